From an optimization exercise on the open Yosys and OpenROAD flow, aimed at small area, a short achievable clock period and few clock cycles per item; shortcuts taken in it are not production practice. Where RTL was checked, it was by simulation tests only, not by an equivalence proof against the original. The runs stand in the order in which they began. Some may have run side by side, so a run need not build on the results above it, and the first need not be the original design. Some runs may be left out. An edit can pass the tests and still lose a function that they never use. Only the layout flow was run in runs 4 to 6; the RTL was not checked for function there.

===== flow/design.v =====
module gps_codec (
    input  wire        clk,
    input  wire        rst,
    input  wire        in_valid,
    output wire        in_ready,
    input  wire        fix,
    input  wire [7:0]  num_sat,
    input  wire [31:0] lat,         
    input  wire [31:0] lon,         
    input  wire [15:0] speed,       
    input  wire [31:0] alt,         
    input  wire [15:0] dist_home,   
    input  wire [15:0] dir_home,    
    output reg         out_valid,
    input  wire        out_ready,
    output reg  [15:0] speed_kmh,
    output reg         lat_south,
    output reg  [15:0] lat_degmin,
    output reg  [15:0] lat_sec,
    output reg         lon_west,
    output reg  [15:0] lon_degmin,
    output reg  [15:0] lon_sec,
    output reg  [15:0] dist_out,
    output reg  [15:0] alt_out,
    output reg  [7:0]  num_sat_out,
    output reg  [7:0]  fix_char,
    output reg  [7:0]  dir_out
);
    localparam [31:0] DEG_DIVIDER = 32'd10000000;
    localparam [7:0]  SAT_3D_MIN  = 8'd5;
    localparam [15:0] ALT_OFFSET  = 16'd500;
    localparam [7:0]  FIX_NONE    = 8'h2D;   
    localparam [7:0]  FIX_2D      = 8'h32;   
    localparam [7:0]  FIX_3D      = 8'h33;   
    wire [31:0] lat_mag = lat[31] ? (~lat + 32'd1) : lat;
    wire [31:0] lon_mag = lon[31] ? (~lon + 32'd1) : lon;
    wire [31:0] lat_deg  = lat_mag / DEG_DIVIDER;
    wire [31:0] lat_frac = (lat_mag - lat_deg * DEG_DIVIDER) * 32'd6;
    wire [31:0] lat_min  = lat_frac / 32'd1000000;
    wire [31:0] lat_sc   = (lat_frac % 32'd1000000) / 32'd100;
    wire [31:0] lat_dm   = lat_deg * 32'd100 + lat_min;
    wire [31:0] lon_deg  = lon_mag / DEG_DIVIDER;
    wire [31:0] lon_frac = (lon_mag - lon_deg * DEG_DIVIDER) * 32'd6;
    wire [31:0] lon_min  = lon_frac / 32'd1000000;
    wire [31:0] lon_sc   = (lon_frac % 32'd1000000) / 32'd100;
    wire [31:0] lon_dm   = lon_deg * 32'd100 + lon_min;
    wire [15:0] spd_q    = speed / 16'd100;
    wire [15:0] spd_kmh  = spd_q * 16'd36;
    wire signed [31:0] alt_q = $signed(alt) / 32'sd10;
    wire [15:0] alt_code     = alt_q[15:0] + ALT_OFFSET;
    wire [7:0] fix_code = !fix                  ? FIX_NONE :
                          (num_sat >= SAT_3D_MIN) ? FIX_3D : FIX_2D;
    assign in_ready = !out_valid || out_ready;
    always @(posedge clk) begin
        if (rst) begin
            out_valid <= 1'b0;
        end else begin
            if (out_valid && out_ready)
                out_valid <= 1'b0;
            if (in_valid && in_ready)
                out_valid <= 1'b1;
        end
    end
    always @(posedge clk) begin
        if (in_valid && in_ready) begin
            speed_kmh   <= spd_kmh;
            lat_south   <= lat[31];
            lat_degmin  <= lat_dm[15:0];
            lat_sec     <= lat_sc[15:0];
            lon_west    <= lon[31];
            lon_degmin  <= lon_dm[15:0];
            lon_sec     <= lon_sc[15:0];
            dist_out    <= dist_home;
            alt_out     <= alt_code;
            num_sat_out <= num_sat;
            fix_char    <= fix_code;
            dir_out     <= dir_home[7:0];
        end
    end
endmodule

===== flow/run.sh =====
#!/bin/bash
# synth_recipe.tcl (not shown) runs the flow's synth.tcl, then flattens the netlist and writes it again
# the make line also repeats each setting of config.mk as NAME=value (left out here)
make -C /OpenROAD-flow-scripts/flow DESIGN_CONFIG=/design/flow/config.mk WORK_HOME=/design/flow/orfs CLKGATE_MAP_FILE= SYNTH_SCRIPT=/design/flow/synth_recipe.tcl finish

===== flow/constraint.sdc =====
create_clock -name core_clock -period 120.0 [get_ports {clk}]
set_input_delay 24.0000 -clock core_clock [delete_from_list [all_inputs] [get_ports {clk}]]
set_output_delay 24.0000 -clock core_clock [all_outputs]
set_load 0.01 [all_outputs]

===== flow/config.mk =====
export PLATFORM = sky130hd
export DESIGN_NAME = gps_codec
export DESIGN_NICKNAME = gps_codec
export VERILOG_FILES = /design/flow/design.v
export SDC_FILE = /design/flow/constraint.sdc
export NUM_CORES = 4
export LEC_CHECK = 0
export CAP_MARGIN = 20
export CORE_MARGIN = 2
export CORE_UTILIZATION = 40
export SLEW_MARGIN = 20

==> impl_metrics.yaml, run 1 <==
floorplan:
  placement_rows: 197
  die_height_um: 540.6
  floorplan.io_pins: 297
  design.die.area_um2: 292200
  fp.dieW_um: 540.6
  core_area_um2: 287200
  initial_utilization: 0.4011
placement:
  detailed_place_hpwl_um: 341700
  placement.setup.worst_slack_ns: 5.237
  gp_congestion: 0.9777
  port-buffer-count: 281
sta:
  timing.final.ws_setup_ns: 5.952
  setup_repair_after_global_routing_missed_its_margin: "no"
  setup_tns_ns: 0
  fin_worst_hold_slack_ns: 0.5391
  clock-skew-final_ns: 0.05190
  fin_crit_ns: 114.05
  highest_clock_rate_mhz: 8.768
  finalMaxSlewViolations: 0
  worst_pin_slew_ns: 1.286
  slew_headroom: 0.1396
  finalSetupViolations: 0
  hold_viol: 0
  min_period_over_period: 0.9504
clock_network:
  path_clk_slew_ns: 0.08
  cts.hold.buffers_added: 0
  numCtsBuffers: 21
  cts-root-buf: "sky130_fd_sc_hd__clkbuf_16"
  cts_tree: "built"
  ctsLongestPathBuffers: 3
  cts-htree-levels: 4
  clock_net_sink_count: 132
  clock_latency_ns: 0.64
drt:
  remaining_drc_errors: 0
  drt_first_pass_iters: 7
  first_iter_violations: 11879
  ant_nets: 0
  routed_wire_length_per_instance_um: 20.17
  routed_wirelength_um: 420400
  post_drt_via_cell_ratio: 6.256
  vias: 130372
outcome:
  status: "finished clean"
global_routing:
  gr-usage-all-layers: 0.2715
  grt_start_max_net_pins: 61
  grt_pass1_vias: 120014
  grt-ovfl-total: 0
  initial_antenna_violation_count: 8
  grt_first_pass_wirelength_um: 664400
setup_path:
  start_kind: "primary input"
  crit_arrival_ns: 114.38
  setup.worst_path.end_class: "flop"
  timing_worst_setup_path_type: "in -> reg"
  cp_slowest_stage_delay_ns: 0.98
  cp_slowest_cell: "sky130_fd_sc_hd__a211oi_1"
  worst-path-max-fanout: 30
  r2r_setup_slack_ns: 116.81
  worstPathRequired_ns: 120.33
synthesis:
  synth.top_cell.area_share: 0.1032
  yosys_most_used_dff: "sky130_fd_sc_hd__edfxtp_1"
  synth_seq_area_share: 0.03433
  synthTopCellsByArea: "sky130_fd_sc_hd__xnor2_1 10%, sky130_fd_sc_hd__nor2_1 4.8%, sky130_fd_sc_hd__nand2_1 4.7%, sky130_fd_sc_hd__xor2_1 4.5%, sky130_fd_sc_hd__ha_1 4.5%"
  yosysTopAreaCell: "sky130_fd_sc_hd__xnor2_1"
  async_reset_ff_frac: 0
  synth_top_cells_by_count: "1469 x sky130_fd_sc_hd__nor2_1, 1437 x sky130_fd_sc_hd__nand2_1, 1357 x sky130_fd_sc_hd__xnor2_1, 997 x sky130_fd_sc_hd__a21oi_1, 727 x sky130_fd_sc_hd__o21ai_0"
  number_of_enable_type_register_cells_in_the_synthesized_netlist: 131
  post_synth_inst_count: 16101
  netlist_area_um2: 115200
  synth_area_per_cell_um2: 7.153
  yosys.cell_types.count: 239
  synth_seq_cells: 132
  synth.yosys.warnings: 1
  post-synth-top-count-cell: "sky130_fd_sc_hd__nor2_1"
run:
  max-cap-violations: 0
finish:
  synthToLayoutAreaGrowth_pct: 11.37
  final_net_count: 17684
  post-route-util: 0.4467
  final.fill_count: 29865
  final_layout_size_suffix_gt1_frac: 0.1725
worst_hold_path:
  hold_path.class: "reg -> reg"
final timing paths:
| check | startpoint | depth (start not counted) | end |
|---|---|---|---|
| worst min-delay path | out_valid | 2 | out_valid |
| worst max register to register | out_valid | 5 | lat_sec[3] |
| worst min register to register | out_valid | 2 | out_valid |
| worst max-delay path | lat[0] | 311 | lat_sec[0] |
critical path, delay by kind of cell:
kind / cells / cell delay [ns]
multiplexers: 8 / 2.61
buffers and inverters: 36 / 10.42
XOR/XNOR: 14 / 4.01
AND/OR/NAND/NOR: 123 / 32.55
AO/OA/AOI/OAI: 122 / 37.81
adder cells (fa/ha/maj): 8 / 2.70
sequential cells by signal (all words and copies together) (netlist names):
register,count
lat_south,1
lon_west,1
dist_out,16
alt_out,16
out_valid,1
lon_degmin,16
speed_kmh,14
lon_sec,16
fix_char,3
dir_out,8
lat_sec,16
num_sat_out,8
lat_degmin,16
logic make-up after synthesis:
family,count (synthesis),share of synthesized area
buf+inv,1318,0.06830
compound gates,5123,0.3346
other cells,2,0.00006521
flops,132,0.03433
mux,313,0.02955
fa+ha+maj,493,0.05749
simple gates,6696,0.3158
xor+xnor,2024,0.1598
per-stage QoR:
| stage | area, um^2 | cells |
|---|---|---|
| after detailed placement | 127500 | 20803 |
| after floorplan | 115200 | 16105 |
| final | 128300 | 20841 |
| after CTS | 128100 | 20835 |
| after global routing | 128300 | 20840 |
| after global placement | 127500 | 20803 |
layout make-up:
cell class / instances / area [um^2] / area share
clock inverters: 9 / 48.80 / 0.0003804
inverters: 638 / 2494 / 0.01944
clock buffers: 23 / 533.0 / 0.004156
repair buffers: 1600 / 12820 / 0.09997
well taps: 3781 / 4731 / 0.03688
multi-input cells: 14656 / 103700 / 0.8083
diodes: 2 / 5.005 / 0.00003902
flip-flops and latches: 132 / 3954 / 0.03082
repair_timing:
item | CTS | global route
setup endpoints to repair | 0 | 2
resized for setup | 0 | 15
setup buffers | 0 | 3
cells in the final DEF, fill, tap and decap left out, types with 221 or more instances in the layout:
cell                              count
sky130_fd_sc_hd__nor2_1            1466
sky130_fd_sc_hd__nand2_1           1435
sky130_fd_sc_hd__xnor2_1           1349
sky130_fd_sc_hd__buf_4             1310
sky130_fd_sc_hd__a21oi_1            996
sky130_fd_sc_hd__o21ai_0            727
sky130_fd_sc_hd__nor3_1             590
sky130_fd_sc_hd__xor2_1             588
sky130_fd_sc_hd__inv_1              582
sky130_fd_sc_hd__nand3_1            579
sky130_fd_sc_hd__ha_1               413
sky130_fd_sc_hd__clkdlybuf4s50_1    280
sky130_fd_sc_hd__a31oi_1            246
sky130_fd_sc_hd__nor4_1             237
sky130_fd_sc_hd__nand4_1            221
layer usage:
metal	vias to the layer above	global-route usage	part of all wire
li1	63129	-	-
met1	61976	0.3642	0.45
met2	4566	0.4542	0.46
met3	699	0.02431	0.062
met4	2	0.08863	0.034
met5	-	0	0.000031
Testbench counts, summed over its fixed seeds: cycles 8,008, items 8,000.
Power of run 1 is not shown: default switching activity piles up to over one toggle a cycle in this logic, so the estimate is an artifact.
--- run 2: outline of the changes from run 1 ---
flow/design.v: 80 -> 4380 lines; modules unchanged: 0
  gps_codec: edited, 80 -> 4380 lines, shown in part
==> module gps_codec, changes in run 2, first 50 of 4445 lines <==
@@ -5,76 +5,4376 @@
     output wire        in_ready,
     input  wire        fix,
     input  wire [7:0]  num_sat,
-    input  wire [31:0] lat,         
-    input  wire [31:0] lon,         
-    input  wire [15:0] speed,       
-    input  wire [31:0] alt,         
-    input  wire [15:0] dist_home,   
-    input  wire [15:0] dir_home,    
+    input  wire [31:0] lat,
+    input  wire [31:0] lon,
+    input  wire [15:0] speed,
+    input  wire [31:0] alt,
+    input  wire [15:0] dist_home,
+    input  wire [15:0] dir_home,
     output reg         out_valid,
     input  wire        out_ready,
-    output reg  [15:0] speed_kmh,
-    output reg         lat_south,
-    output reg  [15:0] lat_degmin,
-    output reg  [15:0] lat_sec,
-    output reg         lon_west,
-    output reg  [15:0] lon_degmin,
-    output reg  [15:0] lon_sec,
-    output reg  [15:0] dist_out,
-    output reg  [15:0] alt_out,
-    output reg  [7:0]  num_sat_out,
-    output reg  [7:0]  fix_char,
-    output reg  [7:0]  dir_out
+    output wire [15:0] speed_kmh,
+    output wire        lat_south,
+    output wire [15:0] lat_degmin,
+    output wire [15:0] lat_sec,
+    output wire        lon_west,
+    output wire [15:0] lon_degmin,
+    output wire [15:0] lon_sec,
+    output wire [15:0] dist_out,
+    output wire [15:0] alt_out,
+    output wire [7:0]  num_sat_out,
+    output wire [7:0]  fix_char,
+    output wire [7:0]  dir_out
 );
-    localparam [31:0] DEG_DIVIDER = 32'd10000000;
-    localparam [7:0]  SAT_3D_MIN  = 8'd5;
-    localparam [15:0] ALT_OFFSET  = 16'd500;
-    localparam [7:0]  FIX_NONE    = 8'h2D;   
-    localparam [7:0]  FIX_2D      = 8'h32;   
-    localparam [7:0]  FIX_3D      = 8'h33;   
-    wire [31:0] lat_mag = lat[31] ? (~lat + 32'd1) : lat;
--- a/flow/config.mk
+++ b/flow/config.mk
@@ -5,6 +5,7 @@
 export SDC_FILE = /design/flow/constraint.sdc
 export NUM_CORES = 4
 export LEC_CHECK = 0
+export ABC_AREA = 1
 export CAP_MARGIN = 20
 export CORE_MARGIN = 2
 export CORE_UTILIZATION = 40
==> run 2 against run 1 <==
Still clean. Sequential share of layout area up 12 points. Design area down 80%. Utilization up 2.0 points.
==> impl_metrics.yaml, run 2 <==
clock_network:
  clock_latency_ns: 0.48
  numCtsBuffers: 17
  clock_net_sink_count: 127
  postCtsSetupBuffers: 0
  cts.hold.buffers_added: 0
  post_cts_resized: 0
  ctsLongestPathBuffers: 2
  path_clk_slew_ns: 0.07
  cts_tree: "built"
  cts-root-buf: "sky130_fd_sc_hd__clkbuf_16"
  cts-htree-levels: 4
sta:
  setup_repair_after_global_routing_missed_its_margin: "no"
  fin_crit_ns: 49.17
  hold_viol: 0
  clock-skew-final_ns: 0.01497
  slew_headroom: 0.3450
  highest_clock_rate_mhz: 20.34
  min_period_over_period: 0.4097
  worst_pin_slew_ns: 0.9795
  setup_tns_ns: 0
  finalSetupViolations: 0
  finalMaxSlewViolations: 0
finish:
  biggestRegsByFlops: "alt_q (16), dist_r (16)"
  synthToLayoutAreaGrowth_pct: 15.73
  final_layout_size_suffix_gt1_frac: 0.05900
  most_common_library_cell_in_the_layout_ignoring_fill_and_taps: "sky130_fd_sc_hd__nand2_1"
  final_net_count: 3789
  final_cell_mix: "843 x sky130_fd_sc_hd__nand2_1, 473 x sky130_fd_sc_hd__inv_1, 276 x sky130_fd_sc_hd__nand3_1"
synthesis:
  yosys.cell_types.count: 52
  synth_top_cells_by_count: "843 x sky130_fd_sc_hd__nand2_1, 473 x sky130_fd_sc_hd__inv_1, 276 x sky130_fd_sc_hd__nand3_1, 239 x sky130_fd_sc_hd__nor2_1, 207 x sky130_fd_sc_hd__xor2_1"
  post_synth_inst_count: 3185
  synth.yosys.warnings: 1
  yosysTopAreaCell: "sky130_fd_sc_hd__edfxtp_1"
  synth_area_per_cell_um2: 6.953
  post-synth-top-count-cell: "sky130_fd_sc_hd__nand2_1"
  number_of_enable_type_register_cells_in_the_synthesized_netlist: 126
  yosys_most_used_dff: "sky130_fd_sc_hd__edfxtp_1"
  synth_seq_area_share: 0.1718
  async_reset_ff_frac: 0
  synth.top_cell.area_share: 0.1708
  netlist_area_um2: 22150
  synth_seq_cells: 127
  synthTopCellsByArea: "sky130_fd_sc_hd__edfxtp_1 17%, sky130_fd_sc_hd__nand2_1 14%, sky130_fd_sc_hd__ha_1 9.0%, sky130_fd_sc_hd__fa_1 8.7%, sky130_fd_sc_hd__xor2_1 8.2%"
placement:
  detailed_place_hpwl_um: 38480
  gp_congestion: 0.7940
  port-buffer-count: 275
global_routing:
  global_route.usage.met2: 0.2748
  grtUsageMet3: 0.04103
  busiest_layer: "met2"
  initial_antenna_violation_count: 3
  gr-usage-all-layers: 0.1609
  global_route.usage.met1: 0.2026
  grt_pass1_vias: 17160
  grt-ovfl-total: 0
  grt_first_pass_wirelength_um: 76840
  grt_start_max_net_pins: 63
worst_hold_path:
  hold_path.class: "reg -> reg"
drt:
  vias: 18560
  ant_nets: 0
  routed_wire_length_per_instance_um: 10.63
  post_drt_via_cell_ratio: 4.532
  routed_wirelength_um: 43510
  remaining_drc_errors: 0
  first_iter_violations: 519
  drt_first_pass_iters: 5
outcome:
  status: "finished clean"
floorplan:
  die_height_um: 239.3
  initial_utilization: 0.4036
  placement_rows: 86
  floorplan.io_pins: 297
  fp.dieW_um: 239.3
  core_area_um2: 54880
  design.die.area_um2: 57260
setup_path:
  setup.worst_path.end_class: "primary output"
  worst-path-max-fanout: 2
  worstPathRequired_ns: 96.00
  start_kind: "primary input"
  timing_worst_setup_path_type: "in -> out"
  crit_arrival_ns: 25.17
run:
  max-cap-violations: 0
-- run 2: cell type report --
class,count,area [um^2]
antenna,1,2.502
clock buffer,17,425.4
clock inverter,15,191.4
fill,5640,29250
inverter,487,1831
multi-input combinational,2464,15710
sequential,127,3804
tap,704,880.8
timing repair buffer,280,2790
-- run 2: metal layers --
metal | vias to the layer above | wire length (um)
li1 | 10353 | -
met1 | 8012 | 20830
met2 | 164 | 19920
met3 | 27 | 2150
met4 | 4 | 586
met5 | - | 30
-- run 2: cell families after synthesis --
| logic type | count (synthesis) | synth area share |
|---|---|---|
| flip-flops | 127 | 0.1718 |
| multiplexers | 3 | 0.001356 |
| XOR/XNOR | 396 | 0.1566 |
| buffers and inverters | 603 | 0.1211 |
| adder cells (fa/ha/maj) | 255 | 0.1766 |
| AO/OA/AOI/OAI | 225 | 0.05633 |
| AND/OR/NAND/NOR | 1574 | 0.3159 |
| other | 2 | 0.0003391 |
-- run 2: worst max-delay path, stage by stage --
cell                              delay, ns
sky130_fd_sc_hd__clkdlybuf4s50_1       0.46
sky130_fd_sc_hd__inv_1                 0.07
sky130_fd_sc_hd__nand2_1               0.09
sky130_fd_sc_hd__clkdlybuf4s50_1       0.55
-- run 2: stage by stage --
stage | hold slack, ns | utilization | setup WS, ns | area [um^2] | instances
after CTS | 0.5611 | 0.4670 | 70.82 | 25630 | 4094
after floorplan | 0.5770 | - | 71.86 | 22180 | 3194
after global placement | 0.5566 | 0.4558 | 70.83 | 25010 | 4062
after detailed placement | 0.5485 | 0.4558 | 70.82 | 25010 | 4062
after global routing | 0.5933 | 0.4670 | 70.80 | 25630 | 4094
final | 0.5597 | 0.4671 | 70.83 | 25630 | 4095
-- run 2: final timing paths --
kind / start / endpoint / slack, ns / depth (start not counted)
max: out_ready / in_ready / 70.83 / 4
min: out_valid / out_valid / 0.56 / 2
max reg2reg: out_valid / lat_x[0] / 117.72 / 2
min reg2reg: out_valid / out_valid / 0.56 / 2
Testbench counts for the RTL of run 2, summed over its fixed seeds: cycles 8,008, items 8,000.
Power of run 2 is left out for the same reason.
==> run 3: changes to the inputs <==
==> flow/flow/run.sh (new file) <==
#!/bin/bash
# Standard ORFS layout, with each port buffered by the smallest buffer cell.
set -euo pipefail
bash standard.sh BUFFER_PORTS_ARGS="-buffer_cell sky130_fd_sc_hd__buf_1" finish > make_finish.log 2>&1
==> flow/standard.sh (new file) <==
#!/bin/bash
# synth_recipe.tcl (not shown) runs the flow's synth.tcl, then flattens the netlist and writes it again
# the make line also repeats each setting of config.mk as NAME=value (left out here)
make -C /OpenROAD-flow-scripts/flow DESIGN_CONFIG=/design/flow/config.mk WORK_HOME=/design/flow/orfs CLKGATE_MAP_FILE= SYNTH_SCRIPT=/design/flow/synth_recipe.tcl "${@:-finish}"
removed: flow/run.sh
==> run 3 against run 2 <==
Still clean. Final cell count about the same. Sequential share of layout area rose by 1.1 points. Synthesized cell count unchanged. Area after synthesis unchanged. Die area stayed put. Setup slack improved by 0.75 ns. Non-clock buffer count is 1 higher. Global-route usage fell by 0.83 points. Critical path type unchanged. Highest routed layer unchanged.
==> impl_metrics.yaml, run 3 <==
setup_path:
  timing_worst_setup_path_type: "in -> out"
  r2r_setup_slack_ns: 117.83
  setup.worst_path.end_class: "primary output"
  critical_path.reg2reg.endpoint: "lat_qh[5]"
  crit_arrival_ns: 24.42
  worstReg2RegStart: "out_valid"
  worstPathRequired_ns: 96.00
  start_kind: "primary input"
  worst-path-max-fanout: 2
  r2r_cells: 2
synthesis:
  number_of_enable_type_register_cells_in_the_synthesized_netlist: 126
  post_synth_inst_count: 3185
  yosys.area_share.adder: 0.1766
  post_synth_and_or_nand_nor_area_fraction: 0.3159
  largest_family_of_logic_cells_by_synthesized_area: "simple AND/OR/NAND/NOR gates"
  yosysTopAreaCell: "sky130_fd_sc_hd__edfxtp_1"
  synth_area_per_cell_um2: 6.953
  yosys_most_used_dff: "sky130_fd_sc_hd__edfxtp_1"
  synth_compound_gate_area_share: 0.05633
  async_reset_ff_frac: 0
  yosys.cell_types.count: 52
  synth_seq_area_share: 0.1718
  synth.top_cell.area_share: 0.1708
  synthTopCellsByArea: "sky130_fd_sc_hd__edfxtp_1 17%, sky130_fd_sc_hd__nand2_1 14%, sky130_fd_sc_hd__ha_1 9.0%, sky130_fd_sc_hd__fa_1 8.7%, sky130_fd_sc_hd__xor2_1 8.2%"
  post-synth-top-count-cell: "sky130_fd_sc_hd__nand2_1"
  xor_and_xnor_area_share_after_synthesis: 0.1566
  synth_seq_cells: 127
  synth_top_cells_by_count: "843 x sky130_fd_sc_hd__nand2_1, 473 x sky130_fd_sc_hd__inv_1, 276 x sky130_fd_sc_hd__nand3_1, 239 x sky130_fd_sc_hd__nor2_1, 207 x sky130_fd_sc_hd__xor2_1"
  synth.area.mux_share: 0.001356
  netlist_area_um2: 22150
  synth.yosys.warnings: 1
finish:
  final_net_count: 3790
  register_area_um2: 3804
  synthToLayoutAreaGrowth_pct: 7.961
  most_common_library_cell_in_the_layout_ignoring_fill_and_taps: "sky130_fd_sc_hd__nand2_1"
  biggestRegsByFlops: "alt_q (16), dist_r (16)"
  final.fill_count: 5863
  final_cell_mix: "843 x sky130_fd_sc_hd__nand2_1, 473 x sky130_fd_sc_hd__inv_1, 276 x sky130_fd_sc_hd__nand3_1"
  final_layout_size_suffix_gt1_frac: 0.05927
  multi_input_comb_area_um2: 15710
clock_network:
  path_clk_slew_ns: 0.07
  cts-htree-levels: 4
  clock_latency_ns: 0.45
  cts.hold.buffers_added: 0
  post_cts_resized: 0
  cts_tree: "built"
  postCtsSetupBuffers: 0
  ctsLongestPathBuffers: 2
  numCtsBuffers: 17
  clock_net_sink_count: 127
  cts-root-buf: "sky130_fd_sc_hd__clkbuf_16"
sta:
  setup_repair_after_global_routing_missed_its_margin: "no"
  clock-skew-final_ns: 0.008620
  fin_crit_ns: 48.42
  hold_viol: 0
  worst_pin_slew_ns: 0.9397
  min_period_over_period: 0.4035
  finalMaxSlewViolations: 0
  slew_headroom: 0.3736
  setup_tns_ns: 0
  finalSetupViolations: 0
  highest_clock_rate_mhz: 20.65
global_routing:
  grt_pass1_vias: 16683
  initial_antenna_violation_count: 4
  grt_first_pass_wirelength_um: 73870
  gr-usage-all-layers: 0.1526
  grt_start_max_net_pins: 70
  grt-ovfl-total: 0
floorplan:
  initial_utilization: 0.4036
  design.die.area_um2: 57260
  fp.dieW_um: 239.3
  floorplan.io_pins: 297
  core_area_um2: 54880
  placement_rows: 86
  die_height_um: 239.3
run:
  max-cap-violations: 0
outcome:
  status: "finished clean"
drt:
  ant_nets: 0
  remaining_drc_errors: 0
  vias: 18355
  routed_wire_length_per_instance_um: 10.27
  routed_wirelength_um: 42070
  drt_first_pass_iters: 5
  post_drt_via_cell_ratio: 4.480
  first_iter_violations: 516
worst_hold_path:
  hold_path.class: "reg -> reg"
  holdPathEnd: "out_valid"
  min_delay_path_depth: 2
  hold_path.startpoint: "out_valid"
placement:
  port-buffer-count: 275
  gp_congestion: 0.7800
  detailed_place_hpwl_um: 37370
-- run 3: cell counts after synthesis --
Identical to the previous run, type by type.
-- run 3: cell families after synthesis --
group                      after synthesis
AOI/OAI and AO/OA                      225
buffers and inverters                  603
xor gates and xnor gates               396
adders and majority gates              255
other                                    2
and+or+nand+nor                       1574
muxes                                    3
DFF                                    127
-- run 3: worst max-delay path, cell delays in order --
cell                      delay [ns]
sky130_fd_sc_hd__buf_1          0.07
sky130_fd_sc_hd__inv_1          0.10
sky130_fd_sc_hd__nand2_1        0.10
sky130_fd_sc_hd__buf_1          0.15
-- run 3: area by class of cell --
class / count / share of cell area
Multi-Input combinational cell: 2464 / 0.6569
Antenna cell: 2 / 0.0002093
Inverter: 487 / 0.07656
Sequential cell: 127 / 0.1591
Timing Repair Buffer: 281 / 0.04506
Clock inverter: 15 / 0.007536
Clock buffer: 17 / 0.01779
Tap cell: 704 / 0.03684
-- run 3: per-stage QoR --
step	util	area (um^2)	worst slack (ns)	hold WS, ns	cells
after floorplan	-	22180	71.86	0.5770	3194
after global placement	0.4246	23300	71.59	0.5581	4063
after detailed placement	0.4246	23300	71.59	0.5546	4063
after CTS	0.4356	23900	71.59	0.5645	4095
after global routing	0.4356	23900	71.56	0.5872	4095
final	0.4357	23910	71.58	0.5704	4097
-- run 3: worst max path at each step --
stage	start	end	slack [ns]	cells past startpoint
final	out_ready	in_ready	71.58	4
after global routing	out_ready	in_ready	71.56	4
after CTS	out_ready	in_ready	71.59	4
after detailed placement	out_ready	in_ready	71.59	4
after global placement	out_ready	in_ready	71.59	4
after floorplan	out_ready	in_ready	71.86	2
-- run 3: metal layers --
metal  vias up  routed length, um  GRT usage
met5         -                 33          0
met4         4                548    0.03447
met3        29               2033    0.03469
met2       181              18940     0.2615
met1      7798              20510     0.1948
li1      10343                  -          -
Power of run 3 is left out for the same reason.
==> run 4: changes to the inputs <==
--- a/flow/design.v
+++ b/flow/design.v
@@ -35,8 +35,7 @@
   reg [14:0] lon_x;
   reg [0:0] lon_h;
   reg [9:0] spd_q;
-  reg [15:0] alt_q;
-  reg [0:0] alt_s;
+  reg [15:0] alt_r;
   reg [15:0] dist_r;
   reg [7:0] sat_r;
   reg [7:0] dir_r;
@@ -1315,491 +1314,421 @@
   wire n1272 = ~n1258;
   wire n1273 = n1263 & n1272;
   wire n1274 = n1248 ^ n1273;
-  wire n1275 = alt[31] & alt[0];
-  wire n1276 = alt[1] ^ n1275;
-  wire n1277 = alt[0] | alt[1];
-  wire n1278 = alt[31] & n1277;
-  wire n1279 = alt[2] ^ n1278;
-  wire n1280 = n1277 | alt[2];
-  wire n1281 = alt[31] & n1280;
-  wire n1282 = alt[3] ^ n1281;
-  wire n1283 = n1280 | alt[3];
-  wire n1284 = alt[31] & n1283;
-  wire n1285 = alt[4] ^ n1284;
-  wire n1286 = n1283 | alt[4];
-  wire n1287 = alt[31] & n1286;
-  wire n1288 = alt[5] ^ n1287;
-  wire n1289 = n1286 | alt[5];
-  wire n1290 = alt[31] & n1289;
-  wire n1291 = alt[6] ^ n1290;
-  wire n1292 = n1289 | alt[6];
-  wire n1293 = alt[31] & n1292;
-  wire n1294 = alt[7] ^ n1293;
-  wire n1295 = n1292 | alt[7];
-  wire n1296 = alt[31] & n1295;
-  wire n1297 = alt[8] ^ n1296;
-  wire n1298 = n1295 | alt[8];
-  wire n1299 = alt[31] & n1298;
-  wire n1300 = alt[9] ^ n1299;
-  wire n1301 = n1298 | alt[9];
-  wire n1302 = alt[31] & n1301;
-  wire n1303 = alt[10] ^ n1302;
-  wire n1304 = n1301 | alt[10];
-  wire n1305 = alt[31] & n1304;
-  wire n1306 = alt[11] ^ n1305;
-  wire n1307 = n1304 | alt[11];
-  wire n1308 = alt[31] & n1307;
-  wire n1309 = alt[12] ^ n1308;
-  wire n1310 = n1307 | alt[12];
-  wire n1311 = alt[31] & n1310;
-  wire n1312 = alt[13] ^ n1311;
-  wire n1313 = n1310 | alt[13];
-  wire n1314 = alt[31] & n1313;
-  wire n1315 = alt[14] ^ n1314;
-  wire n1316 = n1313 | alt[14];
-  wire n1317 = alt[31] & n1316;
-  wire n1318 = alt[15] ^ n1317;
-  wire n1319 = n1316 | alt[15];
-  wire n1320 = alt[31] & n1319;
-  wire n1321 = alt[16] ^ n1320;
-  wire n1322 = n1319 | alt[16];
-  wire n1323 = alt[31] & n1322;
-  wire n1324 = alt[17] ^ n1323;
-  wire n1325 = n1322 | alt[17];
-  wire n1326 = alt[31] & n1325;
-  wire n1327 = alt[18] ^ n1326;
-  wire n1328 = n1325 | alt[18];
-  wire n1329 = alt[31] & n1328;
-  wire n1330 = alt[19] ^ n1329;
-  wire n1331 = n1328 | alt[19];
-  wire n1332 = alt[31] & n1331;
-  wire n1333 = alt[20] ^ n1332;
-  wire n1334 = n1331 | alt[20];
-  wire n1335 = alt[31] & n1334;
-  wire n1336 = alt[21] ^ n1335;
-  wire n1337 = n1334 | alt[21];
-  wire n1338 = alt[31] & n1337;
-  wire n1339 = alt[22] ^ n1338;
-  wire n1340 = n1337 | alt[22];
-  wire n1341 = alt[31] & n1340;
-  wire n1342 = alt[23] ^ n1341;
-  wire n1343 = n1340 | alt[23];
-  wire n1344 = alt[31] & n1343;
-  wire n1345 = alt[24] ^ n1344;
-  wire n1346 = n1343 | alt[24];
-  wire n1347 = alt[31] & n1346;
-  wire n1348 = alt[25] ^ n1347;
-  wire n1349 = n1346 | alt[25];
-  wire n1350 = alt[31] & n1349;
-  wire n1351 = alt[26] ^ n1350;
-  wire n1352 = n1349 | alt[26];
-  wire n1353 = alt[31] & n1352;
-  wire n1354 = alt[27] ^ n1353;
-  wire n1355 = n1352 | alt[27];
-  wire n1356 = alt[31] & n1355;
-  wire n1357 = alt[28] ^ n1356;
-  wire n1358 = n1355 | alt[28];
-  wire n1359 = alt[31] & n1358;
-  wire n1360 = alt[29] ^ n1359;
-  wire n1361 = n1358 | alt[29];
-  wire n1362 = alt[31] & n1361;
-  wire n1363 = alt[30] ^ n1362;
-  wire n1364 = n1361 | alt[30];
-  wire n1365 = alt[31] & n1364;
-  wire n1366 = alt[31] ^ n1365;
-  wire n1367 = n1364 | alt[31];
-  wire n1368 = ~n1357;
-  wire n1369 = ~n1360;
-  wire n1370 = n1369 & n1368;
-  wire n1371 = ~n1363;
-  wire n1372 = n1371 | n1370;
-  wire n1373 = ~n1366;
-  wire n1374 = n1373 & n1372;
-  wire n1375 = ~n1374;
-  wire n1376 = n1357 ^ n1375;
-  wire n1377 = n1375 & n1368;
-  wire n1378 = n1360 ^ n1377;
-  wire n1379 = ~n1370;
-  wire n1380 = n1375 & n1379;
-  wire n1381 = n1363 ^ n1380;
-  wire n1382 = ~n1354;
-  wire n1383 = ~n1376;
-  wire n1384 = n1383 & n1382;
-  wire n1385 = ~n1378;
-  wire n1386 = n1385 | n1384;
-  wire n1387 = ~n1381;
-  wire n1388 = n1387 & n1386;
-  wire n1389 = ~n1388;
-  wire n1390 = n1354 ^ n1389;
-  wire n1391 = n1389 & n1382;
-  wire n1392 = n1376 ^ n1391;
-  wire n1393 = ~n1384;
-  wire n1394 = n1389 & n1393;
-  wire n1395 = n1378 ^ n1394;
-  wire n1396 = ~n1351;
-  wire n1397 = ~n1390;
-  wire n1398 = n1397 & n1396;
-  wire n1399 = ~n1392;
-  wire n1400 = n1399 | n1398;
-  wire n1401 = ~n1395;
-  wire n1402 = n1401 & n1400;
-  wire n1403 = ~n1402;
-  wire n1404 = n1351 ^ n1403;
-  wire n1405 = n1403 & n1396;
-  wire n1406 = n1390 ^ n1405;
-  wire n1407 = ~n1398;
-  wire n1408 = n1403 & n1407;
-  wire n1409 = n1392 ^ n1408;
-  wire n1410 = ~n1348;
-  wire n1411 = ~n1404;
-  wire n1412 = n1411 & n1410;
-  wire n1413 = ~n1406;
-  wire n1414 = n1413 | n1412;
-  wire n1415 = ~n1409;
-  wire n1416 = n1415 & n1414;
-  wire n1417 = ~n1416;
-  wire n1418 = n1348 ^ n1417;
-  wire n1419 = n1417 & n1410;
-  wire n1420 = n1404 ^ n1419;
-  wire n1421 = ~n1412;
-  wire n1422 = n1417 & n1421;
-  wire n1423 = n1406 ^ n1422;
-  wire n1424 = ~n1345;
-  wire n1425 = ~n1418;
-  wire n1426 = n1425 & n1424;
-  wire n1427 = ~n1420;
-  wire n1428 = n1427 | n1426;
-  wire n1429 = ~n1423;
-  wire n1430 = n1429 & n1428;
-  wire n1431 = ~n1430;
-  wire n1432 = n1345 ^ n1431;
-  wire n1433 = n1431 & n1424;
-  wire n1434 = n1418 ^ n1433;
-  wire n1435 = ~n1426;
-  wire n1436 = n1431 & n1435;
-  wire n1437 = n1420 ^ n1436;
-  wire n1438 = ~n1342;
-  wire n1439 = ~n1432;
-  wire n1440 = n1439 & n1438;
-  wire n1441 = ~n1434;
-  wire n1442 = n1441 | n1440;
-  wire n1443 = ~n1437;
-  wire n1444 = n1443 & n1442;
-  wire n1445 = ~n1444;
-  wire n1446 = n1342 ^ n1445;
-  wire n1447 = n1445 & n1438;
-  wire n1448 = n1432 ^ n1447;
-  wire n1449 = ~n1440;
-  wire n1450 = n1445 & n1449;
-  wire n1451 = n1434 ^ n1450;
-  wire n1452 = ~n1339;
-  wire n1453 = ~n1446;
-  wire n1454 = n1453 & n1452;
-  wire n1455 = ~n1448;
-  wire n1456 = n1455 | n1454;
-  wire n1457 = ~n1451;
-  wire n1458 = n1457 & n1456;
-  wire n1459 = ~n1458;
-  wire n1460 = n1339 ^ n1459;
-  wire n1461 = n1459 & n1452;
-  wire n1462 = n1446 ^ n1461;
-  wire n1463 = ~n1454;
-  wire n1464 = n1459 & n1463;
-  wire n1465 = n1448 ^ n1464;
-  wire n1466 = ~n1336;
-  wire n1467 = ~n1460;
-  wire n1468 = n1467 & n1466;
-  wire n1469 = ~n1462;
-  wire n1470 = n1469 | n1468;
-  wire n1471 = ~n1465;
-  wire n1472 = n1471 & n1470;
-  wire n1473 = ~n1472;
-  wire n1474 = n1336 ^ n1473;
-  wire n1475 = n1473 & n1466;
-  wire n1476 = n1460 ^ n1475;
-  wire n1477 = ~n1468;
-  wire n1478 = n1473 & n1477;
-  wire n1479 = n1462 ^ n1478;
-  wire n1480 = ~n1333;
-  wire n1481 = ~n1474;
-  wire n1482 = n1481 & n1480;
-  wire n1483 = ~n1476;
-  wire n1484 = n1483 | n1482;
-  wire n1485 = ~n1479;
-  wire n1486 = n1485 & n1484;
-  wire n1487 = ~n1486;
-  wire n1488 = n1333 ^ n1487;
-  wire n1489 = n1487 & n1480;
-  wire n1490 = n1474 ^ n1489;
-  wire n1491 = ~n1482;
-  wire n1492 = n1487 & n1491;
-  wire n1493 = n1476 ^ n1492;
-  wire n1494 = ~n1330;
-  wire n1495 = ~n1488;
-  wire n1496 = n1495 & n1494;
-  wire n1497 = ~n1490;
-  wire n1498 = n1497 | n1496;
-  wire n1499 = ~n1493;
-  wire n1500 = n1499 & n1498;
-  wire n1501 = ~n1500;
-  wire n1502 = n1330 ^ n1501;
-  wire n1503 = n1501 & n1494;
-  wire n1504 = n1488 ^ n1503;
-  wire n1505 = ~n1496;
-  wire n1506 = n1501 & n1505;
-  wire n1507 = n1490 ^ n1506;
-  wire n1508 = ~n1327;
-  wire n1509 = ~n1502;
-  wire n1510 = n1509 & n1508;
-  wire n1511 = ~n1504;
-  wire n1512 = n1511 | n1510;
-  wire n1513 = ~n1507;
-  wire n1514 = n1513 & n1512;
-  wire n1515 = ~n1514;
-  wire n1516 = n1327 ^ n1515;
-  wire n1517 = n1515 & n1508;
-  wire n1518 = n1502 ^ n1517;
-  wire n1519 = ~n1510;
-  wire n1520 = n1515 & n1519;
-  wire n1521 = n1504 ^ n1520;
-  wire n1522 = ~n1324;
-  wire n1523 = ~n1516;
-  wire n1524 = n1523 & n1522;
-  wire n1525 = ~n1518;
-  wire n1526 = n1525 | n1524;
-  wire n1527 = ~n1521;
-  wire n1528 = n1527 & n1526;
-  wire n1529 = ~n1528;
-  wire n1530 = n1324 ^ n1529;
-  wire n1531 = n1529 & n1522;
-  wire n1532 = n1516 ^ n1531;
-  wire n1533 = ~n1524;
-  wire n1534 = n1529 & n1533;
-  wire n1535 = n1518 ^ n1534;
-  wire n1536 = ~n1321;
-  wire n1537 = ~n1530;
-  wire n1538 = n1537 & n1536;
-  wire n1539 = ~n1532;
-  wire n1540 = n1539 | n1538;
-  wire n1541 = ~n1535;
-  wire n1542 = n1541 & n1540;
-  wire n1543 = ~n1542;
-  wire n1544 = n1321 ^ n1543;
-  wire n1545 = n1543 & n1536;
-  wire n1546 = n1530 ^ n1545;
-  wire n1547 = ~n1538;
-  wire n1548 = n1543 & n1547;
-  wire n1549 = n1532 ^ n1548;
-  wire n1550 = ~n1318;
-  wire n1551 = ~n1544;
-  wire n1552 = n1551 & n1550;
-  wire n1553 = ~n1546;
-  wire n1554 = n1553 | n1552;
-  wire n1555 = ~n1549;
-  wire n1556 = n1555 & n1554;
-  wire n1557 = ~n1556;
-  wire n1558 = n1318 ^ n1557;
-  wire n1559 = n1557 & n1550;
-  wire n1560 = n1544 ^ n1559;
-  wire n1561 = ~n1552;
-  wire n1562 = n1557 & n1561;
-  wire n1563 = n1546 ^ n1562;
-  wire n1564 = ~n1315;
-  wire n1565 = ~n1558;
-  wire n1566 = n1565 & n1564;
-  wire n1567 = ~n1560;
-  wire n1568 = n1567 | n1566;
-  wire n1569 = ~n1563;
-  wire n1570 = n1569 & n1568;
-  wire n1571 = ~n1570;
-  wire n1572 = n1315 ^ n1571;
-  wire n1573 = n1571 & n1564;
-  wire n1574 = n1558 ^ n1573;
-  wire n1575 = ~n1566;
-  wire n1576 = n1571 & n1575;
-  wire n1577 = n1560 ^ n1576;
-  wire n1578 = ~n1312;
-  wire n1579 = ~n1572;
-  wire n1580 = n1579 & n1578;
-  wire n1581 = ~n1574;
-  wire n1582 = n1581 | n1580;
-  wire n1583 = ~n1577;
-  wire n1584 = n1583 & n1582;
-  wire n1585 = ~n1584;
-  wire n1586 = n1312 ^ n1585;
-  wire n1587 = n1585 & n1578;
-  wire n1588 = n1572 ^ n1587;
-  wire n1589 = ~n1580;
-  wire n1590 = n1585 & n1589;
-  wire n1591 = n1574 ^ n1590;
-  wire n1592 = ~n1309;
-  wire n1593 = ~n1586;
-  wire n1594 = n1593 & n1592;
-  wire n1595 = ~n1588;
-  wire n1596 = n1595 | n1594;
-  wire n1597 = ~n1591;
-  wire n1598 = n1597 & n1596;
-  wire n1599 = ~n1598;
-  wire n1600 = n1309 ^ n1599;
-  wire n1601 = n1599 & n1592;
-  wire n1602 = n1586 ^ n1601;
-  wire n1603 = ~n1594;
-  wire n1604 = n1599 & n1603;
-  wire n1605 = n1588 ^ n1604;
-  wire n1606 = ~n1306;
-  wire n1607 = ~n1600;
-  wire n1608 = n1607 & n1606;
-  wire n1609 = ~n1602;
-  wire n1610 = n1609 | n1608;
-  wire n1611 = ~n1605;
-  wire n1612 = n1611 & n1610;
-  wire n1613 = ~n1612;
-  wire n1614 = n1306 ^ n1613;
-  wire n1615 = n1613 & n1606;
-  wire n1616 = n1600 ^ n1615;
-  wire n1617 = ~n1608;
-  wire n1618 = n1613 & n1617;
-  wire n1619 = n1602 ^ n1618;
-  wire n1620 = ~n1303;
-  wire n1621 = ~n1614;
-  wire n1622 = n1621 & n1620;
-  wire n1623 = ~n1616;
-  wire n1624 = n1623 | n1622;
-  wire n1625 = ~n1619;
-  wire n1626 = n1625 & n1624;
-  wire n1627 = ~n1626;
-  wire n1628 = n1303 ^ n1627;
-  wire n1629 = n1627 & n1620;
-  wire n1630 = n1614 ^ n1629;
-  wire n1631 = ~n1622;
-  wire n1632 = n1627 & n1631;
-  wire n1633 = n1616 ^ n1632;
-  wire n1634 = ~n1300;
-  wire n1635 = ~n1628;
-  wire n1636 = n1635 & n1634;
-  wire n1637 = ~n1630;
-  wire n1638 = n1637 | n1636;
-  wire n1639 = ~n1633;
-  wire n1640 = n1639 & n1638;
-  wire n1641 = ~n1640;
-  wire n1642 = n1300 ^ n1641;
-  wire n1643 = n1641 & n1634;
-  wire n1644 = n1628 ^ n1643;
-  wire n1645 = ~n1636;
-  wire n1646 = n1641 & n1645;
-  wire n1647 = n1630 ^ n1646;
-  wire n1648 = ~n1297;
-  wire n1649 = ~n1642;
-  wire n1650 = n1649 & n1648;
-  wire n1651 = ~n1644;
-  wire n1652 = n1651 | n1650;
-  wire n1653 = ~n1647;
-  wire n1654 = n1653 & n1652;
-  wire n1655 = ~n1654;
-  wire n1656 = n1297 ^ n1655;
-  wire n1657 = n1655 & n1648;
-  wire n1658 = n1642 ^ n1657;
-  wire n1659 = ~n1650;
-  wire n1660 = n1655 & n1659;
-  wire n1661 = n1644 ^ n1660;
-  wire n1662 = ~n1294;
-  wire n1663 = ~n1656;
-  wire n1664 = n1663 & n1662;
-  wire n1665 = ~n1658;
-  wire n1666 = n1665 | n1664;
-  wire n1667 = ~n1661;
-  wire n1668 = n1667 & n1666;
-  wire n1669 = ~n1668;
-  wire n1670 = n1294 ^ n1669;
-  wire n1671 = n1669 & n1662;
-  wire n1672 = n1656 ^ n1671;
-  wire n1673 = ~n1664;
-  wire n1674 = n1669 & n1673;
-  wire n1675 = n1658 ^ n1674;
-  wire n1676 = ~n1291;
-  wire n1677 = ~n1670;
-  wire n1678 = n1677 & n1676;
-  wire n1679 = ~n1672;
-  wire n1680 = n1679 | n1678;
-  wire n1681 = ~n1675;
-  wire n1682 = n1681 & n1680;
-  wire n1683 = ~n1682;
-  wire n1684 = n1291 ^ n1683;
-  wire n1685 = n1683 & n1676;
-  wire n1686 = n1670 ^ n1685;
-  wire n1687 = ~n1678;
-  wire n1688 = n1683 & n1687;
-  wire n1689 = n1672 ^ n1688;
-  wire n1690 = ~n1288;
-  wire n1691 = ~n1684;
-  wire n1692 = n1691 & n1690;
-  wire n1693 = ~n1686;
-  wire n1694 = n1693 | n1692;
-  wire n1695 = ~n1689;
-  wire n1696 = n1695 & n1694;
-  wire n1697 = ~n1696;
-  wire n1698 = n1288 ^ n1697;
-  wire n1699 = n1697 & n1690;
-  wire n1700 = n1684 ^ n1699;
-  wire n1701 = ~n1692;
-  wire n1702 = n1697 & n1701;
-  wire n1703 = n1686 ^ n1702;
-  wire n1704 = ~n1285;
-  wire n1705 = ~n1698;
-  wire n1706 = n1705 & n1704;
-  wire n1707 = ~n1700;
-  wire n1708 = n1707 | n1706;
-  wire n1709 = ~n1703;
-  wire n1710 = n1709 & n1708;
-  wire n1711 = ~n1710;
-  wire n1712 = n1285 ^ n1711;
-  wire n1713 = n1711 & n1704;
-  wire n1714 = n1698 ^ n1713;
-  wire n1715 = ~n1706;
-  wire n1716 = n1711 & n1715;
-  wire n1717 = n1700 ^ n1716;
-  wire n1718 = ~n1282;
-  wire n1719 = ~n1712;
-  wire n1720 = n1719 & n1718;
-  wire n1721 = ~n1714;
-  wire n1722 = n1721 | n1720;
-  wire n1723 = ~n1717;
-  wire n1724 = n1723 & n1722;
-  wire n1725 = ~n1724;
-  wire n1726 = n1282 ^ n1725;
-  wire n1727 = n1725 & n1718;
-  wire n1728 = n1712 ^ n1727;
-  wire n1729 = ~n1720;
-  wire n1730 = n1725 & n1729;
-  wire n1731 = n1714 ^ n1730;
-  wire n1732 = ~n1279;
-  wire n1733 = ~n1726;
-  wire n1734 = n1733 & n1732;
-  wire n1735 = ~n1728;
-  wire n1736 = n1735 | n1734;
-  wire n1737 = ~n1731;
-  wire n1738 = n1737 & n1736;
-  wire n1739 = ~n1738;
-  wire n1740 = n1279 ^ n1739;
-  wire n1741 = n1739 & n1732;
-  wire n1742 = n1726 ^ n1741;
-  wire n1743 = ~n1734;
-  wire n1744 = n1739 & n1743;
-  wire n1745 = n1728 ^ n1744;
-  wire n1746 = ~n1276;
-  wire n1747 = ~n1740;
-  wire n1748 = n1747 & n1746;
-  wire n1749 = ~n1742;
-  wire n1750 = n1749 | n1748;
-  wire n1751 = ~n1745;
-  wire n1752 = n1751 & n1750;
-  wire n1753 = ~n1752;
-  wire n1754 = n1276 ^ n1753;
-  wire n1755 = n1753 & n1746;
-  wire n1756 = n1740 ^ n1755;
-  wire n1757 = ~n1748;
-  wire n1758 = n1753 & n1757;
-  wire n1759 = n1742 ^ n1758;
+  wire n1275 = alt[0] ^ alt[4];
+  wire n1276 = alt[0] & alt[4];
+  wire n1277 = alt[1] ^ alt[5];
+  wire n1278 = n1277 ^ n1276;
+  wire n1279 = alt[1] & alt[5];
+  wire n1280 = n1276 & n1277;
+  wire n1281 = n1279 | n1280;
+  wire n1282 = alt[2] ^ alt[6];
+  wire n1283 = n1282 ^ n1281;
+  wire n1284 = alt[2] & alt[6];
+  wire n1285 = n1281 & n1282;
+  wire n1286 = n1284 | n1285;
+  wire n1287 = alt[3] ^ alt[7];
+  wire n1288 = n1287 ^ n1286;
+  wire n1289 = alt[3] & alt[7];
+  wire n1290 = n1286 & n1287;
+  wire n1291 = n1289 | n1290;
+  wire n1292 = alt[8] ^ alt[12];
+  wire n1293 = alt[8] & alt[12];
+  wire n1294 = alt[9] ^ alt[13];
+  wire n1295 = n1294 ^ n1293;
+  wire n1296 = alt[9] & alt[13];
+  wire n1297 = n1293 & n1294;
+  wire n1298 = n1296 | n1297;
+  wire n1299 = alt[10] ^ alt[14];
+  wire n1300 = n1299 ^ n1298;
+  wire n1301 = alt[10] & alt[14];
+  wire n1302 = n1298 & n1299;
+  wire n1303 = n1301 | n1302;
+  wire n1304 = alt[11] ^ alt[15];
+  wire n1305 = n1304 ^ n1303;
+  wire n1306 = alt[11] & alt[15];
+  wire n1307 = n1303 & n1304;
+  wire n1308 = n1306 | n1307;
+  wire n1309 = alt[16] ^ alt[20];
+  wire n1310 = alt[16] & alt[20];
+  wire n1311 = alt[17] ^ alt[21];
+  wire n1312 = n1311 ^ n1310;
+  wire n1313 = alt[17] & alt[21];
+  wire n1314 = n1310 & n1311;
+  wire n1315 = n1313 | n1314;
+  wire n1316 = alt[18] ^ alt[22];
+  wire n1317 = n1316 ^ n1315;
+  wire n1318 = alt[18] & alt[22];
+  wire n1319 = n1315 & n1316;
+  wire n1320 = n1318 | n1319;
+  wire n1321 = alt[19] ^ alt[23];
+  wire n1322 = n1321 ^ n1320;
+  wire n1323 = alt[19] & alt[23];
+  wire n1324 = n1320 & n1321;
+  wire n1325 = n1323 | n1324;
+  wire n1326 = alt[24] ^ alt[28];
+  wire n1327 = alt[24] & alt[28];
+  wire n1328 = alt[25] ^ alt[29];
+  wire n1329 = n1328 ^ n1327;
+  wire n1330 = alt[25] & alt[29];
+  wire n1331 = n1327 & n1328;
+  wire n1332 = n1330 | n1331;
+  wire n1333 = alt[26] ^ alt[30];
+  wire n1334 = n1333 ^ n1332;
+  wire n1335 = alt[26] & alt[30];
+  wire n1336 = n1332 & n1333;
+  wire n1337 = n1335 | n1336;
+  wire n1338 = alt[27] ^ alt[31];
+  wire n1339 = n1338 ^ n1337;
+  wire n1340 = alt[27] & alt[31];
+  wire n1341 = n1337 & n1338;
+  wire n1342 = n1340 | n1341;
+  wire n1343 = n1275 ^ n1292;
+  wire n1344 = n1275 & n1292;
+  wire n1345 = n1278 ^ n1295;
+  wire n1346 = n1345 ^ n1344;
+  wire n1347 = n1278 & n1295;
+  wire n1348 = n1344 & n1345;
+  wire n1349 = n1347 | n1348;
+  wire n1350 = n1283 ^ n1300;
+  wire n1351 = n1350 ^ n1349;
+  wire n1352 = n1283 & n1300;
+  wire n1353 = n1349 & n1350;
+  wire n1354 = n1352 | n1353;
+  wire n1355 = n1288 ^ n1305;
+  wire n1356 = n1355 ^ n1354;
+  wire n1357 = n1288 & n1305;
+  wire n1358 = n1354 & n1355;
+  wire n1359 = n1357 | n1358;
+  wire n1360 = n1291 ^ n1308;
+  wire n1361 = n1360 ^ n1359;
+  wire n1362 = n1291 & n1308;
+  wire n1363 = n1359 & n1360;
+  wire n1364 = n1362 | n1363;
+  wire n1365 = n1309 ^ n1326;
+  wire n1366 = n1309 & n1326;
+  wire n1367 = n1312 ^ n1329;
+  wire n1368 = n1367 ^ n1366;
+  wire n1369 = n1312 & n1329;
+  wire n1370 = n1366 & n1367;
+  wire n1371 = n1369 | n1370;
+  wire n1372 = n1317 ^ n1334;
+  wire n1373 = n1372 ^ n1371;
+  wire n1374 = n1317 & n1334;
+  wire n1375 = n1371 & n1372;
+  wire n1376 = n1374 | n1375;
+  wire n1377 = n1322 ^ n1339;
+  wire n1378 = n1377 ^ n1376;
+  wire n1379 = n1322 & n1339;
+  wire n1380 = n1376 & n1377;
+  wire n1381 = n1379 | n1380;
+  wire n1382 = n1325 ^ n1342;
+  wire n1383 = n1382 ^ n1381;
+  wire n1384 = n1325 & n1342;
+  wire n1385 = n1381 & n1382;
+  wire n1386 = n1384 | n1385;
+  wire n1387 = n1343 ^ n1365;
+  wire n1388 = n1343 & n1365;
+  wire n1389 = n1346 ^ n1368;
+  wire n1390 = n1389 ^ n1388;
+  wire n1391 = n1346 & n1368;
+  wire n1392 = n1388 & n1389;
+  wire n1393 = n1391 | n1392;
+  wire n1394 = n1351 ^ n1373;
+  wire n1395 = n1394 ^ n1393;
+  wire n1396 = n1351 & n1373;
+  wire n1397 = n1393 & n1394;
+  wire n1398 = n1396 | n1397;
+  wire n1399 = n1356 ^ n1378;
+  wire n1400 = n1399 ^ n1398;
+  wire n1401 = n1356 & n1378;
+  wire n1402 = n1398 & n1399;
+  wire n1403 = n1401 | n1402;
+  wire n1404 = n1361 ^ n1383;
+  wire n1405 = n1404 ^ n1403;
+  wire n1406 = n1361 & n1383;
+  wire n1407 = n1403 & n1404;
+  wire n1408 = n1406 | n1407;
+  wire n1409 = n1364 ^ n1386;
+  wire n1410 = n1409 ^ n1408;
+  wire n1411 = n1364 & n1386;
+  wire n1412 = n1408 & n1409;
+  wire n1413 = n1411 | n1412;
+  wire n1414 = n1387 ^ n1405;
+  wire n1415 = n1387 & n1405;
+  wire n1416 = n1390 ^ n1410;
+  wire n1417 = n1416 ^ n1415;
+  wire n1418 = n1390 & n1410;
+  wire n1419 = n1415 & n1416;
+  wire n1420 = n1418 | n1419;
+  wire n1421 = n1395 ^ n1413;
+  wire n1422 = n1421 ^ n1420;
+  wire n1423 = n1395 & n1413;
+  wire n1424 = n1420 & n1421;
+  wire n1425 = n1423 | n1424;
+  wire n1426 = n1400 ^ n1425;
+  wire n1427 = n1425 & n1400;
+  reg [12:0] c1428;
+  always @* begin
+    case ({alt[31], alt[0], {n1427, n1426, n1422, n1417, n1414}})
+      7'd0: c1428 = 13'd5000;
+      7'd1: c1428 = 13'd4994;
+      7'd2: c1428 = 13'd4998;
+      7'd3: c1428 = 13'd4992;
+      7'd4: c1428 = 13'd4996;
+      7'd5: c1428 = 13'd5000;
+      7'd6: c1428 = 13'd4994;
+      7'd7: c1428 = 13'd4998;
+      7'd8: c1428 = 13'd4992;
+      7'd9: c1428 = 13'd4996;
+      7'd10: c1428 = 13'd5000;
+      7'd11: c1428 = 13'd4994;
+      7'd12: c1428 = 13'd4998;
+      7'd13: c1428 = 13'd4992;
+      7'd14: c1428 = 13'd4996;
+      7'd15: c1428 = 13'd5000;
+      7'd16: c1428 = 13'd4994;
+      7'd17: c1428 = 13'd4998;
+      7'd18: c1428 = 13'd4992;
+      7'd19: c1428 = 13'd4996;
+      7'd20: c1428 = 13'd5000;
+      7'd21: c1428 = 13'd4994;
+      7'd22: c1428 = 13'd4998;
+      7'd32: c1428 = 13'd4995;
+      7'd33: c1428 = 13'd4999;
+      7'd34: c1428 = 13'd4993;
+      7'd35: c1428 = 13'd4997;
+      7'd36: c1428 = 13'd4991;
+      7'd37: c1428 = 13'd4995;
+      7'd38: c1428 = 13'd4999;
+      7'd39: c1428 = 13'd4993;
+      7'd40: c1428 = 13'd4997;
+      7'd41: c1428 = 13'd4991;
+      7'd42: c1428 = 13'd4995;
+      7'd43: c1428 = 13'd4999;
+      7'd44: c1428 = 13'd4993;
+      7'd45: c1428 = 13'd4997;
+      7'd46: c1428 = 13'd4991;
+      7'd47: c1428 = 13'd4995;
+      7'd48: c1428 = 13'd4999;
+      7'd49: c1428 = 13'd4993;
+      7'd50: c1428 = 13'd4997;
+      7'd51: c1428 = 13'd4991;
+      7'd52: c1428 = 13'd4995;
+      7'd53: c1428 = 13'd4999;
+      7'd54: c1428 = 13'd4993;
+      7'd64: c1428 = 13'd5006;
+      7'd65: c1428 = 13'd5000;
+      7'd66: c1428 = 13'd5004;
+      7'd67: c1428 = 13'd5008;
+      7'd68: c1428 = 13'd5002;
+      7'd69: c1428 = 13'd5006;
+      7'd70: c1428 = 13'd5000;
+      7'd71: c1428 = 13'd5004;
+      7'd72: c1428 = 13'd5008;
+      7'd73: c1428 = 13'd5002;
+      7'd74: c1428 = 13'd5006;
+      7'd75: c1428 = 13'd5000;
+      7'd76: c1428 = 13'd5004;
+      7'd77: c1428 = 13'd5008;
+      7'd78: c1428 = 13'd5002;
+      7'd79: c1428 = 13'd5006;
+      7'd80: c1428 = 13'd5000;
+      7'd81: c1428 = 13'd5004;
+      7'd82: c1428 = 13'd5008;
+      7'd83: c1428 = 13'd5002;
+      7'd84: c1428 = 13'd5006;
+      7'd85: c1428 = 13'd5000;
+      7'd86: c1428 = 13'd5004;
+      7'd96: c1428 = 13'd5001;
+      7'd97: c1428 = 13'd5005;
+      7'd98: c1428 = 13'd5009;
+      7'd99: c1428 = 13'd5003;
+      7'd100: c1428 = 13'd5007;
+      7'd101: c1428 = 13'd5001;
+      7'd102: c1428 = 13'd5005;
+      7'd103: c1428 = 13'd5009;
+      7'd104: c1428 = 13'd5003;
+      7'd105: c1428 = 13'd5007;
+      7'd106: c1428 = 13'd5001;
+      7'd107: c1428 = 13'd5005;
+      7'd108: c1428 = 13'd5009;
+      7'd109: c1428 = 13'd5003;
+      7'd110: c1428 = 13'd5007;
+      7'd111: c1428 = 13'd5001;
+      7'd112: c1428 = 13'd5005;
+      7'd113: c1428 = 13'd5009;
+      7'd114: c1428 = 13'd5003;
+      7'd115: c1428 = 13'd5007;
+      7'd116: c1428 = 13'd5001;
+      7'd117: c1428 = 13'd5005;
+      7'd118: c1428 = 13'd5009;
+      default: c1428 = 13'd5000;
+    endcase
+  end
+  wire n1429 = alt[0] ^ c1428[0];
+  wire n1430 = alt[0] & c1428[0];
+  wire n1431 = alt[1] ^ c1428[1];
+  wire n1432 = n1431 ^ n1430;
+  wire n1433 = alt[1] & c1428[1];
+  wire n1434 = n1430 & n1431;
+  wire n1435 = n1433 | n1434;
+  wire n1436 = alt[2] ^ c1428[2];
+  wire n1437 = n1436 ^ n1435;
+  wire n1438 = alt[2] & c1428[2];
+  wire n1439 = n1435 & n1436;
+  wire n1440 = n1438 | n1439;
+  wire n1441 = alt[3] ^ c1428[3];
+  wire n1442 = n1441 ^ n1440;
+  wire n1443 = alt[3] & c1428[3];
+  wire n1444 = n1440 & n1441;
+  wire n1445 = n1443 | n1444;
+  wire n1446 = alt[4] ^ c1428[4];
+  wire n1447 = n1446 ^ n1445;
+  wire n1448 = alt[4] & c1428[4];
+  wire n1449 = n1445 & n1446;
+  wire n1450 = n1448 | n1449;
+  wire n1451 = alt[5] ^ c1428[5];
+  wire n1452 = n1451 ^ n1450;
+  wire n1453 = alt[5] & c1428[5];
+  wire n1454 = n1450 & n1451;
+  wire n1455 = n1453 | n1454;
+  wire n1456 = alt[6] ^ c1428[6];
+  wire n1457 = n1456 ^ n1455;
+  wire n1458 = alt[6] & c1428[6];
+  wire n1459 = n1455 & n1456;
+  wire n1460 = n1458 | n1459;
+  wire n1461 = alt[7] ^ c1428[7];
+  wire n1462 = n1461 ^ n1460;
+  wire n1463 = alt[7] & c1428[7];
+  wire n1464 = n1460 & n1461;
+  wire n1465 = n1463 | n1464;
+  wire n1466 = alt[8] ^ c1428[8];
+  wire n1467 = n1466 ^ n1465;
+  wire n1468 = alt[8] & c1428[8];
+  wire n1469 = n1465 & n1466;
+  wire n1470 = n1468 | n1469;
+  wire n1471 = alt[9] ^ c1428[9];
+  wire n1472 = n1471 ^ n1470;
+  wire n1473 = alt[9] & c1428[9];
+  wire n1474 = n1470 & n1471;
+  wire n1475 = n1473 | n1474;
+  wire n1476 = alt[10] ^ c1428[10];
+  wire n1477 = n1476 ^ n1475;
+  wire n1478 = alt[10] & c1428[10];
+  wire n1479 = n1475 & n1476;
+  wire n1480 = n1478 | n1479;
+  wire n1481 = alt[11] ^ c1428[11];
+  wire n1482 = n1481 ^ n1480;
+  wire n1483 = alt[11] & c1428[11];
+  wire n1484 = n1480 & n1481;
+  wire n1485 = n1483 | n1484;
+  wire n1486 = alt[12] ^ c1428[12];
+  wire n1487 = n1486 ^ n1485;
+  wire n1488 = alt[12] & c1428[12];
+  wire n1489 = n1485 & n1486;
+  wire n1490 = n1488 | n1489;
+  wire n1491 = alt[13] ^ n1490;
+  wire n1492 = n1490 & alt[13];
+  wire n1493 = alt[14] ^ n1492;
+  wire n1494 = n1492 & alt[14];
+  wire n1495 = alt[15] ^ n1494;
+  wire n1496 = n1494 & alt[15];
+  wire n1497 = alt[16] ^ n1496;
+  wire n1498 = n1496 & alt[16];
+  wire n1499 = n1442 ^ n1432;
+  wire n1500 = ~n1442;
+  wire n1501 = n1500 & n1432;
+  wire n1502 = n1447 ^ n1437;
+  wire n1503 = n1502 ^ n1501;
+  wire n1504 = ~n1447;
+  wire n1505 = n1437 | n1501;
+  wire n1506 = n1504 & n1505;
+  wire n1507 = n1437 & n1501;
+  wire n1508 = n1506 | n1507;
+  wire n1509 = n1452 ^ n1499;
+  wire n1510 = n1509 ^ n1508;
+  wire n1511 = ~n1452;
+  wire n1512 = n1499 | n1508;
+  wire n1513 = n1511 & n1512;
+  wire n1514 = n1499 & n1508;
+  wire n1515 = n1513 | n1514;
+  wire n1516 = n1457 ^ n1503;
+  wire n1517 = n1516 ^ n1515;
+  wire n1518 = ~n1457;
+  wire n1519 = n1503 | n1515;
+  wire n1520 = n1518 & n1519;
+  wire n1521 = n1503 & n1515;
+  wire n1522 = n1520 | n1521;
+  wire n1523 = n1462 ^ n1510;
+  wire n1524 = n1523 ^ n1522;
+  wire n1525 = ~n1462;
+  wire n1526 = n1510 | n1522;
+  wire n1527 = n1525 & n1526;
+  wire n1528 = n1510 & n1522;
+  wire n1529 = n1527 | n1528;
+  wire n1530 = n1467 ^ n1517;
+  wire n1531 = n1530 ^ n1529;
+  wire n1532 = ~n1467;
+  wire n1533 = n1517 | n1529;
+  wire n1534 = n1532 & n1533;
+  wire n1535 = n1517 & n1529;
+  wire n1536 = n1534 | n1535;
+  wire n1537 = n1472 ^ n1524;
+  wire n1538 = n1537 ^ n1536;
+  wire n1539 = ~n1472;
+  wire n1540 = n1524 | n1536;
+  wire n1541 = n1539 & n1540;
+  wire n1542 = n1524 & n1536;
+  wire n1543 = n1541 | n1542;
+  wire n1544 = n1477 ^ n1531;
+  wire n1545 = n1544 ^ n1543;
+  wire n1546 = ~n1477;
+  wire n1547 = n1531 | n1543;
+  wire n1548 = n1546 & n1547;
+  wire n1549 = n1531 & n1543;
+  wire n1550 = n1548 | n1549;
+  wire n1551 = n1482 ^ n1538;
+  wire n1552 = n1551 ^ n1550;
+  wire n1553 = ~n1482;
+  wire n1554 = n1538 | n1550;
+  wire n1555 = n1553 & n1554;
+  wire n1556 = n1538 & n1550;
+  wire n1557 = n1555 | n1556;
+  wire n1558 = n1487 ^ n1545;
+  wire n1559 = n1558 ^ n1557;
+  wire n1560 = ~n1487;
+  wire n1561 = n1545 | n1557;
+  wire n1562 = n1560 & n1561;
+  wire n1563 = n1545 & n1557;
+  wire n1564 = n1562 | n1563;
+  wire n1565 = n1491 ^ n1552;
+  wire n1566 = n1565 ^ n1564;
+  wire n1567 = ~n1491;
+  wire n1568 = n1552 | n1564;
+  wire n1569 = n1567 & n1568;
+  wire n1570 = n1552 & n1564;
+  wire n1571 = n1569 | n1570;
+  wire n1572 = n1493 ^ n1559;
+  wire n1573 = n1572 ^ n1571;
+  wire n1574 = ~n1493;
+  wire n1575 = n1559 | n1571;
+  wire n1576 = n1574 & n1575;
+  wire n1577 = n1559 & n1571;
+  wire n1578 = n1576 | n1577;
+  wire n1579 = n1495 ^ n1566;
+  wire n1580 = n1579 ^ n1578;
+  wire n1581 = ~n1495;
+  wire n1582 = n1566 | n1578;
+  wire n1583 = n1581 & n1582;
+  wire n1584 = n1566 & n1578;
+  wire n1585 = n1583 | n1584;
+  wire n1586 = n1497 ^ n1573;
+  wire n1587 = n1586 ^ n1585;
+  wire n1588 = ~n1497;
+  wire n1589 = n1573 | n1585;
+  wire n1590 = n1588 & n1589;
+  wire n1591 = n1573 & n1585;
+  wire n1592 = n1590 | n1591;
   assign in_ready = !out_valid || out_ready;
   wire take = in_valid && in_ready;
   always @(posedge clk) begin
@@ -1818,8 +1747,7 @@
       lon_x <= {n685, n680, n675, n670, n665, n660, n655, n650, n645, n640, n635, n630, n625, n620, n617};
       lon_h <= {lon[31]};
       spd_q <= {n1056, n1079, n1102, n1125, n1148, n1171, n1194, n1217, n1240, n1263};
-      alt_q <= {n1543, n1557, n1571, n1585, n1599, n1613, n1627, n1641, n1655, n1669, n1683, n1697, n1711, n1725, n1739, n1753};
-      alt_s <= {alt[31]};
+      alt_r <= {n1587, n1580, n1573, n1566, n1559, n1552, n1545, n1538, n1531, n1524, n1517, n1510, n1503, n1499, n1437, n1432};
       dist_r <= {dist_home[15], dist_home[14], dist_home[13], dist_home[12], dist_home[11], dist_home[10], dist_home[9], dist_home[8], dist_home[7], dist_home[6], dist_home[5], dist_home[4], dist_home[3], dist_home[2], dist_home[1], dist_home[0]};
       sat_r <= {num_sat[7], num_sat[6], num_sat[5], num_sat[4], num_sat[3], num_sat[2], num_sat[1], num_sat[0]};
       dir_r <= {dir_home[7], dir_home[6], dir_home[5], dir_home[4], dir_home[3], dir_home[2], dir_home[1], dir_home[0]};
@@ -4296,75 +4224,15 @@
   wire n102468 = n102466 & spd_q[8];
   wire n102469 = spd_q[9] ^ n102468;
   wire n102470 = n102468 & spd_q[9];
-  wire n102471 = alt_q[0] ^ alt_s[0];
-  wire n102472 = alt_q[1] ^ alt_s[0];
-  wire n102473 = alt_q[2] ^ alt_s[0];
-  wire n102474 = alt_q[3] ^ alt_s[0];
-  wire n102475 = alt_q[4] ^ alt_s[0];
-  wire n102476 = alt_q[5] ^ alt_s[0];
-  wire n102477 = alt_q[6] ^ alt_s[0];
-  wire n102478 = alt_q[7] ^ alt_s[0];
-  wire n102479 = alt_q[8] ^ alt_s[0];
-  wire n102480 = alt_q[9] ^ alt_s[0];
-  wire n102481 = alt_q[10] ^ alt_s[0];
-  wire n102482 = alt_q[11] ^ alt_s[0];
-  wire n102483 = alt_q[12] ^ alt_s[0];
-  wire n102484 = alt_q[13] ^ alt_s[0];
-  wire n102485 = alt_q[14] ^ alt_s[0];
-  wire n102486 = alt_q[15] ^ alt_s[0];
-  wire n102487 = n102471 ^ alt_s[0];
-  wire n102488 = alt_s[0] & n102471;
-  wire n102489 = n102472 ^ n102488;
-  wire n102490 = n102488 & n102472;
-  wire n102491 = ~n102473;
-  wire n102492 = n102491 ^ n102490;
-  wire n102493 = n102490 & n102491;
-  wire n102494 = n102473 | n102493;
-  wire n102495 = n102474 ^ n102494;
-  wire n102496 = n102494 & n102474;
-  wire n102497 = ~n102475;
-  wire n102498 = n102497 ^ n102496;
-  wire n102499 = n102496 & n102497;
-  wire n102500 = n102475 | n102499;
-  wire n102501 = ~n102476;
-  wire n102502 = n102501 ^ n102500;
-  wire n102503 = n102500 & n102501;
-  wire n102504 = n102476 | n102503;
-  wire n102505 = ~n102477;
-  wire n102506 = n102505 ^ n102504;
-  wire n102507 = n102504 & n102505;
-  wire n102508 = n102477 | n102507;
-  wire n102509 = ~n102478;
-  wire n102510 = n102509 ^ n102508;
-  wire n102511 = n102508 & n102509;
-  wire n102512 = n102478 | n102511;
-  wire n102513 = ~n102479;
-  wire n102514 = n102513 ^ n102512;
-  wire n102515 = n102512 & n102513;
-  wire n102516 = n102479 | n102515;
-  wire n102517 = n102480 ^ n102516;
-  wire n102518 = n102516 & n102480;
-  wire n102519 = n102481 ^ n102518;
-  wire n102520 = n102518 & n102481;
-  wire n102521 = n102482 ^ n102520;
-  wire n102522 = n102520 & n102482;
-  wire n102523 = n102483 ^ n102522;
-  wire n102524 = n102522 & n102483;
-  wire n102525 = n102484 ^ n102524;
-  wire n102526 = n102524 & n102484;
-  wire n102527 = n102485 ^ n102526;
-  wire n102528 = n102526 & n102485;
-  wire n102529 = n102486 ^ n102528;
-  wire n102530 = n102528 & n102486;
-  wire n102531 = sat_r[7] | sat_r[6];
-  wire n102532 = sat_r[5] | sat_r[4];
-  wire n102533 = n102531 | n102532;
-  wire n102534 = sat_r[1] | sat_r[0];
-  wire n102535 = sat_r[2] & n102534;
-  wire n102536 = sat_r[3] | n102535;
-  wire n102537 = n102533 | n102536;
-  wire n102538 = ~fix_r[0];
-  wire n102539 = n102538 | n102537;
+  wire n102471 = sat_r[7] | sat_r[6];
+  wire n102472 = sat_r[5] | sat_r[4];
+  wire n102473 = n102471 | n102472;
+  wire n102474 = sat_r[1] | sat_r[0];
+  wire n102475 = sat_r[2] & n102474;
+  wire n102476 = sat_r[3] | n102475;
+  wire n102477 = n102473 | n102476;
+  wire n102478 = ~fix_r[0];
+  wire n102479 = n102478 | n102477;
   assign lat_south = {lat_h[0]};
   assign lat_degmin = {1'b0, n101216, n101213, n101208, n101203, n101198, n101193, n101188, n101183, n101178, n101173, n101168, n101165, n100860, n100905, n100950};
   assign lat_sec = {1'b0, 1'b0, n100973, n100970, n100968, n100966, n100963, n100960, n100957, n100955, n100953, n100951, n100265, n100288, n100311, n100334};
@@ -4372,9 +4240,9 @@
   assign lon_degmin = {1'b0, n102432, n102429, n102424, n102419, n102414, n102409, n102404, n102399, n102394, n102389, n102384, n102381, n102076, n102121, n102166};
   assign lon_sec = {1'b0, 1'b0, n102189, n102186, n102184, n102182, n102179, n102176, n102173, n102171, n102169, n102167, n101481, n101504, n101527, n101550};
   assign speed_kmh = {n102470, n102469, n102467, n102465, n102461, n102456, n102451, n102446, n102441, n102436, n102433, spd_q[2], spd_q[1], spd_q[0], 1'b0, 1'b0};
-  assign alt_out = {n102529, n102527, n102525, n102523, n102521, n102519, n102517, n102514, n102510, n102506, n102502, n102498, n102495, n102492, n102489, n102487};
+  assign alt_out = {alt_r[15], alt_r[14], alt_r[13], alt_r[12], alt_r[11], alt_r[10], alt_r[9], alt_r[8], alt_r[7], alt_r[6], alt_r[5], alt_r[4], alt_r[3], alt_r[2], alt_r[1], alt_r[0]};
   assign dist_out = {dist_r[15], dist_r[14], dist_r[13], dist_r[12], dist_r[11], dist_r[10], dist_r[9], dist_r[8], dist_r[7], dist_r[6], dist_r[5], dist_r[4], dist_r[3], dist_r[2], dist_r[1], dist_r[0]};
   assign num_sat_out = {sat_r[7], sat_r[6], sat_r[5], sat_r[4], sat_r[3], sat_r[2], sat_r[1], sat_r[0]};
   assign dir_out = {dir_r[7], dir_r[6], dir_r[5], dir_r[4], dir_r[3], dir_r[2], dir_r[1], dir_r[0]};
-  assign fix_char = {1'b0, 1'b0, 1'b1, fix_r[0], n102538, n102538, fix_r[0], n102539};
+  assign fix_char = {1'b0, 1'b0, 1'b1, fix_r[0], n102478, n102478, fix_r[0], n102479};
 endmodule
==> flow/run.sh (new file) <==
#!/bin/bash
# synth_recipe.tcl (not shown) runs the flow's synth.tcl, then flattens the netlist and writes it again
# the make line also repeats each setting of config.mk as NAME=value (left out here)
make -C /OpenROAD-flow-scripts/flow DESIGN_CONFIG=/design/flow/config.mk WORK_HOME=/design/flow/orfs CLKGATE_MAP_FILE= SYNTH_SCRIPT=/design/flow/synth_recipe.tcl finish
--- a/flow/config.mk
+++ b/flow/config.mk
@@ -8,5 +8,7 @@
 export ABC_AREA = 1
 export CAP_MARGIN = 20
 export CORE_MARGIN = 2
-export CORE_UTILIZATION = 40
+export CORE_UTILIZATION = 65
+export CTS_BUF_LIST = sky130_fd_sc_hd__clkbuf_4 sky130_fd_sc_hd__clkbuf_8
+export PLACE_DENSITY = 0.75
 export SLEW_MARGIN = 20
removed: flow/flow/run.sh
removed: flow/standard.sh
==> run 4 against run 3 <==
Via count increased by 5.4%. Utilization grew 32 points. Fmax decreased by 1.6%. Highest routed layer is now met4. Global-route usage is 12 points higher. Critical path depth is the same. Die area is 37% lower. Synthesized cell count decreased by 3.2%. Sequential share of layout area is 1.0 points lower. Clock skew up 0.0026 ns. Area after synthesis grew 1.0%.
==> impl_metrics.yaml, run 4 <==
outcome:
  status: "finished clean"
synthesis:
  yosys.cell_types.count: 62
  post_synth_inst_count: 3084
  post-synth-top-count-cell: "sky130_fd_sc_hd__nand2_1"
  synth.yosys.warnings: 1
  yosys_most_used_dff: "sky130_fd_sc_hd__edfxtp_1"
  async_reset_ff_frac: 0
  synth_top_cells_by_count: "706 x sky130_fd_sc_hd__nand2_1, 492 x sky130_fd_sc_hd__inv_1, 242 x sky130_fd_sc_hd__nor2_1, 239 x sky130_fd_sc_hd__nand3_1, 169 x sky130_fd_sc_hd__xnor2_1"
  number_of_enable_type_register_cells_in_the_synthesized_netlist: 125
  synth_area_per_cell_um2: 7.255
  yosysTopAreaCell: "sky130_fd_sc_hd__edfxtp_1"
  synthTopCellsByArea: "sky130_fd_sc_hd__edfxtp_1 17%, sky130_fd_sc_hd__fa_1 13%, sky130_fd_sc_hd__nand2_1 12%, sky130_fd_sc_hd__inv_1 8.3%, sky130_fd_sc_hd__ha_1 8.0%"
  netlist_area_um2: 22370
  synth_seq_area_share: 0.1687
  synth.top_cell.area_share: 0.1678
  synth_seq_cells: 126
setup_path:
  worst-path-max-fanout: 2
  setup.worst_path.end_class: "primary output"
  cp_slowest_stage_delay_ns: 0.55
  cpLargestDelayFamily: "buffers and inverters"
  worstPathRequired_ns: 96.00
  timing.critical_path.mode_cell: "sky130_fd_sc_hd__clkdlybuf4s50_1"
  critical_path.n_buffers_inverters: 3
  cp_slowest_cell: "sky130_fd_sc_hd__clkdlybuf4s50_1"
  worstPathCellList: "clkdlybuf4s50_1, inv_1, nand2_1, clkdlybuf4s50_1"
  crit_arrival_ns: 25.21
  timing_worst_setup_path_type: "in -> out"
  worstReg2RegStart: "out_valid"
  start_kind: "primary input"
  crit_path_start: "out_ready"
clock_network:
  numCtsBuffers: 17
  cts-htree-levels: 4
  postCtsSetupBuffers: 0
  clock_latency_ns: 0.47
  cts.hold.buffers_added: 0
  ctsLongestPathBuffers: 2
  post_cts_resized: 0
  path_clk_slew_ns: 0.08
  cts_tree: "built"
  clock_net_sink_count: 126
  cts-root-buf: "sky130_fd_sc_hd__clkbuf_8"
worst_hold_path:
  hold_path.startpoint: "out_valid"
  hold_path.class: "reg -> reg"
global_routing:
  gr-usage-all-layers: 0.2702
  grt_start_max_net_pins: 87
  initial_antenna_violation_count: 1
  grt_first_pass_wirelength_um: 82010
  grt_pass1_vias: 18800
  grt-ovfl-total: 0
finish:
  post-route-util: 0.7528
  final_net_count: 3724
  biggestRegsByFlops: "alt_r (16), dist_r (16)"
  most_common_library_cell_in_the_layout_ignoring_fill_and_taps: "sky130_fd_sc_hd__nand2_1"
  instances_no_fill: 3744
  final.fill_count: 2630
  final_layout_size_suffix_gt1_frac: 0.09105
  final_cell_mix: "706 x sky130_fd_sc_hd__nand2_1, 492 x sky130_fd_sc_hd__inv_1, 275 x sky130_fd_sc_hd__clkdlybuf4s50_1"
  synthToLayoutAreaGrowth_pct: 13.39
sta:
  hold_viol: 0
  worst_pin_slew_ns: 0.9078
  highest_clock_rate_mhz: 20.32
  finalMaxSlewViolations: 0
  setup_tns_ns: 0
  clock-skew-final_ns: 0.01118
  setup_repair_after_global_routing_missed_its_margin: "no"
  slew_headroom: 0.3884
  fin_crit_ns: 49.21
  timing.final.ws_setup_ns: 70.79
  min_period_over_period: 0.4101
  finalSetupViolations: 0
placement:
  detailed_place_hpwl_um: 40100
  gp_congestion: 0.9183
  placement.setup.worst_slack_ns: 70.79
  port-buffer-count: 275
  post-place-cells: 3711
floorplan:
  placement_rows: 67
  initial_utilization: 0.6639
  design.die.area_um2: 35920
  floorplan.io_pins: 297
  die_height_um: 189.5
  core_area_um2: 33700
  fp.dieW_um: 189.5
drt:
  routed_wire_length_per_instance_um: 12.55
  routed_wirelength_um: 47000
  ant_nets: 0
  vias: 19342
  first_iter_violations: 714
  drt_first_pass_iters: 5
  post_drt_via_cell_ratio: 5.166
  remaining_drc_errors: 0
run:
  max-cap-violations: 0
## run 4: tightest hold or removal path, stage by stage (launching register included)
cell and delay, ns:
sky130_fd_sc_hd__dfxtp_1 0.36, sky130_fd_sc_hd__nand2_1 0.12, sky130_fd_sc_hd__a21oi_1 0.09
## run 4: through the flow
stage                     area, um^2  hold slack, ns
final                          25370          0.6150
after floorplan                22410          0.5770
after detailed placement       24950          0.5974
after global routing           25370          0.6480
after global placement         24950          0.5218
after CTS                      25360          0.6084
## run 4: cell families (layout without fill, tap and decap cells)
family,count (synthesis),in the layout,synth area share
AOI/OAI and AO/OA,224,224,0.05721
and+or+nand+nor,1490,1490,0.3119
muxes,2,2,0.0008948
other,2,12,0.0003357
DFF,126,126,0.1687
buffers and inverters,625,827,0.1233
adders and majority gates,285,285,0.2070
xor gates and xnor gates,330,330,0.1307
## run 4: area by class of cell
type                    count  area (um^2)  area share
diodes                      1        2.502  0.00009863
clock buffers              17        234.0    0.009222
clock inverters            15        183.9    0.007250
inverters                 517         1949     0.07684
multi-input cells        2342        15890      0.6262
flip-flops and latches    126         3774      0.1487
well taps                 448        560.5     0.02209
repair buffers            278         2779      0.1095
## run 4: final timing paths
kind                    end  slack [ns]  cells after the start
setup / recovery   in_ready       70.79                      4
hold / removal    out_valid        0.61                      2
setup reg to reg   lat_x[8]      117.90                      3
hold reg to reg   out_valid        0.61                      2
## run 4: routing by layer
metal	vias up	wire, um	global-route usage
met2	422	23490	0.4961
li1	10019	-	-
met5	-	0	0
met4	0	1261	0.08676
met1	8818	19600	0.3143
met3	83	2655	0.05608
Power of run 4 is left out for the same reason.
==> run 5: changes to the inputs <==
==> flow/flow/run.sh (new file) <==
#!/bin/bash
# Standard ORFS layout, with each port buffered by the smallest buffer cell
# and non-critical gates downsized during global routing.
set -euo pipefail
bash standard.sh BUFFER_PORTS_ARGS="-buffer_cell sky130_fd_sc_hd__buf_1" RECOVER_POWER=100 finish > make_finish.log 2>&1
==> flow/standard.sh (new file) <==
#!/bin/bash
# synth_recipe.tcl (not shown) runs the flow's synth.tcl, then flattens the netlist and writes it again
# the make line also repeats each setting of config.mk as NAME=value (left out here)
make -C /OpenROAD-flow-scripts/flow DESIGN_CONFIG=/design/flow/config.mk WORK_HOME=/design/flow/orfs CLKGATE_MAP_FILE= SYNTH_SCRIPT=/design/flow/synth_recipe.tcl "${@:-finish}"
removed: flow/run.sh
==> run 5 against run 4 <==
Now fails the layout checks on capacitance limit, slew limit. Hold slack got worse by 0.11 ns. Routed wire length down 6.9%. Critical path depth is the same. Design area down 7.8%. First-iteration DRC count rose by 6.0%. Sequential share of layout area grew 1.3 points. Utilization shrank 5.9 points. Synthesized cell count unchanged. Clock skew shrank 0.0022 ns. Clock-buffer cell count grew 1. Die area unchanged.
==> impl_metrics.yaml, run 5 <==
sta:
  setup_repair_after_global_routing_missed_its_margin: "no"
  setup_tns_ns: 0
  highest_clock_rate_mhz: 20.69
  timing.final.ws_setup_ns: 71.67
  finalMaxSlewViolations: 130
  min_period_over_period: 0.4027
  hold_viol: 0
  finalSetupViolations: 0
  fin_crit_ns: 48.33
  slew_headroom: -1.053
  worst_pin_slew_ns: 3.079
  clock-skew-final_ns: 0.008973
drt:
  remaining_drc_errors: 0
  first_iter_violations: 757
  ant_nets: 0
  drt_first_pass_iters: 8
  routed_wirelength_um: 43770
  routed_wire_length_per_instance_um: 11.69
  vias: 18949
  post_drt_via_cell_ratio: 5.058
synthesis:
  async_reset_ff_frac: 0
  yosysTopAreaCell: "sky130_fd_sc_hd__edfxtp_1"
  post-synth-top-count-cell: "sky130_fd_sc_hd__nand2_1"
  post_synth_inst_count: 3084
  yosys.cell_types.count: 62
  number_of_enable_type_register_cells_in_the_synthesized_netlist: 125
  yosys_most_used_dff: "sky130_fd_sc_hd__edfxtp_1"
  netlist_area_um2: 22370
  synth_seq_cells: 126
  synthTopCellsByArea: "sky130_fd_sc_hd__edfxtp_1 17%, sky130_fd_sc_hd__fa_1 13%, sky130_fd_sc_hd__nand2_1 12%, sky130_fd_sc_hd__inv_1 8.3%, sky130_fd_sc_hd__ha_1 8.0%"
  synth.yosys.warnings: 1
  synth.top_cell.area_share: 0.1678
  synth_area_per_cell_um2: 7.255
  synth_top_cells_by_count: "706 x sky130_fd_sc_hd__nand2_1, 492 x sky130_fd_sc_hd__inv_1, 242 x sky130_fd_sc_hd__nor2_1, 239 x sky130_fd_sc_hd__nand3_1, 169 x sky130_fd_sc_hd__xnor2_1"
  synth_seq_area_share: 0.1687
setup_path:
  setup.worst_path.end_class: "primary output"
  worstReg2RegStart: "out_valid"
  r2r_setup_slack_ns: 113.11
  timing.critical_path.mode_cell: "sky130_fd_sc_hd__buf_1"
  cp_slowest_cell: "sky130_fd_sc_hd__buf_1"
  worst-path-max-fanout: 2
  crit_arrival_ns: 24.33
  r2r_cells: 3
  start_kind: "primary input"
  cp_slowest_stage_delay_ns: 0.16
  worstPathRequired_ns: 96.00
  timing_worst_setup_path_type: "in -> out"
  critical_path.reg2reg.endpoint: "lat_x[4]"
  worstPathCellList: "buf_1, inv_1, nand2_1, buf_1"
global_routing:
  grt-ovfl-total: 0
  grt_first_pass_wirelength_um: 76420
  gr-usage-all-layers: 0.2513
  grt_start_max_net_pins: 54
  grt_pass1_vias: 17958
  initial_antenna_violation_count: 1
outcome:
  status: "failed layout checks"
  violated_checks: "capacitance limit, slew limit"
floorplan:
  floorplan.io_pins: 297
  placement_rows: 67
  initial_utilization: 0.6639
  fp.dieW_um: 189.5
  core_area_um2: 33700
  design.die.area_um2: 35920
  die_height_um: 189.5
clock_network:
  ctsLongestPathBuffers: 2
  cts-htree-levels: 4
  numCtsBuffers: 17
  cts.hold.buffers_added: 0
  postCtsSetupBuffers: 0
  cts_tree: "built"
  post_cts_resized: 0
  clock_net_sink_count: 126
  cts-root-buf: "sky130_fd_sc_hd__clkbuf_8"
  path_clk_slew_ns: 0.08
  clock_latency_ns: 0.46
finish:
  final_cell_mix: "737 x sky130_fd_sc_hd__nand2_1, 492 x sky130_fd_sc_hd__inv_1, 274 x sky130_fd_sc_hd__buf_1"
  final_net_count: 3725
  final.fill_count: 2965
  most_common_library_cell_in_the_layout_ignoring_fill_and_taps: "sky130_fd_sc_hd__nand2_1"
  final_layout_size_suffix_gt1_frac: 0.07494
  biggestRegsByFlops: "alt_r (16), dist_r (16)"
  synthToLayoutAreaGrowth_pct: 4.541
placement:
  detailed_place_hpwl_um: 37850
  gp_congestion: 0.8713
  placement.setup.worst_slack_ns: 71.63
  port-buffer-count: 275
worst_hold_path:
  hold_path.class: "reg -> reg"
  holdPathEnd: "out_valid"
  min_delay_path_depth: 2
  hold_path.startpoint: "out_valid"
run:
  max-cap-violations: 3
## run 5: layer usage
metal	global-route usage	vias to the layer above	part of all wire
li1	-	10022	-
met1	0.3116	8522	0.44
met2	0.4442	349	0.48
met3	0.04685	56	0.052
met4	0.07752	0	0.021
met5	0	-	0
## run 5: through the flow
stage          hold WS, ns  instances  instance area [um^2]  utilization
2_1_floorplan       0.5770       3093                 22410            -
3_3_place_gp        0.5166       3712                 23230       0.6894
3_5_place_dp        0.5417       3712                 23230       0.6894
4_1_cts             0.5545       3744                 23680       0.7027
5_1_grt             0.5746       3745                 23390       0.6940
6_report            0.5095       3746                 23390       0.6941
## run 5: kinds of logic (layout without fill, tap and decap cells)
logic type               after synthesis  count (layout)  share of synthesized area
XOR/XNOR                             330             330                     0.1307
multiplexers                           2               2                  0.0008948
other                                  2              13                  0.0003357
flip-flops                           126             126                     0.1687
adder cells (fa/ha/maj)              285             285                     0.2070
AND/OR/NAND/NOR                     1490            1490                     0.3119
AO/OA/AOI/OAI                        224             224                    0.05721
buffers and inverters                625             828                     0.1233
## run 5: area by class of cell
cell class / count / area, um^2 / area share
Antenna cell: 2 / 5.005 / 0.0002140
Inverter: 517 / 1949 / 0.08334
Clock inverter: 14 / 205.2 / 0.008773
Timing Repair Buffer: 279 / 1047 / 0.04477
Tap cell: 448 / 560.5 / 0.02396
Sequential cell: 126 / 3774 / 0.1613
Multi-Input combinational cell: 2342 / 15610 / 0.6673
Clock buffer: 18 / 241.5 / 0.01032
## run 5: worst max-delay path, delay by kind of cell
family / cells / cell delay (ns)
buffers and inverters: 3 / 0.26
and+or+nand+nor: 1 / 0.06
## run 5: how the worst max path moves through the flow
stage	startpoint	to	slack, ns	cells after the start
3_3_place_gp	out_ready	in_ready	71.63	4
6_report	out_ready	in_ready	71.67	4
4_1_cts	out_ready	in_ready	71.63	4
3_5_place_dp	out_ready	in_ready	71.63	4
5_1_grt	lat_qh[3]	lat_degmin[13]	69.78	110
2_1_floorplan	out_ready	in_ready	71.86	2
Power of run 5 is left out for the same reason.
==> run 6: changes to the inputs <==
==> flow/flow/run.sh (replaced) <==
#!/bin/bash
# The standard layout with two changes:
#  - synthesis maps with flow/abc_area.script instead of ORFS's abc script
#    (everything else in synth_recipe.tcl and ORFS's synth.tcl is unchanged:
#    synth -nofsm -noshare, flatten, the same renames);
#  - each port is buffered with the smallest buffer cell.
# Each tool's output goes to a log of its own here and under orfs/logs.
set -euo pipefail
HERE=$(pwd)
# ORFS synth.tcl with the abc script replaced
sed "s#^\( *\)log_cmd abc {\*}\$abc_args#\1set abc_args [lreplace \$abc_args 1 1 $HERE/flow/abc_area.script]\n\1log_cmd abc {*}\$abc_args#" \
    "$FLOW_HOME/scripts/synth.tcl" > "$HERE/synth_custom.tcl"
grep -q "abc_area.script" "$HERE/synth_custom.tcl"
# The standard flow's synthesis script, sourcing the modified synth.tcl
sed "s#source \$::env(SCRIPTS_DIR)/synth.tcl#source $HERE/synth_custom.tcl#" synth_recipe.tcl > "$HERE/synth_recipe_custom.tcl"
grep -q "synth_custom.tcl" "$HERE/synth_recipe_custom.tcl"
sed "s#SYNTH_SCRIPT=[^ ]*#SYNTH_SCRIPT=$HERE/synth_recipe_custom.tcl#" standard.sh > "$HERE/standard_custom.sh"
grep -q "synth_recipe_custom.tcl" "$HERE/standard_custom.sh"
bash "$HERE/standard_custom.sh" BUFFER_PORTS_ARGS="-buffer_cell sky130_fd_sc_hd__buf_1" finish > make_finish.log 2>&1
==> flow/flow/abc_area.script (new file) <==
strash; &get -n; &fraig -x; &put; scorr; dc2; strash; &get -n; &dch -f; &nf -p -R 1000 -F 8 -A 4; &put; topo; stime -c; dnsize -c
==> run 6 against run 5 <==
Now clean on timing, DRC and antenna. Sequential cell count unchanged. Design area shrank 7.8%. Register-to-register slack improved by 4.6 ns. Fmax barely moved. Highest routed layer unchanged. Setup slack got worse by 0.045 ns. Routed wire length shrank 8.8%.
==> impl_metrics.yaml, run 6 <==
outcome:
  status: "finished clean"
drt:
  routed_wire_length_per_instance_um: 13.05
  drt_first_pass_iters: 5
  vias: 16730
  routed_wirelength_um: 39920
  ant_nets: 0
  first_iter_violations: 567
  post_drt_via_cell_ratio: 5.471
  remaining_drc_errors: 0
clock_network:
  postCtsSetupBuffers: 0
  cts-htree-levels: 4
  cts.hold.buffers_added: 0
  clock_net_sink_count: 126
  cts_tree: "built"
  post_cts_resized: 0
  path_clk_slew_ns: 0.08
  ctsLongestPathBuffers: 2
  numCtsBuffers: 17
  cts-root-buf: "sky130_fd_sc_hd__clkbuf_8"
  clock_latency_ns: 0.45
placement:
  port-buffer-count: 275
  gp_congestion: 0.8860
  total_placed_instance_area_um2: 21210
  detailed_place_hpwl_um: 34300
global_routing:
  initial_antenna_violation_count: 1
  grt-ovfl-total: 0
  grt_pass1_vias: 16448
  grt_start_max_net_pins: 67
  grt_first_pass_wirelength_um: 69750
  gr-usage-all-layers: 0.2503
synthesis:
  netlist_area_um2: 20260
  number_of_enable_type_register_cells_in_the_synthesized_netlist: 125
  yosys_most_used_dff: "sky130_fd_sc_hd__edfxtp_1"
  post-synth-top-count-cell: "sky130_fd_sc_hd__clkinv_1"
  synthTopCellsByArea: "sky130_fd_sc_hd__edfxtp_1 19%, sky130_fd_sc_hd__fa_1 14%, sky130_fd_sc_hd__xnor2_1 10%, sky130_fd_sc_hd__ha_1 8.8%, sky130_fd_sc_hd__xor2_1 7.0%"
  synth_seq_cells: 126
  synth_area_per_cell_um2: 8.346
  yosysTopAreaCell: "sky130_fd_sc_hd__edfxtp_1"
  synth.yosys.warnings: 1
  synth_seq_area_share: 0.1863
  synth_top_cells_by_count: "277 x sky130_fd_sc_hd__clkinv_1, 246 x sky130_fd_sc_hd__nand2_1, 232 x sky130_fd_sc_hd__xnor2_1, 174 x sky130_fd_sc_hd__nor2_1, 163 x sky130_fd_sc_hd__xor2_1"
  yosys.cell_types.count: 56
  async_reset_ff_frac: 0
  post_synth_inst_count: 2427
  synth.top_cell.area_share: 0.1853
setup_path:
  critical_path.n_buffers_inverters: 6
  cpLargestDelayFamily: "simple AND/OR/NAND/NOR gates"
  crit_arrival_ns: 24.37
  r2r_setup_slack_ns: 117.67
  setup.worst_path.end_class: "primary output"
  cp_slowest_cell: "sky130_fd_sc_hd__o21ai_0"
  path_depth: 96
  worst-path-max-fanout: 9
  critical_path.reg2reg.endpoint: "spd_q[1]"
  worstReg2RegStart: "out_valid"
  critical_path.endpoint: "lon_degmin[13]"
  start_kind: "flop"
  timing.critical_path.mode_cell: "sky130_fd_sc_hd__nand2_1"
  worstPathRequired_ns: 96.00
  r2r_cells: 3
  timing_worst_setup_path_type: "reg -> out"
  cp_slowest_stage_delay_ns: 0.70
  crit_path_start: "lon_qh[3]"
finish:
  final_layout_size_suffix_gt1_frac: 0.01390
  final_net_count: 3090
  final.fill_count: 2534
  finish.instance_area_um2: 21570
  biggestRegsByFlops: "alt_r (16), dist_r (16)"
  synthToLayoutAreaGrowth_pct: 6.498
  final_cell_mix: "279 x sky130_fd_sc_hd__clkinv_1, 275 x sky130_fd_sc_hd__buf_1, 246 x sky130_fd_sc_hd__nand2_1"
  most_common_library_cell_in_the_layout_ignoring_fill_and_taps: "sky130_fd_sc_hd__clkinv_1"
run:
  max-cap-violations: 0
floorplan:
  placement_rows: 64
  initial_utilization: 0.6605
  die_height_um: 180.5
  fp.dieW_um: 180.5
  core_area_um2: 30670
  floorplan.io_pins: 297
  design.die.area_um2: 32590
sta:
  setup_tns_ns: 0
  highest_clock_rate_mhz: 20.67
  fin_crit_ns: 48.37
  setup_repair_after_global_routing_missed_its_margin: "no"
  min_period_over_period: 0.4031
  finalSetupViolations: 0
  finalMaxSlewViolations: 0
  clock-skew-final_ns: 0.009912
  slew_headroom: 0.4263
  hold_viol: 0
  worst_pin_slew_ns: 0.8516
worst_hold_path:
  hold_path.class: "reg -> reg"
==> run 6: cell types whose count changed in the layout (fill, tap and decap cells not counted), moves of 28 or more <==
cell | previous run | this run
sky130_fd_sc_hd__nand3_1 | 256 | 67
sky130_fd_sc_hd__a21oi_1 | 49 | 117
sky130_fd_sc_hd__and3_1 | 0 | 42
sky130_fd_sc_hd__inv_1 | 492 | 0
sky130_fd_sc_hd__nand2_2 | 133 | 0
sky130_fd_sc_hd__nor2b_1 | 0 | 64
sky130_fd_sc_hd__nand2_1 | 737 | 246
sky130_fd_sc_hd__nor2_1 | 244 | 174
sky130_fd_sc_hd__clkinv_1 | 7 | 279
sky130_fd_sc_hd__nand2b_1 | 0 | 41
sky130_fd_sc_hd__nor3_1 | 23 | 51
sky130_fd_sc_hd__xnor2_1 | 169 | 232
==> run 6: kinds of logic (layout without fill, tap and decap cells) <==
kind of cell | Yosys count | count (layout) | synth area share
AOI/OAI and AO/OA | 408 | 408 | 0.1198
other | 2 | 12 | 0.0003707
DFF | 126 | 126 | 0.1863
adders and majority gates | 286 | 286 | 0.2292
and+or+nand+nor | 834 | 834 | 0.2041
buffers and inverters | 365 | 590 | 0.08394
muxes | 11 | 11 | 0.005559
xor gates and xnor gates | 395 | 395 | 0.1708
==> run 6: worst min path at each step <==
stage | start | to | slack [ns] | cells past startpoint
after global placement | out_valid | out_valid | 0.51 | 2
final | out_valid | out_valid | 0.55 | 2
after global routing | out_valid | out_valid | 0.58 | 2
after CTS | out_valid | out_valid | 0.54 | 2
after detailed placement | out_valid | out_valid | 0.52 | 2
after floorplan | out_valid | out_valid | 0.59 | 2
==> run 6: area by class of cell <==
type | instances | area [um^2] | share of cell area
Clock inverter | 15 | 131.4 | 0.006090
Antenna cell | 1 | 2.502 | 0.0001160
Timing Repair Buffer | 281 | 1077 | 0.04994
Inverter | 277 | 1040 | 0.04820
Tap cell | 396 | 495.5 | 0.02297
Sequential cell | 126 | 3774 | 0.1749
Multi-Input combinational cell | 1945 | 14820 | 0.6869
Clock buffer | 17 | 234.0 | 0.01085
==> run 6: layer usage <==
layer | track usage | share of wire
met5 | 0 | 0
met4 | 0.07258 | 0.021
met3 | 0.03981 | 0.043
met2 | 0.4638 | 0.50
met1 | 0.2980 | 0.43
==> run 6: through the flow <==
stage	util	instances	setup slack [ns]	hold slack (ns)
global route	0.7034	3058	68.90	0.5766
finish	0.7034	3058	71.63	0.5511
global placement	0.6914	3025	71.64	0.5072
detailed placement	0.6914	3025	71.64	0.5246
CTS	0.7033	3057	71.53	0.5374
floorplan	-	2436	71.82	0.5942
==> run 6: worst min-delay path, cell delays in order (launching register included) <==
cell and delay [ns]:
sky130_fd_sc_hd__dfxtp_1 0.32, sky130_fd_sc_hd__nand2b_1 0.11, sky130_fd_sc_hd__a21oi_1 0.08
Power of run 6 is left out for the same reason.
==> run 7: too many edits to list; what changed since run 6 <==
flow/design.v: 4248 -> 4228 lines; modules unchanged: 0
  gps_codec: edited, 4248 -> 4228 lines, shown in part
==> module gps_codec as of run 7, first 66 of 4228 lines <==
module gps_codec (
    input  wire        clk,
    input  wire        rst,
    input  wire        in_valid,
    output wire        in_ready,
    input  wire        fix,
    input  wire [7:0]  num_sat,
    input  wire [31:0] lat,
    input  wire [31:0] lon,
    input  wire [15:0] speed,
    input  wire [31:0] alt,
    input  wire [15:0] dist_home,
    input  wire [15:0] dir_home,
    output reg         out_valid,
    input  wire        out_ready,
    output wire [15:0] speed_kmh,
    output wire        lat_south,
    output wire [15:0] lat_degmin,
    output wire [15:0] lat_sec,
    output wire        lon_west,
    output wire [15:0] lon_degmin,
    output wire [15:0] lon_sec,
    output wire [15:0] dist_out,
    output wire [15:0] alt_out,
    output wire [7:0]  num_sat_out,
    output wire [7:0]  fix_char,
    output wire [7:0]  dir_out
);
  reg [11:0] lat_qh;
  reg [4:0] lat_r;
  reg [14:0] lat_x;
  reg [0:0] lat_h;
  reg [11:0] lon_qh;
  reg [4:0] lon_r;
  reg [14:0] lon_x;
  reg [0:0] lon_h;
  reg [9:0] spd_q;
  reg [15:0] alt_r;
  reg [15:0] dist_r;
  reg [7:0] sat_r;
  reg [7:0] dir_r;
  reg [0:0] fix_r;
  wire n1 = lat[31] & lat[0];
  wire n2 = lat[1] ^ n1;
  wire n3 = lat[0] | lat[1];
  wire n4 = lat[31] & n3;
  wire n5 = lat[2] ^ n4;
  wire n6 = n3 | lat[2];
  wire n7 = lat[31] & n6;
  wire n8 = lat[3] ^ n7;
  wire n9 = n6 | lat[3];
  wire n10 = lat[31] & n9;
  wire n11 = lat[4] ^ n10;
  wire n12 = n9 | lat[4];
  wire n13 = lat[31] & n12;
  wire n14 = lat[5] ^ n13;
  wire n15 = n12 | lat[5];
  wire n16 = lat[31] & n15;
  wire n17 = lat[6] ^ n16;
  wire n18 = n15 | lat[6];
  wire n19 = lat[31] & n18;
  wire n20 = lat[7] ^ n19;
  wire n21 = n18 | lat[7];
  wire n22 = lat[31] & n21;
  wire n23 = lat[8] ^ n22;
  wire n24 = n21 | lat[8];
==> run 7 against run 6 <==
Non-clock buffer count down 1. Register-to-register slack better by 0.03 ns. Fmax down 0.19%. Clock-buffer cell count up 2. Sequential share of layout area up 0.055 points. Setup slack worse by 0.091 ns. Routed wire length down 2.9%. Critical path type unchanged. Largest cell class unchanged.
==> impl_metrics.yaml, run 7 <==
setup_path:
  crit_arrival_ns: 24.46
  setup.worst_path.end_class: "primary output"
  worstPathRequired_ns: 96.00
  timing_worst_setup_path_type: "reg -> out"
  timing.critical_path.mode_cell: "sky130_fd_sc_hd__ha_1"
  worst-path-max-fanout: 10
  start_kind: "flop"
  cp_slowest_stage_delay_ns: 0.72
  cp_slowest_cell: "sky130_fd_sc_hd__o21ai_0"
  r2r_setup_slack_ns: 117.70
floorplan:
  placement_rows: 64
  fp.dieW_um: 180.2
  design.die.area_um2: 32480
  floorplan.io_pins: 297
  initial_utilization: 0.6598
  die_height_um: 180.2
  core_area_um2: 30590
sta:
  setup_tns_ns: 0
  worst_pin_slew_ns: 0.9645
  clock-skew-final_ns: 0.01121
  slew_headroom: 0.3502
  hold_viol: 0
  fin_crit_ns: 48.46
  min_period_over_period: 0.4039
  finalSetupViolations: 0
  setup_repair_after_global_routing_missed_its_margin: "no"
  highest_clock_rate_mhz: 20.63
  fin_worst_hold_slack_ns: 0.5504
  finalMaxSlewViolations: 0
outcome:
  status: "finished clean"
synthesis:
  synth_seq_cells: 126
  synth_top_cells_by_count: "305 x sky130_fd_sc_hd__clkinv_1, 239 x sky130_fd_sc_hd__nand2_1, 234 x sky130_fd_sc_hd__xnor2_1, 164 x sky130_fd_sc_hd__nor2_1, 156 x sky130_fd_sc_hd__xor2_1"
  synthTopCellsByArea: "sky130_fd_sc_hd__edfxtp_1 19%, sky130_fd_sc_hd__fa_1 14%, sky130_fd_sc_hd__xnor2_1 10%, sky130_fd_sc_hd__ha_1 9.3%, sky130_fd_sc_hd__xor2_1 6.8%"
  netlist_area_um2: 20180
  synth.yosys.warnings: 1
  post-synth-top-count-cell: "sky130_fd_sc_hd__clkinv_1"
  synth_seq_area_share: 0.1870
  async_reset_ff_frac: 0
  number_of_enable_type_register_cells_in_the_synthesized_netlist: 125
  yosys_most_used_dff: "sky130_fd_sc_hd__edfxtp_1"
  yosys.cell_types.count: 56
  synth_area_per_cell_um2: 8.337
  yosysTopAreaCell: "sky130_fd_sc_hd__edfxtp_1"
  synth.top_cell.area_share: 0.1860
  post_synth_inst_count: 2421
drt:
  first_iter_violations: 722
  post_drt_via_cell_ratio: 5.417
  vias: 16538
  remaining_drc_errors: 0
  routed_wirelength_um: 38770
  dr_wl_met2_um: 19090
  ant_nets: 0
  routed_wire_length_per_instance_um: 12.70
  maxUsedRoutingLayer: "met4"
  routed-wl-met3_um: 1861
  drt_first_pass_iters: 5
  route.layer.met1.wl_um: 17200
clock_network:
  clock_net_sink_count: 126
  path_clk_slew_ns: 0.07
  numCtsBuffers: 17
  ctsLongestPathBuffers: 2
  cts_tree: "built"
  cts-htree-levels: 4
  post_cts_resized: 0
  cts.hold.buffers_added: 0
  cts-root-buf: "sky130_fd_sc_hd__clkbuf_8"
  postCtsSetupBuffers: 0
  clock_latency_ns: 0.44
finish:
  final_layout_size_suffix_gt1_frac: 0.01394
  most_common_library_cell_in_the_layout_ignoring_fill_and_taps: "sky130_fd_sc_hd__clkinv_1"
  final_cell_mix: "307 x sky130_fd_sc_hd__clkinv_1, 275 x sky130_fd_sc_hd__buf_1, 239 x sky130_fd_sc_hd__nand2_1"
  final_net_count: 3088
  biggestRegsByFlops: "alt_r (16), dist_r (16)"
  synthToLayoutAreaGrowth_pct: 6.546
global_routing:
  grt_start_max_net_pins: 77
  grt-ovfl-total: 0
  grt_first_pass_wirelength_um: 67370
  grt_pass1_vias: 16032
  initial_antenna_violation_count: 2
  gr-usage-all-layers: 0.2410
worst_hold_path:
  hold_path.class: "reg -> reg"
placement:
  gp_congestion: 0.8863
  port-buffer-count: 275
  detailed_place_hpwl_um: 33280
run:
  max-cap-violations: 0
[run 7: changes by cell type in the layout (fill, tap and decap cells not counted), moves of 10 or more]
cell,change
sky130_fd_sc_hd__a21oi_1,-20
sky130_fd_sc_hd__a31oi_1,-15
sky130_fd_sc_hd__and3_1,+12
sky130_fd_sc_hd__clkinv_1,+28
sky130_fd_sc_hd__nand3_1,+11
sky130_fd_sc_hd__nand4_1,+10
sky130_fd_sc_hd__nor2_1,-10
[run 7: worst paths after layout]
check / start / end / cells after the start
min: out_valid / out_valid / 2
max reg2reg: out_valid / lat_x[13] / 3
max: lat_qh[2] / lat_degmin[14] / 102
min reg2reg: out_valid / out_valid / 2
[run 7: area by class of cell]
class / count / area, um^2
Antenna cell: 3 / 7.507
Clock buffer: 19 / 249.0
Clock inverter: 13 / 123.9
Fill cell: 2522 / 9084
Inverter: 305 / 1145
Multi-Input combinational cell: 1911 / 14640
Sequential cell: 126 / 3774
Tap cell: 396 / 495.5
Timing Repair Buffer: 280 / 1070
[run 7: worst max-delay path, delay by kind of cell, from the launching register on]
family | cells | cell delay [ns]
AOI/OAI and AO/OA | 10 | 3.26
xor gates and xnor gates | 9 | 1.89
adders and majority gates | 19 | 5.44
buffers and inverters | 10 | 1.30
and+or+nand+nor | 54 | 11.66
DFF | 1 | 0.43
[run 7: through the flow]
| stage | cell area, um^2 | cells | util | setup WS [ns] |
|---|---|---|---|---|
| global placement | 21130 | 3018 | 0.6906 | 71.64 |
| detailed placement | 21130 | 3018 | 0.6906 | 71.64 |
| CTS | 21500 | 3050 | 0.7028 | 71.40 |
| floorplan | 20220 | 2430 | - | 71.82 |
| global route | 21500 | 3052 | 0.7030 | 69.21 |
| finish | 21510 | 3053 | 0.7030 | 71.54 |
[run 7: routing by layer]
metal / track usage / vias to the layer above
met1: 0.2938 / 7652
met3: 0.03961 / 34
li1: - / 8541
met5: 0 / -
met2: 0.4373 / 311
met4: 0.07065 / 0
[run 7: logic make-up (layout without fill, tap and decap cells)]
family | after synthesis | in the layout | synth area share
and+or+nand+nor | 830 | 830 | 0.2051
muxes | 7 | 7 | 0.004091
DFF | 126 | 126 | 0.1870
xor gates and xnor gates | 390 | 390 | 0.1692
buffers and inverters | 393 | 617 | 0.08945
other | 2 | 14 | 0.0003721
adders and majority gates | 290 | 290 | 0.2318
AOI/OAI and AO/OA | 383 | 383 | 0.1129
Testbench counts for the RTL of run 7, summed over its fixed seeds: cycles 8,008, items 8,000.
Power of run 7 is left out for the same reason.
==> run 8: changes to the inputs <==
==> flow/flow/abc_area.script (replaced) <==
strash; &get -n; &fraig -x; &put; scorr; dc2; strash; &get -n; &dch -f; &nf -p -R 1000 -F 8 -A 4; &put; mfs3 -a; topo; stime -c; dnsize -c
==> run 8 against run 7 <==
Still clean. First-iteration DRC count is 14% lower. Sequential share of layout area is 0.15 points higher. Fmax is 0.19% higher. Routed wire length is 1.1% lower. Largest cell class unchanged.
==> impl_metrics.yaml, run 8 <==
clock_network:
  postCtsSetupBuffers: 0
  cts-htree-levels: 4
  cts-root-buf: "sky130_fd_sc_hd__clkbuf_8"
  clock_latency_ns: 0.48
  path_clk_slew_ns: 0.07
  cts_tree: "built"
  post_cts_resized: 0
  clock_net_sink_count: 126
  numCtsBuffers: 17
  cts.hold.buffers_added: 0
  ctsLongestPathBuffers: 2
floorplan:
  floorplan.io_pins: 297
  initial_utilization: 0.6559
  die_height_um: 179
  design.die.area_um2: 32040
  core_area_um2: 30350
  fp.dieW_um: 179
  placement_rows: 64
synthesis:
  synth_area_per_cell_um2: 8.165
  async_reset_ff_frac: 0
  netlist_area_um2: 19910
  post_synth_inst_count: 2438
  synthTopCellsByArea: "sky130_fd_sc_hd__edfxtp_1 19%, sky130_fd_sc_hd__fa_1 14%, sky130_fd_sc_hd__ha_1 9.4%, sky130_fd_sc_hd__xnor2_1 8.4%, sky130_fd_sc_hd__xor2_1 6.8%"
  synth_seq_cells: 126
  yosysTopAreaCell: "sky130_fd_sc_hd__edfxtp_1"
  post-synth-top-count-cell: "sky130_fd_sc_hd__clkinv_1"
  yosys.cell_types.count: 55
  yosys_most_used_dff: "sky130_fd_sc_hd__edfxtp_1"
  synth_top_cells_by_count: "313 x sky130_fd_sc_hd__clkinv_1, 284 x sky130_fd_sc_hd__nand2_1, 190 x sky130_fd_sc_hd__xnor2_1, 182 x sky130_fd_sc_hd__nor2_1, 159 x sky130_fd_sc_hd__o21ai_0"
  synth_seq_area_share: 0.1896
  synth.yosys.warnings: 1
  synth.top_cell.area_share: 0.1886
  number_of_enable_type_register_cells_in_the_synthesized_netlist: 125
sta:
  fin_worst_hold_slack_ns: 0.5505
  slew_headroom: 0.3207
  setup_tns_ns: 0
  finalMaxSlewViolations: 0
  setup_repair_after_global_routing_missed_its_margin: "no"
  min_period_over_period: 0.4031
  clock-skew-final_ns: 0.008712
  worst_pin_slew_ns: 1.019
  hold_viol: 0
  fin_crit_ns: 48.37
  finalSetupViolations: 0
  highest_clock_rate_mhz: 20.67
worst_hold_path:
  hold_path.class: "reg -> reg"
  min_delay_path_depth: 2
  hold_path.startpoint: "out_valid"
  holdPathEnd: "out_valid"
setup_path:
  crit_arrival_ns: 24.37
  worst-path-max-fanout: 3
  worstPathRequired_ns: 96.00
  r2r_cells: 3
  r2r_setup_slack_ns: 117.69
  start_kind: "primary input"
  setup.worst_path.end_class: "primary output"
  cp_slowest_stage_delay_ns: 0.17
  worstReg2RegStart: "out_valid"
  critical_path.reg2reg.endpoint: "dist_r[13]"
  worstPathCellList: "buf_1, nand2b_1, buf_1"
  timing.critical_path.mode_cell: "sky130_fd_sc_hd__buf_1"
  cp_slowest_cell: "sky130_fd_sc_hd__nand2b_1"
  timing_worst_setup_path_type: "in -> out"
drt:
  post_drt_via_cell_ratio: 5.354
  first_iter_violations: 620
  routed_wire_length_per_instance_um: 12.49
  remaining_drc_errors: 0
  routed_wirelength_um: 38330
  ant_nets: 0
  drt_first_pass_iters: 5
  vias: 16426
global_routing:
  grt_first_pass_wirelength_um: 63890
  gr-usage-all-layers: 0.2415
  grt-ovfl-total: 0
  grt_pass1_vias: 15086
  initial_antenna_violation_count: 0
  grt_start_max_net_pins: 82
finish:
  synthToLayoutAreaGrowth_pct: 7.096
  final.fill_count: 2559
  final_net_count: 3106
  multi_input_comb_area_um2: 14330
  antennaDiodeCount: 0
  register_area_um2: 3774
  final_layout_size_suffix_gt1_frac: 0.01497
  biggestRegsByFlops: "alt_r (16), dist_r (16)"
  final_cell_mix: "313 x sky130_fd_sc_hd__clkinv_1, 284 x sky130_fd_sc_hd__nand2_1, 275 x sky130_fd_sc_hd__buf_1"
  most_common_library_cell_in_the_layout_ignoring_fill_and_taps: "sky130_fd_sc_hd__clkinv_1"
placement:
  detailed_place_hpwl_um: 32700
  gp_congestion: 0.8529
  port-buffer-count: 275
outcome:
  status: "finished clean"
run:
  max-cap-violations: 0
==> run 8: changes by cell type in the layout (fill, tap and decap cells not counted), sizes merged, moves of 10 or more <==
cell,before,now
nand2b,34,19
o21ai,141,159
a21oi,97,110
nor2b,56,46
nand2,239,284
and3,54,41
nor2,164,182
xnor2,234,190
nand3,78,93
==> run 8: cells by family (layout without fill, tap and decap cells) <==
family / count (synthesis) / in the layout / synth area share
buf+inv: 401 / 626 / 0.09221
simple gates: 852 / 852 / 0.2044
fa+ha+maj: 290 / 290 / 0.2351
xor+xnor: 345 / 345 / 0.1518
flops: 126 / 126 / 0.1896
compound gates: 415 / 415 / 0.1224
mux: 7 / 7 / 0.004148
other cells: 2 / 11 / 0.0003773
==> run 8: stage by stage <==
stage               setup WS, ns  instances  cell area [um^2]  utilization
CTS                        71.63       3068             21320       0.7025
finish                     71.63       3068             21320       0.7025
floorplan                  71.82       2447             19940            -
global route               70.05       3068             21320       0.7025
detailed placement         71.63       3036             20860       0.6872
global placement           71.65       3036             20860       0.6872
==> run 8: critical path: cells and delay by family <==
kind	cells	cell delay (ns)
and+or+nand+nor	1	0.17
buffers and inverters	2	0.20
==> run 8: worst max path at each step <==
stage	from	to	slack, ns
floorplan	out_ready	in_ready	71.82
global placement	out_ready	in_ready	71.65
detailed placement	out_ready	in_ready	71.63
CTS	out_ready	in_ready	71.63
global route	lat_qh[2]	lat_sec[5]	70.05
finish	out_ready	in_ready	71.63
==> run 8: cell type report <==
cell class                      count  area share
Inverter                          313     0.05511
Timing Repair Buffer              281     0.05053
Multi-Input combinational cell   1920      0.6723
Sequential cell                   126      0.1770
Clock inverter                     13     0.01009
Tap cell                          396     0.02324
Clock buffer                       19     0.01168
==> run 8: routing by layer <==
layer	vias to the layer above	global-route usage	wire length, um
li1	8599	-	-
met1	7533	0.2891	16730
met2	267	0.4381	19070
met3	27	0.05237	2088
met4	0	0.06131	431
met5	-	0	0
Power of run 8 is left out for the same reason.
## Run 9: large edit since run 8, in outline
flow/design.v: 4228 -> 4216 lines; modules unchanged: 0
  gps_codec: edited, 4228 -> 4216 lines, shown in part
==> module gps_codec, changes in run 9, first 64 of 6400 lines <==
@@ -26,13 +26,15 @@
     output wire [7:0]  fix_char,
     output wire [7:0]  dir_out
 );
-  reg [11:0] lat_qh;
   reg [4:0] lat_r;
   reg [14:0] lat_x;
+  reg [9:0] lat_r6;
+  reg [2:0] lat_mh;
   reg [0:0] lat_h;
-  reg [11:0] lon_qh;
   reg [4:0] lon_r;
   reg [14:0] lon_x;
+  reg [9:0] lon_r6;
+  reg [2:0] lon_mh;
   reg [0:0] lon_h;
   reg [9:0] spd_q;
   reg [15:0] alt_r;
@@ -563,1148 +565,1398 @@
   wire n521 = ~n507;
   wire n522 = n512 & n521;
   wire n523 = n497 ^ n522;
-  wire n524 = lon[31] & lon[0];
-  wire n525 = lon[1] ^ n524;
-  wire n526 = lon[0] | lon[1];
-  wire n527 = lon[31] & n526;
-  wire n528 = lon[2] ^ n527;
-  wire n529 = n526 | lon[2];
-  wire n530 = lon[31] & n529;
-  wire n531 = lon[3] ^ n530;
-  wire n532 = n529 | lon[3];
-  wire n533 = lon[31] & n532;
-  wire n534 = lon[4] ^ n533;
-  wire n535 = n532 | lon[4];
-  wire n536 = lon[31] & n535;
-  wire n537 = lon[5] ^ n536;
-  wire n538 = n535 | lon[5];
-  wire n539 = lon[31] & n538;
-  wire n540 = lon[6] ^ n539;
-  wire n541 = n538 | lon[6];
-  wire n542 = lon[31] & n541;
-  wire n543 = lon[7] ^ n542;
-  wire n544 = n541 | lon[7];
-  wire n545 = lon[31] & n544;
-  wire n546 = lon[8] ^ n545;
-  wire n547 = n544 | lon[8];
-  wire n548 = lon[31] & n547;
-  wire n549 = lon[9] ^ n548;
-  wire n550 = n547 | lon[9];
-  wire n551 = lon[31] & n550;
-  wire n552 = lon[10] ^ n551;
-  wire n553 = n550 | lon[10];
-  wire n554 = lon[31] & n553;
-  wire n555 = lon[11] ^ n554;
-  wire n556 = n553 | lon[11];
-  wire n557 = lon[31] & n556;
-  wire n558 = lon[12] ^ n557;
-  wire n559 = n556 | lon[12];
-  wire n560 = lon[31] & n559;
-  wire n561 = lon[13] ^ n560;
-  wire n562 = n559 | lon[13];
-  wire n563 = lon[31] & n562;
-  wire n564 = lon[14] ^ n563;
-  wire n565 = n562 | lon[14];
==> flow/flow/run.sh (replaced) <==
#!/bin/bash
# The standard layout with these changes:
#  - synthesis skips ORFS's full/half-adder extraction and maps with
#    flow/abc_area.script instead of ORFS's abc script (everything else in
#    synth_recipe.tcl and ORFS's synth.tcl is unchanged: synth -nofsm -noshare,
#    flatten, the same renames);
#  - each port is buffered with the smallest buffer cell.
# Each tool's output goes to a log of its own here and under orfs/logs.
set -euo pipefail
HERE=$(pwd)
sed -e "s#^\( *\)log_cmd abc {\*}\$abc_args#\1set abc_args [lreplace \$abc_args 1 1 $HERE/flow/abc_area.script]\n\1log_cmd abc {*}\$abc_args#" \
    -e '/# Technology mapping of adders/,/# Technology mapping of latches/{/# Technology mapping of latches/!d}' \
    "$FLOW_HOME/scripts/synth.tcl" > "$HERE/synth_custom.tcl"
grep -q "abc_area.script" "$HERE/synth_custom.tcl"
! grep -q "extract_fa" "$HERE/synth_custom.tcl"
sed "s#source \$::env(SCRIPTS_DIR)/synth.tcl#source $HERE/synth_custom.tcl#" synth_recipe.tcl > "$HERE/synth_recipe_custom.tcl"
grep -q "synth_custom.tcl" "$HERE/synth_recipe_custom.tcl"
sed "s#SYNTH_SCRIPT=[^ ]*#SYNTH_SCRIPT=$HERE/synth_recipe_custom.tcl#" standard.sh > "$HERE/standard_custom.sh"
grep -q "synth_recipe_custom.tcl" "$HERE/standard_custom.sh"
bash "$HERE/standard_custom.sh" BUFFER_PORTS_ARGS="-buffer_cell sky130_fd_sc_hd__buf_1" finish > make_finish.log 2>&1
==> flow/flow/abc_area.script (replaced) <==
strash; &get -n; &fraig -x; &put; scorr; dc2; strash; dch -f; amap; topo; stime -c; dnsize -c
--- a/flow/config.mk
+++ b/flow/config.mk
@@ -8,7 +8,7 @@
 export ABC_AREA = 1
 export CAP_MARGIN = 20
 export CORE_MARGIN = 2
-export CORE_UTILIZATION = 65
+export CORE_UTILIZATION = 80
 export CTS_BUF_LIST = sky130_fd_sc_hd__clkbuf_4 sky130_fd_sc_hd__clkbuf_8
-export PLACE_DENSITY = 0.75
+export PLACE_DENSITY = 0.88
 export SLEW_MARGIN = 20
==> run 9 against run 8 <==
Still clean on timing, DRC and antenna. Design area shrank 7.2%. Die area shrank 24%. Utilization rose by 17 points. Register-to-register slack got worse by 0.18 ns. Global-route usage rose by 15 points. Clock-buffer cell count down 1. Sequential cell count up 2. Clock skew grew 0.014 ns. Via count rose by 43%. Fmax decreased by 2.0%. Critical path type is now in -> reg. Largest cell class unchanged.
==> impl_metrics.yaml, run 9 <==
placement:
  detailed_place_hpwl_um: 38870
  gp_congestion: 0.9354
  post-place-cells: 3719
  placement.setup.worst_slack_ns: 71.38
  port-buffer-count: 275
finish:
  final_layout_size_suffix_gt1_frac: 0.01039
  register_area_um2: 3834
  final_net_count: 3610
  most_common_library_cell_in_the_layout_ignoring_fill_and_taps: "sky130_fd_sc_hd__nor2_1"
  multi_input_comb_area_um2: 13010
  final_cell_mix: "823 x sky130_fd_sc_hd__nor2_1, 451 x sky130_fd_sc_hd__nand2_1, 431 x sky130_fd_sc_hd__a21oi_1"
  biggestRegsByFlops: "alt_r (16), dist_r (16)"
  final.fill_count: 1379
  instances_no_fill: 3751
  post-route-util: 0.8708
  antennaDiodeCount: 0
  synthToLayoutAreaGrowth_pct: 6.409
setup_path:
  worst-path-max-fanout: 19
  critical_path.reg2reg.endpoint: "lat_x[8]"
  worstReg2RegStart: "out_valid"
  cp_slowest_cell: "sky130_fd_sc_hd__clkinv_1"
  cp_slowest_stage_delay_ns: 0.93
  crit_path_start: "lat[31]"
  crit_arrival_ns: 49.55
  timing_worst_setup_path_type: "in -> reg"
  r2r_cells: 4
  r2r_setup_slack_ns: 117.51
  worstPathRequired_ns: 120.22
  setup.worst_path.end_class: "flop"
  start_kind: "primary input"
sta:
  timing.final.ws_setup_ns: 70.66
  worst_pin_slew_ns: 1.117
  min_period_over_period: 0.4111
  slew_headroom: 0.2555
  finalMaxSlewViolations: 0
  highest_clock_rate_mhz: 20.27
  clock-skew-final_ns: 0.02232
  fin_crit_ns: 49.34
  hold_viol: 0
  finalSetupViolations: 0
  setup_tns_ns: 0
  setup_repair_after_global_routing_missed_its_margin: "no"
synthesis:
  synth_area_per_cell_um2: 5.745
  synth_seq_area_share: 0.2063
  synthTopCellsByArea: "sky130_fd_sc_hd__edfxtp_1 21%, sky130_fd_sc_hd__nor2_1 17%, sky130_fd_sc_hd__a21oi_1 12%, sky130_fd_sc_hd__o21ai_0 11%, sky130_fd_sc_hd__nand2_1 9.1%"
  yosys_most_used_dff: "sky130_fd_sc_hd__edfxtp_1"
  synth.yosys.warnings: 1
  synth_seq_cells: 128
  post_synth_inst_count: 3235
  yosys.cell_types.count: 47
  synth.top_cell.area_share: 0.2052
  post-synth-top-count-cell: "sky130_fd_sc_hd__nor2_1"
  async_reset_ff_frac: 0
  synth_top_cells_by_count: "823 x sky130_fd_sc_hd__nor2_1, 451 x sky130_fd_sc_hd__nand2_1, 431 x sky130_fd_sc_hd__a21oi_1, 422 x sky130_fd_sc_hd__o21ai_0, 300 x sky130_fd_sc_hd__clkinv_1"
  yosysTopAreaCell: "sky130_fd_sc_hd__edfxtp_1"
  netlist_area_um2: 18580
  number_of_enable_type_register_cells_in_the_synthesized_netlist: 127
floorplan:
  floorplan.io_pins: 297
  design.die.area_um2: 24470
  initial_utilization: 0.8183
  die_height_um: 156.4
  fp.dieW_um: 156.4
  core_area_um2: 22710
  placement_rows: 55
drt:
  vias: 23557
  remaining_drc_errors: 0
  routed_wirelength_um: 50070
  ant_nets: 0
  routed_wire_length_per_instance_um: 13.35
  post_drt_via_cell_ratio: 6.280
  drt_first_pass_iters: 12
  first_iter_violations: 2308
global_routing:
  grt-ovfl-total: 0
  grt_start_max_net_pins: 80
  gr-usage-all-layers: 0.3942
  grt_pass1_vias: 21141
  grt_first_pass_wirelength_um: 83000
  initial_antenna_violation_count: 0
worst_hold_path:
  holdPathEnd: "out_valid"
  hold_path.class: "reg -> reg"
  min_delay_path_depth: 3
  hold_path.startpoint: "out_valid"
clock_network:
  clock_net_sink_count: 128
  cts_tree: "built"
  cts-htree-levels: 4
  postCtsSetupBuffers: 0
  post_cts_resized: 0
  cts-root-buf: "sky130_fd_sc_hd__clkbuf_8"
  numCtsBuffers: 17
  ctsLongestPathBuffers: 2
  path_clk_slew_ns: 0.10
  cts.hold.buffers_added: 0
  clock_latency_ns: 0.47
outcome:
  status: "finished clean"
run:
  max-cap-violations: 0
run 9: cell types whose count changed in the layout (fill, tap and decap cells not counted), moves of 30 or more:
cell and delta:
sky130_fd_sc_hd__nand3_1 -77, sky130_fd_sc_hd__xnor2_1 -190, sky130_fd_sc_hd__a21oi_1 +321, sky130_fd_sc_hd__xor2_1 -152
sky130_fd_sc_hd__nor3_1 +71, sky130_fd_sc_hd__ha_1 -150, sky130_fd_sc_hd__o21ai_0 +264, sky130_fd_sc_hd__nor3b_1 +30
sky130_fd_sc_hd__o22ai_1 +51, sky130_fd_sc_hd__nor2_1 +641, sky130_fd_sc_hd__and3_1 -34, sky130_fd_sc_hd__fa_1 -140
sky130_fd_sc_hd__nand2_1 +167, sky130_fd_sc_hd__o21a_1 +64
run 9: cell type report:
type / count / share of cell area
well taps: 285 / 0.01803
flip-flops and latches: 128 / 0.1939
repair buffers: 278 / 0.05334
multi-input cells: 2728 / 0.6576
inverters: 300 / 0.05694
clock buffers: 18 / 0.01221
clock inverters: 14 / 0.007972
run 9: cell families after synthesis:
kind of cell,share of synthesized area
flops,0.2063
xor+xnor,0.001414
compound gates,0.3367
simple gates,0.3591
other cells,0.0004041
buf+inv,0.09614
run 9: worst max-delay path: cells and delay by family:
| family | cells | cell delay, ns |
|---|---|---|
| AND/OR/NAND/NOR | 83 | 14.32 |
| AO/OA/AOI/OAI | 47 | 7.68 |
| buffers and inverters | 12 | 3.54 |
run 9: layer usage:
layer,vias up,share of wire,GRT usage
li1,11703,-,-
met1,10267,0.38,0.4286
met2,1279,0.49,0.7390
met3,308,0.086,0.06646
met4,0,0.042,0.1913
met5,-,0,0
run 9: how the worst max path moves through the flow:
stage                end  slack [ns]  cells after the start
3_3_place_gp    in_ready       71.44                      4
6_report       lat_r6[6]       70.66                    142
2_1_floorplan   in_ready       71.70                      2
5_1_grt        lat_r6[6]       67.61                    146
4_1_cts         in_ready       71.38                      4
3_5_place_dp    in_ready       71.38                      4
run 9: through the flow:
step	hold slack, ns	area [um^2]
floorplan	0.6291	18620
global placement	0.6279	19380
detailed placement	0.6424	19380
CTS	0.6569	19780
global route	0.6911	19780
finish	0.6604	19780
Testbench counts for the RTL of run 9, summed over its fixed seeds: cycles 8,008, items 8,000.
Power of run 9 is left out for the same reason.
==> run 10: changes to the inputs <==
--- a/flow/config.mk
+++ b/flow/config.mk
@@ -8,7 +8,7 @@
 export ABC_AREA = 1
 export CAP_MARGIN = 20
 export CORE_MARGIN = 2
-export CORE_UTILIZATION = 80
+export CORE_UTILIZATION = 65
 export CTS_BUF_LIST = sky130_fd_sc_hd__clkbuf_4 sky130_fd_sc_hd__clkbuf_8
-export PLACE_DENSITY = 0.88
+export PLACE_DENSITY = 0.75
 export SLEW_MARGIN = 20
==> run 10 against run 9 <==
Setup slack gained 0.77 ns. Clock-buffer cell count decreased by 1. Critical path depth shrank 138. Sequential cell count did not move. Final cell count increased by 2.5%. Non-clock buffer count did not move. Die area increased by 22%. Clock skew fell by 0.011 ns. Area after synthesis did not move. Still clean on timing, DRC and antenna. First-iteration DRC count is 48% lower. Largest cell class unchanged. Via count fell by 6.2%. Global-route usage fell by 9.3 points.
==> impl_metrics.yaml, run 10 <==
clock_network:
  cts.hold.buffers_added: 0
  cts-root-buf: "sky130_fd_sc_hd__clkbuf_8"
  postCtsSetupBuffers: 0
  clock_net_sink_count: 128
  ctsLongestPathBuffers: 2
  cts-htree-levels: 4
  clock_latency_ns: 0.47
  path_clk_slew_ns: 0.09
  cts_tree: "built"
  numCtsBuffers: 17
  post_cts_resized: 0
sta:
  slew_headroom: 0.3096
  fin_crit_ns: 48.57
  setup_tns_ns: 0
  worst_pin_slew_ns: 1.036
  min_period_over_period: 0.4047
  setup_repair_after_global_routing_missed_its_margin: "no"
  finalSetupViolations: 0
  hold_viol: 0
  clock-skew-final_ns: 0.01144
  highest_clock_rate_mhz: 20.59
  finalMaxSlewViolations: 0
global_routing:
  grt_first_pass_wirelength_um: 79880
  gr-usage-all-layers: 0.3016
  busiest_layer: "met2"
  initial_antenna_violation_count: 0
  global_route.usage.met2: 0.5777
  grt_pass1_vias: 19898
  global_route.usage.met1: 0.3429
  grt_start_max_net_pins: 69
  grtUsageMet3: 0.04947
  grt-ovfl-total: 0
synthesis:
  synth.top_cell.area_share: 0.2052
  synthTopCellsByArea: "sky130_fd_sc_hd__edfxtp_1 21%, sky130_fd_sc_hd__nor2_1 17%, sky130_fd_sc_hd__a21oi_1 12%, sky130_fd_sc_hd__o21ai_0 11%, sky130_fd_sc_hd__nand2_1 9.1%"
  netlist_area_um2: 18580
  number_of_enable_type_register_cells_in_the_synthesized_netlist: 127
  yosys.cell_types.count: 47
  synth_seq_area_share: 0.2063
  synth.yosys.warnings: 1
  yosysTopAreaCell: "sky130_fd_sc_hd__edfxtp_1"
  async_reset_ff_frac: 0
  synth_top_cells_by_count: "823 x sky130_fd_sc_hd__nor2_1, 451 x sky130_fd_sc_hd__nand2_1, 431 x sky130_fd_sc_hd__a21oi_1, 422 x sky130_fd_sc_hd__o21ai_0, 300 x sky130_fd_sc_hd__clkinv_1"
  synth_seq_cells: 128
  yosys_most_used_dff: "sky130_fd_sc_hd__edfxtp_1"
  post-synth-top-count-cell: "sky130_fd_sc_hd__nor2_1"
  synth_area_per_cell_um2: 5.745
  post_synth_inst_count: 3235
floorplan:
  floorplan.io_pins: 297
  design.die.area_um2: 29960
  die_height_um: 173.1
  placement_rows: 61
  core_area_um2: 27930
  fp.dieW_um: 173.1
  initial_utilization: 0.6653
finish:
  antennaDiodeCount: 0
  biggestRegsByFlops: "alt_r (16), dist_r (16)"
  post-route-util: 0.7132
  finish.instance_area_um2: 19920
  final_layout_size_suffix_gt1_frac: 0.01010
  synthToLayoutAreaGrowth_pct: 7.204
  most_common_library_cell_in_the_layout_ignoring_fill_and_taps: "sky130_fd_sc_hd__nor2_1"
  final_cell_mix: "823 x sky130_fd_sc_hd__nor2_1, 451 x sky130_fd_sc_hd__nand2_1, 431 x sky130_fd_sc_hd__a21oi_1"
  final_net_count: 3610
  instances_no_fill: 3844
setup_path:
  start_kind: "primary input"
  r2r_cells: 4
  critical_path.reg2reg.endpoint: "lat_x[7]"
  timing_worst_setup_path_type: "in -> out"
  crit_arrival_ns: 24.57
  worstReg2RegStart: "out_valid"
  worstPathRequired_ns: 96.00
  setup.worst_path.end_class: "primary output"
  worst-path-max-fanout: 3
  r2r_setup_slack_ns: 117.11
  crit_path_start: "out_ready"
worst_hold_path:
  holdPathEnd: "out_valid"
  hold_path.class: "reg -> reg"
  hold_path.startpoint: "out_valid"
  min_delay_path_depth: 3
placement:
  total_placed_instance_area_um2: 19490
  detailed_place_hpwl_um: 37810
  post-place-cells: 3812
  gp_congestion: 0.9097
  port-buffer-count: 275
drt:
  vias: 22086
  post_drt_via_cell_ratio: 5.746
  remaining_drc_errors: 0
  routed_wirelength_um: 46830
  routed_wire_length_per_instance_um: 12.18
  drt_first_pass_iters: 6
  first_iter_violations: 1211
  ant_nets: 0
outcome:
  status: "finished clean"
run:
  max-cap-violations: 0
## run 10: cell types whose count changed in the layout (fill, tap and decap cells not counted), sizes merged
cell | previous run | this run
clkinvlp | 2 | 3
clkinv | 306 | 301
bufinv | 2 | 3
inv | 4 | 8
clkbuf | 18 | 17
## run 10: logic make-up after synthesis
group                  after synthesis  share of synthesized area
XOR/XNOR                             3                   0.001414
flip-flops                         128                     0.2063
AO/OA/AOI/OAI                     1124                     0.3367
buffers and inverters              388                    0.09614
AND/OR/NAND/NOR                   1590                     0.3591
other                                2                  0.0004041
## run 10: worst max path at each step
| stage | to |
|---|---|
| final | in_ready |
| after global routing | lat_r6[6] |
| after CTS | in_ready |
| after detailed placement | in_ready |
| after global placement | in_ready |
| after floorplan | in_ready |
## run 10: per-stage QoR
step,hold slack [ns],setup slack (ns)
after global placement,0.6294,71.43
after floorplan,0.6291,71.70
after global routing,0.6948,68.43
final,0.6585,71.43
after detailed placement,0.6467,71.42
after CTS,0.6591,71.43
## run 10: layer usage
layer | wire length, um | vias up
met5 | 0 | -
met4 | 745 | 0
met3 | 2698 | 73
met2 | 23270 | 560
met1 | 20110 | 9763
li1 | - | 11690
## run 10: area by class of cell
type                    count  area [um^2]
repair buffers            278         1055
fillers                  2562         8011
clock inverters            15        196.4
multi-input cells        2728        13010
clock buffers              17        234.0
well taps                 378        473.0
inverters                 300         1126
flip-flops and latches    128         3834
## run 10: worst max-delay path, cell delays in order
cell and delay [ns]:
sky130_fd_sc_hd__buf_1 0.07, sky130_fd_sc_hd__nor2b_1 0.26, sky130_fd_sc_hd__clkinv_1 0.10, sky130_fd_sc_hd__buf_1 0.14
Power of run 10 is left out for the same reason.
==> run 11: changes to the inputs <==
--- a/flow/config.mk
+++ b/flow/config.mk
@@ -9,6 +9,8 @@
 export CAP_MARGIN = 20
 export CORE_MARGIN = 2
 export CORE_UTILIZATION = 65
-export CTS_BUF_LIST = sky130_fd_sc_hd__clkbuf_4 sky130_fd_sc_hd__clkbuf_8
+export CTS_BUF_LIST = sky130_fd_sc_hd__clkbuf_8
+export CTS_CLUSTER_DIAMETER = 150
+export CTS_CLUSTER_SIZE = 40
 export PLACE_DENSITY = 0.75
 export SLEW_MARGIN = 20
==> run 11 against run 10 <==
Design area is the same. Utilization is the same. Hold slack is the same. Via count is the same. Area after synthesis is the same. Still clean on timing, DRC and antenna. Fmax is the same. Routed wire length is the same. Setup slack is the same. Highest routed layer unchanged. Die area is the same.
==> impl_metrics.yaml, run 11 <==
drt:
  vias: 22086
  routed_wire_length_per_instance_um: 12.18
  ant_nets: 0
  remaining_drc_errors: 0
  post_drt_via_cell_ratio: 5.746
  routed_wirelength_um: 46830
  drt_first_pass_iters: 6
  first_iter_violations: 1211
global_routing:
  grt-ovfl-total: 0
  grt_start_max_net_pins: 69
  grt_pass1_vias: 19898
  initial_antenna_violation_count: 0
  gr-usage-all-layers: 0.3016
  grt_first_pass_wirelength_um: 79880
setup_path:
  critical_path.endpoint: "in_ready"
  crit_path_start: "out_ready"
  crit_arrival_ns: 24.57
  worst-path-max-fanout: 3
  worstPathRequired_ns: 96.00
  critical_path.reg2reg.endpoint: "lat_x[7]"
  r2r_setup_slack_ns: 117.11
  worstReg2RegStart: "out_valid"
  timing_worst_setup_path_type: "in -> out"
  r2r_cells: 4
  start_kind: "primary input"
  setup.worst_path.end_class: "primary output"
synthesis:
  synthTopCellsByArea: "sky130_fd_sc_hd__edfxtp_1 21%, sky130_fd_sc_hd__nor2_1 17%, sky130_fd_sc_hd__a21oi_1 12%, sky130_fd_sc_hd__o21ai_0 11%, sky130_fd_sc_hd__nand2_1 9.1%"
  xor_and_xnor_area_share_after_synthesis: 0.001414
  synth_top_cells_by_count: "823 x sky130_fd_sc_hd__nor2_1, 451 x sky130_fd_sc_hd__nand2_1, 431 x sky130_fd_sc_hd__a21oi_1, 422 x sky130_fd_sc_hd__o21ai_0, 300 x sky130_fd_sc_hd__clkinv_1"
  synth.yosys.warnings: 1
  async_reset_ff_frac: 0
  post-synth-top-count-cell: "sky130_fd_sc_hd__nor2_1"
  post_synth_and_or_nand_nor_area_fraction: 0.3591
  synth_seq_area_share: 0.2063
  synth_seq_cells: 128
  yosys.cell_types.count: 47
  largest_family_of_logic_cells_by_synthesized_area: "simple AND/OR/NAND/NOR gates"
  synth.top_cell.area_share: 0.2052
  synth.area.mux_share: 0
  post_synth_inst_count: 3235
  synth_area_per_cell_um2: 5.745
  synth_compound_gate_area_share: 0.3367
  yosysTopAreaCell: "sky130_fd_sc_hd__edfxtp_1"
  netlist_area_um2: 18580
  yosys_most_used_dff: "sky130_fd_sc_hd__edfxtp_1"
  number_of_enable_type_register_cells_in_the_synthesized_netlist: 127
  yosys.area_share.adder: 0
sta:
  finalSetupViolations: 0
  worst_pin_slew_ns: 1.036
  clock-skew-final_ns: 0.01144
  fin_crit_ns: 48.57
  highest_clock_rate_mhz: 20.59
  slew_headroom: 0.3096
  hold_viol: 0
  fin_worst_hold_slack_ns: 0.6585
  setup_tns_ns: 0
  setup_repair_after_global_routing_missed_its_margin: "no"
  min_period_over_period: 0.4047
  finalMaxSlewViolations: 0
clock_network:
  cts-root-buf: "sky130_fd_sc_hd__clkbuf_8"
  cts-htree-levels: 4
  post_cts_resized: 0
  postCtsSetupBuffers: 0
  clock_net_sink_count: 128
  path_clk_slew_ns: 0.09
  cts.hold.buffers_added: 0
  ctsLongestPathBuffers: 2
  clock_latency_ns: 0.47
  cts_tree: "built"
  numCtsBuffers: 17
run:
  max-cap-violations: 0
worst_hold_path:
  hold_path.class: "reg -> reg"
finish:
  synthToLayoutAreaGrowth_pct: 7.204
  final_layout_size_suffix_gt1_frac: 0.01010
  final_cell_mix: "823 x sky130_fd_sc_hd__nor2_1, 451 x sky130_fd_sc_hd__nand2_1, 431 x sky130_fd_sc_hd__a21oi_1"
  biggestRegsByFlops: "alt_r (16), dist_r (16)"
  antennaDiodeCount: 0
  final_net_count: 3610
  most_common_library_cell_in_the_layout_ignoring_fill_and_taps: "sky130_fd_sc_hd__nor2_1"
placement:
  detailed_place_hpwl_um: 37810
  port-buffer-count: 275
  gp_congestion: 0.9097
floorplan:
  placement_rows: 61
  floorplan.io_pins: 297
  die_height_um: 173.1
  design.die.area_um2: 29960
  core_area_um2: 27930
  fp.dieW_um: 173.1
  initial_utilization: 0.6653
outcome:
  status: "finished clean"
run 11: cell counts after synthesis:
No cell type changed its count.
run 11: per-layer routing:
metal  part of all wire  wire length (um)  global-route usage
met4              0.016               745             0.08298
met2               0.50             23270              0.5777
met5                  0                 0                   0
met3              0.058              2698             0.04947
met1               0.43             20110              0.3429
run 11: cell type report:
type                            count  area, um^2
Multi-Input combinational cell   2728       13010
Fill cell                        2562        8011
Sequential cell                   128        3834
Inverter                          300        1126
Timing Repair Buffer              278        1055
Tap cell                          378       473.0
Clock buffer                       17       234.0
Clock inverter                     15       196.4
run 11: worst min path at each step:
| stage | startpoint | end | depth (start not counted) |
|---|---|---|---|
| 5_1_grt | out_valid | out_valid | 3 |
| 3_5_place_dp | out_valid | out_valid | 3 |
| 6_report | out_valid | out_valid | 3 |
| 2_1_floorplan | out_valid | out_valid | 3 |
| 3_3_place_gp | out_valid | out_valid | 3 |
| 4_1_cts | out_valid | out_valid | 3 |
run 11: cell families (layout without fill, tap and decap cells):
| family | Yosys count | after routing |
|---|---|---|
| xor gates and xnor gates | 3 | 3 |
| DFF | 128 | 128 |
| and+or+nand+nor | 1590 | 1590 |
| other | 2 | 11 |
| buffers and inverters | 388 | 610 |
| AOI/OAI and AO/OA | 1124 | 1124 |
run 11: worst max-delay path: stages:
cell and delay [ns]:
sky130_fd_sc_hd__buf_1 0.07, sky130_fd_sc_hd__nor2b_1 0.26, sky130_fd_sc_hd__clkinv_1 0.10, sky130_fd_sc_hd__buf_1 0.14
run 11: per-stage QoR:
step / instances / util / worst slack, ns / cell area, um^2
4_1_cts: 3844 / 0.7132 / 71.43 / 19920
2_1_floorplan: 3244 / - / 71.70 / 18620
3_3_place_gp: 3812 / 0.6978 / 71.43 / 19490
3_5_place_dp: 3812 / 0.6978 / 71.42 / 19490
5_1_grt: 3844 / 0.7132 / 68.43 / 19920
6_report: 3844 / 0.7132 / 71.43 / 19920
Power of run 11 is left out for the same reason.
==> run 12: changes to the inputs <==
--- a/flow/flow/run.sh
+++ b/flow/flow/run.sh
@@ -4,7 +4,8 @@
 #    flow/abc_area.script instead of ORFS's abc script (everything else in
 #    synth_recipe.tcl and ORFS's synth.tcl is unchanged: synth -nofsm -noshare,
 #    flatten, the same renames);
-#  - each port is buffered with the smallest buffer cell.
+#  - each port is buffered with the smallest buffer cell, or a stronger one
+#    where the port drives several loads (flow/post_gpl.tcl).
 # Each tool's output goes to a log of its own here and under orfs/logs.
 set -euo pipefail
 HERE=$(pwd)
@@ -17,4 +18,4 @@
 grep -q "synth_custom.tcl" "$HERE/synth_recipe_custom.tcl"
 sed "s#SYNTH_SCRIPT=[^ ]*#SYNTH_SCRIPT=$HERE/synth_recipe_custom.tcl#" standard.sh > "$HERE/standard_custom.sh"
 grep -q "synth_recipe_custom.tcl" "$HERE/standard_custom.sh"
-bash "$HERE/standard_custom.sh" BUFFER_PORTS_ARGS="-buffer_cell sky130_fd_sc_hd__buf_1" finish > make_finish.log 2>&1
+bash "$HERE/standard_custom.sh" BUFFER_PORTS_ARGS="-buffer_cell sky130_fd_sc_hd__buf_1" POST_GLOBAL_PLACE_TCL="$HERE/flow/post_gpl.tcl" finish > make_finish.log 2>&1
==> flow/flow/post_gpl.tcl (new file) <==
# After port buffering and global placement: a port buffer that drives
# several loads (such as a sign bit) gets a stronger buffer cell.
foreach inst [get_cells input*] {
  set opin [get_pins -of_objects $inst -filter "direction == output"]
  set net [get_nets -of_objects $opin]
  set fo [llength [get_pins -of_objects $net -filter "direction == input"]]
  if { $fo > 6 } {
    puts "port buffer [get_full_name $inst]: fanout $fo, buf_4"
    replace_cell $inst sky130_fd_sc_hd__buf_4
  } elseif { $fo > 2 } {
    puts "port buffer [get_full_name $inst]: fanout $fo, buf_2"
    replace_cell $inst sky130_fd_sc_hd__buf_2
  }
}
--- a/flow/config.mk
+++ b/flow/config.mk
@@ -9,8 +9,6 @@
 export CAP_MARGIN = 20
 export CORE_MARGIN = 2
 export CORE_UTILIZATION = 65
-export CTS_BUF_LIST = sky130_fd_sc_hd__clkbuf_8
-export CTS_CLUSTER_DIAMETER = 150
-export CTS_CLUSTER_SIZE = 40
+export CTS_BUF_LIST = sky130_fd_sc_hd__clkbuf_4 sky130_fd_sc_hd__clkbuf_8
 export PLACE_DENSITY = 0.75
 export SLEW_MARGIN = 20
==> run 12 against run 11 <==
Still clean on timing, DRC and antenna. Clock skew shrank 0.00095 ns. First-iteration DRC count increased by 10%. Utilization rose by 0.40 points. Synthesized cell count did not move. Sequential cell count did not move. Setup slack got worse by 0.038 ns. Hold slack gained 0.0084 ns. Clock-buffer cell count did not move. Critical path type unchanged. Critical endpoint unchanged. Highest routed layer is now met5.
==> impl_metrics.yaml, run 12 <==
sta:
  worst_pin_slew_ns: 0.8715
  fin_crit_ns: 48.61
  timing.final.ws_setup_ns: 71.39
  fin_worst_hold_slack_ns: 0.6669
  min_period_over_period: 0.4050
  highest_clock_rate_mhz: 20.57
  finalMaxSlewViolations: 0
  hold_viol: 0
  setup_tns_ns: 0
  setup_repair_after_global_routing_missed_its_margin: "no"
  slew_headroom: 0.4190
  clock-skew-final_ns: 0.01049
  finalSetupViolations: 0
drt:
  remaining_drc_errors: 0
  ant_nets: 0
  drt_first_pass_iters: 8
  routed_wirelength_um: 46970
  routed_wire_length_per_instance_um: 12.21
  first_iter_violations: 1337
  vias: 22169
  post_drt_via_cell_ratio: 5.764
synthesis:
  async_reset_ff_frac: 0
  synth.yosys.warnings: 1
  yosys.cell_types.count: 47
  yosys_most_used_dff: "sky130_fd_sc_hd__edfxtp_1"
  synth.top_cell.area_share: 0.2052
  number_of_enable_type_register_cells_in_the_synthesized_netlist: 127
  post_synth_inst_count: 3235
  synth_top_cells_by_count: "823 x sky130_fd_sc_hd__nor2_1, 451 x sky130_fd_sc_hd__nand2_1, 431 x sky130_fd_sc_hd__a21oi_1, 422 x sky130_fd_sc_hd__o21ai_0, 300 x sky130_fd_sc_hd__clkinv_1"
  synth_area_per_cell_um2: 5.745
  netlist_area_um2: 18580
  yosysTopAreaCell: "sky130_fd_sc_hd__edfxtp_1"
  synthTopCellsByArea: "sky130_fd_sc_hd__edfxtp_1 21%, sky130_fd_sc_hd__nor2_1 17%, sky130_fd_sc_hd__a21oi_1 12%, sky130_fd_sc_hd__o21ai_0 11%, sky130_fd_sc_hd__nand2_1 9.1%"
  post-synth-top-count-cell: "sky130_fd_sc_hd__nor2_1"
  synth_seq_cells: 128
  synth_seq_area_share: 0.2063
setup_path:
  worst-path-max-fanout: 3
  timing.critical_path.mode_cell: "sky130_fd_sc_hd__buf_1"
  crit_arrival_ns: 24.61
  setup.worst_path.end_class: "primary output"
  worstPathRequired_ns: 96.00
  start_kind: "primary input"
  cp_slowest_cell: "sky130_fd_sc_hd__nor2b_1"
  r2r_setup_slack_ns: 117.11
  timing_worst_setup_path_type: "in -> out"
  r2r_cells: 4
  critical_path.reg2reg.endpoint: "lat_x[0]"
  crit_path_start: "out_ready"
  cp_slowest_stage_delay_ns: 0.29
  worstReg2RegStart: "out_valid"
  worstPathCellList: "buf_1, nor2b_1, clkinv_1, buf_1"
placement:
  detailed_place_hpwl_um: 37890
  port-buffer-count: 275
  total_placed_instance_area_um2: 19600
  placement.setup.worst_slack_ns: 71.40
global_routing:
  grt_pass1_vias: 19898
  grt_start_max_net_pins: 69
  initial_antenna_violation_count: 3
  grt_first_pass_wirelength_um: 80250
  gr-usage-all-layers: 0.3035
  grt-ovfl-total: 0
floorplan:
  core_area_um2: 27930
  placement_rows: 61
  floorplan.io_pins: 297
  fp.dieW_um: 173.1
  initial_utilization: 0.6653
  die_height_um: 173.1
  design.die.area_um2: 29960
clock_network:
  path_clk_slew_ns: 0.08
  numCtsBuffers: 17
  clock_net_sink_count: 128
  post_cts_resized: 0
  cts-htree-levels: 4
  cts.hold.buffers_added: 0
  postCtsSetupBuffers: 0
  ctsLongestPathBuffers: 2
  cts-root-buf: "sky130_fd_sc_hd__clkbuf_8"
  cts_tree: "built"
  clock_latency_ns: 0.48
worst_hold_path:
  hold_path.class: "reg -> reg"
  min_delay_path_depth: 3
  hold_path.startpoint: "out_valid"
  holdPathEnd: "out_valid"
run:
  max-cap-violations: 0
finish:
  final_cell_mix: "823 x sky130_fd_sc_hd__nor2_1, 451 x sky130_fd_sc_hd__nand2_1, 431 x sky130_fd_sc_hd__a21oi_1"
  final_net_count: 3610
  biggestRegsByFlops: "alt_r (16), dist_r (16)"
  finish.instance_area_um2: 20030
  most_common_library_cell_in_the_layout_ignoring_fill_and_taps: "sky130_fd_sc_hd__nor2_1"
  synthToLayoutAreaGrowth_pct: 7.803
  final_layout_size_suffix_gt1_frac: 0.03347
outcome:
  status: "finished clean"
-- run 12: worst max-delay path: cells and delay by family --
| kind | cells | cell delay, ns |
|---|---|---|
| buffers and inverters | 3 | 0.32 |
| and+or+nand+nor | 1 | 0.29 |
-- run 12: routing by layer --
layer | wire (um) | share of wire | vias to the layer above | global-route usage
met5 | 8 | 0.00017 | - | 0
met4 | 752 | 0.016 | 2 | 0.08086
met3 | 2687 | 0.057 | 76 | 0.04705
met2 | 23430 | 0.50 | 590 | 0.5825
met1 | 20090 | 0.43 | 9792 | 0.3465
li1 | - | - | 11709 | -
-- run 12: area by class of cell --
cell class / count / area [um^2]
multi-input cells: 2728 / 13010
fillers: 2541 / 7900
flip-flops and latches: 128 / 3834
repair buffers: 278 / 1161
inverters: 300 / 1126
well taps: 378 / 473.0
clock buffers: 17 / 234.0
clock inverters: 15 / 196.4
diodes: 2 / 5.005
-- run 12: worst max-delay path by stage --
stage / slack (ns) / cells after the start / end
after floorplan: 71.70 / 2 / in_ready
after global placement: 71.43 / 4 / in_ready
after detailed placement: 71.40 / 4 / in_ready
after CTS: 71.40 / 4 / in_ready
after global routing: 68.39 / 149 / lon_r6[6]
final: 71.39 / 4 / in_ready
-- run 12: cells by family after synthesis --
group	Yosys count	synth area share
XOR/XNOR	3	0.001414
buffers and inverters	388	0.09614
flip-flops	128	0.2063
AND/OR/NAND/NOR	1590	0.3591
AO/OA/AOI/OAI	1124	0.3367
other	2	0.0004041
-- run 12: metrics by stage --
step                      instances  utilization
after floorplan                3244            -
after global placement         3812       0.6978
after detailed placement       3812       0.7016
after CTS                      3844       0.7170
after global routing           3845       0.7171
final                          3846       0.7172
Power of run 12 is left out for the same reason.
==> run 13: changes to the inputs <==
--- a/flow/flow/run.sh
+++ b/flow/flow/run.sh
@@ -4,8 +4,9 @@
 #    flow/abc_area.script instead of ORFS's abc script (everything else in
 #    synth_recipe.tcl and ORFS's synth.tcl is unchanged: synth -nofsm -noshare,
 #    flatten, the same renames);
-#  - each port is buffered with the smallest buffer cell, or a stronger one
-#    where the port drives several loads (flow/post_gpl.tcl).
+#  - each port is buffered with the smallest buffer cell;
+#  - the setup repair after CTS and global routing works on every path
+#    with less than 71.7 ns of slack.
 # Each tool's output goes to a log of its own here and under orfs/logs.
 set -euo pipefail
 HERE=$(pwd)
@@ -18,4 +19,4 @@
 grep -q "synth_custom.tcl" "$HERE/synth_recipe_custom.tcl"
 sed "s#SYNTH_SCRIPT=[^ ]*#SYNTH_SCRIPT=$HERE/synth_recipe_custom.tcl#" standard.sh > "$HERE/standard_custom.sh"
 grep -q "synth_recipe_custom.tcl" "$HERE/standard_custom.sh"
-bash "$HERE/standard_custom.sh" BUFFER_PORTS_ARGS="-buffer_cell sky130_fd_sc_hd__buf_1" POST_GLOBAL_PLACE_TCL="$HERE/flow/post_gpl.tcl" finish > make_finish.log 2>&1
+bash "$HERE/standard_custom.sh" BUFFER_PORTS_ARGS="-buffer_cell sky130_fd_sc_hd__buf_1" SETUP_SLACK_MARGIN=71.7 finish > make_finish.log 2>&1
removed: flow/flow/post_gpl.tcl
==> run 13 against run 12 <==
Fmax is 0.49% higher. Synthesized cell count stayed put. Non-clock buffer count is 5 higher. Highest routed layer is now met4.
==> impl_metrics.yaml, run 13 <==
outcome:
  status: "finished clean"
global_routing:
  grtUsageMet3: 0.04947
  grt-ovfl-total: 0
  grt_start_max_net_pins: 69
  initial_antenna_violation_count: 0
  grt_pass1_vias: 19898
  busiest_layer: "met2"
  gr-usage-all-layers: 0.3017
  global_route.usage.met1: 0.3430
  global_route.usage.met2: 0.5777
  grt_first_pass_wirelength_um: 79900
sta:
  slew_headroom: 0.4054
  clock-skew-final_ns: 0.01113
  hold_viol: 0
  min_period_over_period: 0.4031
  fin_crit_ns: 48.37
  setup_tns_ns: 0
  worst_pin_slew_ns: 0.8900
  highest_clock_rate_mhz: 20.68
  finalSetupViolations: 0
  finalMaxSlewViolations: 0
  setup_repair_after_global_routing_missed_its_margin: "yes"
clock_network:
  numCtsBuffers: 17
  cts-htree-levels: 4
  path_clk_slew_ns: 0.09
  clock_latency_ns: 0.47
  ctsLongestPathBuffers: 2
  clock_net_sink_count: 128
  cts.hold.buffers_added: 0
  cts-root-buf: "sky130_fd_sc_hd__clkbuf_8"
  cts_tree: "built"
synthesis:
  post_synth_and_or_nand_nor_area_fraction: 0.3591
  yosys_most_used_dff: "sky130_fd_sc_hd__edfxtp_1"
  synth_compound_gate_area_share: 0.3367
  synth.area.mux_share: 0
  synth.top_cell.area_share: 0.2052
  yosys.area_share.adder: 0
  post_synth_inst_count: 3235
  async_reset_ff_frac: 0
  yosys.cell_types.count: 47
  synth_seq_cells: 128
  largest_family_of_logic_cells_by_synthesized_area: "simple AND/OR/NAND/NOR gates"
  synth_seq_area_share: 0.2063
  synth.yosys.warnings: 1
  netlist_area_um2: 18580
  post-synth-top-count-cell: "sky130_fd_sc_hd__nor2_1"
  xor_and_xnor_area_share_after_synthesis: 0.001414
  synthTopCellsByArea: "sky130_fd_sc_hd__edfxtp_1 21%, sky130_fd_sc_hd__nor2_1 17%, sky130_fd_sc_hd__a21oi_1 12%, sky130_fd_sc_hd__o21ai_0 11%, sky130_fd_sc_hd__nand2_1 9.1%"
  yosysTopAreaCell: "sky130_fd_sc_hd__edfxtp_1"
  number_of_enable_type_register_cells_in_the_synthesized_netlist: 127
  synth_area_per_cell_um2: 5.745
  synth_top_cells_by_count: "823 x sky130_fd_sc_hd__nor2_1, 451 x sky130_fd_sc_hd__nand2_1, 431 x sky130_fd_sc_hd__a21oi_1, 422 x sky130_fd_sc_hd__o21ai_0, 300 x sky130_fd_sc_hd__clkinv_1"
setup_path:
  r2r_setup_slack_ns: 116.98
  worstPathRequired_ns: 96.00
  timing_worst_setup_path_type: "in -> out"
  critical_path.reg2reg.endpoint: "lat_x[12]"
  setup.worst_path.end_class: "primary output"
  r2r_cells: 5
  worstReg2RegStart: "out_valid"
  worst-path-max-fanout: 2
  start_kind: "primary input"
  crit_arrival_ns: 24.37
drt:
  routed_wire_length_per_instance_um: 12.32
  remaining_drc_errors: 0
  drt_first_pass_iters: 6
  post_drt_via_cell_ratio: 5.778
  vias: 22246
  first_iter_violations: 1230
  ant_nets: 0
  routed_wirelength_um: 47430
finish:
  most_common_library_cell_in_the_layout_ignoring_fill_and_taps: "sky130_fd_sc_hd__nor2_1"
  final_layout_size_suffix_gt1_frac: 0.02939
  final_cell_mix: "808 x sky130_fd_sc_hd__nor2_1, 451 x sky130_fd_sc_hd__nand2_1, 427 x sky130_fd_sc_hd__a21oi_1"
  final_net_count: 3615
  biggestRegsByFlops: "alt_r (16), dist_r (16)"
  final.fill_count: 2532
  synthToLayoutAreaGrowth_pct: 8.907
floorplan:
  die_height_um: 173.1
  core_area_um2: 27930
  design.die.area_um2: 29960
  initial_utilization: 0.6653
  placement_rows: 61
  fp.dieW_um: 173.1
  floorplan.io_pins: 297
placement:
  gp_congestion: 0.9097
  port-buffer-count: 275
  detailed_place_hpwl_um: 37810
worst_hold_path:
  min_delay_path_depth: 4
  holdPathEnd: "out_valid"
  hold_path.startpoint: "out_valid"
  hold_path.class: "reg -> reg"
run:
  max-cap-violations: 0
==> run 13: worst max path at each step <==
| stage | from | end | slack [ns] | cells after the start |
|---|---|---|---|---|
| floorplan | out_ready | in_ready | 71.70 | 2 |
| global placement | out_ready | in_ready | 71.43 | 4 |
| detailed placement | out_ready | in_ready | 71.42 | 4 |
| CTS | out_ready | in_ready | 71.62 | 4 |
| global route | lat[31] | lat_r6[6] | 71.36 | 146 |
| finish | out_ready | in_ready | 71.63 | 4 |
==> run 13: cell families (layout without fill, tap and decap cells) <==
family                    count (synthesis)  count (layout)
DFF                                     128             128
buffers and inverters                   388             615
other                                     2              12
AOI/OAI and AO/OA                      1124            1124
and+or+nand+nor                        1590            1590
xor gates and xnor gates                  3               3
==> run 13: per-stage QoR <==
step	utilization	cells	worst slack, ns	instance area [um^2]	hold WS (ns)
2_1_floorplan	-	3244	71.70	18620	0.6291
3_3_place_gp	0.6978	3812	71.43	19490	0.6294
3_5_place_dp	0.6978	3812	71.42	19490	0.6467
4_1_cts	0.7136	3845	71.62	19930	0.7600
5_1_grt	0.7244	3849	71.36	20240	0.8018
6_report	0.7245	3850	71.63	20240	0.7681
==> run 13: area by class of cell <==
type / count / area, um^2 / area share
flip-flops and latches: 128 / 3834 / 0.1894
repair buffers: 283 / 1104 / 0.05453
inverters: 300 / 1134 / 0.05601
diodes: 1 / 2.502 / 0.0001236
clock inverters: 15 / 196.4 / 0.009706
clock buffers: 17 / 234.0 / 0.01156
well taps: 378 / 473.0 / 0.02337
multi-input cells: 2728 / 13260 / 0.6553
==> run 13: worst max-delay path: stages <==
cell and delay (ns):
sky130_fd_sc_hd__buf_1 0.08, sky130_fd_sc_hd__nor2b_2 0.13, sky130_fd_sc_hd__inv_2 0.04, sky130_fd_sc_hd__buf_6 0.11
==> run 13: timing repair <==
item,in CTS,in global routing
pin swaps,0,2
endpoints found under the setup margin,1,61
setup buffers,1,4
gates resized for setup,1,91
==> run 13: layer usage <==
layer | vias to the layer above | part of all wire | wire length (um)
met5 | - | 0 | 0
met3 | 90 | 0.055 | 2632
met2 | 553 | 0.50 | 23680
met1 | 9908 | 0.43 | 20290
met4 | 0 | 0.018 | 834
li1 | 11695 | - | -
Power of run 13 is left out for the same reason.
==> run 14: changes to the inputs <==
--- a/flow/flow/run.sh
+++ b/flow/flow/run.sh
@@ -5,8 +5,7 @@
 #    synth_recipe.tcl and ORFS's synth.tcl is unchanged: synth -nofsm -noshare,
 #    flatten, the same renames);
 #  - each port is buffered with the smallest buffer cell;
-#  - the setup repair after CTS and global routing works on every path
-#    with less than 71.7 ns of slack.
+#  - clock tree synthesis clusters up to 64 registers per buffer.
 # Each tool's output goes to a log of its own here and under orfs/logs.
 set -euo pipefail
 HERE=$(pwd)
@@ -19,4 +18,4 @@
 grep -q "synth_custom.tcl" "$HERE/synth_recipe_custom.tcl"
 sed "s#SYNTH_SCRIPT=[^ ]*#SYNTH_SCRIPT=$HERE/synth_recipe_custom.tcl#" standard.sh > "$HERE/standard_custom.sh"
 grep -q "synth_recipe_custom.tcl" "$HERE/standard_custom.sh"
-bash "$HERE/standard_custom.sh" BUFFER_PORTS_ARGS="-buffer_cell sky130_fd_sc_hd__buf_1" SETUP_SLACK_MARGIN=71.7 finish > make_finish.log 2>&1
+bash "$HERE/standard_custom.sh" BUFFER_PORTS_ARGS="-buffer_cell sky130_fd_sc_hd__buf_1" CTS_ARGS="-sink_clustering_enable -repair_clock_nets -sink_clustering_size 64 -sink_clustering_max_diameter 400 -buf_list sky130_fd_sc_hd__clkbuf_16" finish > make_finish.log 2>&1
==> run 14 against run 13 <==
Still clean on timing, DRC and antenna. Critical path depth unchanged. First-iteration DRC count is 4.9% higher. Clock skew fell by 0.0038 ns. Register-to-register slack better by 0.12 ns. Design area is 0.61% lower. Hold slack lost 0.11 ns. Fmax down 0.41%. Synthesized cell count stayed put. Critical path type unchanged. Largest cell class unchanged.
==> impl_metrics.yaml, run 14 <==
synthesis:
  yosysTopAreaCell: "sky130_fd_sc_hd__edfxtp_1"
  synth_seq_area_share: 0.2063
  synth_top_cells_by_count: "823 x sky130_fd_sc_hd__nor2_1, 451 x sky130_fd_sc_hd__nand2_1, 431 x sky130_fd_sc_hd__a21oi_1, 422 x sky130_fd_sc_hd__o21ai_0, 300 x sky130_fd_sc_hd__clkinv_1"
  largest_family_of_logic_cells_by_synthesized_area: "simple AND/OR/NAND/NOR gates"
  synth.yosys.warnings: 1
  synth.area.mux_share: 0
  synth_compound_gate_area_share: 0.3367
  yosys.cell_types.count: 47
  post_synth_and_or_nand_nor_area_fraction: 0.3591
  synth.top_cell.area_share: 0.2052
  synth_area_per_cell_um2: 5.745
  xor_and_xnor_area_share_after_synthesis: 0.001414
  post_synth_inst_count: 3235
  number_of_enable_type_register_cells_in_the_synthesized_netlist: 127
  netlist_area_um2: 18580
  async_reset_ff_frac: 0
  post-synth-top-count-cell: "sky130_fd_sc_hd__nor2_1"
  synth_seq_cells: 128
  yosys_most_used_dff: "sky130_fd_sc_hd__edfxtp_1"
  yosys.area_share.adder: 0
  synthTopCellsByArea: "sky130_fd_sc_hd__edfxtp_1 21%, sky130_fd_sc_hd__nor2_1 17%, sky130_fd_sc_hd__a21oi_1 12%, sky130_fd_sc_hd__o21ai_0 11%, sky130_fd_sc_hd__nand2_1 9.1%"
clock_network:
  ctsLongestPathBuffers: 2
  postCtsSetupBuffers: 0
  clock_net_sink_count: 128
  path_clk_slew_ns: 0.07
  cts_tree: "built"
  cts-root-buf: "sky130_fd_sc_hd__clkbuf_16"
  clock_latency_ns: 0.44
  cts-htree-levels: 4
  numCtsBuffers: 17
  post_cts_resized: 0
  cts.hold.buffers_added: 0
drt:
  ant_nets: 0
  routed_wirelength_um: 47400
  drt_first_pass_iters: 7
  first_iter_violations: 1290
  vias: 22166
  post_drt_via_cell_ratio: 5.765
  routed_wire_length_per_instance_um: 12.33
  remaining_drc_errors: 0
setup_path:
  timing.critical_path.mode_cell: "sky130_fd_sc_hd__buf_1"
  crit_arrival_ns: 24.57
  cp_slowest_stage_delay_ns: 0.26
  worstPathRequired_ns: 96.00
  crit_path_start: "out_ready"
  worstPathCellList: "buf_1, nor2b_1, clkinv_1, buf_1"
  worstReg2RegStart: "out_valid"
  setup.worst_path.end_class: "primary output"
  worst-path-max-fanout: 3
  cp_slowest_cell: "sky130_fd_sc_hd__nor2b_1"
  start_kind: "primary input"
  timing_worst_setup_path_type: "in -> out"
sta:
  clock-skew-final_ns: 0.007354
  fin_worst_hold_slack_ns: 0.6552
  hold_viol: 0
  highest_clock_rate_mhz: 20.59
  setup_repair_after_global_routing_missed_its_margin: "no"
  finalSetupViolations: 0
  slew_headroom: 0.3079
  worst_pin_slew_ns: 1.038
  min_period_over_period: 0.4047
  finalMaxSlewViolations: 0
  fin_crit_ns: 48.57
  setup_tns_ns: 0
global_routing:
  grt_first_pass_wirelength_um: 80960
  grt-ovfl-total: 0
  gr-usage-all-layers: 0.3062
  grt_pass1_vias: 20042
  initial_antenna_violation_count: 0
  grt_start_max_net_pins: 69
finish:
  most_common_library_cell_in_the_layout_ignoring_fill_and_taps: "sky130_fd_sc_hd__nor2_1"
  final.fill_count: 2525
  final_cell_mix: "823 x sky130_fd_sc_hd__nor2_1, 451 x sky130_fd_sc_hd__nand2_1, 431 x sky130_fd_sc_hd__a21oi_1"
  synthToLayoutAreaGrowth_pct: 8.248
  biggestRegsByFlops: "alt_r (16), dist_r (16)"
  instances_no_fill: 3845
  final_layout_size_suffix_gt1_frac: 0.01010
  final_net_count: 3610
floorplan:
  core_area_um2: 27930
  floorplan.io_pins: 297
  fp.dieW_um: 173.1
  die_height_um: 173.1
  placement_rows: 61
  initial_utilization: 0.6653
  design.die.area_um2: 29960
run:
  max-cap-violations: 0
placement:
  gp_congestion: 0.9097
  post-place-cells: 3812
  detailed_place_hpwl_um: 37810
  port-buffer-count: 275
outcome:
  status: "finished clean"
worst_hold_path:
  hold_path.startpoint: "out_valid"
  hold_path.class: "reg -> reg"
[run 14: cell counts after synthesis]
Identical to the previous run, type by type.
[run 14: final timing paths]
| kind | cells past startpoint | end | slack, ns |
|---|---|---|---|
| max | 4 | in_ready | 71.43 |
| min | 3 | out_valid | 0.66 |
| max reg2reg | 4 | lat_x[0] | 117.10 |
| min reg2reg | 3 | out_valid | 0.66 |
[run 14: through the flow]
| step | cell area (um^2) | utilization | worst slack (ns) |
|---|---|---|---|
| 2_1_floorplan | 18620 | - | 71.70 |
| 3_3_place_gp | 19490 | 0.6978 | 71.43 |
| 3_5_place_dp | 19490 | 0.6978 | 71.42 |
| 4_1_cts | 20110 | 0.7201 | 71.43 |
| 5_1_grt | 20110 | 0.7201 | 68.19 |
| 6_report | 20120 | 0.7201 | 71.43 |
[run 14: critical path: cells and delay by family]
kind                   cells  cell delay [ns]
buffers and inverters      3             0.31
AND/OR/NAND/NOR            1             0.26
[run 14: cells by family after synthesis]
kind of cell,after synthesis
buf+inv,388
compound gates,1124
flops,128
xor+xnor,3
simple gates,1590
other cells,2
[run 14: area by class of cell]
| type | instances | area, um^2 | share of cell area |
|---|---|---|---|
| Multi-Input combinational cell | 2728 | 13010 | 0.6465 |
| Sequential cell | 128 | 3834 | 0.1906 |
| Inverter | 300 | 1126 | 0.05598 |
| Timing Repair Buffer | 278 | 1055 | 0.05243 |
| Tap cell | 378 | 473.0 | 0.02351 |
| Clock buffer | 17 | 425.4 | 0.02115 |
| Clock inverter | 15 | 196.4 | 0.009765 |
| Antenna cell | 1 | 2.502 | 0.0001244 |
[run 14: metal layers]
layer,vias to the layer above,global-route usage,part of all wire
met5,-,0,0
met4,0,0.08051,0.014
met3,61,0.05387,0.057
met2,540,0.5890,0.51
met1,9874,0.3451,0.42
li1,11691,-,-
Power of run 14 is left out for the same reason.
==> run 15: changes to the inputs <==
--- a/flow/flow/run.sh
+++ b/flow/flow/run.sh
@@ -4,8 +4,7 @@
 #    flow/abc_area.script instead of ORFS's abc script (everything else in
 #    synth_recipe.tcl and ORFS's synth.tcl is unchanged: synth -nofsm -noshare,
 #    flatten, the same renames);
-#  - each port is buffered with the smallest buffer cell;
-#  - clock tree synthesis clusters up to 64 registers per buffer.
+#  - each port is buffered with the smallest buffer cell.
 # Each tool's output goes to a log of its own here and under orfs/logs.
 set -euo pipefail
 HERE=$(pwd)
@@ -18,4 +17,4 @@
 grep -q "synth_custom.tcl" "$HERE/synth_recipe_custom.tcl"
 sed "s#SYNTH_SCRIPT=[^ ]*#SYNTH_SCRIPT=$HERE/synth_recipe_custom.tcl#" standard.sh > "$HERE/standard_custom.sh"
 grep -q "synth_recipe_custom.tcl" "$HERE/standard_custom.sh"
-bash "$HERE/standard_custom.sh" BUFFER_PORTS_ARGS="-buffer_cell sky130_fd_sc_hd__buf_1" CTS_ARGS="-sink_clustering_enable -repair_clock_nets -sink_clustering_size 64 -sink_clustering_max_diameter 400 -buf_list sky130_fd_sc_hd__clkbuf_16" finish > make_finish.log 2>&1
+bash "$HERE/standard_custom.sh" BUFFER_PORTS_ARGS="-buffer_cell sky130_fd_sc_hd__buf_1" finish > make_finish.log 2>&1
--- a/flow/config.mk
+++ b/flow/config.mk
@@ -6,9 +6,9 @@
 export NUM_CORES = 4
 export LEC_CHECK = 0
 export ABC_AREA = 1
-export CAP_MARGIN = 20
+export CAP_MARGIN = 50
 export CORE_MARGIN = 2
 export CORE_UTILIZATION = 65
 export CTS_BUF_LIST = sky130_fd_sc_hd__clkbuf_4 sky130_fd_sc_hd__clkbuf_8
 export PLACE_DENSITY = 0.75
-export SLEW_MARGIN = 20
+export SLEW_MARGIN = 60
==> run 15 against run 14 <==
Clock skew rose by 0.0031 ns. Routed wire length decreased by 1.4%. Critical endpoint unchanged. Critical path depth unchanged. Largest cell class unchanged. Sequential cell count is the same.
==> impl_metrics.yaml, run 15 <==
drt:
  routed_wire_length_per_instance_um: 12.15
  post_drt_via_cell_ratio: 5.736
  drt_first_pass_iters: 8
  remaining_drc_errors: 0
  routed_wirelength_um: 46730
  vias: 22059
  first_iter_violations: 1310
  ant_nets: 0
clock_network:
  numCtsBuffers: 17
  cts_tree: "built"
  cts-htree-levels: 4
  post_cts_resized: 0
  clock_latency_ns: 0.48
  ctsLongestPathBuffers: 2
  cts.hold.buffers_added: 0
  cts-root-buf: "sky130_fd_sc_hd__clkbuf_8"
  postCtsSetupBuffers: 0
  path_clk_slew_ns: 0.09
  clock_net_sink_count: 128
synthesis:
  synth.yosys.warnings: 1
  synth_seq_area_share: 0.2063
  yosys_most_used_dff: "sky130_fd_sc_hd__edfxtp_1"
  post-synth-top-count-cell: "sky130_fd_sc_hd__nor2_1"
  synthTopCellsByArea: "sky130_fd_sc_hd__edfxtp_1 21%, sky130_fd_sc_hd__nor2_1 17%, sky130_fd_sc_hd__a21oi_1 12%, sky130_fd_sc_hd__o21ai_0 11%, sky130_fd_sc_hd__nand2_1 9.1%"
  synth.top_cell.area_share: 0.2052
  yosys.cell_types.count: 47
  netlist_area_um2: 18580
  number_of_enable_type_register_cells_in_the_synthesized_netlist: 127
  async_reset_ff_frac: 0
  synth_seq_cells: 128
  synth_area_per_cell_um2: 5.745
  synth_top_cells_by_count: "823 x sky130_fd_sc_hd__nor2_1, 451 x sky130_fd_sc_hd__nand2_1, 431 x sky130_fd_sc_hd__a21oi_1, 422 x sky130_fd_sc_hd__o21ai_0, 300 x sky130_fd_sc_hd__clkinv_1"
  post_synth_inst_count: 3235
  yosysTopAreaCell: "sky130_fd_sc_hd__edfxtp_1"
placement:
  total_placed_instance_area_um2: 19530
  gp_congestion: 0.9097
  port-buffer-count: 275
  detailed_place_hpwl_um: 37840
  placement.setup.worst_slack_ns: 71.36
floorplan:
  die_height_um: 173.1
  placement_rows: 61
  fp.dieW_um: 173.1
  core_area_um2: 27930
  initial_utilization: 0.6653
  floorplan.io_pins: 297
  design.die.area_um2: 29960
setup_path:
  setup.worst_path.end_class: "primary output"
  r2r_setup_slack_ns: 117.95
  cp_slowest_stage_delay_ns: 0.28
  r2r_cells: 4
  worst-path-max-fanout: 3
  timing_worst_setup_path_type: "in -> out"
  timing.critical_path.mode_cell: "sky130_fd_sc_hd__buf_1"
  cp_slowest_cell: "sky130_fd_sc_hd__nor2b_1"
  worstPathCellList: "buf_1, nor2b_1, clkinv_1, buf_1"
  start_kind: "primary input"
  worstPathRequired_ns: 96.00
  worstReg2RegStart: "out_valid"
  critical_path.reg2reg.endpoint: "lat_x[7]"
  crit_arrival_ns: 24.62
sta:
  fin_crit_ns: 48.62
  finalSetupViolations: 0
  min_period_over_period: 0.4052
  slew_headroom: 0.6086
  setup_repair_after_global_routing_missed_its_margin: "no"
  worst_pin_slew_ns: 0.5809
  clock-skew-final_ns: 0.01047
  hold_viol: 0
  timing.final.ws_setup_ns: 71.38
  highest_clock_rate_mhz: 20.57
  finalMaxSlewViolations: 0
  setup_tns_ns: 0
worst_hold_path:
  hold_path.startpoint: "out_valid"
  hold_path.class: "reg -> reg"
  min_delay_path_depth: 3
  holdPathEnd: "out_valid"
global_routing:
  initial_antenna_violation_count: 0
  grt_start_max_net_pins: 69
  grt-ovfl-total: 0
  gr-usage-all-layers: 0.3032
  grt_first_pass_wirelength_um: 80160
  grt_pass1_vias: 19924
finish:
  final_net_count: 3612
  antennaDiodeCount: 0
  final_layout_size_suffix_gt1_frac: 0.01586
  post-route-util: 0.7167
  synthToLayoutAreaGrowth_pct: 7.729
  final_cell_mix: "817 x sky130_fd_sc_hd__nor2_1, 451 x sky130_fd_sc_hd__nand2_1, 428 x sky130_fd_sc_hd__a21oi_1"
  finish.instance_area_um2: 20020
  biggestRegsByFlops: "alt_r (16), dist_r (16)"
  most_common_library_cell_in_the_layout_ignoring_fill_and_taps: "sky130_fd_sc_hd__nor2_1"
outcome:
  status: "finished clean"
run:
  max-cap-violations: 0
run 15: critical path, delay by kind of cell:
family / cells / cell delay [ns]
and+or+nand+nor: 1 / 0.28
buffers and inverters: 3 / 0.34
run 15: layer usage:
metal | part of all wire | vias up | track usage
met4 | 0.016 | 0 | 0.08792
met2 | 0.50 | 524 | 0.5807
met5 | 0 | - | 0
met3 | 0.056 | 74 | 0.04815
met1 | 0.42 | 9765 | 0.3438
li1 | - | 11696 | -
run 15: layout make-up:
| type | count | area [um^2] |
|---|---|---|
| multi-input cells | 2728 | 13070 |
| clock buffers | 17 | 234.0 |
| repair buffers | 280 | 1086 |
| inverters | 300 | 1129 |
| flip-flops and latches | 128 | 3834 |
| well taps | 378 | 473.0 |
| clock inverters | 15 | 196.4 |
| fillers | 2522 | 7914 |
run 15: worst max path at each step:
stage	from	to	depth (start not counted)
floorplan	out_ready	in_ready	2
global placement	out_ready	in_ready	4
detailed placement	out_ready	in_ready	4
CTS	out_ready	in_ready	4
global route	lon[31]	lon_r6[6]	149
finish	out_ready	in_ready	4
run 15: stage by stage:
stage	cells	hold slack, ns
global placement	3812	0.6294
finish	3846	0.6877
floorplan	3244	0.6291
detailed placement	3814	0.6851
CTS	3846	0.6968
global route	3846	0.7547
run 15: cell families after synthesis:
| family | Yosys count | share of synthesized area |
|---|---|---|
| other cells | 2 | 0.0004041 |
| flops | 128 | 0.2063 |
| compound gates | 1124 | 0.3367 |
| simple gates | 1590 | 0.3591 |
| buf+inv | 388 | 0.09614 |
| xor+xnor | 3 | 0.001414 |
Power of run 15 is left out for the same reason.
==> run 16: changes to the inputs <==
--- a/flow/flow/run.sh
+++ b/flow/flow/run.sh
@@ -4,7 +4,9 @@
 #    flow/abc_area.script instead of ORFS's abc script (everything else in
 #    synth_recipe.tcl and ORFS's synth.tcl is unchanged: synth -nofsm -noshare,
 #    flatten, the same renames);
-#  - each port is buffered with the smallest buffer cell.
+#  - each port is buffered with the smallest buffer cell; after global
+#    placement, smallest buffers and inverters that drive more than eight
+#    loads are upsized (flow/post_gpl.tcl).
 # Each tool's output goes to a log of its own here and under orfs/logs.
 set -euo pipefail
 HERE=$(pwd)
@@ -17,4 +19,4 @@
 grep -q "synth_custom.tcl" "$HERE/synth_recipe_custom.tcl"
 sed "s#SYNTH_SCRIPT=[^ ]*#SYNTH_SCRIPT=$HERE/synth_recipe_custom.tcl#" standard.sh > "$HERE/standard_custom.sh"
 grep -q "synth_recipe_custom.tcl" "$HERE/standard_custom.sh"
-bash "$HERE/standard_custom.sh" BUFFER_PORTS_ARGS="-buffer_cell sky130_fd_sc_hd__buf_1" finish > make_finish.log 2>&1
+bash "$HERE/standard_custom.sh" BUFFER_PORTS_ARGS="-buffer_cell sky130_fd_sc_hd__buf_1" POST_GLOBAL_PLACE_TCL="$HERE/flow/post_gpl.tcl" finish > make_finish.log 2>&1
==> flow/flow/post_gpl.tcl (new file) <==
# After port buffering and global placement: a buffer or inverter of the
# smallest size that drives many loads (such as a sign bit) is upsized.
foreach inst [get_cells *] {
  set master [get_property $inst ref_name]
  if { ![regexp {^sky130_fd_sc_hd__(buf|inv|clkinv)_1$} $master -> kind] } { continue }
  set opin [get_pins -of_objects $inst -filter "direction == output"]
  set net [get_nets -of_objects $opin]
  set fo [llength [get_pins -of_objects $net -filter "direction == input"]]
  if { $fo > 8 } {
    set new [expr { $kind eq "buf" ? "sky130_fd_sc_hd__buf_4" : "sky130_fd_sc_hd__inv_4" }]
    puts "[get_full_name $inst] ($master): fanout $fo, $new"
    replace_cell $inst $new
  }
}

# The path from out_ready to in_ready has only a few cells between two
# ports; give each cell on it (port buffers included) the next drive strength.
proc upsize_one { inst } {
  set master [get_property $inst ref_name]
  if { [regexp {^(sky130_fd_sc_hd__[a-z0-9]+)_([0-9]+)$} $master -> base size] } {
    set new "${base}_[expr { $size * 2 }]"
    if { [llength [get_lib_cells -quiet */$new]] > 0 } {
      puts "[get_full_name $inst] ($master): $new"
      replace_cell $inst $new
    }
  }
}
set pin [get_pins -of_objects [get_nets -of_objects [get_ports in_ready]] -filter "direction == output"]
for { set i 0 } { $i < 4 && [llength $pin] == 1 } { incr i } {
  set inst [get_cells -of_objects $pin]
  upsize_one $inst
  set ins [get_pins -of_objects $inst -filter "direction == input"]
  set pin {}
  foreach p $ins {
    set drv [get_pins -quiet -of_objects [get_nets -of_objects $p] -filter "direction == output"]
    if { [llength $drv] == 1 } {
      set net [get_nets -of_objects $p]
      if { [llength [get_ports -quiet -of_objects $net]] == 0 } { set pin $drv }
    } else {
      # input port buffer's driver is the port itself: stop there
    }
  }
}
--- a/flow/config.mk
+++ b/flow/config.mk
@@ -6,9 +6,9 @@
 export NUM_CORES = 4
 export LEC_CHECK = 0
 export ABC_AREA = 1
-export CAP_MARGIN = 50
+export CAP_MARGIN = 20
 export CORE_MARGIN = 2
 export CORE_UTILIZATION = 65
 export CTS_BUF_LIST = sky130_fd_sc_hd__clkbuf_4 sky130_fd_sc_hd__clkbuf_8
 export PLACE_DENSITY = 0.75
-export SLEW_MARGIN = 60
+export SLEW_MARGIN = 20
==> run 16 against run 15 <==
The flow now stops in global placement. Synthesized cell count unchanged. Area after synthesis unchanged.
==> impl_metrics.yaml, run 16 <==
outcome:
  status: "stopped before the end"
  stage_reached: "global placement"
  run.stop_error: "[ERROR STA-0100] unsupported object type Port."
synthesis:
  xor_and_xnor_area_share_after_synthesis: 0.001414
  post_synth_and_or_nand_nor_area_fraction: 0.3591
  synth_compound_gate_area_share: 0.3367
  synth_seq_cells: 128
  yosysTopAreaCell: "sky130_fd_sc_hd__edfxtp_1"
  synth.area.mux_share: 0
  synthTopCellsByArea: "sky130_fd_sc_hd__edfxtp_1 21%, sky130_fd_sc_hd__nor2_1 17%, sky130_fd_sc_hd__a21oi_1 12%, sky130_fd_sc_hd__o21ai_0 11%, sky130_fd_sc_hd__nand2_1 9.1%"
  post-synth-top-count-cell: "sky130_fd_sc_hd__nor2_1"
  synth.yosys.warnings: 1
  post_synth_inst_count: 3235
  yosys.area_share.adder: 0
  netlist_area_um2: 18580
  largest_family_of_logic_cells_by_synthesized_area: "simple AND/OR/NAND/NOR gates"
  synth_seq_area_share: 0.2063
  yosys_most_used_dff: "sky130_fd_sc_hd__edfxtp_1"
  synth_area_per_cell_um2: 5.745
  synth.top_cell.area_share: 0.2052
  synth_top_cells_by_count: "823 x sky130_fd_sc_hd__nor2_1, 451 x sky130_fd_sc_hd__nand2_1, 431 x sky130_fd_sc_hd__a21oi_1, 422 x sky130_fd_sc_hd__o21ai_0, 300 x sky130_fd_sc_hd__clkinv_1"
  number_of_enable_type_register_cells_in_the_synthesized_netlist: 127
  async_reset_ff_frac: 0
  yosys.cell_types.count: 47
floorplan:
  initial_utilization: 0.6653
  die_height_um: 173.1
  floorplan.io_pins: 297
  placement_rows: 61
  fp.dieW_um: 173.1
placement:
  port-buffer-count: 275
[run 16: cells by family after synthesis]
group	count (synthesis)
buffers and inverters	388
AND/OR/NAND/NOR	1590
AO/OA/AOI/OAI	1124
other	2
XOR/XNOR	3
flip-flops	128
==> run 17: changes to the inputs <==
--- a/flow/flow/post_gpl.tcl
+++ b/flow/flow/post_gpl.tcl
@@ -25,19 +25,22 @@
     }
   }
 }
-set pin [get_pins -of_objects [get_nets -of_objects [get_ports in_ready]] -filter "direction == output"]
+set pin [get_pins -of_objects [get_nets in_ready] -filter "direction == output"]
 for { set i 0 } { $i < 4 && [llength $pin] == 1 } { incr i } {
   set inst [get_cells -of_objects $pin]
   upsize_one $inst
-  set ins [get_pins -of_objects $inst -filter "direction == input"]
-  set pin {}
-  foreach p $ins {
+  set next {}
+  foreach p [get_pins -of_objects $inst -filter "direction == input"] {
     set drv [get_pins -quiet -of_objects [get_nets -of_objects $p] -filter "direction == output"]
-    if { [llength $drv] == 1 } {
-      set net [get_nets -of_objects $p]
-      if { [llength [get_ports -quiet -of_objects $net]] == 0 } { set pin $drv }
-    } else {
-      # input port buffer's driver is the port itself: stop there
+    if { [llength $drv] == 1 } { lappend next $drv }
+  }
+  # follow the single driven input, or the one from a port buffer
+  if { [llength $next] > 1 } {
+    set pb {}
+    foreach d $next {
+      if { [string match input* [get_full_name [get_cells -of_objects $d]]] } { lappend pb $d }
     }
+    set next $pb
   }
+  set pin [expr { [llength $next] == 1 ? [lindex $next 0] : {} }]
 }
==> run 17 against run 16 <==
The run now finishes clean. Synthesized cell count unchanged. Area after synthesis unchanged.
==> impl_metrics.yaml, run 17 <==
synthesis:
  async_reset_ff_frac: 0
  netlist_area_um2: 18580
  post-synth-top-count-cell: "sky130_fd_sc_hd__nor2_1"
  synth_top_cells_by_count: "823 x sky130_fd_sc_hd__nor2_1, 451 x sky130_fd_sc_hd__nand2_1, 431 x sky130_fd_sc_hd__a21oi_1, 422 x sky130_fd_sc_hd__o21ai_0, 300 x sky130_fd_sc_hd__clkinv_1"
  yosys.cell_types.count: 47
  synth_seq_area_share: 0.2063
  synth_seq_cells: 128
  post_synth_inst_count: 3235
  synth.top_cell.area_share: 0.2052
  yosys_most_used_dff: "sky130_fd_sc_hd__edfxtp_1"
  synth_area_per_cell_um2: 5.745
  yosysTopAreaCell: "sky130_fd_sc_hd__edfxtp_1"
  synthTopCellsByArea: "sky130_fd_sc_hd__edfxtp_1 21%, sky130_fd_sc_hd__nor2_1 17%, sky130_fd_sc_hd__a21oi_1 12%, sky130_fd_sc_hd__o21ai_0 11%, sky130_fd_sc_hd__nand2_1 9.1%"
  number_of_enable_type_register_cells_in_the_synthesized_netlist: 127
  synth.yosys.warnings: 1
clock_network:
  cts-root-buf: "sky130_fd_sc_hd__clkbuf_8"
  path_clk_slew_ns: 0.08
  postCtsSetupBuffers: 0
  post_cts_resized: 0
  cts-htree-levels: 4
  cts_tree: "built"
  ctsLongestPathBuffers: 2
  clock_net_sink_count: 128
  clock_latency_ns: 0.49
  numCtsBuffers: 17
  cts.hold.buffers_added: 0
global_routing:
  gr-usage-all-layers: 0.3030
  grt_first_pass_wirelength_um: 79960
  global_route.usage.met1: 0.3395
  global_route.usage.met2: 0.5852
  grt-ovfl-total: 0
  grt_start_max_net_pins: 69
  initial_antenna_violation_count: 0
  busiest_layer: "met2"
  grt_pass1_vias: 19860
  grtUsageMet3: 0.04837
finish:
  biggestRegsByFlops: "alt_r (16), dist_r (16)"
  synthToLayoutAreaGrowth_pct: 7.372
  final_net_count: 3610
  final_cell_mix: "823 x sky130_fd_sc_hd__nor2_1, 451 x sky130_fd_sc_hd__nand2_1, 431 x sky130_fd_sc_hd__a21oi_1"
  instances_no_fill: 3846
  most_common_library_cell_in_the_layout_ignoring_fill_and_taps: "sky130_fd_sc_hd__nor2_1"
  post-route-util: 0.7143
  final.fill_count: 2522
  final_layout_size_suffix_gt1_frac: 0.01327
sta:
  min_period_over_period: 0.4046
  setup_repair_after_global_routing_missed_its_margin: "no"
  finalSetupViolations: 0
  hold_viol: 0
  setup_tns_ns: 0
  worst_pin_slew_ns: 0.8841
  finalMaxSlewViolations: 0
  clock-skew-final_ns: 0.009774
  slew_headroom: 0.4094
  timing.final.ws_setup_ns: 71.44
  fin_crit_ns: 48.56
  highest_clock_rate_mhz: 20.59
setup_path:
  cp_slowest_stage_delay_ns: 0.22
  setup.worst_path.end_class: "primary output"
  timing.critical_path.mode_cell: "sky130_fd_sc_hd__buf_2"
  timing_worst_setup_path_type: "in -> out"
  worst-path-max-fanout: 3
  worstReg2RegStart: "out_valid"
  crit_path_start: "out_ready"
  r2r_setup_slack_ns: 117.10
  cp_slowest_cell: "sky130_fd_sc_hd__nor2b_2"
  worstPathRequired_ns: 96.00
  worstPathCellList: "buf_2, nor2b_2, clkinv_2, buf_2"
  crit_arrival_ns: 24.56
  start_kind: "primary input"
floorplan:
  placement_rows: 61
  initial_utilization: 0.6653
  core_area_um2: 27930
  floorplan.io_pins: 297
  die_height_um: 173.1
  fp.dieW_um: 173.1
  design.die.area_um2: 29960
drt:
  drt_first_pass_iters: 6
  first_iter_violations: 1249
  vias: 22183
  remaining_drc_errors: 0
  routed_wire_length_per_instance_um: 12.22
  ant_nets: 0
  post_drt_via_cell_ratio: 5.768
  routed_wirelength_um: 47010
outcome:
  status: "finished clean"
placement:
  placement.setup.worst_slack_ns: 71.44
  port-buffer-count: 275
  post-place-cells: 3812
  detailed_place_hpwl_um: 37890
worst_hold_path:
  hold_path.class: "reg -> reg"
  hold_path.startpoint: "out_valid"
run:
  max-cap-violations: 0
## run 17: critical path, delay by kind of cell
family / cells / cell delay (ns)
buffers and inverters: 3 / 0.34
AND/OR/NAND/NOR: 1 / 0.22
## run 17: kinds of logic (layout without fill, tap and decap cells)
family                 Yosys count  after routing  share of synthesized area
buffers and inverters          388            610                    0.09614
AO/OA/AOI/OAI                 1124           1124                     0.3367
AND/OR/NAND/NOR               1590           1590                     0.3591
other                            2             13                  0.0004041
XOR/XNOR                         3              3                   0.001414
flip-flops                     128            128                     0.2063
## run 17: final timing paths
path | to | depth (start not counted)
max reg2reg | lat_x[12] | 4
min reg2reg | out_valid | 3
max | in_ready | 4
min | out_valid | 3
## run 17: per-stage QoR
stage / hold slack [ns] / area (um^2)
6_report: 0.7169 / 19950
5_1_grt: 0.7240 / 19950
4_1_cts: 0.7214 / 19950
3_5_place_dp: 0.7086 / 19520
3_3_place_gp: 0.6294 / 19490
2_1_floorplan: 0.6291 / 18620
## run 17: final cells by class
type,instances,area (um^2),share of cell area
clock inverter,15,196.4,0.009844
timing repair buffer,278,1065,0.05336
tap,378,473.0,0.02370
clock buffer,17,234.0,0.01173
inverter,300,1140,0.05712
sequential,128,3834,0.1921
multi-input combinational,2728,13010,0.6519
antenna,2,5.005,0.0002508
## run 17: layer usage
metal	wire length (um)	part of all wire	vias up
met4	818	0.017	0
met5	0	0	-
met3	2519	0.054	77
met1	20130	0.43	9845
li1	-	-	11717
met2	23550	0.50	544
Power of run 17 is left out for the same reason.
==> run 18: changes to the inputs <==
--- a/flow/config.mk
+++ b/flow/config.mk
@@ -6,9 +6,9 @@
 export NUM_CORES = 4
 export LEC_CHECK = 0
 export ABC_AREA = 1
-export CAP_MARGIN = 20
+export CAP_MARGIN = 0
 export CORE_MARGIN = 2
 export CORE_UTILIZATION = 65
 export CTS_BUF_LIST = sky130_fd_sc_hd__clkbuf_4 sky130_fd_sc_hd__clkbuf_8
 export PLACE_DENSITY = 0.75
-export SLEW_MARGIN = 20
+export SLEW_MARGIN = 0
==> run 18 against run 17 <==
Critical endpoint unchanged. Still clean. Setup slack unchanged. Hold slack unchanged. Critical path type unchanged. Clock skew unchanged. Non-clock buffer count unchanged. First-iteration DRC count unchanged. Sequential cell count unchanged. Via count unchanged. Clock-buffer cell count unchanged.
==> impl_metrics.yaml, run 18 <==
clock_network:
  cts_tree: "built"
  clock_latency_ns: 0.49
  post_cts_resized: 0
  path_clk_slew_ns: 0.08
  ctsLongestPathBuffers: 2
  postCtsSetupBuffers: 0
  cts-root-buf: "sky130_fd_sc_hd__clkbuf_8"
  numCtsBuffers: 17
  clock_net_sink_count: 128
  cts.hold.buffers_added: 0
  cts-htree-levels: 4
synthesis:
  xor_and_xnor_area_share_after_synthesis: 0.001414
  synth.top_cell.area_share: 0.2052
  synth_area_per_cell_um2: 5.745
  synth_seq_area_share: 0.2063
  yosys.cell_types.count: 47
  number_of_enable_type_register_cells_in_the_synthesized_netlist: 127
  yosys.area_share.adder: 0
  post_synth_inst_count: 3235
  synth.yosys.warnings: 1
  synth_seq_cells: 128
  synth_compound_gate_area_share: 0.3367
  yosysTopAreaCell: "sky130_fd_sc_hd__edfxtp_1"
  async_reset_ff_frac: 0
  post_synth_and_or_nand_nor_area_fraction: 0.3591
  synth.area.mux_share: 0
  yosys_most_used_dff: "sky130_fd_sc_hd__edfxtp_1"
  post-synth-top-count-cell: "sky130_fd_sc_hd__nor2_1"
  netlist_area_um2: 18580
  largest_family_of_logic_cells_by_synthesized_area: "simple AND/OR/NAND/NOR gates"
  synth_top_cells_by_count: "823 x sky130_fd_sc_hd__nor2_1, 451 x sky130_fd_sc_hd__nand2_1, 431 x sky130_fd_sc_hd__a21oi_1, 422 x sky130_fd_sc_hd__o21ai_0, 300 x sky130_fd_sc_hd__clkinv_1"
  synthTopCellsByArea: "sky130_fd_sc_hd__edfxtp_1 21%, sky130_fd_sc_hd__nor2_1 17%, sky130_fd_sc_hd__a21oi_1 12%, sky130_fd_sc_hd__o21ai_0 11%, sky130_fd_sc_hd__nand2_1 9.1%"
placement:
  detailed_place_hpwl_um: 37890
  port-buffer-count: 275
drt:
  vias: 22183
  first_iter_violations: 1249
  routed_wire_length_per_instance_um: 12.22
  post_drt_via_cell_ratio: 5.768
  remaining_drc_errors: 0
  drt_first_pass_iters: 6
  ant_nets: 0
  routed_wirelength_um: 47010
floorplan:
  fp.dieW_um: 173.1
  initial_utilization: 0.6653
  die_height_um: 173.1
  floorplan.io_pins: 297
  design.die.area_um2: 29960
  core_area_um2: 27930
  placement_rows: 61
setup_path:
  setup.worst_path.end_class: "primary output"
  worst-path-max-fanout: 3
  cp_slowest_cell: "sky130_fd_sc_hd__nor2b_2"
  worstPathCellList: "buf_2, nor2b_2, clkinv_2, buf_2"
  crit_arrival_ns: 24.56
  timing.critical_path.mode_cell: "sky130_fd_sc_hd__buf_2"
  cp_slowest_stage_delay_ns: 0.22
  worstPathRequired_ns: 96.00
  worstReg2RegStart: "out_valid"
  timing_worst_setup_path_type: "in -> out"
  start_kind: "primary input"
  cpLargestDelayFamily: "buffers and inverters"
  crit_path_start: "out_ready"
  critical_path.n_buffers_inverters: 3
sta:
  hold_viol: 0
  fin_worst_hold_slack_ns: 0.7169
  clock-skew-final_ns: 0.009774
  slew_headroom: 0.4094
  worst_pin_slew_ns: 0.8841
  setup_tns_ns: 0
  fin_crit_ns: 48.56
  min_period_over_period: 0.4046
  finalMaxSlewViolations: 0
  highest_clock_rate_mhz: 20.59
  setup_repair_after_global_routing_missed_its_margin: "no"
  finalSetupViolations: 0
worst_hold_path:
  hold_path.startpoint: "out_valid"
  hold_path.class: "reg -> reg"
global_routing:
  initial_antenna_violation_count: 0
  grt-ovfl-total: 0
  gr-usage-all-layers: 0.3030
  grt_pass1_vias: 19860
  grt_start_max_net_pins: 69
  grt_first_pass_wirelength_um: 79960
finish:
  final_net_count: 3610
  final_cell_mix: "823 x sky130_fd_sc_hd__nor2_1, 451 x sky130_fd_sc_hd__nand2_1, 431 x sky130_fd_sc_hd__a21oi_1"
  synthToLayoutAreaGrowth_pct: 7.372
  most_common_library_cell_in_the_layout_ignoring_fill_and_taps: "sky130_fd_sc_hd__nor2_1"
  final_layout_size_suffix_gt1_frac: 0.01327
  biggestRegsByFlops: "alt_r (16), dist_r (16)"
run:
  max-cap-violations: 0
outcome:
  status: "finished clean"
run 18: cell counts in the layout (fill, tap and decap cells not counted):
No cell type changed its count.
run 18: kinds of logic after synthesis:
kind of cell | after synthesis
and+or+nand+nor | 1590
AOI/OAI and AO/OA | 1124
buffers and inverters | 388
DFF | 128
xor gates and xnor gates | 3
other | 2
run 18: path summary, 6_finish.rpt:
path                             endpoint  slack (ns)  cells past startpoint
worst max-delay path             in_ready       71.44                      4
worst min-delay path            out_valid        0.72                      3
worst max register to register  lat_x[12]      117.10                      4
worst min register to register  out_valid        0.72                      3
run 18: layout make-up:
class / instances / area (um^2)
multi-input combinational: 2728 / 13010
tap: 378 / 473.0
fill: 2522 / 7980
timing repair buffer: 278 / 1065
clock inverter: 15 / 196.4
antenna: 2 / 5.005
sequential: 128 / 3834
clock buffer: 17 / 234.0
inverter: 300 / 1140
run 18: metrics by stage:
| step | utilization | instances | area (um^2) | setup slack (ns) |
|---|---|---|---|---|
| 2_1_floorplan | - | 3244 | 18620 | 71.70 |
| 3_3_place_gp | 0.6978 | 3812 | 19490 | 71.43 |
| 3_5_place_dp | 0.6987 | 3812 | 19520 | 71.44 |
| 4_1_cts | 0.7141 | 3844 | 19950 | 71.44 |
| 5_1_grt | 0.7141 | 3844 | 19950 | 68.85 |
| 6_report | 0.7143 | 3846 | 19950 | 71.44 |
run 18: tightest hold or removal path, stage by stage, from the launching register on:
cell and delay (ns):
sky130_fd_sc_hd__dfxtp_1 0.31, sky130_fd_sc_hd__nor2b_2 0.18, sky130_fd_sc_hd__nor2_1 0.13, sky130_fd_sc_hd__nor2_1 0.06
run 18: metal layers:
layer,global-route usage,part of all wire,up-vias
met5,0,0,-
met4,0.08792,0.017,0
met3,0.04837,0.054,77
met2,0.5852,0.50,544
met1,0.3395,0.43,9845
li1,-,-,11717
Power of run 18 is left out for the same reason.
==> run 19: changes to the inputs <==
==> flow/flow/post_gpl.tcl (replaced) <==
# After port buffering and global placement: a buffer or inverter of the
# smallest size that drives many loads (such as a sign bit) is upsized.
foreach inst [get_cells *] {
  set master [get_property $inst ref_name]
  if { ![regexp {^sky130_fd_sc_hd__(buf|inv|clkinv)_1$} $master -> kind] } { continue }
  set opin [get_pins -of_objects $inst -filter "direction == output"]
  set net [get_nets -of_objects $opin]
  set fo [llength [get_pins -of_objects $net -filter "direction == input"]]
  if { $fo > 8 } {
    set new [expr { $kind eq "buf" ? "sky130_fd_sc_hd__buf_4" : "sky130_fd_sc_hd__inv_4" }]
    puts "[get_full_name $inst] ($master): fanout $fo, $new"
    replace_cell $inst $new
  }
}
--- a/flow/config.mk
+++ b/flow/config.mk
@@ -6,9 +6,9 @@
 export NUM_CORES = 4
 export LEC_CHECK = 0
 export ABC_AREA = 1
-export CAP_MARGIN = 0
+export CAP_MARGIN = 20
 export CORE_MARGIN = 2
 export CORE_UTILIZATION = 65
 export CTS_BUF_LIST = sky130_fd_sc_hd__clkbuf_4 sky130_fd_sc_hd__clkbuf_8
 export PLACE_DENSITY = 0.75
-export SLEW_MARGIN = 0
+export SLEW_MARGIN = 20
==> run 19 against run 18 <==
Still clean on timing, DRC and antenna. Die area stayed put. Design area barely moved. Register-to-register slack is essentially flat. Global-route usage is 0.10 points lower. Clock skew increased by 0.0027 ns. Final cell count hardly changed. Critical path depth stayed put. Routed wire length fell by 0.52%. Sequential share of layout area about the same. Hold slack lost 0.058 ns. First-iteration DRC count up 12%. Setup slack lost 0.014 ns. Largest cell class unchanged.
==> impl_metrics.yaml, run 19 <==
floorplan:
  initial_utilization: 0.6653
  core_area_um2: 27930
  design.die.area_um2: 29960
  placement_rows: 61
  die_height_um: 173.1
  fp.dieW_um: 173.1
  floorplan.io_pins: 297
clock_network:
  ctsLongestPathBuffers: 2
  clock_net_sink_count: 128
  path_clk_slew_ns: 0.08
  postCtsSetupBuffers: 0
  cts-root-buf: "sky130_fd_sc_hd__clkbuf_8"
  clock_latency_ns: 0.48
  cts.hold.buffers_added: 0
  numCtsBuffers: 17
  cts_tree: "built"
  cts-htree-levels: 4
  post_cts_resized: 0
drt:
  drt_first_pass_iters: 5
  routed_wirelength_um: 46770
  first_iter_violations: 1394
  vias: 22213
  routed_wire_length_per_instance_um: 12.17
  remaining_drc_errors: 0
  ant_nets: 0
  post_drt_via_cell_ratio: 5.779
placement:
  port-buffer-count: 275
  post-place-cells: 3812
  placement.setup.worst_slack_ns: 71.42
  detailed_place_hpwl_um: 37680
  total_placed_instance_area_um2: 19510
synthesis:
  post_synth_inst_count: 3235
  synth_top_cells_by_count: "823 x sky130_fd_sc_hd__nor2_1, 451 x sky130_fd_sc_hd__nand2_1, 431 x sky130_fd_sc_hd__a21oi_1, 422 x sky130_fd_sc_hd__o21ai_0, 300 x sky130_fd_sc_hd__clkinv_1"
  yosys_most_used_dff: "sky130_fd_sc_hd__edfxtp_1"
  synth.yosys.warnings: 1
  synthTopCellsByArea: "sky130_fd_sc_hd__edfxtp_1 21%, sky130_fd_sc_hd__nor2_1 17%, sky130_fd_sc_hd__a21oi_1 12%, sky130_fd_sc_hd__o21ai_0 11%, sky130_fd_sc_hd__nand2_1 9.1%"
  post-synth-top-count-cell: "sky130_fd_sc_hd__nor2_1"
  xor_and_xnor_area_share_after_synthesis: 0.001414
  synth_seq_cells: 128
  synth_seq_area_share: 0.2063
  yosys.area_share.adder: 0
  async_reset_ff_frac: 0
  yosys.cell_types.count: 47
  netlist_area_um2: 18580
  synth_compound_gate_area_share: 0.3367
  largest_family_of_logic_cells_by_synthesized_area: "simple AND/OR/NAND/NOR gates"
  synth.area.mux_share: 0
  synth_area_per_cell_um2: 5.745
  number_of_enable_type_register_cells_in_the_synthesized_netlist: 127
  synth.top_cell.area_share: 0.2052
  yosysTopAreaCell: "sky130_fd_sc_hd__edfxtp_1"
  post_synth_and_or_nand_nor_area_fraction: 0.3591
finish:
  instances_no_fill: 3844
  final_net_count: 3610
  final_layout_size_suffix_gt1_frac: 0.01212
  most_common_library_cell_in_the_layout_ignoring_fill_and_taps: "sky130_fd_sc_hd__nor2_1"
  synthToLayoutAreaGrowth_pct: 7.312
  finish.instance_area_um2: 19940
  biggestRegsByFlops: "alt_r (16), dist_r (16)"
  antennaDiodeCount: 0
  final.fill_count: 2506
  final_cell_mix: "823 x sky130_fd_sc_hd__nor2_1, 451 x sky130_fd_sc_hd__nand2_1, 431 x sky130_fd_sc_hd__a21oi_1"
setup_path:
  worstPathCellList: "buf_1, nor2b_1, clkinv_1, buf_1"
  start_kind: "primary input"
  r2r_setup_slack_ns: 117.09
  timing_worst_setup_path_type: "in -> out"
  worst-path-max-fanout: 3
  cp_slowest_cell: "sky130_fd_sc_hd__nor2b_1"
  cp_slowest_stage_delay_ns: 0.26
  setup.worst_path.end_class: "primary output"
  timing.critical_path.mode_cell: "sky130_fd_sc_hd__buf_1"
  crit_arrival_ns: 24.57
  worstPathRequired_ns: 96.00
sta:
  timing.final.ws_setup_ns: 71.43
  worst_pin_slew_ns: 0.8953
  clock-skew-final_ns: 0.01243
  fin_crit_ns: 48.57
  finalMaxSlewViolations: 0
  finalSetupViolations: 0
  min_period_over_period: 0.4047
  setup_tns_ns: 0
  hold_viol: 0
  slew_headroom: 0.4019
  highest_clock_rate_mhz: 20.59
  setup_repair_after_global_routing_missed_its_margin: "no"
worst_hold_path:
  hold_path.class: "reg -> reg"
global_routing:
  grt-ovfl-total: 0
  grt_start_max_net_pins: 69
  gr-usage-all-layers: 0.3020
  initial_antenna_violation_count: 0
  grt_first_pass_wirelength_um: 79870
  grt_pass1_vias: 19963
outcome:
  status: "finished clean"
run:
  max-cap-violations: 0
[run 19: critical path: cells and delay by family]
family / cells / cell delay, ns
and+or+nand+nor: 1 / 0.26
buffers and inverters: 3 / 0.31
[run 19: cell families after synthesis]
family,after synthesis
AND/OR/NAND/NOR,1590
XOR/XNOR,3
flip-flops,128
other,2
AO/OA/AOI/OAI,1124
buffers and inverters,388
[run 19: final cells by class]
type	count	area, um^2	area share
clock buffer	17	234.0	0.01173
clock inverter	15	196.4	0.009850
inverter	300	1139	0.05709
multi-input combinational	2728	13010	0.6521
sequential	128	3834	0.1922
tap	378	473.0	0.02372
timing repair buffer	278	1062	0.05327
[run 19: layer usage]
layer / GRT usage / part of all wire
met5: 0 / 0
met3: 0.04969 / 0.055
met2: 0.5795 / 0.50
met4: 0.08651 / 0.016
met1: 0.3410 / 0.43
[run 19: path summary, 6_finish.rpt]
path,startpoint,end,depth (start not counted)
hold / removal,out_valid,out_valid,3
setup reg to reg,out_valid,lat_r6[1],4
setup / recovery,out_ready,in_ready,4
hold reg to reg,out_valid,out_valid,3
[run 19: stage by stage]
stage | hold WS, ns | util
2_1_floorplan | 0.6291 | -
3_3_place_gp | 0.6294 | 0.6978
3_5_place_dp | 0.6467 | 0.6985
4_1_cts | 0.6583 | 0.7139
5_1_grt | 0.6942 | 0.7139
6_report | 0.6589 | 0.7139
Power of run 19 is left out for the same reason.
==> run 20: changes to the inputs <==
--- a/flow/flow/run.sh
+++ b/flow/flow/run.sh
@@ -6,7 +6,9 @@
 #    flatten, the same renames);
 #  - each port is buffered with the smallest buffer cell; after global
 #    placement, smallest buffers and inverters that drive more than eight
-#    loads are upsized (flow/post_gpl.tcl).
+#    loads are upsized (flow/post_gpl.tcl);
+#  - the setup repair after CTS and global routing works on every path
+#    with less than 71.8 ns of slack.
 # Each tool's output goes to a log of its own here and under orfs/logs.
 set -euo pipefail
 HERE=$(pwd)
@@ -19,4 +21,4 @@
 grep -q "synth_custom.tcl" "$HERE/synth_recipe_custom.tcl"
 sed "s#SYNTH_SCRIPT=[^ ]*#SYNTH_SCRIPT=$HERE/synth_recipe_custom.tcl#" standard.sh > "$HERE/standard_custom.sh"
 grep -q "synth_recipe_custom.tcl" "$HERE/standard_custom.sh"
-bash "$HERE/standard_custom.sh" BUFFER_PORTS_ARGS="-buffer_cell sky130_fd_sc_hd__buf_1" POST_GLOBAL_PLACE_TCL="$HERE/flow/post_gpl.tcl" finish > make_finish.log 2>&1
+bash "$HERE/standard_custom.sh" BUFFER_PORTS_ARGS="-buffer_cell sky130_fd_sc_hd__buf_1" POST_GLOBAL_PLACE_TCL="$HERE/flow/post_gpl.tcl" SETUP_SLACK_MARGIN=71.8 finish > make_finish.log 2>&1
--- a/flow/flow/post_gpl.tcl
+++ b/flow/flow/post_gpl.tcl
@@ -12,3 +12,35 @@
     replace_cell $inst $new
   }
 }
+
+# The path from out_ready to in_ready has only a few cells between two
+# ports; give each cell on it (port buffers included) the next drive strength.
+proc upsize_one { inst } {
+  set master [get_property $inst ref_name]
+  if { [regexp {^(sky130_fd_sc_hd__[a-z0-9]+)_([0-9]+)$} $master -> base size] } {
+    set new "${base}_[expr { $size * 2 }]"
+    if { [llength [get_lib_cells -quiet */$new]] > 0 } {
+      puts "[get_full_name $inst] ($master): $new"
+      replace_cell $inst $new
+    }
+  }
+}
+set pin [get_pins -of_objects [get_nets in_ready] -filter "direction == output"]
+for { set i 0 } { $i < 4 && [llength $pin] == 1 } { incr i } {
+  set inst [get_cells -of_objects $pin]
+  upsize_one $inst
+  set next {}
+  foreach p [get_pins -of_objects $inst -filter "direction == input"] {
+    set drv [get_pins -quiet -of_objects [get_nets -of_objects $p] -filter "direction == output"]
+    if { [llength $drv] == 1 } { lappend next $drv }
+  }
+  # follow the single driven input, or the one from a port buffer
+  if { [llength $next] > 1 } {
+    set pb {}
+    foreach d $next {
+      if { [string match input* [get_full_name [get_cells -of_objects $d]]] } { lappend pb $d }
+    }
+    set next $pb
+  }
+  set pin [expr { [llength $next] == 1 ? [lindex $next 0] : {} }]
+}
==> run 20 against run 19 <==
Die area is the same. First-iteration DRC count down 2.1%. Fmax increased by 0.28%. Critical path depth did not move. Final cell count is essentially flat. Setup slack better by 0.14 ns. Sequential share of layout area is 0.26 points lower. Design area increased by 1.4%. Clock-buffer cell count unchanged. Via count decreased by 0.65%. Clock skew is 0.0013 ns higher.
==> impl_metrics.yaml, run 20 <==
outcome:
  status: "finished clean"
sta:
  min_period_over_period: 0.4036
  fin_crit_ns: 48.43
  hold_viol: 0
  worst_pin_slew_ns: 0.8823
  setup_repair_after_global_routing_missed_its_margin: "yes"
  slew_headroom: 0.4118
  clock-skew-final_ns: 0.01375
  highest_clock_rate_mhz: 20.65
  setup_tns_ns: 0
  finalMaxSlewViolations: 0
  finalSetupViolations: 0
setup_path:
  crit_arrival_ns: 24.43
  timing_worst_setup_path_type: "in -> out"
  setup.worst_path.end_class: "primary output"
  worst-path-max-fanout: 2
  start_kind: "primary input"
  worstPathRequired_ns: 96.00
global_routing:
  gr-usage-all-layers: 0.3008
  grt_start_max_net_pins: 71
  grt_first_pass_wirelength_um: 79370
  grt_pass1_vias: 19642
  grt-ovfl-total: 0
  initial_antenna_violation_count: 0
drt:
  ant_nets: 0
  remaining_drc_errors: 0
  routed_wirelength_um: 46990
  post_drt_via_cell_ratio: 5.738
  first_iter_violations: 1365
  vias: 22068
  routed_wire_length_per_instance_um: 12.22
  drt_first_pass_iters: 7
finish:
  final_layout_size_suffix_gt1_frac: 0.02855
  final_cell_mix: "808 x sky130_fd_sc_hd__nor2_1, 451 x sky130_fd_sc_hd__nand2_1, 428 x sky130_fd_sc_hd__a21oi_1"
  most_common_library_cell_in_the_layout_ignoring_fill_and_taps: "sky130_fd_sc_hd__nor2_1"
  synthToLayoutAreaGrowth_pct: 8.779
  final_net_count: 3612
  antennaDiodeCount: 0
  biggestRegsByFlops: "alt_r (16), dist_r (16)"
run:
  max-cap-violations: 0
synthesis:
  synthTopCellsByArea: "sky130_fd_sc_hd__edfxtp_1 21%, sky130_fd_sc_hd__nor2_1 17%, sky130_fd_sc_hd__a21oi_1 12%, sky130_fd_sc_hd__o21ai_0 11%, sky130_fd_sc_hd__nand2_1 9.1%"
  netlist_area_um2: 18580
  number_of_enable_type_register_cells_in_the_synthesized_netlist: 127
  synth_area_per_cell_um2: 5.745
  synth.top_cell.area_share: 0.2052
  synth_seq_area_share: 0.2063
  synth.yosys.warnings: 1
  synth_top_cells_by_count: "823 x sky130_fd_sc_hd__nor2_1, 451 x sky130_fd_sc_hd__nand2_1, 431 x sky130_fd_sc_hd__a21oi_1, 422 x sky130_fd_sc_hd__o21ai_0, 300 x sky130_fd_sc_hd__clkinv_1"
  yosysTopAreaCell: "sky130_fd_sc_hd__edfxtp_1"
  yosys_most_used_dff: "sky130_fd_sc_hd__edfxtp_1"
  synth_seq_cells: 128
  async_reset_ff_frac: 0
  post_synth_inst_count: 3235
  post-synth-top-count-cell: "sky130_fd_sc_hd__nor2_1"
  yosys.cell_types.count: 47
clock_network:
  clock_latency_ns: 0.48
  cts-root-buf: "sky130_fd_sc_hd__clkbuf_8"
  cts_tree: "built"
  ctsLongestPathBuffers: 2
  path_clk_slew_ns: 0.09
  cts-htree-levels: 4
  clock_net_sink_count: 128
  cts.hold.buffers_added: 0
  numCtsBuffers: 17
floorplan:
  floorplan.io_pins: 297
  fp.dieW_um: 173.1
  die_height_um: 173.1
  design.die.area_um2: 29960
  core_area_um2: 27930
  placement_rows: 61
  initial_utilization: 0.6653
placement:
  detailed_place_hpwl_um: 37450
  port-buffer-count: 275
worst_hold_path:
  hold_path.class: "reg -> reg"
run 20: cell counts after synthesis:
No cell type changed its count.
run 20: layout make-up:
| cell class | count | area [um^2] |
|---|---|---|
| multi-input cells | 2728 | 13240 |
| fillers | 2508 | 7719 |
| flip-flops and latches | 128 | 3834 |
| inverters | 300 | 1144 |
| repair buffers | 280 | 1092 |
| well taps | 378 | 473.0 |
| clock buffers | 17 | 234.0 |
| clock inverters | 15 | 196.4 |
run 20: worst paths after layout:
check                                from  cells after the start  slack, ns   endpoint
worst max register to register  out_valid                      4     117.55  lon_mh[1]
worst min-delay path            out_valid                      4       0.80  out_valid
worst min register to register  out_valid                      4       0.80  out_valid
worst max-delay path            out_ready                      4      71.57   in_ready
run 20: worst max-delay path: stages:
cell                       delay [ns]
sky130_fd_sc_hd__buf_6           0.10
sky130_fd_sc_hd__nor2b_4         0.16
sky130_fd_sc_hd__clkinv_4        0.06
sky130_fd_sc_hd__buf_6           0.11
run 20: what timing repair did:
item,CTS,global route
pin swaps,0,2
setup buffers,1,1
gates resized for setup,2,75
endpoints found under the setup margin,1,54
run 20: stage by stage:
| stage | worst slack (ns) | std cells | hold WS [ns] | utilization | instance area (um^2) |
|---|---|---|---|---|---|
| 2_1_floorplan | 71.82 | 3244 | 0.6109 | - | 18630 |
| 3_3_place_gp | 71.53 | 3812 | 0.6337 | 0.6981 | 19500 |
| 3_5_place_dp | 71.48 | 3812 | 0.6713 | 0.6991 | 19530 |
| 4_1_cts | 71.56 | 3845 | 0.8078 | 0.7152 | 19980 |
| 5_1_grt | 71.42 | 3846 | 0.8285 | 0.7237 | 20220 |
| 6_report | 71.57 | 3846 | 0.8025 | 0.7237 | 20220 |
run 20: routing by layer:
layer | vias up | part of all wire | global-route usage
li1 | 11718 | - | -
met1 | 9729 | 0.43 | 0.3526
met2 | 541 | 0.50 | 0.5567
met3 | 80 | 0.058 | 0.05123
met4 | 0 | 0.019 | 0.09393
met5 | - | 0 | 0
run 20: kinds of logic after synthesis:
group,after synthesis,synth area share
and+or+nand+nor,1590,0.3591
AOI/OAI and AO/OA,1124,0.3367
buffers and inverters,388,0.09614
DFF,128,0.2063
xor gates and xnor gates,3,0.001414
other,2,0.0004041
Power of run 20 is left out for the same reason.

==> re-timing with driven ports <==
How much do the figures lean on ideal ports? The routed layouts below were timed once more, with nothing changed but the port constraints. Step 1 (the two cells are an assumption about what drives the block):
set clk [get_ports {clk}]
set_driving_cell -lib_cell sky130_fd_sc_hd__clkbuf_16 $clk
set_driving_cell -lib_cell sky130_fd_sc_hd__buf_2 [delete_from_list [all_inputs] $clk]
Step 2 moves the port delays by t, midway between the first and last clock arrival at a register: inputs arrive t later, outputs are due t later. That takes back most of the time a late clock gives input paths. Three values: no drivers, after step 1, after step 2; two values: the first two.
run	t (ns)	setup slack, ns	hold WS [ns]	latest minus earliest clock arrival (ns)	slew at the worst register clock pin (ns)
run 1	0.684	5.952 / 5.996 / 5.312	0.539 / 0.539 / 0.539	0.073 / 0.074	0.12 / 0.12
run 2	0.514	70.832 / 70.806 / 70.806	0.560 / 0.560 / 0.560	0.016 / 0.016	0.07 / 0.07
run 3	0.489	71.582 / 71.562 / 71.562	0.570 / 0.570 / 0.570	0.012 / 0.012	0.07 / 0.07
run 4	0.502	70.786 / 70.763 / 70.763	0.615 / 0.615 / 0.615	0.018 / 0.018	0.09 / 0.09
run 5	0.508	71.672 / 71.625 / 71.625	0.510 / 0.510 / 0.510	0.018 / 0.017	0.09 / 0.09
run 6	0.497	71.628 / 71.581 / 71.613	0.551 / 0.551 / 0.551	0.018 / 0.017	0.09 / 0.09
run 7	0.482	71.537 / 71.488 / 71.616	0.550 / 0.550 / 0.550	0.020 / 0.019	0.08 / 0.08
run 8	0.522	71.629 / 71.604 / 71.604	0.551 / 0.551 / 0.551	0.014 / 0.014	0.09 / 0.09
run 9	0.507	70.664 / 70.677 / 70.170	0.660 / 0.660 / 0.660	0.023 / 0.022	0.10 / 0.10
run 10	0.518	71.433 / 71.413 / 71.413	0.658 / 0.658 / 0.658	0.021 / 0.021	0.10 / 0.10
run 11	0.518	71.433 / 71.413 / 71.413	0.658 / 0.658 / 0.658	0.021 / 0.021	0.10 / 0.10
run 12	0.516	71.395 / 71.373 / 71.373	0.667 / 0.667 / 0.667	0.018 / 0.019	0.10 / 0.10
run 13	0.516	71.633 / 71.613 / 71.613	0.768 / 0.768 / 0.768	0.018 / 0.019	0.10 / 0.10
run 14	0.496	71.433 / 71.414 / 71.327	0.655 / 0.655 / 0.655	0.014 / 0.015	0.07 / 0.07
run 15	0.524	71.379 / 71.359 / 71.359	0.688 / 0.688 / 0.688	0.019 / 0.019	0.10 / 0.10
run 17	0.530	71.444 / 71.425 / 71.425	0.717 / 0.717 / 0.717	0.018 / 0.018	0.10 / 0.10
run 18	0.530	71.444 / 71.425 / 71.425	0.717 / 0.717 / 0.717	0.018 / 0.018	0.10 / 0.10
run 19	0.518	71.430 / 71.410 / 71.410	0.659 / 0.659 / 0.659	0.018 / 0.018	0.10 / 0.10
run 20	0.528	71.566 / 71.532 / 71.532	0.802 / 0.803 / 0.803	0.019 / 0.019	0.10 / 0.10
For run 1, which loses most, drivers alone change the setup slack by +0.044 ns; drivers and shift together by -0.640 ns.
